This is an optimization exercise on Yosys and OpenROAD, whose aim is small area, a short achievable clock period and few clock cycles per item, not a production implementation.
At most, simulation tests tie the RTL to the original design; equivalence was not proved.
Order is by start time. A run may have started before the one above it ended, and the first run may already hold edits.
Some runs may be left out. An edit can pass the tests and still lose a function that they never use.
Function not checked in run 2: the RTL went through the layout flow alone.

[flow/design.v]
module dxt_codec (
    input  wire         clk,
    input  wire         rst,
    input  wire         in_valid,
    output wire         in_ready,
    input  wire [2:0]   in_op,
    input  wire [511:0] in_data,
    output wire         out_valid,
    input  wire         out_ready,
    output wire [511:0] out_data
);
    localparam OP_ENC1  = 3'd0;
    localparam OP_ENC5  = 3'd1;
    localparam OP_DEC1  = 3'd2;
    localparam OP_DEC1A = 3'd3;
    localparam OP_DEC3  = 3'd4;
    localparam OP_DEC5  = 3'd5;
    localparam S_IDLE   = 3'd0;
    localparam S_DEC    = 3'd1;
    localparam S_MINMAX = 3'd2;
    localparam S_PAL    = 3'd3;
    localparam S_IDX    = 3'd4;
    localparam S_PACK   = 3'd5;
    localparam S_OUT    = 3'd6;
    reg  [2:0]   state;
    reg  [3:0]   cnt;
    reg  [2:0]   op;
    reg  [511:0] tile;
    reg  [511:0] result;
    assign in_ready  = (state == S_IDLE);
    assign out_valid = (state == S_OUT);
    assign out_data  = result;
    wire         dec_is1   = (op == OP_DEC1) || (op == OP_DEC1A);
    wire         has_alpha = (op == OP_DEC1A);
    wire [63:0]  cblk      = dec_is1 ? tile[63:0] : tile[127:64];
    wire [15:0]  c0        = cblk[15:0];
    wire [15:0]  c1        = cblk[31:16];
    wire [31:0]  cidx      = cblk[63:32];
    wire [23:0]  p0;    
    wire [23:0]  p1;
    expand565 u_exp0 (.c(c0), .rgb(p0));
    expand565 u_exp1 (.c(c1), .rgb(p1));
    wire         four_col = (c0 > c1) || !has_alpha;
    reg  [23:0]  dq2, dq3;
    reg  [127:0] dpal;         
    integer ch;
    always @(*) begin
        for (ch = 0; ch < 3; ch = ch + 1) begin
            if (four_col) begin
                dq2[8*ch +: 8] = (2 * p0[8*ch +: 8] + p1[8*ch +: 8]) / 3;
                dq3[8*ch +: 8] = (p0[8*ch +: 8] + 2 * p1[8*ch +: 8]) / 3;
            end else begin
                dq2[8*ch +: 8] = ({2'b00, p0[8*ch +: 8]} + {2'b00, p1[8*ch +: 8]}) / 2;
                dq3[8*ch +: 8] = 8'd0;
            end
        end
        dpal[31:0]   = {8'd255, p0};
        dpal[63:32]  = {8'd255, p1};
        dpal[95:64]  = {8'd255, dq2};
        dpal[127:96] = {four_col ? 8'd255 : 8'd0, dq3};
    end
    wire [7:0]   da0 = tile[7:0];
    wire [7:0]   da1 = tile[15:8];
    reg  [63:0]  dap;          
    integer k;
    always @(*) begin
        dap[7:0]  = da0;
        dap[15:8] = da1;
        if (da0 > da1) begin
            for (k = 0; k < 6; k = k + 1)
                dap[8*(k+2) +: 8] = ((6 - k) * da0 + (k + 1) * da1) / 7;
        end else begin
            for (k = 0; k < 4; k = k + 1)
                dap[8*(k+2) +: 8] = ((4 - k) * da0 + (k + 1) * da1) / 5;
            dap[55:48] = 8'd0;
            dap[63:56] = 8'd255;
        end
    end
    reg  [511:0] dec_tile;
    integer i;
    reg  [31:0]  px;
    reg  [3:0]   nib;
    always @(*) begin
        for (i = 0; i < 16; i = i + 1) begin
            px = dpal[32*cidx[2*i +: 2] +: 32];
            if (op == OP_DEC3) begin
                nib = tile[4*i +: 4];
                px[31:24] = {nib, nib};
            end else if (op == OP_DEC5) begin
                px[31:24] = dap[8*tile[16 + 3*i +: 3] +: 8];
            end
            dec_tile[32*i +: 32] = px;
        end
        if (op == 3'd6 || op == 3'd7)
            dec_tile = 512'd0;
    end
    reg  [511:0] mx_l, mn_l;
    reg  [31:0]  mx, mn;
    integer lvl, j, n;
    always @(*) begin
        mx_l = tile;
        mn_l = tile;
        n = 16;
        for (lvl = 0; lvl < 4; lvl = lvl + 1) begin
            n = n / 2;
            for (j = 0; j < 8; j = j + 1) begin
                if (j < n) begin
                    for (ch = 0; ch < 4; ch = ch + 1) begin
                        mx_l[32*j + 8*ch +: 8] = (mx_l[64*j + 8*ch +: 8] > mx_l[64*j + 32 + 8*ch +: 8])
                                               ? mx_l[64*j + 8*ch +: 8] : mx_l[64*j + 32 + 8*ch +: 8];
                        mn_l[32*j + 8*ch +: 8] = (mn_l[64*j + 8*ch +: 8] < mn_l[64*j + 32 + 8*ch +: 8])
                                               ? mn_l[64*j + 8*ch +: 8] : mn_l[64*j + 32 + 8*ch +: 8];
                    end
                end
            end
        end
        mx = mx_l[31:0];
        mn = mn_l[31:0];
    end
    reg  [31:0]  hi, lo;            
    wire [15:0]  ecol0 = {hi[7:3], hi[15:10], hi[23:19]};
    wire [15:0]  ecol1 = {lo[7:3], lo[15:10], lo[23:19]};
    reg  [23:0]  e2, e3;
    always @(*) begin
        for (ch = 0; ch < 3; ch = ch + 1) begin
            e2[8*ch +: 8] = (2 * hi[8*ch +: 8] + lo[8*ch +: 8]) / 3;
            e3[8*ch +: 8] = (hi[8*ch +: 8] + 2 * lo[8*ch +: 8]) / 3;
        end
    end
    reg  [95:0]  pal_c;        
    reg  [63:0]  pal_a;        
    reg  [63:0]  ea;
    always @(*) begin
        ea[7:0]  = hi[31:24];
        ea[15:8] = lo[31:24];
        for (k = 0; k < 6; k = k + 1)
            ea[8*(k+2) +: 8] = ((6 - k) * hi[31:24] + (k + 1) * lo[31:24]) / 7;
    end
    wire [31:0]  cur = tile[32*cnt +: 32];
    reg  [17:0]  cd;
    reg  [17:0]  cbest_d;
    reg  [1:0]   cbest;
    reg  [7:0]   df;
    reg  [8:0]   ad;
    reg  [8:0]   abest_d;
    reg  [2:0]   abest;
    always @(*) begin
        cbest   = 2'd0;
        cbest_d = 18'd0;
        for (k = 0; k < 4; k = k + 1) begin
            cd = 18'd0;
            for (ch = 0; ch < 3; ch = ch + 1) begin
                df = (cur[8*ch +: 8] > pal_c[24*k + 8*ch +: 8]) ? cur[8*ch +: 8] - pal_c[24*k + 8*ch +: 8]
                                                                : pal_c[24*k + 8*ch +: 8] - cur[8*ch +: 8];
                cd = cd + df * df;
            end
            if (k == 0 || cd < cbest_d) begin
                cbest   = k;
                cbest_d = cd;
            end
        end
        abest   = 3'd0;
        abest_d = 9'd0;
        for (k = 0; k < 8; k = k + 1) begin
            ad = (cur[31:24] > pal_a[8*k +: 8]) ? cur[31:24] - pal_a[8*k +: 8] : pal_a[8*k +: 8] - cur[31:24];
            if (k == 0 || ad < abest_d) begin
                abest   = k;
                abest_d = ad;
            end
        end
    end
    reg  [31:0]  cidx_acc;
    reg  [47:0]  aidx_acc;
    always @(posedge clk) begin
        if (rst) begin
            state <= S_IDLE;
            cnt   <= 4'd0;
        end else begin
            case (state)
                S_IDLE: if (in_valid) begin
                    op    <= in_op;
                    tile  <= in_data;
                    state <= (in_op == OP_ENC1 || in_op == OP_ENC5) ? S_MINMAX : S_DEC;
                end
                S_DEC: begin
                    result <= dec_tile;
                    state  <= S_OUT;
                end
                S_MINMAX: begin
                    hi    <= mx;
                    lo    <= mn;
                    state <= S_PAL;
                end
                S_PAL: begin
                    pal_c <= {e3, e2, lo[23:0], hi[23:0]};
                    pal_a <= ea;
                    cnt   <= 4'd0;
                    state <= S_IDX;
                end
                S_IDX: begin
                    cidx_acc[2*cnt +: 2] <= cbest;
                    aidx_acc[3*cnt +: 3] <= abest;
                    cnt <= cnt + 4'd1;
                    if (cnt == 4'd15)
                        state <= S_PACK;
                end
                S_PACK: begin
                    if (op == OP_ENC1)
                        result <= {448'd0, cidx_acc, ecol1, ecol0};
                    else
                        result <= {384'd0, cidx_acc, ecol1, ecol0, aidx_acc, lo[31:24], hi[31:24]};
                    state <= S_OUT;
                end
                S_OUT: if (out_ready)
                    state <= S_IDLE;
                default: state <= S_IDLE;
            endcase
        end
    end
endmodule
module expand565 (
    input  wire [15:0] c,
    output wire [23:0] rgb
);
    assign rgb[7:0]   = {c[15:11], c[15:13]};
    assign rgb[15:8]  = {c[10:5],  c[10:9]};
    assign rgb[23:16] = {c[4:0],   c[4:2]};
endmodule
[flow/run.sh]
#!/bin/bash
# synth_recipe.tcl (not shown) runs the flow's synth.tcl, then flattens the netlist and writes it again
# the make line also repeats each setting of config.mk as NAME=value (left out here)
make -C /OpenROAD-flow-scripts/flow DESIGN_CONFIG=/design/flow/config.mk WORK_HOME=/design/flow/orfs CLKGATE_MAP_FILE= SYNTH_SCRIPT=/design/flow/synth_recipe.tcl finish
[flow/config.mk]
export PLATFORM = sky130hd
export DESIGN_NAME = dxt_codec
export DESIGN_NICKNAME = dxt_codec
export VERILOG_FILES = /design/flow/design.v
export SDC_FILE = /design/flow/constraint.sdc
export NUM_CORES = 8
export LEC_CHECK = 0
export CAP_MARGIN = 20
export CORE_MARGIN = 2
export CORE_UTILIZATION = 40
export SLEW_MARGIN = 20
[flow/constraint.sdc]
create_clock -name core_clock -period 20.0 [get_ports {clk}]
set_input_delay 4.0000 -clock core_clock [delete_from_list [all_inputs] [get_ports {clk}]]
set_output_delay 4.0000 -clock core_clock [all_outputs]
set_load 0.01 [all_outputs]
==> flow_summary.toml, run 1 <==
[setup_path]
crit_slowest_cell = "mux4_2"
worstPathMaxFanout = 60
critPathLaunchType = "flip-flop"
arrival_ns = 19.33
crit_top_cell = "a21oi_1"
endpoint_kind = "flip-flop"
crit_type = "flip-flop to flip-flop"
cp.required_ns = 20.74
max_stage_delay_ns = 0.66
r2r_setup_slack_ns = 1.42

[timing]
setup_viol = 0
hold_viol_final = 0
relSlewSlack = 0.128
period_needed_ns = 18.58
hold-worst-slack_ns = 0.551
tightest_slew_ns = 1.29
final.period_utilization = 0.929
fmaxAchievable_ghz = 0.0538
drv_slew = 0
fin_skew_ns = 0.0805

[clocking]
tritoncts = "done"
cts_max_level = 4
clock_sinks = 1338
clk_latency_ns = 0.97
cts.clk_slew.worst_paths_ns = 0.07
root_buffer = "clkbuf_16"
cts.hold.buffers_added = 0
numCtsBuffers = 174
cts_max_path_buffers = 4

[drt]
drtPass1Iterations = 11
vias = 161541
ant_nets = 0
drt_iter0_markers = 22300
finalWirelength_mm = 794
drc = 0
post_drt_wl_per_cell_um = 30.8
viasPerCell = 6.26

[finish]
synthToLayoutAreaGrowth_pct = 14.9
fin_nets = 22809
drive_above_1_share = 0.0859
fin_util = 0.462
instances_no_fill = 25809

[synth]
synth_edf_count = 1331
synthesis.area_mm2 = 0.169
syn_inst = 19084
async_flop_share = 0
synth_top_area_share = 0.237
synth.distinct_cells = 148
syn_avg_cell_area_um2 = 8.85
synthFlopType = "edfxtp_1"
synthTopCellsByArea = "edfxtp_1 24%, ha_1 13%, fa_1 7.6%"
ys_seq_area_frac = 0.237
yosys_warnings = 1
ys_ff_latch = 1338
synth_largest_area_cell = "edfxtp_1"

[global_route]
grt_antenna_before_repair = 157
grt_max_degree = 173
grt-ovfl-total = 0
grt_pass1_vias = 148538
track_usage = 0.358
grt_pass1_wl_mm = 1100

[die]
die_x_um = 654
ios = 1033
die_area_mm2 = 0.428
core_area_mm2 = 0.420
die_h_um = 654
start_util = 0.402
num_rows = 238

[hold_path]
hp-class = "flip-flop to flip-flop"

[placed_design]
placed_cells = 25323
io_buffers = 1032
dpl.hpwl_mm = 631
gp_congestion = 1.02

[outcome]
outcome = "complete, no violations"

[run]
drv_cap = 0
-- cell usage in the layout, fill, tap and decap left out, drive strengths merged, types with 127 or more instances in the layout --
cell and instances:
inv 2097, ha 1774, nor2 1540, a21oi 1443
nand2 1410, edfxtp 1331, o21ai 1279, clkdlybuf4s50 1032
mux2i 885, fa 639, buf 524, a21o 452
xnor2 432, a211oi 399, mux4 365, nand3 286
nor3 270, o21a 255, nor2b 220, a31oi 212
clkbuf 205, o211ai 196, nand2b 185, o21bai 182
nand4 176, diode 152, xor2 144, o22ai 132
and3 127
-- cells in the mapped netlist (262+ instances only) --
cell type	number
nand2_1	1408
a211oi_1	393
ha_1	1774
a21o_1	452
nor3_1	262
edfxtp_1	1331
a21oi_1	1438
o21ai_0	1167
mux2i_1	885
nor2_1	1539
xnor2_1	430
fa_1	639
mux4_2	365
nand3_1	284
inv_1	2076
clkbuf_1	802
-- registers in the layout, summed over array words and instances (netlist names) --
register / count
lo: 32
cidx_acc: 32
pal_c: 96
aidx_acc: 48
tile: 512
hi: 32
op: 3
pal_a: 64
cnt: 4
state: 3
result: 512
-- worst paths after layout --
| check | startpoint | end | cells after the start |
|---|---|---|---|
| min | cnt[3] | cnt[3] | 2 |
| max | cnt[1] | cidx_acc[5] | 77 |
| max reg2reg | cnt[1] | cidx_acc[5] | 77 |
| min reg2reg | cnt[3] | cnt[3] | 2 |
-- logic make-up (layout without fill, tap and decap cells) --
family	after synthesis	after routing	synth area share
XOR/XNOR	581	581	0.0308
AND/OR/NAND/NOR	4746	4746	0.130
adder cells (fa/ha/maj)	2440	2440	0.209
AO/OA/AOI/OAI	5572	5572	0.215
multiplexers	1374	1374	0.109
flip-flops	1338	1338	0.237
other	0	152	0
buffers and inverters	3033	3966	0.0680
-- critical path: cells and delay by family (launching register included) --
| family | cells | cell delay, ns |
|---|---|---|
| fa+ha+maj | 13 | 5.36 |
| compound gates | 28 | 5.16 |
| simple gates | 19 | 2.51 |
| mux | 4 | 2.02 |
| buf+inv | 11 | 1.95 |
| xor+xnor | 2 | 0.75 |
| flops | 1 | 0.47 |
-- cell type report --
cell class	count	area, um2
timing repair buffer	1556	14500
inverter	2094	7870
multi-input combinational	14713	118000
sequential	1338	40100
clock buffer	205	4590
tap	5640	7060
fill	40733	226000
antenna	152	380
clock inverter	111	1250
-- through the flow --
step,TNS [ns],setup WS (ns),instance area [um2]
floorplan,0,2.22,169000
global placement,0,1.01,187000
detailed placement,0,1.04,188000
CTS,0,1.01,193000
global route,-0.0389,-0.0254,194000
finish,0,1.42,194000
-- routing by layer --
metal,part of all wire,track usage,vias to the layer above,wire length [um]
met3,0.12,0.107,2175,92100
met5,0.00093,0.00374,-,742
met1,0.39,0.463,77963,312000
met4,0.087,0.260,64,69400
li1,-,-,71282,-
met2,0.40,0.502,10057,320000
-- what timing repair did --
item                                    in CTS  in global routing
resized for setup                            0                 16
endpoints found under the setup margin       0                 80
setup buffers                                0                 12
Testbench counts, summed over its fixed seeds: cycles 52,500, items 4,000.
Power of run 1 is left out: the tool's default activity adds up to more than one toggle a clock period on the data nets, which glitch-free logic cannot reach.
==> run 2, diff against run 1 <==
==> flow/design.v (replaced) <==
module dxt_codec (
    input  wire         clk,
    input  wire         rst,
    input  wire         in_valid,
    output wire         in_ready,
    input  wire [2:0]   in_op,
    input  wire [511:0] in_data,
    output wire         out_valid,
    input  wire         out_ready,
    output wire [511:0] out_data
);
    reg          v1, v2, ov;
    wire adv = !ov || out_ready;
    assign in_ready  = adv;
    assign out_valid = ov;
    always @(posedge clk) begin
        if (rst) begin
            v1 <= 1'b0;
            v2 <= 1'b0;
            ov <= 1'b0;
        end else if (adv) begin
            v1 <= in_valid;
            v2 <= v1;
            ov <= v2;
        end
    end
    reg  [2:0]   op1;
    reg  [511:0] t1;
    reg  [31:0]  hi1, lo1;
    wire [31:0]  mx, mn;
    dxt_minmax u_mm (.d(in_data), .mx(mx), .mn(mn));
    always @(posedge clk) begin
        if (adv) begin
            op1 <= in_op;
            t1  <= in_data;
            hi1 <= mx;
            lo1 <= mn;
        end
    end
    wire [23:0] M1w, M2w, M3w;
    wire [2:0]  SLw, SHw, ELw;
    wire [17:0] N1w, K2w, K3w;
    dxt_ctile u_ct (
        .hi(hi1[23:0]), .lo(lo1[23:0]),
        .M1(M1w), .M2(M2w), .M3(M3w), .SL(SLw), .SH(SHw), .EL(ELw),
        .N1(N1w), .K2(K2w), .K3(K3w)
    );
    wire [62:0] U;
    dxt_atile u_at (.amax(hi1[31:24]), .amin(lo1[31:24]), .U(U));
    wire [47:0] aidxw;
    genvar gp;
    generate
        for (gp = 0; gp < 16; gp = gp + 1) begin : g_pa
            dxt_px_alpha u_a (
                .a  (t1[32*gp + 24 +: 8]),
                .U  (U),
                .idx(aidxw[3*gp +: 3])
            );
        end
    endgenerate
    reg  [2:0]   op2;
    reg  [511:0] t2;
    reg  [31:0]  hi2, lo2;
    reg  [47:0]  aidx2;
    reg  [23:0]  M1, M3;
    reg  [2:0]   SL, SH, EL;
    reg  [17:0]  N1, K2, K3;
    always @(posedge clk) begin
        if (adv) begin
            op2   <= op1;
            t2    <= t1;
            hi2   <= hi1;
            lo2   <= lo1;
            aidx2 <= aidxw;
            M1 <= M1w;  M3 <= M3w;
            SL <= SLw;  SH <= SHw;  EL <= ELw;
            N1 <= N1w;  K2 <= K2w;  K3 <= K3w;
        end
    end
    wire [23:0] M2 = {M1[22:16], 1'b0, M1[14:8], 1'b0, M1[6:0], 1'b0};
    wire [31:0] cidx;
    generate
        for (gp = 0; gp < 16; gp = gp + 1) begin : g_pc
            dxt_px_color u_c (
                .x  (t2[32*gp +: 24]),
                .M1 (M1), .M2 (M2), .M3 (M3),
                .SL (SL), .SH (SH), .EL (EL),
                .N1 (N1), .K2 (K2), .K3 (K3),
                .idx(cidx[2*gp +: 2])
            );
        end
    endgenerate
    wire        enc   = (op2[2:1] == 2'b00);
    wire        dec1  = (op2[2:1] == 2'b01);
    wire        resv  = (op2[2:1] == 2'b11);
    wire [63:0] cblk  = dec1 ? t2[63:0] : t2[127:64];
    wire [7:0]  amax  = hi2[31:24];
    wire [7:0]  amin  = lo2[31:24];
    wire [15:0] ecol0 = {hi2[7:3], hi2[15:10], hi2[23:19]};
    wire [15:0] ecol1 = {lo2[7:3], lo2[15:10], lo2[23:19]};
    wire        three = (op2 == 3'd3) && !(cblk[15:0] > cblk[31:16]);
    wire        a8    = (t2[7:0] > t2[15:8]);
    wire [47:0] q23;
    wire [47:0] ap27;
    dxt_dec_pal u_dp (.cblk(cblk[31:0]), .three(three), .ablk(t2[15:0]), .a8(a8),
                      .q23(q23), .ap27(ap27));
    reg  [127:0] ob;
    reg  [47:0]  oq;             
    reg  [47:0]  oa;             
    reg          o_raw;          
    reg          o_d1;           
    reg          o_d3;           
    reg          o_three;        
    always @(posedge clk) begin
        if (adv) begin
            if (enc)
                ob <= op2[0] ? {cidx, ecol1, ecol0, aidx2, amin, amax}
                             : {64'd0, cidx, ecol1, ecol0};
            else if (resv)
                ob <= 128'd0;
            else
                ob <= {t2[63:0], cblk};
            oq      <= q23;
            oa      <= ap27;
            o_raw   <= enc | resv;
            o_d1    <= dec1;
            o_d3    <= (op2 == 3'd4);
            o_three <= three;
        end
    end
    dxt_dec_out u_do (
        .ob(ob), .oq(oq), .oa(oa), .raw(o_raw), .d1(o_d1), .d3(o_d3), .three(o_three),
        .out_data(out_data)
    );
endmodule
module dxt_minmax (
    input  wire [511:0] d,
    output reg  [31:0]  mx,
    output reg  [31:0]  mn
);
    function lt8;
        input [7:0] a, b;
        integer q;
        reg c;
        begin
            c = 1'b0;
            for (q = 0; q < 8; q = q + 1)
                c = (~a[q] & b[q]) | (~a[q] & c) | (b[q] & c);
            lt8 = c;
        end
    endfunction
    function [15:0] mm4;
        input [7:0] a, b, c, e;
        reg ab, ac, ae, bc, be, ce;
        reg [7:0] hi, lo;
        begin
            ab = lt8(a, b); ac = lt8(a, c); ae = lt8(a, e);
            bc = lt8(b, c); be = lt8(b, e); ce = lt8(c, e);
            hi = ({8{~ab & ~ac & ~ae}} & a) | ({8{ab & ~bc & ~be}} & b) |
                 ({8{ac & bc & ~ce}} & c)   | ({8{ae & be & ce}} & e);
            lo = ({8{ab & ac & ae}} & a)    | ({8{~ab & bc & be}} & b) |
                 ({8{~ac & ~bc & ce}} & c)  | ({8{~ae & ~be & ~ce}} & e);
            mm4 = {hi, lo};
        end
    endfunction
    function [7:0] max4;
        input [7:0] a, b, c, e;
        reg ab, ac, ae, bc, be, ce;
        begin
            ab = lt8(a, b); ac = lt8(a, c); ae = lt8(a, e);
            bc = lt8(b, c); be = lt8(b, e); ce = lt8(c, e);
            max4 = ({8{~ab & ~ac & ~ae}} & a) | ({8{ab & ~bc & ~be}} & b) |
                   ({8{ac & bc & ~ce}} & c)   | ({8{ae & be & ce}} & e);
        end
    endfunction
    function [7:0] min4;
        input [7:0] a, b, c, e;
        reg ab, ac, ae, bc, be, ce;
        begin
            ab = lt8(a, b); ac = lt8(a, c); ae = lt8(a, e);
            bc = lt8(b, c); be = lt8(b, e); ce = lt8(c, e);
            min4 = ({8{ab & ac & ae}} & a)    | ({8{~ab & bc & be}} & b) |
                   ({8{~ac & ~bc & ce}} & c)  | ({8{~ae & ~be & ~ce}} & e);
        end
    endfunction
    reg [15:0] g [0:3];
    integer ch, j;
    always @(*) begin
        for (ch = 0; ch < 4; ch = ch + 1) begin
            for (j = 0; j < 4; j = j + 1)
                g[j] = mm4(d[128*j + 8*ch +: 8], d[128*j + 32 + 8*ch +: 8],
                           d[128*j + 64 + 8*ch +: 8], d[128*j + 96 + 8*ch +: 8]);
            mx[8*ch +: 8] = max4(g[0][15:8], g[1][15:8], g[2][15:8], g[3][15:8]);
            mn[8*ch +: 8] = min4(g[0][7:0], g[1][7:0], g[2][7:0], g[3][7:0]);
        end
    end
endmodule
module dxt_ctile (
    input  wire [23:0] hi,
    input  wire [23:0] lo,
    output reg  [23:0] M1, M2, M3,
    output reg  [2:0]  SL, SH, EL,
    output reg  [17:0] N1, K2, K3
);
    reg  [7:0]  R  [0:2];
    reg  [8:0]  R1;
    reg  [15:0] t85;
    reg  [6:0]  m  [0:2];
    reg  [1:0]  r;
    reg  [2:0]  s, e, r1, r2, big4;
    reg  [1:0]  n1, n2;
    reg         sml, odd;
    reg  [6:0]  mp [0:2];
    reg  [14:0] Q3;
    reg  [9:0]  ms, me;
    reg  [1:0]  ns, ne;
    reg  [16:0] T1u, T2u, T3u;
    reg  [15:0] Lm;
    reg  [9:0]  Ls;
    reg  [9:0]  Le;
    reg  [3:0]  t3s;
    integer ch;
    always @(*) begin
        Q3 = 15'd0; ms = 10'd0; me = 10'd0; ns = 2'd0; ne = 2'd0;
        for (ch = 0; ch < 3; ch = ch + 1) begin
            R[ch]  = hi[8*ch +: 8] - lo[8*ch +: 8];
            R1     = {1'b0, R[ch]} + 9'd1;
            t85    = R1 + (R1 << 2) + (R1 << 4) + (R1 << 6);
            m[ch]  = t85[14:8];
            r      = R[ch][1:0] + m[ch][1:0];    
            s[ch]  = r[1];
            e[ch]  = r[0];
            r1[ch] = (R[ch] == 8'd1);
            r2[ch] = (R[ch] == 8'd2);
            big4[ch] = (R[ch] == 8'd4);
            Q3 = Q3 + m[ch] * m[ch];
            ms = ms + (s[ch] ? m[ch] : 7'd0);
            me = me + (e[ch] ? m[ch] : 7'd0);
            ns = ns + s[ch];
            ne = ne + e[ch];
        end
        n1 = r1[0] + r1[1] + r1[2];
        n2 = r2[0] + r2[1] + r2[2];
        sml = (R[0] < 8'd3) && (R[1] < 8'd3) && (R[2] < 8'd3);
        odd = (n2 == 2'd2) && ((R[0] == 8'd3) || (R[1] == 8'd3) || (R[2] == 8'd3) ||
                               (big4 != 3'd0));
        case ({n1, n2})
            4'b0000: t3s = 4'd0;
            4'b0100: t3s = 4'd1;
            4'b1000: t3s = 4'd1;
            4'b1100: t3s = 4'd2;
            4'b0001: t3s = 4'd5;
            4'b0101: t3s = 4'd4;
            4'b1001: t3s = 4'd7;
            4'b0010: t3s = 4'd8;
            4'b0110: t3s = 4'd10;
            default: t3s = 4'd14;
        endcase
        for (ch = 0; ch < 3; ch = ch + 1) begin
            if (sml) begin
                mp[ch] = r2[ch] ? 7'd3 : {6'd0, r1[ch]};
                SL[ch] = 1'b0; SH[ch] = 1'b0; EL[ch] = r1[ch];
            end else if (odd) begin
                mp[ch] = r2[ch] ? 7'd1 : 7'd5;
                SL[ch] = 1'b0; SH[ch] = r2[ch]; EL[ch] = 1'b0;
            end else begin
                mp[ch] = m[ch];
                SL[ch] = s[ch]; SH[ch] = 1'b0; EL[ch] = e[ch];
            end
            M1[8*ch +: 8] = {1'b0, mp[ch]};
            M2[8*ch +: 8] = {mp[ch], 1'b0};
            M3[8*ch +: 8] = {1'b0, mp[ch]} + {mp[ch], 1'b0};
        end
        if (sml) begin
            T1u = ((n1 + 2'd1) >> 1) + {n2, 1'b0};
            T2u = 17'd0;
            T3u = t3s;
        end else if (odd) begin
            T1u = 17'd4;
            T2u = 17'd11;
            T3u = (big4 != 3'd0) ? 17'd23 : 17'd22;
        end else begin
            T1u = (Q3 >> 1) + 17'd1;
            T2u = ({Q3, 1'b0} + Q3 + {ms, 2'b00} + ns + 17'd1) >> 1;
            T3u = ({Q3, 2'b00} + Q3 + {ms, 3'b000} + {me, 2'b00} + {me, 1'b0}
                   + {ns, 1'b0} + ns + ne + 17'd1) >> 1;
        end
        Lm = lo[7:0] * mp[0] + lo[15:8] * mp[1] + lo[23:16] * mp[2];
        Ls = (SL[0] ? lo[7:0] : 8'd0) + (SL[1] ? lo[15:8] : 8'd0) + (SL[2] ? lo[23:16] : 8'd0)
           + (SH[0] ? {lo[7:0], 1'b0} : 9'd0) + (SH[1] ? {lo[15:8], 1'b0} : 9'd0)
           + (SH[2] ? {lo[23:16], 1'b0} : 9'd0);
        Le = (EL[0] ? lo[7:0] : 8'd0) + (EL[1] ? lo[15:8] : 8'd0) + (EL[2] ? lo[23:16] : 8'd0);
        N1 = 18'h20000 - T1u - Lm;
        K2 = T1u - T2u - Ls;
        K3 = T2u - T3u - Le;
    end
endmodule
module dxt_atile (
    input  wire [7:0]  amax,
    input  wire [7:0]  amin,
    output reg  [62:0] U
);
    reg  [7:0]  E;
    reg  [14:0] t73;
    reg  [5:0]  q;
    reg  [2:0]  p;
    reg  [2:0]  kk [0:7];
    reg  [8:0]  sm;
    reg         qz, forced, ce;
    integer t;
    always @(*) begin
        E   = amax - amin;
        t73 = E * 7'd73 + 15'd36;
        q   = t73[14:9];
        p   = E[2:0] + q[2:0];                
        qz  = (q == 6'd0);
        for (t = 0; t < 8; t = t + 1)
            kk[t] = (t * p + 6) / 7;
        for (t = 0; t < 7; t = t + 1) begin
            sm     = (2 * t + 1) * q + kk[t] + kk[t+1];
            forced = (t > 0) && qz && (kk[t] == p);
            ce     = (t == 6) || (qz && (kk[t+1] == p));
            if (forced)
                U[9*t +: 9] = 9'd256;
            else
                U[9*t +: 9] = {1'b0, amax} - sm[8:1] + ((t > 0) && ce && !sm[0]);
        end
    end
endmodule
module dxt_px_alpha (
    input  wire [7:0]  a,
    input  wire [62:0] U,
    output reg  [2:0]  idx
);
    function lt9;
        input [8:0] x, y;
        integer q;
        reg c;
        begin
            c = 1'b0;
            for (q = 0; q < 9; q = q + 1)
                c = (~x[q] & y[q]) | (~x[q] & c) | (y[q] & c);
            lt9 = c;
        end
    endfunction
    reg [6:0] pass;
    integer k;
    always @(*) begin
        for (k = 0; k < 7; k = k + 1)
            pass[k] = lt9({1'b0, a}, U[9*k +: 9]);
        casez (pass)
            7'b??????0: idx = 3'd0;
            7'b?????01: idx = 3'd2;
            7'b????011: idx = 3'd3;
            7'b???0111: idx = 3'd4;
            7'b??01111: idx = 3'd5;
            7'b?011111: idx = 3'd6;
            7'b0111111: idx = 3'd7;
            default:    idx = 3'd1;
        endcase
    end
endmodule
module dxt_dec_pal (
    input  wire [31:0] cblk,
    input  wire        three,
    input  wire [15:0] ablk,
    input  wire        a8,
    output reg  [47:0] q23,
    output reg  [47:0] ap27
);
    wire [15:0] c0 = cblk[15:0];
    wire [15:0] c1 = cblk[31:16];
    wire [23:0] p0 = {c0[4:0], c0[4:2], c0[10:5], c0[10:9], c0[15:11], c0[15:13]};
    wire [23:0] p1 = {c1[4:0], c1[4:2], c1[10:5], c1[10:9], c1[15:11], c1[15:13]};
    reg  [9:0]  ca;
    reg  [8:0]  cs;
    reg  [20:0] c341;
    reg  [7:0]  cq;
    reg  [1:0]  crem;
    integer ch, k;
    always @(*) begin
        for (ch = 0; ch < 3; ch = ch + 1) begin
            ca   = {p0[8*ch +: 8], 1'b0} + p1[8*ch +: 8];
            cs   = p0[8*ch +: 8] + p1[8*ch +: 8];
            c341 = (ca + 10'd1) * 9'd341;
            cq   = c341[17:10];
            crem = ca[1:0] + cq[1:0];             
            if (three) begin
                q23[8*ch +: 8]      = cs[8:1];
                q23[24 + 8*ch +: 8] = 8'd0;
            end else begin
                q23[8*ch +: 8]      = cq;
                q23[24 + 8*ch +: 8] = cs - cq - (crem != 2'd0);
            end
        end
    end
    wire [7:0]  da0 = ablk[7:0];
    wire [7:0]  da1 = ablk[15:8];
    reg  [7:0]  G;
    reg  [14:0] g73;
    reg  [15:0] g51;
    reg  [5:0]  q7, q5, qq;
    reg  [2:0]  p7, p5, pp;
    reg  [2:0]  cor;
    reg  [8:0]  tj;
    always @(*) begin
        G   = a8 ? da0 - da1 : da1 - da0;
        g73 = G * 7'd73 + 15'd36;
        q7  = g73[14:9];
        p7  = G[2:0] + q7[2:0];                   
        g51 = ({1'b0, G} + 9'd1) * 7'd51;
        q5  = g51[15:8];
        p5  = G[2:0] - {q5[0], 2'b00} - q5[2:0];   
        qq  = a8 ? q7 : q5;
        pp  = a8 ? p7 : p5;
        for (k = 1; k < 7; k = k + 1) begin
            cor = a8 ? (k * pp + 6) / 7 : (k * pp) / 5;
            tj  = k * qq + cor;
            ap27[8*(k-1) +: 8] = a8 ? da0 - tj[7:0] : da0 + tj[7:0];
        end
        if (!a8) begin
            ap27[39:32] = 8'd0;
            ap27[47:40] = 8'd255;
        end
    end
endmodule
module dxt_dec_out (
    input  wire [127:0] ob,
    input  wire [47:0]  oq,
    input  wire [47:0]  oa,
    input  wire         raw,
    input  wire         d1,
    input  wire         d3,
    input  wire         three,
    output reg  [511:0] out_data
);
    wire [15:0] c0 = ob[15:0];
    wire [15:0] c1 = ob[31:16];
    wire [23:0] p0 = {c0[4:0], c0[4:2], c0[10:5], c0[10:9], c0[15:11], c0[15:13]};
    wire [23:0] p1 = {c1[4:0], c1[4:2], c1[10:5], c1[10:9], c1[15:11], c1[15:13]};
    wire        dec = !raw;
    wire [23:0] g0  = dec ? p0 : 24'd0;
    wire [23:0] g1  = dec ? p1 : 24'd0;
    wire [23:0] g2  = dec ? oq[23:0] : 24'd0;
    wire [23:0] g3  = dec ? oq[47:24] : 24'd0;
    wire [7:0]  ga3 = (dec && !three) ? 8'd255 : 8'd0;
    wire [7:0]  ga  = dec ? 8'd255 : 8'd0;
    wire [63:0] gap = (dec && !d1 && !d3) ? {oa, ob[79:64]} : 64'd0;
    wire        gn  = dec && d3;
    reg  [1:0]   ci;
    reg  [3:0]   nb;
    integer i;
    always @(*) begin
        for (i = 0; i < 16; i = i + 1) begin
            ci = ob[32 + 2*i +: 2];
            case (ci)
                2'd0: out_data[32*i +: 24] = g0;
                2'd1: out_data[32*i +: 24] = g1;
                2'd2: out_data[32*i +: 24] = g2;
                default: out_data[32*i +: 24] = g3;
            endcase
            nb = ob[64 + 4*i +: 4];
            if (d1)
                out_data[32*i + 24 +: 8] = (ci == 2'd3) ? ga3 : ga;
            else
                out_data[32*i + 24 +: 8] = gap[8*ob[80 + 3*i +: 3] +: 8] | (gn ? {nb, nb} : 8'd0);
        end
        out_data[127:0] = out_data[127:0] | (raw ? ob : 128'd0);
    end
endmodule
module dxt_px_color (
    input  wire [23:0] x,
    input  wire [23:0] M1, M2, M3,
    input  wire [2:0]  SL, SH, EL,
    input  wire [17:0] N1, K2, K3,
    output wire [1:0]  idx
);
    wire w1 = ~x[1] & x[0];
    wire w2 = x[1] & ~x[0];
    wire w3 = x[1] & x[0];
    wire w4 = (w1 & M1[0]) | (w2 & M2[0]) | (w3 & M3[0]);
    wire w5 = (w1 & M1[1]) | (w2 & M2[1]) | (w3 & M3[1]);
    wire w6 = (w1 & M1[2]) | (w2 & M2[2]) | (w3 & M3[2]);
    wire w7 = (w1 & M1[3]) | (w2 & M2[3]) | (w3 & M3[3]);
    wire w8 = (w1 & M1[4]) | (w2 & M2[4]) | (w3 & M3[4]);
    wire w9 = (w1 & M1[5]) | (w2 & M2[5]) | (w3 & M3[5]);
    wire w10 = (w1 & M1[6]) | (w2 & M2[6]) | (w3 & M3[6]);
    wire w11 = (w1 & M1[7]) | (w2 & M2[7]) | (w3 & M3[7]);
    wire w12 = ~x[3] & x[2];
    wire w13 = x[3] & ~x[2];
    wire w14 = x[3] & x[2];
    wire w15 = (w12 & M1[0]) | (w13 & M2[0]) | (w14 & M3[0]);
    wire w16 = (w12 & M1[1]) | (w13 & M2[1]) | (w14 & M3[1]);
    wire w17 = (w12 & M1[2]) | (w13 & M2[2]) | (w14 & M3[2]);
    wire w18 = (w12 & M1[3]) | (w13 & M2[3]) | (w14 & M3[3]);
    wire w19 = (w12 & M1[4]) | (w13 & M2[4]) | (w14 & M3[4]);
    wire w20 = (w12 & M1[5]) | (w13 & M2[5]) | (w14 & M3[5]);
    wire w21 = (w12 & M1[6]) | (w13 & M2[6]) | (w14 & M3[6]);
    wire w22 = (w12 & M1[7]) | (w13 & M2[7]) | (w14 & M3[7]);
    wire w23 = ~x[5] & x[4];
    wire w24 = x[5] & ~x[4];
    wire w25 = x[5] & x[4];
    wire w26 = (w23 & M1[0]) | (w24 & M2[0]) | (w25 & M3[0]);
    wire w27 = (w23 & M1[1]) | (w24 & M2[1]) | (w25 & M3[1]);
    wire w28 = (w23 & M1[2]) | (w24 & M2[2]) | (w25 & M3[2]);
    wire w29 = (w23 & M1[3]) | (w24 & M2[3]) | (w25 & M3[3]);
    wire w30 = (w23 & M1[4]) | (w24 & M2[4]) | (w25 & M3[4]);
    wire w31 = (w23 & M1[5]) | (w24 & M2[5]) | (w25 & M3[5]);
    wire w32 = (w23 & M1[6]) | (w24 & M2[6]) | (w25 & M3[6]);
    wire w33 = (w23 & M1[7]) | (w24 & M2[7]) | (w25 & M3[7]);
    wire w34 = ~x[7] & x[6];
    wire w35 = x[7] & ~x[6];
    wire w36 = x[7] & x[6];
    wire w37 = (w34 & M1[0]) | (w35 & M2[0]) | (w36 & M3[0]);
    wire w38 = (w34 & M1[1]) | (w35 & M2[1]) | (w36 & M3[1]);
    wire w39 = (w34 & M1[2]) | (w35 & M2[2]) | (w36 & M3[2]);
    wire w40 = (w34 & M1[3]) | (w35 & M2[3]) | (w36 & M3[3]);
    wire w41 = (w34 & M1[4]) | (w35 & M2[4]) | (w36 & M3[4]);
    wire w42 = (w34 & M1[5]) | (w35 & M2[5]) | (w36 & M3[5]);
    wire w43 = (w34 & M1[6]) | (w35 & M2[6]) | (w36 & M3[6]);
    wire w44 = (w34 & M1[7]) | (w35 & M2[7]) | (w36 & M3[7]);
    wire w45 = ~x[9] & x[8];
    wire w46 = x[9] & ~x[8];
    wire w47 = x[9] & x[8];
    wire w48 = (w45 & M1[8]) | (w46 & M2[8]) | (w47 & M3[8]);
    wire w49 = (w45 & M1[9]) | (w46 & M2[9]) | (w47 & M3[9]);
    wire w50 = (w45 & M1[10]) | (w46 & M2[10]) | (w47 & M3[10]);
    wire w51 = (w45 & M1[11]) | (w46 & M2[11]) | (w47 & M3[11]);
    wire w52 = (w45 & M1[12]) | (w46 & M2[12]) | (w47 & M3[12]);
    wire w53 = (w45 & M1[13]) | (w46 & M2[13]) | (w47 & M3[13]);
    wire w54 = (w45 & M1[14]) | (w46 & M2[14]) | (w47 & M3[14]);
    wire w55 = (w45 & M1[15]) | (w46 & M2[15]) | (w47 & M3[15]);
    wire w56 = ~x[11] & x[10];
    wire w57 = x[11] & ~x[10];
    wire w58 = x[11] & x[10];
    wire w59 = (w56 & M1[8]) | (w57 & M2[8]) | (w58 & M3[8]);
    wire w60 = (w56 & M1[9]) | (w57 & M2[9]) | (w58 & M3[9]);
    wire w61 = (w56 & M1[10]) | (w57 & M2[10]) | (w58 & M3[10]);
    wire w62 = (w56 & M1[11]) | (w57 & M2[11]) | (w58 & M3[11]);
    wire w63 = (w56 & M1[12]) | (w57 & M2[12]) | (w58 & M3[12]);
    wire w64 = (w56 & M1[13]) | (w57 & M2[13]) | (w58 & M3[13]);
    wire w65 = (w56 & M1[14]) | (w57 & M2[14]) | (w58 & M3[14]);
    wire w66 = (w56 & M1[15]) | (w57 & M2[15]) | (w58 & M3[15]);
    wire w67 = ~x[13] & x[12];
    wire w68 = x[13] & ~x[12];
    wire w69 = x[13] & x[12];
    wire w70 = (w67 & M1[8]) | (w68 & M2[8]) | (w69 & M3[8]);
    wire w71 = (w67 & M1[9]) | (w68 & M2[9]) | (w69 & M3[9]);
    wire w72 = (w67 & M1[10]) | (w68 & M2[10]) | (w69 & M3[10]);
    wire w73 = (w67 & M1[11]) | (w68 & M2[11]) | (w69 & M3[11]);
    wire w74 = (w67 & M1[12]) | (w68 & M2[12]) | (w69 & M3[12]);
    wire w75 = (w67 & M1[13]) | (w68 & M2[13]) | (w69 & M3[13]);
    wire w76 = (w67 & M1[14]) | (w68 & M2[14]) | (w69 & M3[14]);
    wire w77 = (w67 & M1[15]) | (w68 & M2[15]) | (w69 & M3[15]);
    wire w78 = ~x[15] & x[14];
    wire w79 = x[15] & ~x[14];
    wire w80 = x[15] & x[14];
    wire w81 = (w78 & M1[8]) | (w79 & M2[8]) | (w80 & M3[8]);
    wire w82 = (w78 & M1[9]) | (w79 & M2[9]) | (w80 & M3[9]);
    wire w83 = (w78 & M1[10]) | (w79 & M2[10]) | (w80 & M3[10]);
    wire w84 = (w78 & M1[11]) | (w79 & M2[11]) | (w80 & M3[11]);
    wire w85 = (w78 & M1[12]) | (w79 & M2[12]) | (w80 & M3[12]);
    wire w86 = (w78 & M1[13]) | (w79 & M2[13]) | (w80 & M3[13]);
    wire w87 = (w78 & M1[14]) | (w79 & M2[14]) | (w80 & M3[14]);
    wire w88 = (w78 & M1[15]) | (w79 & M2[15]) | (w80 & M3[15]);
    wire w89 = ~x[17] & x[16];
    wire w90 = x[17] & ~x[16];
    wire w91 = x[17] & x[16];
    wire w92 = (w89 & M1[16]) | (w90 & M2[16]) | (w91 & M3[16]);
    wire w93 = (w89 & M1[17]) | (w90 & M2[17]) | (w91 & M3[17]);
    wire w94 = (w89 & M1[18]) | (w90 & M2[18]) | (w91 & M3[18]);
    wire w95 = (w89 & M1[19]) | (w90 & M2[19]) | (w91 & M3[19]);
    wire w96 = (w89 & M1[20]) | (w90 & M2[20]) | (w91 & M3[20]);
    wire w97 = (w89 & M1[21]) | (w90 & M2[21]) | (w91 & M3[21]);
    wire w98 = (w89 & M1[22]) | (w90 & M2[22]) | (w91 & M3[22]);
    wire w99 = (w89 & M1[23]) | (w90 & M2[23]) | (w91 & M3[23]);
    wire w100 = ~x[19] & x[18];
    wire w101 = x[19] & ~x[18];
    wire w102 = x[19] & x[18];
    wire w103 = (w100 & M1[16]) | (w101 & M2[16]) | (w102 & M3[16]);
    wire w104 = (w100 & M1[17]) | (w101 & M2[17]) | (w102 & M3[17]);
    wire w105 = (w100 & M1[18]) | (w101 & M2[18]) | (w102 & M3[18]);
    wire w106 = (w100 & M1[19]) | (w101 & M2[19]) | (w102 & M3[19]);
    wire w107 = (w100 & M1[20]) | (w101 & M2[20]) | (w102 & M3[20]);
    wire w108 = (w100 & M1[21]) | (w101 & M2[21]) | (w102 & M3[21]);
    wire w109 = (w100 & M1[22]) | (w101 & M2[22]) | (w102 & M3[22]);
    wire w110 = (w100 & M1[23]) | (w101 & M2[23]) | (w102 & M3[23]);
    wire w111 = ~x[21] & x[20];
    wire w112 = x[21] & ~x[20];
    wire w113 = x[21] & x[20];
    wire w114 = (w111 & M1[16]) | (w112 & M2[16]) | (w113 & M3[16]);
    wire w115 = (w111 & M1[17]) | (w112 & M2[17]) | (w113 & M3[17]);
    wire w116 = (w111 & M1[18]) | (w112 & M2[18]) | (w113 & M3[18]);
    wire w117 = (w111 & M1[19]) | (w112 & M2[19]) | (w113 & M3[19]);
    wire w118 = (w111 & M1[20]) | (w112 & M2[20]) | (w113 & M3[20]);
    wire w119 = (w111 & M1[21]) | (w112 & M2[21]) | (w113 & M3[21]);
    wire w120 = (w111 & M1[22]) | (w112 & M2[22]) | (w113 & M3[22]);
    wire w121 = (w111 & M1[23]) | (w112 & M2[23]) | (w113 & M3[23]);
    wire w122 = ~x[23] & x[22];
    wire w123 = x[23] & ~x[22];
    wire w124 = x[23] & x[22];
    wire w125 = (w122 & M1[16]) | (w123 & M2[16]) | (w124 & M3[16]);
    wire w126 = (w122 & M1[17]) | (w123 & M2[17]) | (w124 & M3[17]);
    wire w127 = (w122 & M1[18]) | (w123 & M2[18]) | (w124 & M3[18]);
    wire w128 = (w122 & M1[19]) | (w123 & M2[19]) | (w124 & M3[19]);
    wire w129 = (w122 & M1[20]) | (w123 & M2[20]) | (w124 & M3[20]);
    wire w130 = (w122 & M1[21]) | (w123 & M2[21]) | (w124 & M3[21]);
    wire w131 = (w122 & M1[22]) | (w123 & M2[22]) | (w124 & M3[22]);
    wire w132 = (w122 & M1[23]) | (w123 & M2[23]) | (w124 & M3[23]);
    wire w133 = w8 ^ w17;
    wire w134 = w8 & w17;
    wire w135 = w9 ^ w18 ^ w27;
    wire w136 = (w9 & w18) | (w9 & w27) | (w18 & w27);
    wire w137 = w10 ^ w19 ^ w28;
    wire w138 = (w10 & w19) | (w10 & w28) | (w19 & w28);
    wire w139 = w37 ^ w54 ^ w63;
    wire w140 = (w37 & w54) | (w37 & w63) | (w54 & w63);
    wire w141 = w72 ^ w81;
    wire w142 = w72 & w81;
    wire w143 = w11 ^ w20 ^ w29;
    wire w144 = (w11 & w20) | (w11 & w29) | (w20 & w29);
    wire w145 = w38 ^ w55 ^ w64;
    wire w146 = (w38 & w55) | (w38 & w64) | (w55 & w64);
    wire w147 = w73 ^ w82 ^ w99;
    wire w148 = (w73 & w82) | (w73 & w99) | (w82 & w99);
    wire w149 = w108 ^ w117;
    wire w150 = w108 & w117;
    wire w151 = w21 ^ w30 ^ w39;
    wire w152 = (w21 & w30) | (w21 & w39) | (w30 & w39);
    wire w153 = w65 ^ w74 ^ w83;
    wire w154 = (w65 & w74) | (w65 & w83) | (w74 & w83);
    wire w155 = w109 ^ w118;
    wire w156 = w109 & w118;
    wire w157 = w22 ^ w31 ^ w40;
    wire w158 = (w22 & w31) | (w22 & w40) | (w31 & w40);
    wire w159 = w66 ^ w75 ^ w84;
    wire w160 = (w66 & w75) | (w66 & w84) | (w75 & w84);
    wire w161 = w6 ^ w15;
    wire w162 = w6 & w15;
    wire w163 = w7 ^ w16 ^ w51;
    wire w164 = (w7 & w16) | (w7 & w51) | (w16 & w51);
    wire w165 = w133 ^ w26 ^ w52;
    wire w166 = (w133 & w26) | (w133 & w52) | (w26 & w52);
    wire w167 = w61 ^ w70 ^ w96;
    wire w168 = (w61 & w70) | (w61 & w96) | (w70 & w96);
    wire w169 = w134 ^ w135 ^ w53;
    wire w170 = (w134 & w135) | (w134 & w53) | (w135 & w53);
    wire w171 = w62 ^ w71 ^ w97;
    wire w172 = (w62 & w71) | (w62 & w97) | (w71 & w97);
    wire w173 = w106 ^ w115;
    wire w174 = w106 & w115;
    wire w175 = w136 ^ w137 ^ w139;
    wire w176 = (w136 & w137) | (w136 & w139) | (w137 & w139);
    wire w177 = w141 ^ w98 ^ w107;
    wire w178 = (w141 & w98) | (w141 & w107) | (w98 & w107);
    wire w179 = w116 ^ w125 ^ N1[6];
    wire w180 = (w116 & w125) | (w116 & N1[6]) | (w125 & N1[6]);
    wire w181 = w138 ^ w140 ^ w142;
    wire w182 = (w138 & w140) | (w138 & w142) | (w140 & w142);
    wire w183 = w143 ^ w145 ^ w147;
    wire w184 = (w143 & w145) | (w143 & w147) | (w145 & w147);
    wire w185 = w149 ^ w126 ^ N1[7];
    wire w186 = (w149 & w126) | (w149 & N1[7]) | (w126 & N1[7]);
    wire w187 = w144 ^ w146 ^ w148;
    wire w188 = (w144 & w146) | (w144 & w148) | (w146 & w148);
    wire w189 = w150 ^ w151 ^ w153;
    wire w190 = (w150 & w151) | (w150 & w153) | (w151 & w153);
    wire w191 = w155 ^ w127 ^ N1[8];
    wire w192 = (w155 & w127) | (w155 & N1[8]) | (w127 & N1[8]);
    wire w193 = w152 ^ w154 ^ w156;
    wire w194 = (w152 & w154) | (w152 & w156) | (w154 & w156);
    wire w195 = w157 ^ w159 ^ w110;
    wire w196 = (w157 & w159) | (w157 & w110) | (w159 & w110);
    wire w197 = w119 ^ w128 ^ N1[9];
    wire w198 = (w119 & w128) | (w119 & N1[9]) | (w128 & N1[9]);
    wire w199 = w158 ^ w160 ^ w32;
    wire w200 = (w158 & w160) | (w158 & w32) | (w160 & w32);
    wire w201 = w41 ^ w76 ^ w85;
    wire w202 = (w41 & w76) | (w41 & w85) | (w76 & w85);
    wire w203 = w120 ^ w129 ^ N1[10];
    wire w204 = (w120 & w129) | (w120 & N1[10]) | (w129 & N1[10]);
    wire w205 = w33 ^ w42 ^ w77;
    wire w206 = (w33 & w42) | (w33 & w77) | (w42 & w77);
    wire w207 = w86 ^ w121 ^ w130;
    wire w208 = (w86 & w121) | (w86 & w130) | (w121 & w130);
    wire w209 = w161 ^ w50 ^ w59;
    wire w210 = (w161 & w50) | (w161 & w59) | (w50 & w59);
    wire w211 = w162 ^ w163 ^ w60;
    wire w212 = (w162 & w163) | (w162 & w60) | (w163 & w60);
    wire w213 = w95 ^ w104;
    wire w214 = w95 & w104;
    wire w215 = w164 ^ w165 ^ w167;
    wire w216 = (w164 & w165) | (w164 & w167) | (w165 & w167);
    wire w217 = w105 ^ w114 ^ N1[4];
    wire w218 = (w105 & w114) | (w105 & N1[4]) | (w114 & N1[4]);
    wire w219 = w166 ^ w168 ^ w169;
    wire w220 = (w166 & w168) | (w166 & w169) | (w168 & w169);
    wire w221 = w171 ^ w173 ^ N1[5];
    wire w222 = (w171 & w173) | (w171 & N1[5]) | (w173 & N1[5]);
    wire w223 = w170 ^ w172 ^ w174;
    wire w224 = (w170 & w172) | (w170 & w174) | (w172 & w174);
    wire w225 = w175 ^ w177 ^ w179;
    wire w226 = (w175 & w177) | (w175 & w179) | (w177 & w179);
    wire w227 = w176 ^ w178 ^ w180;
    wire w228 = (w176 & w178) | (w176 & w180) | (w178 & w180);
    wire w229 = w181 ^ w183 ^ w185;
    wire w230 = (w181 & w183) | (w181 & w185) | (w183 & w185);
    wire w231 = w182 ^ w184 ^ w186;
    wire w232 = (w182 & w184) | (w182 & w186) | (w184 & w186);
    wire w233 = w187 ^ w189 ^ w191;
    wire w234 = (w187 & w189) | (w187 & w191) | (w189 & w191);
    wire w235 = w188 ^ w190 ^ w192;
    wire w236 = (w188 & w190) | (w188 & w192) | (w190 & w192);
    wire w237 = w193 ^ w195 ^ w197;
    wire w238 = (w193 & w195) | (w193 & w197) | (w195 & w197);
    wire w239 = w194 ^ w196 ^ w198;
    wire w240 = (w194 & w196) | (w194 & w198) | (w196 & w198);
    wire w241 = w199 ^ w201 ^ w203;
    wire w242 = (w199 & w201) | (w199 & w203) | (w201 & w203);
    wire w243 = w200 ^ w202 ^ w204;
    wire w244 = (w200 & w202) | (w200 & w204) | (w202 & w204);
    wire w245 = w205 ^ w207 ^ N1[11];
    wire w246 = (w205 & w207) | (w205 & N1[11]) | (w207 & N1[11]);
    wire w247 = w206 ^ w208 ^ w43;
    wire w248 = (w206 & w208) | (w206 & w43) | (w208 & w43);
    wire w249 = w87 ^ w131 ^ N1[12];
    wire w250 = (w87 & w131) | (w87 & N1[12]) | (w131 & N1[12]);
    wire w251 = w44 ^ w88 ^ w132;
    wire w252 = (w44 & w88) | (w44 & w132) | (w88 & w132);
    wire w253 = w4 ^ w48;
    wire w254 = w4 & w48;
    wire w255 = w5 ^ w49 ^ w93;
    wire w256 = (w5 & w49) | (w5 & w93) | (w49 & w93);
    wire w257 = w209 ^ w94 ^ w103;
    wire w258 = (w209 & w94) | (w209 & w103) | (w94 & w103);
    wire w259 = w210 ^ w211 ^ w213;
    wire w260 = (w210 & w211) | (w210 & w213) | (w211 & w213);
    wire w261 = w212 ^ w214 ^ w215;
    wire w262 = (w212 & w214) | (w212 & w215) | (w214 & w215);
    wire w263 = w216 ^ w218 ^ w219;
    wire w264 = (w216 & w218) | (w216 & w219) | (w218 & w219);
    wire w265 = w220 ^ w222 ^ w223;
    wire w266 = (w220 & w222) | (w220 & w223) | (w222 & w223);
    wire w267 = w224 ^ w226 ^ w227;
    wire w268 = (w224 & w226) | (w224 & w227) | (w226 & w227);
    wire w269 = w228 ^ w230 ^ w231;
    wire w270 = (w228 & w230) | (w228 & w231) | (w230 & w231);
    wire w271 = w232 ^ w234 ^ w235;
    wire w272 = (w232 & w234) | (w232 & w235) | (w234 & w235);
    wire w273 = w236 ^ w238 ^ w239;
    wire w274 = (w236 & w238) | (w236 & w239) | (w238 & w239);
    wire w275 = w240 ^ w242 ^ w243;
    wire w276 = (w240 & w242) | (w240 & w243) | (w242 & w243);
    wire w277 = w244 ^ w246 ^ w247;
    wire w278 = (w244 & w246) | (w244 & w247) | (w246 & w247);
    wire w279 = w248 ^ w250 ^ w251;
    wire w280 = (w248 & w250) | (w248 & w251) | (w250 & w251);
    wire w281 = w253 ^ w92;
    wire w282 = w253 & w92;
    wire w283 = w254 ^ w255 ^ N1[1];
    wire w284 = (w254 & w255) | (w254 & N1[1]) | (w255 & N1[1]);
    wire w285 = w256 ^ w257 ^ N1[2];
    wire w286 = (w256 & w257) | (w256 & N1[2]) | (w257 & N1[2]);
    wire w287 = w258 ^ w259 ^ N1[3];
    wire w288 = (w258 & w259) | (w258 & N1[3]) | (w259 & N1[3]);
    wire w289 = w260 ^ w261 ^ w217;
    wire w290 = (w260 & w261) | (w260 & w217) | (w261 & w217);
    wire w291 = w262 ^ w263 ^ w221;
    wire w292 = (w262 & w263) | (w262 & w221) | (w263 & w221);
    wire w293 = w264 ^ w265 ^ w225;
    wire w294 = (w264 & w265) | (w264 & w225) | (w265 & w225);
    wire w295 = w266 ^ w267 ^ w229;
    wire w296 = (w266 & w267) | (w266 & w229) | (w267 & w229);
    wire w297 = w268 ^ w269 ^ w233;
    wire w298 = (w268 & w269) | (w268 & w233) | (w269 & w233);
    wire w299 = w270 ^ w271 ^ w237;
    wire w300 = (w270 & w271) | (w270 & w237) | (w271 & w237);
    wire w301 = w272 ^ w273 ^ w241;
    wire w302 = (w272 & w273) | (w272 & w241) | (w273 & w241);
    wire w303 = w274 ^ w275 ^ w245;
    wire w304 = (w274 & w275) | (w274 & w245) | (w275 & w245);
    wire w305 = w276 ^ w277 ^ w249;
    wire w306 = (w276 & w277) | (w276 & w249) | (w277 & w249);
    wire w307 = w278 ^ w279 ^ N1[13];
    wire w308 = (w278 & w279) | (w278 & N1[13]) | (w279 & N1[13]);
    wire w309 = w280 ^ w252 ^ N1[14];
    wire w310 = (w280 & w252) | (w280 & N1[14]) | (w252 & N1[14]);
    wire w311 = w281 & N1[0];
    wire w312 = (w282 & w283) | (w282 & w311) | (w283 & w311);
    wire w313 = (w284 & w285) | (w284 & w312) | (w285 & w312);
    wire w314 = (w286 & w287) | (w286 & w313) | (w287 & w313);
    wire w315 = (w288 & w289) | (w288 & w314) | (w289 & w314);
    wire w316 = (w290 & w291) | (w290 & w315) | (w291 & w315);
    wire w317 = (w292 & w293) | (w292 & w316) | (w293 & w316);
    wire w318 = (w294 & w295) | (w294 & w317) | (w295 & w317);
    wire w319 = (w296 & w297) | (w296 & w318) | (w297 & w318);
    wire w320 = (w298 & w299) | (w298 & w319) | (w299 & w319);
    wire w321 = (w300 & w301) | (w300 & w320) | (w301 & w320);
    wire w322 = (w302 & w303) | (w302 & w321) | (w303 & w321);
    wire w323 = (w304 & w305) | (w304 & w322) | (w305 & w322);
    wire w324 = (w306 & w307) | (w306 & w323) | (w307 & w323);
    wire w325 = (w308 & w309) | (w308 & w324) | (w309 & w324);
    wire w326 = (w310 & N1[15]) | (w310 & w325) | (N1[15] & w325);
    wire w327 = N1[16] & w326;
    wire w328 = N1[17] ^ w327;
    wire w329 = (SL[0] & x[0]);
    wire w330 = (SL[0] & x[1]) | (SH[0] & x[0]);
    wire w331 = (SL[0] & x[2]) | (SH[0] & x[1]);
    wire w332 = (SL[0] & x[3]) | (SH[0] & x[2]);
    wire w333 = (SL[0] & x[4]) | (SH[0] & x[3]);
    wire w334 = (SL[0] & x[5]) | (SH[0] & x[4]);
    wire w335 = (SL[0] & x[6]) | (SH[0] & x[5]);
    wire w336 = (SL[0] & x[7]) | (SH[0] & x[6]);
    wire w337 = (SH[0] & x[7]);
    wire w338 = (SL[1] & x[8]);
    wire w339 = (SL[1] & x[9]) | (SH[1] & x[8]);
    wire w340 = (SL[1] & x[10]) | (SH[1] & x[9]);
    wire w341 = (SL[1] & x[11]) | (SH[1] & x[10]);
    wire w342 = (SL[1] & x[12]) | (SH[1] & x[11]);
    wire w343 = (SL[1] & x[13]) | (SH[1] & x[12]);
    wire w344 = (SL[1] & x[14]) | (SH[1] & x[13]);
    wire w345 = (SL[1] & x[15]) | (SH[1] & x[14]);
    wire w346 = (SH[1] & x[15]);
    wire w347 = (SL[2] & x[16]);
    wire w348 = (SL[2] & x[17]) | (SH[2] & x[16]);
    wire w349 = (SL[2] & x[18]) | (SH[2] & x[17]);
    wire w350 = (SL[2] & x[19]) | (SH[2] & x[18]);
    wire w351 = (SL[2] & x[20]) | (SH[2] & x[19]);
    wire w352 = (SL[2] & x[21]) | (SH[2] & x[20]);
    wire w353 = (SL[2] & x[22]) | (SH[2] & x[21]);
    wire w354 = (SL[2] & x[23]) | (SH[2] & x[22]);
    wire w355 = (SH[2] & x[23]);
    wire w356 = w281 ^ N1[0] ^ w329;
    wire w357 = (w281 & N1[0]) | (w281 & w329) | (N1[0] & w329);
    wire w358 = w282 ^ w283 ^ w330;
    wire w359 = (w282 & w283) | (w282 & w330) | (w283 & w330);
    wire w360 = w339 ^ w348;
    wire w361 = w339 & w348;
    wire w362 = w284 ^ w285 ^ w331;
    wire w363 = (w284 & w285) | (w284 & w331) | (w285 & w331);
    wire w364 = w340 ^ w349 ^ K2[2];
    wire w365 = (w340 & w349) | (w340 & K2[2]) | (w349 & K2[2]);
    wire w366 = w286 ^ w287 ^ w332;
    wire w367 = (w286 & w287) | (w286 & w332) | (w287 & w332);
    wire w368 = w341 ^ w350 ^ K2[3];
    wire w369 = (w341 & w350) | (w341 & K2[3]) | (w350 & K2[3]);
    wire w370 = w288 ^ w289 ^ w333;
    wire w371 = (w288 & w289) | (w288 & w333) | (w289 & w333);
    wire w372 = w342 ^ w351 ^ K2[4];
    wire w373 = (w342 & w351) | (w342 & K2[4]) | (w351 & K2[4]);
    wire w374 = w290 ^ w291 ^ w334;
    wire w375 = (w290 & w291) | (w290 & w334) | (w291 & w334);
    wire w376 = w343 ^ w352 ^ K2[5];
    wire w377 = (w343 & w352) | (w343 & K2[5]) | (w352 & K2[5]);
    wire w378 = w292 ^ w293 ^ w335;
    wire w379 = (w292 & w293) | (w292 & w335) | (w293 & w335);
    wire w380 = w344 ^ w353 ^ K2[6];
    wire w381 = (w344 & w353) | (w344 & K2[6]) | (w353 & K2[6]);
    wire w382 = w294 ^ w295 ^ w336;
    wire w383 = (w294 & w295) | (w294 & w336) | (w295 & w336);
    wire w384 = w345 ^ w354 ^ K2[7];
    wire w385 = (w345 & w354) | (w345 & K2[7]) | (w354 & K2[7]);
    wire w386 = w296 ^ w297 ^ w337;
    wire w387 = (w296 & w297) | (w296 & w337) | (w297 & w337);
    wire w388 = w346 ^ w355 ^ K2[8];
    wire w389 = (w346 & w355) | (w346 & K2[8]) | (w355 & K2[8]);
    wire w390 = w298 ^ w299;
    wire w391 = w298 & w299;
    wire w392 = w356 ^ w338;
    wire w393 = w356 & w338;
    wire w394 = w357 ^ w358 ^ w360;
    wire w395 = (w357 & w358) | (w357 & w360) | (w358 & w360);
    wire w396 = w359 ^ w361 ^ w362;
    wire w397 = (w359 & w361) | (w359 & w362) | (w361 & w362);
    wire w398 = w363 ^ w365 ^ w366;
    wire w399 = (w363 & w365) | (w363 & w366) | (w365 & w366);
    wire w400 = w367 ^ w369 ^ w370;
    wire w401 = (w367 & w369) | (w367 & w370) | (w369 & w370);
    wire w402 = w371 ^ w373 ^ w374;
    wire w403 = (w371 & w373) | (w371 & w374) | (w373 & w374);
    wire w404 = w375 ^ w377 ^ w378;
    wire w405 = (w375 & w377) | (w375 & w378) | (w377 & w378);
    wire w406 = w379 ^ w381 ^ w382;
    wire w407 = (w379 & w381) | (w379 & w382) | (w381 & w382);
    wire w408 = w383 ^ w385 ^ w386;
    wire w409 = (w383 & w385) | (w383 & w386) | (w385 & w386);
    wire w410 = w387 ^ w389 ^ w390;
    wire w411 = (w387 & w389) | (w387 & w390) | (w389 & w390);
    wire w412 = w391 ^ w300 ^ w301;
    wire w413 = (w391 & w300) | (w391 & w301) | (w300 & w301);
    wire w414 = w302 ^ w303;
    wire w415 = w302 & w303;
    wire w416 = w304 ^ w305;
    wire w417 = w304 & w305;
    wire w418 = w306 ^ w307;
    wire w419 = w306 & w307;
    wire w420 = w308 ^ w309;
    wire w421 = w308 & w309;
    wire w422 = w310 ^ N1[15];
    wire w423 = w310 & N1[15];
    wire w424 = w392 ^ w347;
    wire w425 = w392 & w347;
    wire w426 = w393 ^ w394 ^ K2[1];
    wire w427 = (w393 & w394) | (w393 & K2[1]) | (w394 & K2[1]);
    wire w428 = w395 ^ w396 ^ w364;
    wire w429 = (w395 & w396) | (w395 & w364) | (w396 & w364);
    wire w430 = w397 ^ w398 ^ w368;
    wire w431 = (w397 & w398) | (w397 & w368) | (w398 & w368);
    wire w432 = w399 ^ w400 ^ w372;
    wire w433 = (w399 & w400) | (w399 & w372) | (w400 & w372);
    wire w434 = w401 ^ w402 ^ w376;
    wire w435 = (w401 & w402) | (w401 & w376) | (w402 & w376);
    wire w436 = w403 ^ w404 ^ w380;
    wire w437 = (w403 & w404) | (w403 & w380) | (w404 & w380);
    wire w438 = w405 ^ w406 ^ w384;
    wire w439 = (w405 & w406) | (w405 & w384) | (w406 & w384);
    wire w440 = w407 ^ w408 ^ w388;
    wire w441 = (w407 & w408) | (w407 & w388) | (w408 & w388);
    wire w442 = w409 ^ w410 ^ K2[9];
    wire w443 = (w409 & w410) | (w409 & K2[9]) | (w410 & K2[9]);
    wire w444 = w411 ^ w412 ^ K2[10];
    wire w445 = (w411 & w412) | (w411 & K2[10]) | (w412 & K2[10]);
    wire w446 = w413 ^ w414 ^ K2[11];
    wire w447 = (w413 & w414) | (w413 & K2[11]) | (w414 & K2[11]);
    wire w448 = w415 ^ w416 ^ K2[12];
    wire w449 = (w415 & w416) | (w415 & K2[12]) | (w416 & K2[12]);
    wire w450 = w417 ^ w418 ^ K2[13];
    wire w451 = (w417 & w418) | (w417 & K2[13]) | (w418 & K2[13]);
    wire w452 = w419 ^ w420 ^ K2[14];
    wire w453 = (w419 & w420) | (w419 & K2[14]) | (w420 & K2[14]);
    wire w454 = w421 ^ w422 ^ K2[15];
    wire w455 = (w421 & w422) | (w421 & K2[15]) | (w422 & K2[15]);
    wire w456 = w423 ^ N1[16] ^ K2[16];
    wire w457 = (w423 & N1[16]) | (w423 & K2[16]) | (N1[16] & K2[16]);
    wire w458 = N1[17] ^ K2[17];
    wire w459 = N1[17] & K2[17];
    wire w460 = w424 & K2[0];
    wire w461 = (w425 & w426) | (w425 & w460) | (w426 & w460);
    wire w462 = (w427 & w428) | (w427 & w461) | (w428 & w461);
    wire w463 = (w429 & w430) | (w429 & w462) | (w430 & w462);
    wire w464 = (w431 & w432) | (w431 & w463) | (w432 & w463);
    wire w465 = (w433 & w434) | (w433 & w464) | (w434 & w464);
    wire w466 = (w435 & w436) | (w435 & w465) | (w436 & w465);
    wire w467 = (w437 & w438) | (w437 & w466) | (w438 & w466);
    wire w468 = (w439 & w440) | (w439 & w467) | (w440 & w467);
    wire w469 = (w441 & w442) | (w441 & w468) | (w442 & w468);
    wire w470 = (w443 & w444) | (w443 & w469) | (w444 & w469);
    wire w471 = (w445 & w446) | (w445 & w470) | (w446 & w470);
    wire w472 = (w447 & w448) | (w447 & w471) | (w448 & w471);
    wire w473 = (w449 & w450) | (w449 & w472) | (w450 & w472);
    wire w474 = (w451 & w452) | (w451 & w473) | (w452 & w473);
    wire w475 = (w453 & w454) | (w453 & w474) | (w454 & w474);
    wire w476 = (w455 & w456) | (w455 & w475) | (w456 & w475);
    wire w477 = w457 ^ w458 ^ w476;
    wire w478 = EL[0] & x[0];
    wire w479 = EL[0] & x[1];
    wire w480 = EL[0] & x[2];
    wire w481 = EL[0] & x[3];
    wire w482 = EL[0] & x[4];
    wire w483 = EL[0] & x[5];
    wire w484 = EL[0] & x[6];
    wire w485 = EL[0] & x[7];
    wire w486 = EL[1] & x[8];
    wire w487 = EL[1] & x[9];
    wire w488 = EL[1] & x[10];
    wire w489 = EL[1] & x[11];
    wire w490 = EL[1] & x[12];
    wire w491 = EL[1] & x[13];
    wire w492 = EL[1] & x[14];
    wire w493 = EL[1] & x[15];
    wire w494 = EL[2] & x[16];
    wire w495 = EL[2] & x[17];
    wire w496 = EL[2] & x[18];
    wire w497 = EL[2] & x[19];
    wire w498 = EL[2] & x[20];
    wire w499 = EL[2] & x[21];
    wire w500 = EL[2] & x[22];
    wire w501 = EL[2] & x[23];
    wire w502 = w424 ^ K2[0] ^ w478;
    wire w503 = (w424 & K2[0]) | (w424 & w478) | (K2[0] & w478);
    wire w504 = w425 ^ w426 ^ w479;
    wire w505 = (w425 & w426) | (w425 & w479) | (w426 & w479);
    wire w506 = w487 ^ w495;
    wire w507 = w487 & w495;
    wire w508 = w427 ^ w428 ^ w480;
    wire w509 = (w427 & w428) | (w427 & w480) | (w428 & w480);
    wire w510 = w488 ^ w496 ^ K3[2];
    wire w511 = (w488 & w496) | (w488 & K3[2]) | (w496 & K3[2]);
    wire w512 = w429 ^ w430 ^ w481;
    wire w513 = (w429 & w430) | (w429 & w481) | (w430 & w481);
    wire w514 = w489 ^ w497 ^ K3[3];
    wire w515 = (w489 & w497) | (w489 & K3[3]) | (w497 & K3[3]);
    wire w516 = w431 ^ w432 ^ w482;
    wire w517 = (w431 & w432) | (w431 & w482) | (w432 & w482);
    wire w518 = w490 ^ w498 ^ K3[4];
    wire w519 = (w490 & w498) | (w490 & K3[4]) | (w498 & K3[4]);
    wire w520 = w433 ^ w434 ^ w483;
    wire w521 = (w433 & w434) | (w433 & w483) | (w434 & w483);
    wire w522 = w491 ^ w499 ^ K3[5];
    wire w523 = (w491 & w499) | (w491 & K3[5]) | (w499 & K3[5]);
    wire w524 = w435 ^ w436 ^ w484;
    wire w525 = (w435 & w436) | (w435 & w484) | (w436 & w484);
    wire w526 = w492 ^ w500 ^ K3[6];
    wire w527 = (w492 & w500) | (w492 & K3[6]) | (w500 & K3[6]);
    wire w528 = w437 ^ w438 ^ w485;
    wire w529 = (w437 & w438) | (w437 & w485) | (w438 & w485);
    wire w530 = w493 ^ w501 ^ K3[7];
    wire w531 = (w493 & w501) | (w493 & K3[7]) | (w501 & K3[7]);
    wire w532 = w439 ^ w440;
    wire w533 = w439 & w440;
    wire w534 = w502 ^ w486;
    wire w535 = w502 & w486;
    wire w536 = w503 ^ w504 ^ w506;
    wire w537 = (w503 & w504) | (w503 & w506) | (w504 & w506);
    wire w538 = w505 ^ w507 ^ w508;
    wire w539 = (w505 & w507) | (w505 & w508) | (w507 & w508);
    wire w540 = w509 ^ w511 ^ w512;
    wire w541 = (w509 & w511) | (w509 & w512) | (w511 & w512);
    wire w542 = w513 ^ w515 ^ w516;
    wire w543 = (w513 & w515) | (w513 & w516) | (w515 & w516);
    wire w544 = w517 ^ w519 ^ w520;
    wire w545 = (w517 & w519) | (w517 & w520) | (w519 & w520);
    wire w546 = w521 ^ w523 ^ w524;
    wire w547 = (w521 & w523) | (w521 & w524) | (w523 & w524);
    wire w548 = w525 ^ w527 ^ w528;
    wire w549 = (w525 & w527) | (w525 & w528) | (w527 & w528);
    wire w550 = w529 ^ w531 ^ w532;
    wire w551 = (w529 & w531) | (w529 & w532) | (w531 & w532);
    wire w552 = w533 ^ w441 ^ w442;
    wire w553 = (w533 & w441) | (w533 & w442) | (w441 & w442);
    wire w554 = w443 ^ w444;
    wire w555 = w443 & w444;
    wire w556 = w445 ^ w446;
    wire w557 = w445 & w446;
    wire w558 = w447 ^ w448;
    wire w559 = w447 & w448;
    wire w560 = w449 ^ w450;
    wire w561 = w449 & w450;
    wire w562 = w451 ^ w452;
    wire w563 = w451 & w452;
    wire w564 = w453 ^ w454;
    wire w565 = w453 & w454;
    wire w566 = w455 ^ w456;
    wire w567 = w455 & w456;
    wire w568 = w457 ^ w458;
    wire w569 = w457 & w458;
    wire w570 = w534 ^ w494;
    wire w571 = w534 & w494;
    wire w572 = w535 ^ w536 ^ K3[1];
    wire w573 = (w535 & w536) | (w535 & K3[1]) | (w536 & K3[1]);
    wire w574 = w537 ^ w538 ^ w510;
    wire w575 = (w537 & w538) | (w537 & w510) | (w538 & w510);
    wire w576 = w539 ^ w540 ^ w514;
    wire w577 = (w539 & w540) | (w539 & w514) | (w540 & w514);
    wire w578 = w541 ^ w542 ^ w518;
    wire w579 = (w541 & w542) | (w541 & w518) | (w542 & w518);
    wire w580 = w543 ^ w544 ^ w522;
    wire w581 = (w543 & w544) | (w543 & w522) | (w544 & w522);
    wire w582 = w545 ^ w546 ^ w526;
    wire w583 = (w545 & w546) | (w545 & w526) | (w546 & w526);
    wire w584 = w547 ^ w548 ^ w530;
    wire w585 = (w547 & w548) | (w547 & w530) | (w548 & w530);
    wire w586 = w549 ^ w550 ^ K3[8];
    wire w587 = (w549 & w550) | (w549 & K3[8]) | (w550 & K3[8]);
    wire w588 = w551 ^ w552 ^ K3[9];
    wire w589 = (w551 & w552) | (w551 & K3[9]) | (w552 & K3[9]);
    wire w590 = w553 ^ w554 ^ K3[10];
    wire w591 = (w553 & w554) | (w553 & K3[10]) | (w554 & K3[10]);
    wire w592 = w555 ^ w556 ^ K3[11];
    wire w593 = (w555 & w556) | (w555 & K3[11]) | (w556 & K3[11]);
    wire w594 = w557 ^ w558 ^ K3[12];
    wire w595 = (w557 & w558) | (w557 & K3[12]) | (w558 & K3[12]);
    wire w596 = w559 ^ w560 ^ K3[13];
    wire w597 = (w559 & w560) | (w559 & K3[13]) | (w560 & K3[13]);
    wire w598 = w561 ^ w562 ^ K3[14];
    wire w599 = (w561 & w562) | (w561 & K3[14]) | (w562 & K3[14]);
    wire w600 = w563 ^ w564 ^ K3[15];
    wire w601 = (w563 & w564) | (w563 & K3[15]) | (w564 & K3[15]);
    wire w602 = w565 ^ w566 ^ K3[16];
    wire w603 = (w565 & w566) | (w565 & K3[16]) | (w566 & K3[16]);
    wire w604 = w567 ^ w568 ^ K3[17];
    wire w605 = (w567 & w568) | (w567 & K3[17]) | (w568 & K3[17]);
    wire w606 = w570 & K3[0];
    wire w607 = (w571 & w572) | (w571 & w606) | (w572 & w606);
    wire w608 = (w573 & w574) | (w573 & w607) | (w574 & w607);
    wire w609 = (w575 & w576) | (w575 & w608) | (w576 & w608);
    wire w610 = (w577 & w578) | (w577 & w609) | (w578 & w609);
    wire w611 = (w579 & w580) | (w579 & w610) | (w580 & w610);
    wire w612 = (w581 & w582) | (w581 & w611) | (w582 & w611);
    wire w613 = (w583 & w584) | (w583 & w612) | (w584 & w612);
    wire w614 = (w585 & w586) | (w585 & w613) | (w586 & w613);
    wire w615 = (w587 & w588) | (w587 & w614) | (w588 & w614);
    wire w616 = (w589 & w590) | (w589 & w615) | (w590 & w615);
    wire w617 = (w591 & w592) | (w591 & w616) | (w592 & w616);
    wire w618 = (w593 & w594) | (w593 & w617) | (w594 & w617);
    wire w619 = (w595 & w596) | (w595 & w618) | (w596 & w618);
    wire w620 = (w597 & w598) | (w597 & w619) | (w598 & w619);
    wire w621 = (w599 & w600) | (w599 & w620) | (w600 & w620);
    wire w622 = (w601 & w602) | (w601 & w621) | (w602 & w621);
    wire w623 = w603 ^ w604 ^ w622;
    wire lt1 = ~w328;
    wire lt2 = ~w477;
    wire lt3 = ~w623;
    assign idx = lt1 ? 2'd1 : lt2 ? 2'd3 : lt3 ? 2'd2 : 2'd0;
endmodule
==> flow_summary.toml, run 2 <==
[synth]
async_flop_share = 0
yosys_warnings = 12
syn_inst = 29493
ys_ff_latch = 1430
synthTopCellsByArea = "fa_1 22%, edfxtp_1 16%, ha_1 8.8%"
syn_avg_cell_area_um2 = 9.25
synth_top_area_share = 0.221
synth_edf_count = 1427
synthFlopType = "edfxtp_1"
ys_seq_area_frac = 0.157
synthTopCellsByCount = "4524 x inv_1, 3015 x fa_1, 1919 x ha_1"
synth_largest_area_cell = "fa_1"
synthesis.area_mm2 = 0.273
yosysMostFrequentCell = "inv_1"
synth.distinct_cells = 141

[clocking]
cts.clk_slew.worst_paths_ns = 0.07
root_buffer = "clkbuf_16"
tritoncts = "done"
cts_resized = 0
cts_max_path_buffers = 4
clock_sinks = 1430
clk_latency_ns = 1.03
cts.hold.buffers_added = 0
cts_max_level = 4
numCtsBuffers = 180
cts_setup_buffers = 0

[global_route]
grt_pass1_wl_mm = 1910
grt_max_degree = 127
track_usage = 0.391
grt-ovfl-total = 0
grt_antenna_before_repair = 387
grt_pass1_vias = 239903

[timing]
hold-worst-slack_ns = 0.352
fmaxAchievable_ghz = 0.0539
tightest_slew_ns = 1.44
hold_viol_final = 0
period_needed_ns = 18.56
relSlewSlack = 0.0410
rsz0062_at_grt = "false"
fin_skew_ns = 0.107
final.period_utilization = 0.928
drv_slew = 0
setup_ws_ns = 1.44
setup_viol = 0
setup_tns_ns = 0

[setup_path]
cp.required_ns = 20.69
arrival_ns = 19.25
crit_slowest_cell = "mux4_2"
endpoint_kind = "flip-flop"
crit_top_cell = "ha_1"
crit_type = "flip-flop to flip-flop"
critPathLaunchType = "flip-flop"
max_stage_delay_ns = 0.70
r2r_setup_slack_ns = 1.44
worstPathMaxFanout = 16

[drt]
post_drt_wl_per_cell_um = 35.8
viasPerCell = 6.44
drc = 0
drtPass1Iterations = 9
finalWirelength_mm = 1400
vias = 252139
ant_nets = 0
drt_iter0_markers = 36231

[die]
ios = 1033
num_rows = 303
core_area_mm2 = 0.680
die_x_um = 830
die_area_mm2 = 0.689
die_h_um = 830
start_util = 0.401

[finish]
fin_util = 0.442
top_register = "t1"
layout_commonest_cell = "inv_1"
multi_input_area_mm2 = 0.206
synthToLayoutAreaGrowth_pct = 10.3
layout_common_cells = "4511 x inv_1, 3015 x fa_1, 1917 x ha_1, 1813 x nand2_1, 1427 x edfxtp_1"
regArea_mm2 = 0.0429
fillCellCount = 65964
drive_above_1_share = 0.108
largest_reg_flops = 512
fin_nets = 34896

[hold_path]
hp-class = "flip-flop to flip-flop"

[placed_design]
pre_cts_ws_ns = 1.76
gp_congestion = 1.04
dpl.hpwl_mm = 1080
io_buffers = 1032

[run]
drv_cap = 0

[outcome]
outcome = "complete, no violations"
-- run 2: cell count changes in the layout (fill, tap and decap cells not counted), sizes merged, moves of 408 or more --
cell	previous run	this run
inv	2097	4556
maj3	27	875
nand2	1410	1818
fa	639	3015
a22oi	48	495
mux2i	885	226
and2	110	723
a22o	44	1163
mux2	124	1354
-- run 2: path summary, 6_finish.rpt --
kind	from	depth (start not counted)	endpoint
max	hi1[24]	63	aidx2[3]
min	t1[375]	0	t2[375]
max reg2reg	hi1[24]	63	aidx2[3]
min reg2reg	t1[375]	0	t2[375]
-- run 2: logic make-up (layout without fill, tap and decap cells) --
logic type | count (synthesis) | after routing | share of synthesized area
compound gates | 6998 | 6998 | 0.185
xor+xnor | 775 | 775 | 0.0250
other cells | 2 | 541 | 0.0000275
fa+ha+maj | 5809 | 5809 | 0.342
simple gates | 5961 | 5961 | 0.107
mux | 1924 | 1924 | 0.0926
flops | 1430 | 1430 | 0.157
buf+inv | 6594 | 6693 | 0.0914
-- run 2: through the flow --
stage          instance area, um2  cells
2_1_floorplan              273000  29494
3_3_place_gp               293000  38248
3_5_place_dp               293000  38252
4_1_cts                    299000  38584
5_1_grt                    300000  38797
6_report                   301000  39128
-- run 2: cell type report --
| cell class | instances | share of cell area |
|---|---|---|
| tap | 8997 | 0.0374 |
| multi-input combinational | 21470 | 0.683 |
| sequential | 1430 | 0.143 |
| clock buffer | 199 | 0.0153 |
| timing repair buffer | 1819 | 0.0551 |
| inverter | 4542 | 0.0567 |
| clock inverter | 133 | 0.00509 |
| antenna | 538 | 0.00448 |
-- run 2: critical path: cells and delay by family, from the launching register on --
kind | cells | cell delay [ns]
buffers and inverters | 9 | 1.44
flip-flops | 1 | 0.41
AND/OR/NAND/NOR | 7 | 2.01
multiplexers | 1 | 0.70
adder cells (fa/ha/maj) | 21 | 7.70
XOR/XNOR | 5 | 1.59
AO/OA/AOI/OAI | 20 | 4.38
-- run 2: routing by layer --
layer | part of all wire | vias up | GRT usage
met2 | 0.39 | 18667 | 0.537
met3 | 0.14 | 4090 | 0.154
met1 | 0.38 | 125947 | 0.497
met5 | 0.0010 | - | 0.00165
li1 | - | 103277 | -
met4 | 0.088 | 158 | 0.283
Power of run 2 is left out for the same reason.
## Run 3: large edit since run 2, in outline
flow/design.v: 1105 -> 4056 lines; modules unchanged: 1
  dxt_codec: edited, 135 -> 129 lines
  dxt_minmax: edited, 62 -> 49 lines
  dxt_ctile: edited, 100 -> 2073 lines, shown in part
  dxt_atile: edited, 32 -> 295 lines
  dxt_px_alpha: edited, 33 -> 37 lines
  dxt_dec_pal: edited, 64 -> 607 lines, not shown
  dxt_px_color: edited, 635 -> 822 lines, not shown
==> module dxt_codec as of run 3 <==
module dxt_codec (
    input  wire         clk,
    input  wire         rst,
    input  wire         in_valid,
    output wire         in_ready,
    input  wire [2:0]   in_op,
    input  wire [511:0] in_data,
    output wire         out_valid,
    input  wire         out_ready,
    output wire [511:0] out_data
);
    reg          v1, v2, ov;
    wire adv = !ov || out_ready;
    assign in_ready  = adv;
    assign out_valid = ov;
    always @(posedge clk) begin
        if (rst) begin
            v1 <= 1'b0;
            v2 <= 1'b0;
            ov <= 1'b0;
        end else if (adv) begin
            v1 <= in_valid;
            v2 <= v1;
            ov <= v2;
        end
    end
    reg  [2:0]   op1;
    reg  [511:0] t1;
    reg  [31:0]  hi1, lo1;
    wire [31:0]  mx, mn;
    dxt_minmax u_mm (.d(in_data), .mx(mx), .mn(mn));
    always @(posedge clk) begin
        if (adv) begin
            op1 <= in_op;
            t1  <= in_data;
            hi1 <= mx;
            lo1 <= mn;
        end
    end
    wire [23:0] M1w, M2w, M3w;
    wire [2:0]  SLw, SHw, ELw;
    wire [17:0] N1w, K2w, K23w;
    dxt_ctile u_ct (
        .hi(hi1[23:0]), .lo(lo1[23:0]),
        .M1(M1w), .M2(M2w), .M3(M3w), .SL(SLw), .SH(SHw), .EL(ELw),
        .N1(N1w), .K2(K2w), .K23(K23w)
    );
    wire [62:0] Uw;
    dxt_atile u_at (.amax(hi1[31:24]), .amin(lo1[31:24]), .U(Uw));
    reg  [2:0]   op2;
    reg  [511:0] t2;
    reg  [15:0]  ec0, ec1;
    reg  [7:0]   amax2, amin2;
    reg  [62:0]  U;
    reg  [23:0]  M1, M3;
    reg  [2:0]   SL, SH, EL;
    reg  [17:0]  N1, K2, K23;
    always @(posedge clk) begin
        if (adv) begin
            op2   <= op1;
            t2    <= t1;
            ec0   <= {hi1[7:3], hi1[15:10], hi1[23:19]};
            ec1   <= {lo1[7:3], lo1[15:10], lo1[23:19]};
            amax2 <= hi1[31:24];
            amin2 <= lo1[31:24];
            U     <= Uw;
            M1 <= M1w;  M3 <= M3w;
            SL <= SLw;  SH <= SHw;  EL <= ELw;
            N1 <= N1w;  K2 <= K2w;  K23 <= K23w;
        end
    end
    wire [23:0] M2 = {M1[22:16], 1'b0, M1[14:8], 1'b0, M1[6:0], 1'b0};
    wire [31:0] cidx;
    wire [47:0] aidx;
    genvar gp;
    generate
        for (gp = 0; gp < 16; gp = gp + 1) begin : g_px
            dxt_px_color u_c (
                .x  (t2[32*gp +: 24]),
                .M1 (M1), .M2 (M2), .M3 (M3),
                .SL (SL), .SH (SH), .EL (EL),
                .N1 (N1), .K2 (K2), .K23 (K23),
                .idx(cidx[2*gp +: 2])
            );
            dxt_px_alpha u_a (
                .a  (t2[32*gp + 24 +: 8]),
                .U  (U),
                .idx(aidx[3*gp +: 3])
            );
        end
    endgenerate
    wire        enc   = (op2[2:1] == 2'b00);
    wire        dec1  = (op2[2:1] == 2'b01);
    wire        resv  = (op2[2:1] == 2'b11);
    wire [63:0] cblk  = dec1 ? t2[63:0] : t2[127:64];
    wire [47:0] q23;
    wire [47:0] ap27;
    wire        three;
    dxt_dec_pal u_dp (.cblk(cblk[31:0]), .ha(op2 == 3'd3), .ablk(t2[15:0]),
                      .q23(q23), .ap27(ap27), .three(three));
    reg  [127:0] ob;
    reg  [47:0]  oq;             
    reg  [47:0]  oa;             
    reg          o_raw;          
    reg          o_d1;           
    reg          o_d3;           
    reg          o_three;        
    always @(posedge clk) begin
        if (adv) begin
            if (enc)
                ob <= op2[0] ? {cidx, ec1, ec0, aidx, amin2, amax2}
                             : {64'd0, cidx, ec1, ec0};
            else if (resv)
                ob <= 128'd0;
            else
                ob <= {t2[63:0], cblk};
            oq      <= q23;
            oa      <= ap27;
            o_raw   <= enc | resv;
            o_d1    <= dec1;
            o_d3    <= (op2 == 3'd4);
            o_three <= three;
        end
    end
    dxt_dec_out u_do (
        .ob(ob), .oq(oq), .oa(oa), .raw(o_raw), .d1(o_d1), .d3(o_d3), .three(o_three),
        .out_data(out_data)
    );
endmodule
==> module dxt_minmax as of run 3 <==
module dxt_minmax (
    input  wire [511:0] d,
    output reg  [31:0]  mx,
    output reg  [31:0]  mn
);
    function lt8;
        input [7:0] a, b;
        reg [7:0] g, p;
        integer q, w;
        begin
            g = ~a & b;
            p = ~a | b;
            for (w = 1; w < 8; w = w * 2)
                for (q = 7; q >= w; q = q - 1) begin
                    g[q] = g[q] | (p[q] & g[q-w]);
                    p[q] = p[q] & p[q-w];
                end
            lt8 = g[7];
        end
    endfunction
    function [15:0] mm4;
        input [7:0] a, b, c, e;
        reg ab, ac, ae, bc, be, ce;
        reg [7:0] hi, lo;
        begin
            ab = lt8(a, b); ac = lt8(a, c); ae = lt8(a, e);
            bc = lt8(b, c); be = lt8(b, e); ce = lt8(c, e);
            hi = ({8{~ab & ~ac & ~ae}} & a) | ({8{ab & ~bc & ~be}} & b) |
                 ({8{ac & bc & ~ce}} & c)   | ({8{ae & be & ce}} & e);
            lo = ({8{ab & ac & ae}} & a)    | ({8{~ab & bc & be}} & b) |
                 ({8{~ac & ~bc & ce}} & c)  | ({8{~ae & ~be & ~ce}} & e);
            mm4 = {hi, lo};
        end
    endfunction
    reg [15:0] g [0:3];
    reg [15:0] tmx, tmn;
    integer ch, j;
    always @(*) begin
        for (ch = 0; ch < 4; ch = ch + 1) begin
            for (j = 0; j < 4; j = j + 1)
                g[j] = mm4(d[128*j + 8*ch +: 8], d[128*j + 32 + 8*ch +: 8],
                           d[128*j + 64 + 8*ch +: 8], d[128*j + 96 + 8*ch +: 8]);
            tmx = mm4(g[0][15:8], g[1][15:8], g[2][15:8], g[3][15:8]);
            tmn = mm4(g[0][7:0], g[1][7:0], g[2][7:0], g[3][7:0]);
            mx[8*ch +: 8] = tmx[15:8];
            mn[8*ch +: 8] = tmn[7:0];
        end
    end
endmodule
==> module dxt_ctile, changes in run 3, first 40 of 2132 lines <==
@@ -4,48 +4,565 @@
     output reg  [23:0] M1, M2, M3,
     output reg  [2:0]  SL, SH, EL,
-    output reg  [17:0] N1, K2, K3
+    output wire [17:0] N1, K2, K23
 );
+    function [8:0] div3;
+        input [7:0] v;
+        begin
+            case (v)
+                8'd0: div3 = {1'b0, 1'b0, 7'd0};
+                8'd1: div3 = {1'b0, 1'b1, 7'd0};
+                8'd2: div3 = {1'b1, 1'b0, 7'd0};
+                8'd3: div3 = {1'b0, 1'b0, 7'd1};
+                8'd4: div3 = {1'b0, 1'b1, 7'd1};
+                8'd5: div3 = {1'b1, 1'b0, 7'd1};
+                8'd6: div3 = {1'b0, 1'b0, 7'd2};
+                8'd7: div3 = {1'b0, 1'b1, 7'd2};
+                8'd8: div3 = {1'b1, 1'b0, 7'd2};
+                8'd9: div3 = {1'b0, 1'b0, 7'd3};
+                8'd10: div3 = {1'b0, 1'b1, 7'd3};
+                8'd11: div3 = {1'b1, 1'b0, 7'd3};
+                8'd12: div3 = {1'b0, 1'b0, 7'd4};
+                8'd13: div3 = {1'b0, 1'b1, 7'd4};
+                8'd14: div3 = {1'b1, 1'b0, 7'd4};
+                8'd15: div3 = {1'b0, 1'b0, 7'd5};
+                8'd16: div3 = {1'b0, 1'b1, 7'd5};
+                8'd17: div3 = {1'b1, 1'b0, 7'd5};
+                8'd18: div3 = {1'b0, 1'b0, 7'd6};
+                8'd19: div3 = {1'b0, 1'b1, 7'd6};
+                8'd20: div3 = {1'b1, 1'b0, 7'd6};
+                8'd21: div3 = {1'b0, 1'b0, 7'd7};
+                8'd22: div3 = {1'b0, 1'b1, 7'd7};
+                8'd23: div3 = {1'b1, 1'b0, 7'd7};
+                8'd24: div3 = {1'b0, 1'b0, 7'd8};
+                8'd25: div3 = {1'b0, 1'b1, 7'd8};
+                8'd26: div3 = {1'b1, 1'b0, 7'd8};
+                8'd27: div3 = {1'b0, 1'b0, 7'd9};
+                8'd28: div3 = {1'b0, 1'b1, 7'd9};
+                8'd29: div3 = {1'b1, 1'b0, 7'd9};
==> module dxt_atile as of run 3 <==
module dxt_atile (
    input  wire [7:0]  amax,
    input  wire [7:0]  amin,
    output reg  [62:0] U
);
    function [8:0] div7;
        input [7:0] v;
        begin
            case (v)
                8'd0: div7 = {3'd0, 6'd0};
                8'd1: div7 = {3'd1, 6'd0};
                8'd2: div7 = {3'd2, 6'd0};
                8'd3: div7 = {3'd3, 6'd0};
                8'd4: div7 = {3'd4, 6'd0};
                8'd5: div7 = {3'd5, 6'd0};
                8'd6: div7 = {3'd6, 6'd0};
                8'd7: div7 = {3'd0, 6'd1};
                8'd8: div7 = {3'd1, 6'd1};
                8'd9: div7 = {3'd2, 6'd1};
                8'd10: div7 = {3'd3, 6'd1};
                8'd11: div7 = {3'd4, 6'd1};
                8'd12: div7 = {3'd5, 6'd1};
                8'd13: div7 = {3'd6, 6'd1};
                8'd14: div7 = {3'd0, 6'd2};
                8'd15: div7 = {3'd1, 6'd2};
                8'd16: div7 = {3'd2, 6'd2};
                8'd17: div7 = {3'd3, 6'd2};
                8'd18: div7 = {3'd4, 6'd2};
                8'd19: div7 = {3'd5, 6'd2};
                8'd20: div7 = {3'd6, 6'd2};
                8'd21: div7 = {3'd0, 6'd3};
                8'd22: div7 = {3'd1, 6'd3};
                8'd23: div7 = {3'd2, 6'd3};
                8'd24: div7 = {3'd3, 6'd3};
                8'd25: div7 = {3'd4, 6'd3};
                8'd26: div7 = {3'd5, 6'd3};
                8'd27: div7 = {3'd6, 6'd3};
                8'd28: div7 = {3'd0, 6'd4};
                8'd29: div7 = {3'd1, 6'd4};
                8'd30: div7 = {3'd2, 6'd4};
                8'd31: div7 = {3'd3, 6'd4};
                8'd32: div7 = {3'd4, 6'd4};
                8'd33: div7 = {3'd5, 6'd4};
                8'd34: div7 = {3'd6, 6'd4};
                8'd35: div7 = {3'd0, 6'd5};
                8'd36: div7 = {3'd1, 6'd5};
                8'd37: div7 = {3'd2, 6'd5};
                8'd38: div7 = {3'd3, 6'd5};
                8'd39: div7 = {3'd4, 6'd5};
                8'd40: div7 = {3'd5, 6'd5};
                8'd41: div7 = {3'd6, 6'd5};
                8'd42: div7 = {3'd0, 6'd6};
                8'd43: div7 = {3'd1, 6'd6};
                8'd44: div7 = {3'd2, 6'd6};
                8'd45: div7 = {3'd3, 6'd6};
                8'd46: div7 = {3'd4, 6'd6};
                8'd47: div7 = {3'd5, 6'd6};
                8'd48: div7 = {3'd6, 6'd6};
                8'd49: div7 = {3'd0, 6'd7};
                8'd50: div7 = {3'd1, 6'd7};
                8'd51: div7 = {3'd2, 6'd7};
                8'd52: div7 = {3'd3, 6'd7};
                8'd53: div7 = {3'd4, 6'd7};
                8'd54: div7 = {3'd5, 6'd7};
                8'd55: div7 = {3'd6, 6'd7};
                8'd56: div7 = {3'd0, 6'd8};
                8'd57: div7 = {3'd1, 6'd8};
                8'd58: div7 = {3'd2, 6'd8};
                8'd59: div7 = {3'd3, 6'd8};
                8'd60: div7 = {3'd4, 6'd8};
                8'd61: div7 = {3'd5, 6'd8};
                8'd62: div7 = {3'd6, 6'd8};
                8'd63: div7 = {3'd0, 6'd9};
                8'd64: div7 = {3'd1, 6'd9};
                8'd65: div7 = {3'd2, 6'd9};
                8'd66: div7 = {3'd3, 6'd9};
                8'd67: div7 = {3'd4, 6'd9};
                8'd68: div7 = {3'd5, 6'd9};
                8'd69: div7 = {3'd6, 6'd9};
                8'd70: div7 = {3'd0, 6'd10};
                8'd71: div7 = {3'd1, 6'd10};
                8'd72: div7 = {3'd2, 6'd10};
                8'd73: div7 = {3'd3, 6'd10};
                8'd74: div7 = {3'd4, 6'd10};
                8'd75: div7 = {3'd5, 6'd10};
                8'd76: div7 = {3'd6, 6'd10};
                8'd77: div7 = {3'd0, 6'd11};
                8'd78: div7 = {3'd1, 6'd11};
                8'd79: div7 = {3'd2, 6'd11};
                8'd80: div7 = {3'd3, 6'd11};
                8'd81: div7 = {3'd4, 6'd11};
                8'd82: div7 = {3'd5, 6'd11};
                8'd83: div7 = {3'd6, 6'd11};
                8'd84: div7 = {3'd0, 6'd12};
                8'd85: div7 = {3'd1, 6'd12};
                8'd86: div7 = {3'd2, 6'd12};
                8'd87: div7 = {3'd3, 6'd12};
                8'd88: div7 = {3'd4, 6'd12};
                8'd89: div7 = {3'd5, 6'd12};
                8'd90: div7 = {3'd6, 6'd12};
                8'd91: div7 = {3'd0, 6'd13};
                8'd92: div7 = {3'd1, 6'd13};
                8'd93: div7 = {3'd2, 6'd13};
                8'd94: div7 = {3'd3, 6'd13};
                8'd95: div7 = {3'd4, 6'd13};
                8'd96: div7 = {3'd5, 6'd13};
                8'd97: div7 = {3'd6, 6'd13};
                8'd98: div7 = {3'd0, 6'd14};
                8'd99: div7 = {3'd1, 6'd14};
                8'd100: div7 = {3'd2, 6'd14};
                8'd101: div7 = {3'd3, 6'd14};
                8'd102: div7 = {3'd4, 6'd14};
                8'd103: div7 = {3'd5, 6'd14};
                8'd104: div7 = {3'd6, 6'd14};
                8'd105: div7 = {3'd0, 6'd15};
                8'd106: div7 = {3'd1, 6'd15};
                8'd107: div7 = {3'd2, 6'd15};
                8'd108: div7 = {3'd3, 6'd15};
                8'd109: div7 = {3'd4, 6'd15};
                8'd110: div7 = {3'd5, 6'd15};
                8'd111: div7 = {3'd6, 6'd15};
                8'd112: div7 = {3'd0, 6'd16};
                8'd113: div7 = {3'd1, 6'd16};
                8'd114: div7 = {3'd2, 6'd16};
                8'd115: div7 = {3'd3, 6'd16};
                8'd116: div7 = {3'd4, 6'd16};
                8'd117: div7 = {3'd5, 6'd16};
                8'd118: div7 = {3'd6, 6'd16};
                8'd119: div7 = {3'd0, 6'd17};
                8'd120: div7 = {3'd1, 6'd17};
                8'd121: div7 = {3'd2, 6'd17};
                8'd122: div7 = {3'd3, 6'd17};
                8'd123: div7 = {3'd4, 6'd17};
                8'd124: div7 = {3'd5, 6'd17};
                8'd125: div7 = {3'd6, 6'd17};
                8'd126: div7 = {3'd0, 6'd18};
                8'd127: div7 = {3'd1, 6'd18};
                8'd128: div7 = {3'd2, 6'd18};
                8'd129: div7 = {3'd3, 6'd18};
                8'd130: div7 = {3'd4, 6'd18};
                8'd131: div7 = {3'd5, 6'd18};
                8'd132: div7 = {3'd6, 6'd18};
                8'd133: div7 = {3'd0, 6'd19};
                8'd134: div7 = {3'd1, 6'd19};
                8'd135: div7 = {3'd2, 6'd19};
                8'd136: div7 = {3'd3, 6'd19};
                8'd137: div7 = {3'd4, 6'd19};
                8'd138: div7 = {3'd5, 6'd19};
                8'd139: div7 = {3'd6, 6'd19};
                8'd140: div7 = {3'd0, 6'd20};
                8'd141: div7 = {3'd1, 6'd20};
                8'd142: div7 = {3'd2, 6'd20};
                8'd143: div7 = {3'd3, 6'd20};
                8'd144: div7 = {3'd4, 6'd20};
                8'd145: div7 = {3'd5, 6'd20};
                8'd146: div7 = {3'd6, 6'd20};
                8'd147: div7 = {3'd0, 6'd21};
                8'd148: div7 = {3'd1, 6'd21};
                8'd149: div7 = {3'd2, 6'd21};
                8'd150: div7 = {3'd3, 6'd21};
                8'd151: div7 = {3'd4, 6'd21};
                8'd152: div7 = {3'd5, 6'd21};
                8'd153: div7 = {3'd6, 6'd21};
                8'd154: div7 = {3'd0, 6'd22};
                8'd155: div7 = {3'd1, 6'd22};
                8'd156: div7 = {3'd2, 6'd22};
                8'd157: div7 = {3'd3, 6'd22};
                8'd158: div7 = {3'd4, 6'd22};
                8'd159: div7 = {3'd5, 6'd22};
                8'd160: div7 = {3'd6, 6'd22};
                8'd161: div7 = {3'd0, 6'd23};
                8'd162: div7 = {3'd1, 6'd23};
                8'd163: div7 = {3'd2, 6'd23};
                8'd164: div7 = {3'd3, 6'd23};
                8'd165: div7 = {3'd4, 6'd23};
                8'd166: div7 = {3'd5, 6'd23};
                8'd167: div7 = {3'd6, 6'd23};
                8'd168: div7 = {3'd0, 6'd24};
                8'd169: div7 = {3'd1, 6'd24};
                8'd170: div7 = {3'd2, 6'd24};
                8'd171: div7 = {3'd3, 6'd24};
                8'd172: div7 = {3'd4, 6'd24};
                8'd173: div7 = {3'd5, 6'd24};
                8'd174: div7 = {3'd6, 6'd24};
                8'd175: div7 = {3'd0, 6'd25};
                8'd176: div7 = {3'd1, 6'd25};
                8'd177: div7 = {3'd2, 6'd25};
                8'd178: div7 = {3'd3, 6'd25};
                8'd179: div7 = {3'd4, 6'd25};
                8'd180: div7 = {3'd5, 6'd25};
                8'd181: div7 = {3'd6, 6'd25};
                8'd182: div7 = {3'd0, 6'd26};
                8'd183: div7 = {3'd1, 6'd26};
                8'd184: div7 = {3'd2, 6'd26};
                8'd185: div7 = {3'd3, 6'd26};
                8'd186: div7 = {3'd4, 6'd26};
                8'd187: div7 = {3'd5, 6'd26};
                8'd188: div7 = {3'd6, 6'd26};
                8'd189: div7 = {3'd0, 6'd27};
                8'd190: div7 = {3'd1, 6'd27};
                8'd191: div7 = {3'd2, 6'd27};
                8'd192: div7 = {3'd3, 6'd27};
                8'd193: div7 = {3'd4, 6'd27};
                8'd194: div7 = {3'd5, 6'd27};
                8'd195: div7 = {3'd6, 6'd27};
                8'd196: div7 = {3'd0, 6'd28};
                8'd197: div7 = {3'd1, 6'd28};
                8'd198: div7 = {3'd2, 6'd28};
                8'd199: div7 = {3'd3, 6'd28};
                8'd200: div7 = {3'd4, 6'd28};
                8'd201: div7 = {3'd5, 6'd28};
                8'd202: div7 = {3'd6, 6'd28};
                8'd203: div7 = {3'd0, 6'd29};
                8'd204: div7 = {3'd1, 6'd29};
                8'd205: div7 = {3'd2, 6'd29};
                8'd206: div7 = {3'd3, 6'd29};
                8'd207: div7 = {3'd4, 6'd29};
                8'd208: div7 = {3'd5, 6'd29};
                8'd209: div7 = {3'd6, 6'd29};
                8'd210: div7 = {3'd0, 6'd30};
                8'd211: div7 = {3'd1, 6'd30};
                8'd212: div7 = {3'd2, 6'd30};
                8'd213: div7 = {3'd3, 6'd30};
                8'd214: div7 = {3'd4, 6'd30};
                8'd215: div7 = {3'd5, 6'd30};
                8'd216: div7 = {3'd6, 6'd30};
                8'd217: div7 = {3'd0, 6'd31};
                8'd218: div7 = {3'd1, 6'd31};
                8'd219: div7 = {3'd2, 6'd31};
                8'd220: div7 = {3'd3, 6'd31};
                8'd221: div7 = {3'd4, 6'd31};
                8'd222: div7 = {3'd5, 6'd31};
                8'd223: div7 = {3'd6, 6'd31};
                8'd224: div7 = {3'd0, 6'd32};
                8'd225: div7 = {3'd1, 6'd32};
                8'd226: div7 = {3'd2, 6'd32};
                8'd227: div7 = {3'd3, 6'd32};
                8'd228: div7 = {3'd4, 6'd32};
                8'd229: div7 = {3'd5, 6'd32};
                8'd230: div7 = {3'd6, 6'd32};
                8'd231: div7 = {3'd0, 6'd33};
                8'd232: div7 = {3'd1, 6'd33};
                8'd233: div7 = {3'd2, 6'd33};
                8'd234: div7 = {3'd3, 6'd33};
                8'd235: div7 = {3'd4, 6'd33};
                8'd236: div7 = {3'd5, 6'd33};
                8'd237: div7 = {3'd6, 6'd33};
                8'd238: div7 = {3'd0, 6'd34};
                8'd239: div7 = {3'd1, 6'd34};
                8'd240: div7 = {3'd2, 6'd34};
                8'd241: div7 = {3'd3, 6'd34};
                8'd242: div7 = {3'd4, 6'd34};
                8'd243: div7 = {3'd5, 6'd34};
                8'd244: div7 = {3'd6, 6'd34};
                8'd245: div7 = {3'd0, 6'd35};
                8'd246: div7 = {3'd1, 6'd35};
                8'd247: div7 = {3'd2, 6'd35};
                8'd248: div7 = {3'd3, 6'd35};
                8'd249: div7 = {3'd4, 6'd35};
                8'd250: div7 = {3'd5, 6'd35};
                8'd251: div7 = {3'd6, 6'd35};
                8'd252: div7 = {3'd0, 6'd36};
                8'd253: div7 = {3'd1, 6'd36};
                8'd254: div7 = {3'd2, 6'd36};
                8'd255: div7 = {3'd3, 6'd36};
                default: div7 = 9'd0;
            endcase
        end
    endfunction
    reg  [7:0]  E;
    reg  [8:0]  qp;
    reg  [5:0]  q;
    reg  [2:0]  p;
    reg  [2:0]  kk [0:7];
    reg  [9:0]  sm, u2;
    reg         qz, forced, ce, adj;
    integer t;
    always @(*) begin
        E  = amax - amin;
        qp = div7(E);
        q  = qp[5:0];
        p  = qp[8:6];
        qz = (q == 6'd0);
        for (t = 0; t < 8; t = t + 1)
            kk[t] = (t * p + 6) / 7;
        for (t = 0; t < 7; t = t + 1) begin
            sm     = (2 * t + 1) * q + kk[t] + kk[t+1];
            forced = (t > 0) && qz && (kk[t] == p);
            ce     = (t == 6) || (qz && (kk[t+1] == p));
            adj    = (t > 0) && ce && !sm[0];
            u2     = {1'b0, amax, 1'b1} + {adj, 1'b0} - sm;
            U[9*t +: 9] = forced ? 9'd256 : u2[9:1];
        end
    end
endmodule
==> module dxt_px_alpha, changes in run 3 <==
@@ -6,11 +6,15 @@
     function lt9;
         input [8:0] x, y;
-        integer q;
-        reg c;
+        reg [8:0] g, p;
+        integer q, w;
         begin
-            c = 1'b0;
-            for (q = 0; q < 9; q = q + 1)
-                c = (~x[q] & y[q]) | (~x[q] & c) | (y[q] & c);
-            lt9 = c;
+            g = ~x & y;
+            p = ~x | y;
+            for (w = 1; w < 9; w = w * 2)
+                for (q = 8; q >= w; q = q - 1) begin
+                    g[q] = g[q] | (p[q] & g[q-w]);
+                    p[q] = p[q] & p[q-w];
+                end
+            lt9 = g[8];
         end
     endfunction
==> flow_summary.toml, run 3 <==
[clocking]
cts_max_path_buffers = 4
cts_max_level = 4
numCtsBuffers = 194
clk_latency_ns = 1.02
cts.hold.buffers_added = 0
root_buffer = "clkbuf_16"
cts.clk_slew.worst_paths_ns = 0.06
cts_setup_buffers = 0
clock_sinks = 1541
tritoncts = "done"
cts_resized = 0

[global_route]
track_usage = 0.391
grt_max_degree = 173
top_usage_layer = "met2"
grt-ovfl-total = 0
grt_use_met2 = 0.529
grt_pass1_wl_mm = 1910
gr-usage-met3 = 0.167
grt_pass1_vias = 235978
grt_antenna_before_repair = 292
use_met1 = 0.509

[setup_path]
critPathLaunchType = "flip-flop"
worstPathMaxFanout = 31
ff2ff_path_depth = 46
max_stage_delay_ns = 0.82
worstReg2RegEnd = "K23[16]"
cp.required_ns = 20.71
crit_type = "flip-flop to flip-flop"
endpoint_kind = "flip-flop"
rr_startpoint = "lo1[16]"
cp.buffers_inverters = 8
r2r_setup_slack_ns = 4.90
critPathTopFamily = "adder cells"
crit_slowest_cell = "edfxtp_1"
crit_cells = 46
arrival_ns = 15.82
crit_top_cell = "fa_1"

[timing]
rsz0062_at_grt = "false"
period_needed_ns = 15.10
fin_skew_ns = 0.0760
setup_viol = 0
fmaxAchievable_ghz = 0.0662
tightest_slew_ns = 1.35
final.period_utilization = 0.755
drv_slew = 0
setup_tns_ns = 0
setup_ws_ns = 4.90
hold_viol_final = 0
hold-worst-slack_ns = 0.380
relSlewSlack = 0.0991

[drt]
vias = 247347
drc = 0
drtPass1Iterations = 10
drt_iter0_markers = 37039
viasPerCell = 6.45
ant_nets = 0
post_drt_wl_per_cell_um = 36.3
finalWirelength_mm = 1390

[placed_design]
gp_congestion = 1.03
placed_cells = 37639
pre_cts_ws_ns = 5.26
dpl.hpwl_mm = 1060
io_buffers = 1032

[finish]
synthToLayoutAreaGrowth_pct = 10.5
fin_nets = 34141
instances_no_fill = 38324
drive_above_1_share = 0.108
layout_common_cells = "4753 x inv_1, 3474 x fa_1, 1750 x nand2_1, 1538 x edfxtp_1, 1345 x a21oi_1"
layout_commonest_cell = "inv_1"

[hold_path]
min_path_cells = 0
min_from = "t1[96]"
hp-class = "flip-flop to flip-flop"
hold_path_end = "t2[96]"

[synth]
synth_edf_count = 1538
async_flop_share = 0
ys_ff_latch = 1541
synthTopCellsByCount = "4768 x inv_1, 3474 x fa_1, 1752 x nand2_1"
synthesis.area_mm2 = 0.272
synth_top_area_share = 0.256
synth.distinct_cells = 118
syn_avg_cell_area_um2 = 9.45
syn_inst = 28787
ys_seq_area_frac = 0.170
synth_largest_area_cell = "fa_1"
synthTopCellsByArea = "fa_1 26%, edfxtp_1 17%, inv_1 6.6%"
yosys_warnings = 12
yosysMostFrequentCell = "inv_1"
synthFlopType = "edfxtp_1"

[die]
die_x_um = 829
num_rows = 302
start_util = 0.402
die_h_um = 829
ios = 1033
core_area_mm2 = 0.677
die_area_mm2 = 0.687

[run]
drv_cap = 0

[outcome]
outcome = "complete, no violations"
==> run 3: logic make-up (layout without fill, tap and decap cells) <==
family	Yosys count	count (layout)	share of synthesized area
flip-flops	1541	1541	0.170
AO/OA/AOI/OAI	6682	6682	0.170
AND/OR/NAND/NOR	5271	5271	0.0926
XOR/XNOR	509	509	0.0166
other	1	318	0.0000138
buffers and inverters	6783	7035	0.0942
adder cells (fa/ha/maj)	6075	6075	0.363
multiplexers	1925	1925	0.0931
==> run 3: layer usage <==
metal  up-vias  wire length, um
met1    124495           531000
met2     18786           545000
met5         -             1230
li1      99802                -
met4       150           111000
met3      4114           205000
==> run 3: final cells by class <==
| class | instances | area (um2) |
|---|---|---|
| Antenna cell | 317 | 793 |
| Multi-Input combinational cell | 20463 | 201000 |
| Fill cell | 65115 | 376000 |
| Clock inverter | 141 | 1580 |
| Sequential cell | 1541 | 46200 |
| Clock buffer | 218 | 4960 |
| Timing Repair Buffer | 1880 | 17100 |
| Inverter | 4796 | 18000 |
| Tap cell | 8968 | 11200 |
==> run 3: through the flow <==
step	utilization	instance area [um2]
floorplan	-	272000
global placement	0.433	293000
detailed placement	0.433	293000
CTS	0.443	300000
global route	0.443	300000
finish	0.444	300000
==> run 3: worst reg2reg max path, delay by kind of cell, from the launching register on <==
| family | cells | cell delay [ns] |
|---|---|---|
| adder cells (fa/ha/maj) | 13 | 6.03 |
| AO/OA/AOI/OAI | 17 | 4.16 |
| AND/OR/NAND/NOR | 6 | 2.05 |
| buffers and inverters | 8 | 1.44 |
| flip-flops | 1 | 0.82 |
| XOR/XNOR | 2 | 0.34 |
==> run 3: worst max path at each step <==
stage	from	endpoint
after floorplan	out_ready	in_ready
after global placement	lo1[16]	K23[16]
after detailed placement	lo1[16]	K23[17]
after CTS	lo1[16]	K23[17]
after global routing	lo1[16]	K23[16]
final	lo1[16]	K23[16]
Testbench counts for the RTL of run 3, summed over its fixed seeds: cycles 4,024, items 4,000.
Power of run 3 is left out for the same reason.
==> run 4, diff against run 3 <==
--- a/flow/design.v
+++ b/flow/design.v
@@ -10,7 +10,8 @@
     output wire [511:0] out_data
 );
-    reg          v1, v2, ov;
-    wire adv = !ov || out_ready;
-    assign in_ready  = adv;
+    reg          v1, v2, ov, sv;
+    wire en    = !sv;
+    wire ofree = !ov || out_ready;
+    assign in_ready  = en;
     assign out_valid = ov;
     always @(posedge clk) begin
@@ -19,8 +20,20 @@
             v2 <= 1'b0;
             ov <= 1'b0;
-        end else if (adv) begin
-            v1 <= in_valid;
-            v2 <= v1;
-            ov <= v2;
+            sv <= 1'b0;
+        end else begin
+            if (en) begin
+                v1 <= in_valid;
+                v2 <= v1;
+            end
+            if (sv) begin
+                if (ofree) begin
+                    ov <= 1'b1;
+                    sv <= 1'b0;
+                end
+            end else if (ofree) begin
+                ov <= v2;
+            end else begin
+                sv <= v2;
+            end
         end
     end
@@ -31,5 +44,5 @@
     dxt_minmax u_mm (.d(in_data), .mx(mx), .mn(mn));
     always @(posedge clk) begin
-        if (adv) begin
+        if (en) begin
             op1 <= in_op;
             t1  <= in_data;
@@ -46,23 +59,38 @@
         .N1(N1w), .K2(K2w), .K23(K23w)
     );
-    wire [62:0] Uw;
-    dxt_atile u_at (.amax(hi1[31:24]), .amin(lo1[31:24]), .U(Uw));
+    wire [62:0] U;
+    dxt_atile u_at (.amax(hi1[31:24]), .amin(lo1[31:24]), .U(U));
+    wire [47:0] aidxw;
+    genvar gp;
+    generate
+        for (gp = 0; gp < 16; gp = gp + 1) begin : g_pa
+            dxt_px_alpha u_a (
+                .a  (t1[32*gp + 24 +: 8]),
+                .U  (U),
+                .idx(aidxw[3*gp +: 3])
+            );
+        end
+    endgenerate
+    integer      k2;
     reg  [2:0]   op2;
     reg  [511:0] t2;
     reg  [15:0]  ec0, ec1;
     reg  [7:0]   amax2, amin2;
-    reg  [62:0]  U;
+    reg  [47:0]  aidx;
     reg  [23:0]  M1, M3;
     reg  [2:0]   SL, SH, EL;
     reg  [17:0]  N1, K2, K23;
     always @(posedge clk) begin
-        if (adv) begin
+        if (en) begin
             op2   <= op1;
-            t2    <= t1;
+            for (k2 = 0; k2 < 16; k2 = k2 + 1)
+                t2[32*k2 +: 24] <= t1[32*k2 +: 24];
+            for (k2 = 0; k2 < 4; k2 = k2 + 1)
+                t2[32*k2 + 24 +: 8] <= t1[32*k2 + 24 +: 8];
             ec0   <= {hi1[7:3], hi1[15:10], hi1[23:19]};
             ec1   <= {lo1[7:3], lo1[15:10], lo1[23:19]};
             amax2 <= hi1[31:24];
             amin2 <= lo1[31:24];
-            U     <= Uw;
+            aidx  <= aidxw;
             M1 <= M1w;  M3 <= M3w;
             SL <= SLw;  SH <= SHw;  EL <= ELw;
@@ -72,6 +100,4 @@
     wire [23:0] M2 = {M1[22:16], 1'b0, M1[14:8], 1'b0, M1[6:0], 1'b0};
     wire [31:0] cidx;
-    wire [47:0] aidx;
-    genvar gp;
     generate
         for (gp = 0; gp < 16; gp = gp + 1) begin : g_px
@@ -83,9 +109,4 @@
                 .idx(cidx[2*gp +: 2])
             );
-            dxt_px_alpha u_a (
-                .a  (t2[32*gp + 24 +: 8]),
-                .U  (U),
-                .idx(aidx[3*gp +: 3])
-            );
         end
     endgenerate
@@ -99,28 +120,23 @@
     dxt_dec_pal u_dp (.cblk(cblk[31:0]), .ha(op2 == 3'd3), .ablk(t2[15:0]),
                       .q23(q23), .ap27(ap27), .three(three));
-    reg  [127:0] ob;
-    reg  [47:0]  oq;             
-    reg  [47:0]  oa;             
-    reg          o_raw;          
-    reg          o_d1;           
-    reg          o_d3;           
-    reg          o_three;        
+    wire [127:0] rb = enc  ? (op2[0] ? {cidx, ec1, ec0, aidx, amin2, amax2}
+                                     : {64'd0, cidx, ec1, ec0}) :
+                      resv ? 128'd0 : {t2[63:0], cblk};
+    wire [227:0] res = {rb, q23, ap27, enc | resv, dec1, op2 == 3'd4, three};
+    reg  [227:0] sk;             
+    reg  [227:0] oreg;           
     always @(posedge clk) begin
-        if (adv) begin
-            if (enc)
-                ob <= op2[0] ? {cidx, ec1, ec0, aidx, amin2, amax2}
-                             : {64'd0, cidx, ec1, ec0};
-            else if (resv)
-                ob <= 128'd0;
-            else
-                ob <= {t2[63:0], cblk};
-            oq      <= q23;
-            oa      <= ap27;
-            o_raw   <= enc | resv;
-            o_d1    <= dec1;
-            o_d3    <= (op2 == 3'd4);
-            o_three <= three;
-        end
+        if (ofree)
+            oreg <= sv ? sk : res;
+        if (!sv && !ofree)
+            sk <= res;
     end
+    wire [127:0] ob      = oreg[227:100];
+    wire [47:0]  oq      = oreg[99:52];    
+    wire [47:0]  oa      = oreg[51:4];      
+    wire         o_raw   = oreg[3];         
+    wire         o_d1    = oreg[2];         
+    wire         o_d3    = oreg[1];         
+    wire         o_three = oreg[0];         
     dxt_dec_out u_do (
         .ob(ob), .oq(oq), .oa(oa), .raw(o_raw), .d1(o_d1), .d3(o_d3), .three(o_three),
@@ -3550,507 +3566,319 @@
     wire w309 = w280 ^ w252 ^ N1[14];
     wire w310 = (w280 & w252) | (w280 & N1[14]) | (w252 & N1[14]);
-    wire w311 = w281 & N1[0];
-    wire w312 = w281 | N1[0];
-    wire w313 = w282 & w283;
-    wire w314 = w282 | w283;
-    wire w315 = w284 & w285;
-    wire w316 = w284 | w285;
-    wire w317 = w286 & w287;
-    wire w318 = w286 | w287;
-    wire w319 = w288 & w289;
-    wire w320 = w288 | w289;
-    wire w321 = w290 & w291;
-    wire w322 = w290 | w291;
-    wire w323 = w292 & w293;
-    wire w324 = w292 | w293;
-    wire w325 = w294 & w295;
-    wire w326 = w294 | w295;
-    wire w327 = w296 & w297;
-    wire w328 = w296 | w297;
-    wire w329 = w298 & w299;
-    wire w330 = w298 | w299;
-    wire w331 = w300 & w301;
-    wire w332 = w300 | w301;
-    wire w333 = w302 & w303;
-    wire w334 = w302 | w303;
-    wire w335 = w304 & w305;
-    wire w336 = w304 | w305;
-    wire w337 = w306 & w307;
-    wire w338 = w306 | w307;
-    wire w339 = w308 & w309;
-    wire w340 = w308 | w309;
-    wire w341 = w310 & N1[15];
-    wire w342 = w310 | N1[15];
-    wire w343 = w313 | (w314 & w311);
-    wire w344 = w314 & w312;
-    wire w345 = w317 | (w318 & w315);
-    wire w346 = w318 & w316;
-    wire w347 = w321 | (w322 & w319);
-    wire w348 = w322 & w320;
-    wire w349 = w325 | (w326 & w323);
-    wire w350 = w326 & w324;
-    wire w351 = w329 | (w330 & w327);
-    wire w352 = w330 & w328;
-    wire w353 = w333 | (w334 & w331);
-    wire w354 = w334 & w332;
-    wire w355 = w337 | (w338 & w335);
-    wire w356 = w338 & w336;
-    wire w357 = w341 | (w342 & w339);
-    wire w358 = w342 & w340;
-    wire w359 = w345 | (w346 & w343);
-    wire w360 = w346 & w344;
-    wire w361 = w349 | (w350 & w347);
-    wire w362 = w350 & w348;
-    wire w363 = w353 | (w354 & w351);
-    wire w364 = w354 & w352;
-    wire w365 = w357 | (w358 & w355);
-    wire w366 = w358 & w356;
-    wire w367 = w361 | (w362 & w359);
-    wire w368 = w362 & w360;
-    wire w369 = w365 | (w366 & w363);
-    wire w370 = w366 & w364;
-    wire w371 = w369 | (w370 & w367);
-    wire w372 = w370 & w368;
-    wire w373 = 1'b0 | (N1[16] & w371);
-    wire w374 = N1[16] & w372;
-    wire w375 = N1[17] ^ w373;
-    wire w376 = ~w375;
-    wire w377 = (SL[0] & x[0]);
-    wire w378 = (SL[0] & x[1]) | (SH[0] & x[0]);
-    wire w379 = (SL[0] & x[2]) | (SH[0] & x[1]);
-    wire w380 = (SL[0] & x[3]) | (SH[0] & x[2]);
-    wire w381 = (SL[0] & x[4]) | (SH[0] & x[3]);
-    wire w382 = (SL[0] & x[5]) | (SH[0] & x[4]);
-    wire w383 = (SL[0] & x[6]) | (SH[0] & x[5]);
-    wire w384 = (SL[0] & x[7]) | (SH[0] & x[6]);
-    wire w385 = (SH[0] & x[7]);
-    wire w386 = (SL[1] & x[8]);
-    wire w387 = (SL[1] & x[9]) | (SH[1] & x[8]);
-    wire w388 = (SL[1] & x[10]) | (SH[1] & x[9]);
-    wire w389 = (SL[1] & x[11]) | (SH[1] & x[10]);
-    wire w390 = (SL[1] & x[12]) | (SH[1] & x[11]);
-    wire w391 = (SL[1] & x[13]) | (SH[1] & x[12]);
-    wire w392 = (SL[1] & x[14]) | (SH[1] & x[13]);
-    wire w393 = (SL[1] & x[15]) | (SH[1] & x[14]);
-    wire w394 = (SH[1] & x[15]);
-    wire w395 = (SL[2] & x[16]);
-    wire w396 = (SL[2] & x[17]) | (SH[2] & x[16]);
-    wire w397 = (SL[2] & x[18]) | (SH[2] & x[17]);
-    wire w398 = (SL[2] & x[19]) | (SH[2] & x[18]);
-    wire w399 = (SL[2] & x[20]) | (SH[2] & x[19]);
-    wire w400 = (SL[2] & x[21]) | (SH[2] & x[20]);
-    wire w401 = (SL[2] & x[22]) | (SH[2] & x[21]);
-    wire w402 = (SL[2] & x[23]) | (SH[2] & x[22]);
-    wire w403 = (SH[2] & x[23]);
-    wire w404 = w377 ^ w386;
-    wire w405 = w377 & w386;
-    wire w406 = w378 ^ w387 ^ w396;
-    wire w407 = (w378 & w387) | (w378 & w396) | (w387 & w396);
-    wire w408 = w379 ^ w388 ^ w397;
-    wire w409 = (w379 & w388) | (w379 & w397) | (w388 & w397);
-    wire w410 = w380 ^ w389 ^ w398;
-    wire w411 = (w380 & w389) | (w380 & w398) | (w389 & w398);
-    wire w412 = w381 ^ w390 ^ w399;
-    wire w413 = (w381 & w390) | (w381 & w399) | (w390 & w399);
-    wire w414 = w382 ^ w391 ^ w400;
-    wire w415 = (w382 & w391) | (w382 & w400) | (w391 & w400);
-    wire w416 = w383 ^ w392 ^ w401;
-    wire w417 = (w383 & w392) | (w383 & w401) | (w392 & w401);
-    wire w418 = w384 ^ w393 ^ w402;
-    wire w419 = (w384 & w393) | (w384 & w402) | (w393 & w402);
-    wire w420 = w385 ^ w394 ^ w403;
-    wire w421 = (w385 & w394) | (w385 & w403) | (w394 & w403);
-    wire w422 = EL[0] & x[0];
-    wire w423 = EL[0] & x[1];
-    wire w424 = EL[0] & x[2];
-    wire w425 = EL[0] & x[3];
-    wire w426 = EL[0] & x[4];
-    wire w427 = EL[0] & x[5];
-    wire w428 = EL[0] & x[6];
-    wire w429 = EL[0] & x[7];
-    wire w430 = EL[1] & x[8];
-    wire w431 = EL[1] & x[9];
-    wire w432 = EL[1] & x[10];
-    wire w433 = EL[1] & x[11];
-    wire w434 = EL[1] & x[12];
-    wire w435 = EL[1] & x[13];
-    wire w436 = EL[1] & x[14];
-    wire w437 = EL[1] & x[15];
-    wire w438 = EL[2] & x[16];
-    wire w439 = EL[2] & x[17];
-    wire w440 = EL[2] & x[18];
-    wire w441 = EL[2] & x[19];
-    wire w442 = EL[2] & x[20];
-    wire w443 = EL[2] & x[21];
-    wire w444 = EL[2] & x[22];
-    wire w445 = EL[2] & x[23];
-    wire w446 = w404 ^ w395;
-    wire w447 = w404 & w395;
-    wire w448 = w405 ^ w406 ^ w423;
-    wire w449 = (w405 & w406) | (w405 & w423) | (w406 & w423);
-    wire w450 = w407 ^ w408 ^ w424;
-    wire w451 = (w407 & w408) | (w407 & w424) | (w408 & w424);
-    wire w452 = w409 ^ w410 ^ w425;
-    wire w453 = (w409 & w410) | (w409 & w425) | (w410 & w425);
-    wire w454 = w411 ^ w412 ^ w426;
-    wire w455 = (w411 & w412) | (w411 & w426) | (w412 & w426);
-    wire w456 = w413 ^ w414 ^ w427;
-    wire w457 = (w413 & w414) | (w413 & w427) | (w414 & w427);
-    wire w458 = w415 ^ w416 ^ w428;
-    wire w459 = (w415 & w416) | (w415 & w428) | (w416 & w428);
-    wire w460 = w417 ^ w418 ^ w429;
-    wire w461 = (w417 & w418) | (w417 & w429) | (w418 & w429);
-    wire w462 = w446 ^ w422;
-    wire w463 = w446 & w422;
-    wire w464 = w447 ^ w448 ^ w431;
-    wire w465 = (w447 & w448) | (w447 & w431) | (w448 & w431);
-    wire w466 = w449 ^ w450 ^ w432;
-    wire w467 = (w449 & w450) | (w449 & w432) | (w450 & w432);
-    wire w468 = w451 ^ w452 ^ w433;
-    wire w469 = (w451 & w452) | (w451 & w433) | (w452 & w433);
-    wire w470 = w453 ^ w454 ^ w434;
-    wire w471 = (w453 & w454) | (w453 & w434) | (w454 & w434);
-    wire w472 = w455 ^ w456 ^ w435;
-    wire w473 = (w455 & w456) | (w455 & w435) | (w456 & w435);
-    wire w474 = w457 ^ w458 ^ w436;
-    wire w475 = (w457 & w458) | (w457 & w436) | (w458 & w436);
-    wire w476 = w459 ^ w460 ^ w437;
-    wire w477 = (w459 & w460) | (w459 & w437) | (w460 & w437);
-    wire w478 = w461 ^ w419;
-    wire w479 = w461 & w419;
-    wire w480 = w462 ^ w430;
-    wire w481 = w462 & w430;
-    wire w482 = w463 ^ w464 ^ w439;
-    wire w483 = (w463 & w464) | (w463 & w439) | (w464 & w439);
-    wire w484 = w465 ^ w466 ^ w440;
-    wire w485 = (w465 & w466) | (w465 & w440) | (w466 & w440);
-    wire w486 = w467 ^ w468 ^ w441;
-    wire w487 = (w467 & w468) | (w467 & w441) | (w468 & w441);
-    wire w488 = w469 ^ w470 ^ w442;
-    wire w489 = (w469 & w470) | (w469 & w442) | (w470 & w442);
-    wire w490 = w471 ^ w472 ^ w443;
-    wire w491 = (w471 & w472) | (w471 & w443) | (w472 & w443);
-    wire w492 = w473 ^ w474 ^ w444;
-    wire w493 = (w473 & w474) | (w473 & w444) | (w474 & w444);
-    wire w494 = w475 ^ w476 ^ w445;
-    wire w495 = (w475 & w476) | (w475 & w445) | (w476 & w445);
-    wire w496 = w477 ^ w478 ^ w420;
-    wire w497 = (w477 & w478) | (w477 & w420) | (w478 & w420);
-    wire w498 = w479 ^ w421;
-    wire w499 = w479 & w421;
-    wire w500 = w404 ^ w395;
-    wire w501 = w404 & w395;
-    wire w502 = w405 ^ w406 ^ w282;
-    wire w503 = (w405 & w406) | (w405 & w282) | (w406 & w282);
-    wire w504 = w407 ^ w408 ^ w284;
-    wire w505 = (w407 & w408) | (w407 & w284) | (w408 & w284);
-    wire w506 = w409 ^ w410 ^ w286;
-    wire w507 = (w409 & w410) | (w409 & w286) | (w410 & w286);
-    wire w508 = w411 ^ w412 ^ w288;
-    wire w509 = (w411 & w412) | (w411 & w288) | (w412 & w288);
-    wire w510 = w413 ^ w414 ^ w290;
-    wire w511 = (w413 & w414) | (w413 & w290) | (w414 & w290);
-    wire w512 = w415 ^ w416 ^ w292;
-    wire w513 = (w415 & w416) | (w415 & w292) | (w416 & w292);
-    wire w514 = w417 ^ w418 ^ w294;
-    wire w515 = (w417 & w418) | (w417 & w294) | (w418 & w294);
-    wire w516 = w419 ^ w420 ^ w296;
-    wire w517 = (w419 & w420) | (w419 & w296) | (w420 & w296);
-    wire w518 = w421 ^ w298;
-    wire w519 = w421 & w298;
-    wire w520 = w500 ^ w281;
-    wire w521 = w500 & w281;
-    wire w522 = w501 ^ w502 ^ w283;
-    wire w523 = (w501 & w502) | (w501 & w283) | (w502 & w283);
-    wire w524 = w503 ^ w504 ^ w285;
-    wire w525 = (w503 & w504) | (w503 & w285) | (w504 & w285);
-    wire w526 = w505 ^ w506 ^ w287;
-    wire w527 = (w505 & w506) | (w505 & w287) | (w506 & w287);
-    wire w528 = w507 ^ w508 ^ w289;
-    wire w529 = (w507 & w508) | (w507 & w289) | (w508 & w289);
-    wire w530 = w509 ^ w510 ^ w291;
-    wire w531 = (w509 & w510) | (w509 & w291) | (w510 & w291);
-    wire w532 = w511 ^ w512 ^ w293;
-    wire w533 = (w511 & w512) | (w511 & w293) | (w512 & w293);
-    wire w534 = w513 ^ w514 ^ w295;
-    wire w535 = (w513 & w514) | (w513 & w295) | (w514 & w295);
-    wire w536 = w515 ^ w516 ^ w297;
-    wire w537 = (w515 & w516) | (w515 & w297) | (w516 & w297);
-    wire w538 = w517 ^ w518 ^ w299;
-    wire w539 = (w517 & w518) | (w517 & w299) | (w518 & w299);
-    wire w540 = w519 ^ w300 ^ w301;
-    wire w541 = (w519 & w300) | (w519 & w301) | (w300 & w301);
-    wire w542 = w302 ^ w303;
-    wire w543 = w302 & w303;
-    wire w544 = w304 ^ w305;
-    wire w545 = w304 & w305;
-    wire w546 = w306 ^ w307;
-    wire w547 = w306 & w307;
-    wire w548 = w308 ^ w309;
-    wire w549 = w308 & w309;
-    wire w550 = w310 ^ N1[15];
-    wire w551 = w310 & N1[15];
-    wire w552 = w520 ^ N1[0];
-    wire w553 = w520 & N1[0];
-    wire w554 = w521 ^ w522 ^ K2[1];
-    wire w555 = (w521 & w522) | (w521 & K2[1]) | (w522 & K2[1]);
-    wire w556 = w523 ^ w524 ^ K2[2];
-    wire w557 = (w523 & w524) | (w523 & K2[2]) | (w524 & K2[2]);
-    wire w558 = w525 ^ w526 ^ K2[3];
-    wire w559 = (w525 & w526) | (w525 & K2[3]) | (w526 & K2[3]);
-    wire w560 = w527 ^ w528 ^ K2[4];
-    wire w561 = (w527 & w528) | (w527 & K2[4]) | (w528 & K2[4]);
-    wire w562 = w529 ^ w530 ^ K2[5];
-    wire w563 = (w529 & w530) | (w529 & K2[5]) | (w530 & K2[5]);
-    wire w564 = w531 ^ w532 ^ K2[6];
-    wire w565 = (w531 & w532) | (w531 & K2[6]) | (w532 & K2[6]);
-    wire w566 = w533 ^ w534 ^ K2[7];
-    wire w567 = (w533 & w534) | (w533 & K2[7]) | (w534 & K2[7]);
-    wire w568 = w535 ^ w536 ^ K2[8];
-    wire w569 = (w535 & w536) | (w535 & K2[8]) | (w536 & K2[8]);
-    wire w570 = w537 ^ w538 ^ K2[9];
-    wire w571 = (w537 & w538) | (w537 & K2[9]) | (w538 & K2[9]);
-    wire w572 = w539 ^ w540 ^ K2[10];
-    wire w573 = (w539 & w540) | (w539 & K2[10]) | (w540 & K2[10]);
-    wire w574 = w541 ^ w542 ^ K2[11];
-    wire w575 = (w541 & w542) | (w541 & K2[11]) | (w542 & K2[11]);
-    wire w576 = w543 ^ w544 ^ K2[12];
-    wire w577 = (w543 & w544) | (w543 & K2[12]) | (w544 & K2[12]);
-    wire w578 = w545 ^ w546 ^ K2[13];
-    wire w579 = (w545 & w546) | (w545 & K2[13]) | (w546 & K2[13]);
-    wire w580 = w547 ^ w548 ^ K2[14];
-    wire w581 = (w547 & w548) | (w547 & K2[14]) | (w548 & K2[14]);
-    wire w582 = w549 ^ w550 ^ K2[15];
-    wire w583 = (w549 & w550) | (w549 & K2[15]) | (w550 & K2[15]);
-    wire w584 = w551 ^ N1[16] ^ K2[16];
-    wire w585 = (w551 & N1[16]) | (w551 & K2[16]) | (N1[16] & K2[16]);
-    wire w586 = N1[17] ^ K2[17];
-    wire w587 = N1[17] & K2[17];
-    wire w588 = w552 & K2[0];
-    wire w589 = w552 | K2[0];
+    wire [17:0] w311 = {N1[17], N1[16], w310, w308, w306, w304, w302, w300, w298, w296, w294, w292, w290, w288, w286, w284, w282, w281} + {1'b0, 1'b0, N1[15], w309, w307, w305, w303, w301, w299, w297, w295, w293, w291, w289, w287, w285, w283, N1[0]};
+    wire w312 = ~w311[17];
+    wire w313 = (SL[0] & x[0]);
+    wire w314 = (SL[0] & x[1]) | (SH[0] & x[0]);
+    wire w315 = (SL[0] & x[2]) | (SH[0] & x[1]);
+    wire w316 = (SL[0] & x[3]) | (SH[0] & x[2]);
+    wire w317 = (SL[0] & x[4]) | (SH[0] & x[3]);
+    wire w318 = (SL[0] & x[5]) | (SH[0] & x[4]);
+    wire w319 = (SL[0] & x[6]) | (SH[0] & x[5]);
+    wire w320 = (SL[0] & x[7]) | (SH[0] & x[6]);
+    wire w321 = (SH[0] & x[7]);
+    wire w322 = (SL[1] & x[8]);
+    wire w323 = (SL[1] & x[9]) | (SH[1] & x[8]);
+    wire w324 = (SL[1] & x[10]) | (SH[1] & x[9]);
+    wire w325 = (SL[1] & x[11]) | (SH[1] & x[10]);
+    wire w326 = (SL[1] & x[12]) | (SH[1] & x[11]);
+    wire w327 = (SL[1] & x[13]) | (SH[1] & x[12]);
+    wire w328 = (SL[1] & x[14]) | (SH[1] & x[13]);
+    wire w329 = (SL[1] & x[15]) | (SH[1] & x[14]);
+    wire w330 = (SH[1] & x[15]);
+    wire w331 = (SL[2] & x[16]);
+    wire w332 = (SL[2] & x[17]) | (SH[2] & x[16]);
+    wire w333 = (SL[2] & x[18]) | (SH[2] & x[17]);
+    wire w334 = (SL[2] & x[19]) | (SH[2] & x[18]);
+    wire w335 = (SL[2] & x[20]) | (SH[2] & x[19]);
+    wire w336 = (SL[2] & x[21]) | (SH[2] & x[20]);
+    wire w337 = (SL[2] & x[22]) | (SH[2] & x[21]);
+    wire w338 = (SL[2] & x[23]) | (SH[2] & x[22]);
+    wire w339 = (SH[2] & x[23]);
+    wire w340 = w313 ^ w322;
+    wire w341 = w313 & w322;
+    wire w342 = w314 ^ w323 ^ w332;
+    wire w343 = (w314 & w323) | (w314 & w332) | (w323 & w332);
+    wire w344 = w315 ^ w324 ^ w333;
+    wire w345 = (w315 & w324) | (w315 & w333) | (w324 & w333);
+    wire w346 = w316 ^ w325 ^ w334;
+    wire w347 = (w316 & w325) | (w316 & w334) | (w325 & w334);
+    wire w348 = w317 ^ w326 ^ w335;
+    wire w349 = (w317 & w326) | (w317 & w335) | (w326 & w335);
+    wire w350 = w318 ^ w327 ^ w336;
+    wire w351 = (w318 & w327) | (w318 & w336) | (w327 & w336);
+    wire w352 = w319 ^ w328 ^ w337;
+    wire w353 = (w319 & w328) | (w319 & w337) | (w328 & w337);
+    wire w354 = w320 ^ w329 ^ w338;
+    wire w355 = (w320 & w329) | (w320 & w338) | (w329 & w338);
+    wire w356 = w321 ^ w330 ^ w339;
+    wire w357 = (w321 & w330) | (w321 & w339) | (w330 & w339);
+    wire [10:0] w358 = {1'b0, w357, w355, w353, w351, w349, w347, w345, w343, w341, w340} + {1'b0, 1'b0, w356, w354, w352, w350, w348, w346, w344, w342, w331};
+    wire w359 = EL[0] & x[0];
+    wire w360 = EL[0] & x[1];
+    wire w361 = EL[0] & x[2];
+    wire w362 = EL[0] & x[3];
+    wire w363 = EL[0] & x[4];
+    wire w364 = EL[0] & x[5];
+    wire w365 = EL[0] & x[6];
+    wire w366 = EL[0] & x[7];
+    wire w367 = EL[1] & x[8];
+    wire w368 = EL[1] & x[9];
+    wire w369 = EL[1] & x[10];
+    wire w370 = EL[1] & x[11];
+    wire w371 = EL[1] & x[12];
+    wire w372 = EL[1] & x[13];
+    wire w373 = EL[1] & x[14];
+    wire w374 = EL[1] & x[15];
+    wire w375 = EL[2] & x[16];
+    wire w376 = EL[2] & x[17];
+    wire w377 = EL[2] & x[18];
+    wire w378 = EL[2] & x[19];
+    wire w379 = EL[2] & x[20];
+    wire w380 = EL[2] & x[21];
+    wire w381 = EL[2] & x[22];
+    wire w382 = EL[2] & x[23];
+    wire w383 = w358[0] ^ w359;
+    wire w384 = w358[0] & w359;
+    wire w385 = w358[1] ^ w360 ^ w368;
+    wire w386 = (w358[1] & w360) | (w358[1] & w368) | (w360 & w368);
+    wire w387 = w358[2] ^ w361 ^ w369;
+    wire w388 = (w358[2] & w361) | (w358[2] & w369) | (w361 & w369);
+    wire w389 = w358[3] ^ w362 ^ w370;
+    wire w390 = (w358[3] & w362) | (w358[3] & w370) | (w362 & w370);
+    wire w391 = w358[4] ^ w363 ^ w371;
+    wire w392 = (w358[4] & w363) | (w358[4] & w371) | (w363 & w371);
+    wire w393 = w358[5] ^ w364 ^ w372;
+    wire w394 = (w358[5] & w364) | (w358[5] & w372) | (w364 & w372);
+    wire w395 = w358[6] ^ w365 ^ w373;
+    wire w396 = (w358[6] & w365) | (w358[6] & w373) | (w365 & w373);
+    wire w397 = w358[7] ^ w366 ^ w374;
+    wire w398 = (w358[7] & w366) | (w358[7] & w374) | (w366 & w374);
+    wire w399 = w383 ^ w367;
+    wire w400 = w383 & w367;
+    wire w401 = w384 ^ w385 ^ w376;
+    wire w402 = (w384 & w385) | (w384 & w376) | (w385 & w376);
+    wire w403 = w386 ^ w387 ^ w377;
+    wire w404 = (w386 & w387) | (w386 & w377) | (w387 & w377);
+    wire w405 = w388 ^ w389 ^ w378;
+    wire w406 = (w388 & w389) | (w388 & w378) | (w389 & w378);
+    wire w407 = w390 ^ w391 ^ w379;
+    wire w408 = (w390 & w391) | (w390 & w379) | (w391 & w379);
+    wire w409 = w392 ^ w393 ^ w380;
+    wire w410 = (w392 & w393) | (w392 & w380) | (w393 & w380);
+    wire w411 = w394 ^ w395 ^ w381;
+    wire w412 = (w394 & w395) | (w394 & w381) | (w395 & w381);
+    wire w413 = w396 ^ w397 ^ w382;
+    wire w414 = (w396 & w397) | (w396 & w382) | (w397 & w382);
+    wire w415 = w398 ^ w358[8];
+    wire w416 = w398 & w358[8];
+    wire [10:0] w417 = {w358[10], w416, w414, w412, w410, w408, w406, w404, w402, w400, w399} + {1'b0, w358[9], w415, w413, w411, w409, w407, w405, w403, w401, w375};
+    wire w418 = w311[0] ^ w358[0];
+    wire w419 = w311[0] & w358[0];
+    wire w420 = w311[1] ^ w358[1] ^ K2[1];
+    wire w421 = (w311[1] & w358[1]) | (w311[1] & K2[1]) | (w358[1] & K2[1]);
+    wire w422 = w311[2] ^ w358[2] ^ K2[2];
+    wire w423 = (w311[2] & w358[2]) | (w311[2] & K2[2]) | (w358[2] & K2[2]);
+    wire w424 = w311[3] ^ w358[3] ^ K2[3];
+    wire w425 = (w311[3] & w358[3]) | (w311[3] & K2[3]) | (w358[3] & K2[3]);
+    wire w426 = w311[4] ^ w358[4] ^ K2[4];
+    wire w427 = (w311[4] & w358[4]) | (w311[4] & K2[4]) | (w358[4] & K2[4]);
+    wire w428 = w311[5] ^ w358[5] ^ K2[5];
+    wire w429 = (w311[5] & w358[5]) | (w311[5] & K2[5]) | (w358[5] & K2[5]);
+    wire w430 = w311[6] ^ w358[6] ^ K2[6];
+    wire w431 = (w311[6] & w358[6]) | (w311[6] & K2[6]) | (w358[6] & K2[6]);
+    wire w432 = w311[7] ^ w358[7] ^ K2[7];
+    wire w433 = (w311[7] & w358[7]) | (w311[7] & K2[7]) | (w358[7] & K2[7]);
+    wire w434 = w311[8] ^ w358[8] ^ K2[8];
+    wire w435 = (w311[8] & w358[8]) | (w311[8] & K2[8]) | (w358[8] & K2[8]);
+    wire w436 = w311[9] ^ w358[9] ^ K2[9];
+    wire w437 = (w311[9] & w358[9]) | (w311[9] & K2[9]) | (w358[9] & K2[9]);
+    wire w438 = w311[10] ^ w358[10] ^ K2[10];
+    wire w439 = (w311[10] & w358[10]) | (w311[10] & K2[10]) | (w358[10] & K2[10]);
+    wire w440 = w311[11] ^ K2[11];
+    wire w441 = w311[11] & K2[11];
+    wire w442 = w311[12] ^ K2[12];
+    wire w443 = w311[12] & K2[12];
+    wire w444 = w311[13] ^ K2[13];
+    wire w445 = w311[13] & K2[13];
+    wire w446 = w311[14] ^ K2[14];
+    wire w447 = w311[14] & K2[14];
+    wire w448 = w311[15] ^ K2[15];
+    wire w449 = w311[15] & K2[15];
+    wire w450 = w311[16] ^ K2[16];
+    wire w451 = w311[16] & K2[16];
+    wire w452 = w311[17] ^ K2[17];
+    wire w453 = w311[17] & K2[17];
+    wire w454 = w418 & K2[0];
+    wire w455 = w418 | K2[0];
+    wire w456 = w419 & w420;
+    wire w457 = w419 | w420;
+    wire w458 = w421 & w422;
+    wire w459 = w421 | w422;
+    wire w460 = w423 & w424;
+    wire w461 = w423 | w424;
+    wire w462 = w425 & w426;
+    wire w463 = w425 | w426;
+    wire w464 = w427 & w428;
+    wire w465 = w427 | w428;
+    wire w466 = w429 & w430;
+    wire w467 = w429 | w430;
+    wire w468 = w431 & w432;
+    wire w469 = w431 | w432;
+    wire w470 = w433 & w434;
+    wire w471 = w433 | w434;
+    wire w472 = w435 & w436;
+    wire w473 = w435 | w436;
+    wire w474 = w437 & w438;
+    wire w475 = w437 | w438;
+    wire w476 = w439 & w440;
+    wire w477 = w439 | w440;
+    wire w478 = w441 & w442;
+    wire w479 = w441 | w442;
+    wire w480 = w443 & w444;
+    wire w481 = w443 | w444;
+    wire w482 = w445 & w446;
+    wire w483 = w445 | w446;
+    wire w484 = w447 & w448;
+    wire w485 = w447 | w448;
+    wire w486 = w449 & w450;
+    wire w487 = w449 | w450;
+    wire w488 = w456 | (w457 & w454);
+    wire w489 = w457 & w455;
+    wire w490 = w460 | (w461 & w458);
+    wire w491 = w461 & w459;
+    wire w492 = w464 | (w465 & w462);
+    wire w493 = w465 & w463;
+    wire w494 = w468 | (w469 & w466);
+    wire w495 = w469 & w467;
+    wire w496 = w472 | (w473 & w470);
+    wire w497 = w473 & w471;
+    wire w498 = w476 | (w477 & w474);
+    wire w499 = w477 & w475;
+    wire w500 = w480 | (w481 & w478);
+    wire w501 = w481 & w479;
+    wire w502 = w484 | (w485 & w482);
+    wire w503 = w485 & w483;
+    wire w504 = w490 | (w491 & w488);
+    wire w505 = w491 & w489;
+    wire w506 = w494 | (w495 & w492);
+    wire w507 = w495 & w493;
+    wire w508 = w498 | (w499 & w496);
+    wire w509 = w499 & w497;
+    wire w510 = w502 | (w503 & w500);
+    wire w511 = w503 & w501;
+    wire w512 = w506 | (w507 & w504);
+    wire w513 = w507 & w505;
+    wire w514 = w510 | (w511 & w508);
+    wire w515 = w511 & w509;
+    wire w516 = w514 | (w515 & w512);
+    wire w517 = w515 & w513;
+    wire w518 = w486 | (w487 & w516);
+    wire w519 = w487 & w517;
+    wire w520 = w451 ^ w452 ^ w518;
+    wire w521 = ~w520;
+    wire w522 = w311[0] ^ w417[0];
+    wire w523 = w311[0] & w417[0];
+    wire w524 = w311[1] ^ w417[1] ^ K23[1];
+    wire w525 = (w311[1] & w417[1]) | (w311[1] & K23[1]) | (w417[1] & K23[1]);
+    wire w526 = w311[2] ^ w417[2] ^ K23[2];
+    wire w527 = (w311[2] & w417[2]) | (w311[2] & K23[2]) | (w417[2] & K23[2]);
+    wire w528 = w311[3] ^ w417[3] ^ K23[3];
+    wire w529 = (w311[3] & w417[3]) | (w311[3] & K23[3]) | (w417[3] & K23[3]);
+    wire w530 = w311[4] ^ w417[4] ^ K23[4];
+    wire w531 = (w311[4] & w417[4]) | (w311[4] & K23[4]) | (w417[4] & K23[4]);
+    wire w532 = w311[5] ^ w417[5] ^ K23[5];
+    wire w533 = (w311[5] & w417[5]) | (w311[5] & K23[5]) | (w417[5] & K23[5]);
+    wire w534 = w311[6] ^ w417[6] ^ K23[6];
+    wire w535 = (w311[6] & w417[6]) | (w311[6] & K23[6]) | (w417[6] & K23[6]);
+    wire w536 = w311[7] ^ w417[7] ^ K23[7];
+    wire w537 = (w311[7] & w417[7]) | (w311[7] & K23[7]) | (w417[7] & K23[7]);
+    wire w538 = w311[8] ^ w417[8] ^ K23[8];
+    wire w539 = (w311[8] & w417[8]) | (w311[8] & K23[8]) | (w417[8] & K23[8]);
+    wire w540 = w311[9] ^ w417[9] ^ K23[9];
+    wire w541 = (w311[9] & w417[9]) | (w311[9] & K23[9]) | (w417[9] & K23[9]);
+    wire w542 = w311[10] ^ w417[10] ^ K23[10];
+    wire w543 = (w311[10] & w417[10]) | (w311[10] & K23[10]) | (w417[10] & K23[10]);
+    wire w544 = w311[11] ^ K23[11];
+    wire w545 = w311[11] & K23[11];
+    wire w546 = w311[12] ^ K23[12];
+    wire w547 = w311[12] & K23[12];
+    wire w548 = w311[13] ^ K23[13];
+    wire w549 = w311[13] & K23[13];
+    wire w550 = w311[14] ^ K23[14];
+    wire w551 = w311[14] & K23[14];
+    wire w552 = w311[15] ^ K23[15];
+    wire w553 = w311[15] & K23[15];
+    wire w554 = w311[16] ^ K23[16];
+    wire w555 = w311[16] & K23[16];
+    wire w556 = w311[17] ^ K23[17];
+    wire w557 = w311[17] & K23[17];
+    wire w558 = w522 & K23[0];
+    wire w559 = w522 | K23[0];
+    wire w560 = w523 & w524;
+    wire w561 = w523 | w524;
+    wire w562 = w525 & w526;
+    wire w563 = w525 | w526;
+    wire w564 = w527 & w528;
+    wire w565 = w527 | w528;
+    wire w566 = w529 & w530;
+    wire w567 = w529 | w530;
+    wire w568 = w531 & w532;
+    wire w569 = w531 | w532;
+    wire w570 = w533 & w534;
+    wire w571 = w533 | w534;
+    wire w572 = w535 & w536;
+    wire w573 = w535 | w536;
+    wire w574 = w537 & w538;
+    wire w575 = w537 | w538;
+    wire w576 = w539 & w540;
+    wire w577 = w539 | w540;
+    wire w578 = w541 & w542;
+    wire w579 = w541 | w542;
+    wire w580 = w543 & w544;
+    wire w581 = w543 | w544;
+    wire w582 = w545 & w546;
+    wire w583 = w545 | w546;
+    wire w584 = w547 & w548;
+    wire w585 = w547 | w548;
+    wire w586 = w549 & w550;
+    wire w587 = w549 | w550;
+    wire w588 = w551 & w552;
+    wire w589 = w551 | w552;
     wire w590 = w553 & w554;
     wire w591 = w553 | w554;
-    wire w592 = w555 & w556;
-    wire w593 = w555 | w556;
-    wire w594 = w557 & w558;
-    wire w595 = w557 | w558;
-    wire w596 = w559 & w560;
-    wire w597 = w559 | w560;
-    wire w598 = w561 & w562;
-    wire w599 = w561 | w562;
-    wire w600 = w563 & w564;
-    wire w601 = w563 | w564;
-    wire w602 = w565 & w566;
-    wire w603 = w565 | w566;
-    wire w604 = w567 & w568;
-    wire w605 = w567 | w568;
-    wire w606 = w569 & w570;
-    wire w607 = w569 | w570;
-    wire w608 = w571 & w572;
-    wire w609 = w571 | w572;
-    wire w610 = w573 & w574;
-    wire w611 = w573 | w574;
-    wire w612 = w575 & w576;
-    wire w613 = w575 | w576;
-    wire w614 = w577 & w578;
-    wire w615 = w577 | w578;
-    wire w616 = w579 & w580;
-    wire w617 = w579 | w580;
-    wire w618 = w581 & w582;
-    wire w619 = w581 | w582;
-    wire w620 = w583 & w584;
-    wire w621 = w583 | w584;
-    wire w622 = w590 | (w591 & w588);
-    wire w623 = w591 & w589;
-    wire w624 = w594 | (w595 & w592);
-    wire w625 = w595 & w593;
-    wire w626 = w598 | (w599 & w596);
-    wire w627 = w599 & w597;
-    wire w628 = w602 | (w603 & w600);
-    wire w629 = w603 & w601;
-    wire w630 = w606 | (w607 & w604);
-    wire w631 = w607 & w605;
-    wire w632 = w610 | (w611 & w608);
-    wire w633 = w611 & w609;
-    wire w634 = w614 | (w615 & w612);
-    wire w635 = w615 & w613;
-    wire w636 = w618 | (w619 & w616);
-    wire w637 = w619 & w617;
-    wire w638 = w624 | (w625 & w622);
-    wire w639 = w625 & w623;
-    wire w640 = w628 | (w629 & w626);
-    wire w641 = w629 & w627;
-    wire w642 = w632 | (w633 & w630);
-    wire w643 = w633 & w631;
-    wire w644 = w636 | (w637 & w634);
-    wire w645 = w637 & w635;
-    wire w646 = w640 | (w641 & w638);
-    wire w647 = w641 & w639;
-    wire w648 = w644 | (w645 & w642);
-    wire w649 = w645 & w643;
-    wire w650 = w648 | (w649 & w646);
-    wire w651 = w649 & w647;
-    wire w652 = w620 | (w621 & w650);
-    wire w653 = w621 & w651;
-    wire w654 = w585 ^ w586 ^ w652;
-    wire w655 = ~w654;
-    wire w656 = w480 ^ w438;
-    wire w657 = w480 & w438;
-    wire w658 = w481 ^ w482 ^ w282;
-    wire w659 = (w481 & w482) | (w481 & w282) | (w482 & w282);
-    wire w660 = w483 ^ w484 ^ w284;
-    wire w661 = (w483 & w484) | (w483 & w284) | (w484 & w284);
-    wire w662 = w485 ^ w486 ^ w286;
-    wire w663 = (w485 & w486) | (w485 & w286) | (w486 & w286);
-    wire w664 = w487 ^ w488 ^ w288;
-    wire w665 = (w487 & w488) | (w487 & w288) | (w488 & w288);
-    wire w666 = w489 ^ w490 ^ w290;
-    wire w667 = (w489 & w490) | (w489 & w290) | (w490 & w290);
-    wire w668 = w491 ^ w492 ^ w292;
-    wire w669 = (w491 & w492) | (w491 & w292) | (w492 & w292);
-    wire w670 = w493 ^ w494 ^ w294;
-    wire w671 = (w493 & w494) | (w493 & w294) | (w494 & w294);
-    wire w672 = w495 ^ w496 ^ w296;
-    wire w673 = (w495 & w496) | (w495 & w296) | (w496 & w296);
-    wire w674 = w497 ^ w498 ^ w298;
-    wire w675 = (w497 & w498) | (w497 & w298) | (w498 & w298);
-    wire w676 = w499 ^ w300;
-    wire w677 = w499 & w300;
-    wire w678 = w656 ^ w281;
-    wire w679 = w656 & w281;
-    wire w680 = w657 ^ w658 ^ w283;
-    wire w681 = (w657 & w658) | (w657 & w283) | (w658 & w283);
-    wire w682 = w659 ^ w660 ^ w285;
-    wire w683 = (w659 & w660) | (w659 & w285) | (w660 & w285);
-    wire w684 = w661 ^ w662 ^ w287;
-    wire w685 = (w661 & w662) | (w661 & w287) | (w662 & w287);
-    wire w686 = w663 ^ w664 ^ w289;
-    wire w687 = (w663 & w664) | (w663 & w289) | (w664 & w289);
-    wire w688 = w665 ^ w666 ^ w291;
-    wire w689 = (w665 & w666) | (w665 & w291) | (w666 & w291);
-    wire w690 = w667 ^ w668 ^ w293;
-    wire w691 = (w667 & w668) | (w667 & w293) | (w668 & w293);
-    wire w692 = w669 ^ w670 ^ w295;
-    wire w693 = (w669 & w670) | (w669 & w295) | (w670 & w295);
-    wire w694 = w671 ^ w672 ^ w297;
-    wire w695 = (w671 & w672) | (w671 & w297) | (w672 & w297);
-    wire w696 = w673 ^ w674 ^ w299;
-    wire w697 = (w673 & w674) | (w673 & w299) | (w674 & w299);
-    wire w698 = w675 ^ w676 ^ w301;
-    wire w699 = (w675 & w676) | (w675 & w301) | (w676 & w301);
-    wire w700 = w677 ^ w302 ^ w303;
-    wire w701 = (w677 & w302) | (w677 & w303) | (w302 & w303);
-    wire w702 = w304 ^ w305;
-    wire w703 = w304 & w305;
-    wire w704 = w306 ^ w307;
-    wire w705 = w306 & w307;
-    wire w706 = w308 ^ w309;
-    wire w707 = w308 & w309;
-    wire w708 = w310 ^ N1[15];
-    wire w709 = w310 & N1[15];
-    wire w710 = w678 ^ N1[0];
-    wire w711 = w678 & N1[0];
-    wire w712 = w679 ^ w680 ^ K23[1];
-    wire w713 = (w679 & w680) | (w679 & K23[1]) | (w680 & K23[1]);
-    wire w714 = w681 ^ w682 ^ K23[2];
-    wire w715 = (w681 & w682) | (w681 & K23[2]) | (w682 & K23[2]);
-    wire w716 = w683 ^ w684 ^ K23[3];
-    wire w717 = (w683 & w684) | (w683 & K23[3]) | (w684 & K23[3]);
-    wire w718 = w685 ^ w686 ^ K23[4];
-    wire w719 = (w685 & w686) | (w685 & K23[4]) | (w686 & K23[4]);
-    wire w720 = w687 ^ w688 ^ K23[5];
-    wire w721 = (w687 & w688) | (w687 & K23[5]) | (w688 & K23[5]);
-    wire w722 = w689 ^ w690 ^ K23[6];
-    wire w723 = (w689 & w690) | (w689 & K23[6]) | (w690 & K23[6]);
-    wire w724 = w691 ^ w692 ^ K23[7];
-    wire w725 = (w691 & w692) | (w691 & K23[7]) | (w692 & K23[7]);
-    wire w726 = w693 ^ w694 ^ K23[8];
-    wire w727 = (w693 & w694) | (w693 & K23[8]) | (w694 & K23[8]);
-    wire w728 = w695 ^ w696 ^ K23[9];
-    wire w729 = (w695 & w696) | (w695 & K23[9]) | (w696 & K23[9]);
-    wire w730 = w697 ^ w698 ^ K23[10];
-    wire w731 = (w697 & w698) | (w697 & K23[10]) | (w698 & K23[10]);
-    wire w732 = w699 ^ w700 ^ K23[11];
-    wire w733 = (w699 & w700) | (w699 & K23[11]) | (w700 & K23[11]);
-    wire w734 = w701 ^ w702 ^ K23[12];
-    wire w735 = (w701 & w702) | (w701 & K23[12]) | (w702 & K23[12]);
-    wire w736 = w703 ^ w704 ^ K23[13];
-    wire w737 = (w703 & w704) | (w703 & K23[13]) | (w704 & K23[13]);
-    wire w738 = w705 ^ w706 ^ K23[14];
-    wire w739 = (w705 & w706) | (w705 & K23[14]) | (w706 & K23[14]);
-    wire w740 = w707 ^ w708 ^ K23[15];
-    wire w741 = (w707 & w708) | (w707 & K23[15]) | (w708 & K23[15]);
-    wire w742 = w709 ^ N1[16] ^ K23[16];
-    wire w743 = (w709 & N1[16]) | (w709 & K23[16]) | (N1[16] & K23[16]);
-    wire w744 = N1[17] ^ K23[17];
-    wire w745 = N1[17] & K23[17];
-    wire w746 = w710 & K23[0];
-    wire w747 = w710 | K23[0];
-    wire w748 = w711 & w712;
-    wire w749 = w711 | w712;
-    wire w750 = w713 & w714;
-    wire w751 = w713 | w714;
-    wire w752 = w715 & w716;
-    wire w753 = w715 | w716;
-    wire w754 = w717 & w718;
-    wire w755 = w717 | w718;
-    wire w756 = w719 & w720;
-    wire w757 = w719 | w720;
-    wire w758 = w721 & w722;
-    wire w759 = w721 | w722;
-    wire w760 = w723 & w724;
-    wire w761 = w723 | w724;
-    wire w762 = w725 & w726;
-    wire w763 = w725 | w726;
-    wire w764 = w727 & w728;
-    wire w765 = w727 | w728;
-    wire w766 = w729 & w730;
-    wire w767 = w729 | w730;
-    wire w768 = w731 & w732;
-    wire w769 = w731 | w732;
-    wire w770 = w733 & w734;
-    wire w771 = w733 | w734;
-    wire w772 = w735 & w736;
-    wire w773 = w735 | w736;
-    wire w774 = w737 & w738;
-    wire w775 = w737 | w738;
-    wire w776 = w739 & w740;
-    wire w777 = w739 | w740;
-    wire w778 = w741 & w742;
-    wire w779 = w741 | w742;
-    wire w780 = w748 | (w749 & w746);
-    wire w781 = w749 & w747;
-    wire w782 = w752 | (w753 & w750);
-    wire w783 = w753 & w751;
-    wire w784 = w756 | (w757 & w754);
-    wire w785 = w757 & w755;
-    wire w786 = w760 | (w761 & w758);
-    wire w787 = w761 & w759;
-    wire w788 = w764 | (w765 & w762);
-    wire w789 = w765 & w763;
-    wire w790 = w768 | (w769 & w766);
-    wire w791 = w769 & w767;
-    wire w792 = w772 | (w773 & w770);
-    wire w793 = w773 & w771;
-    wire w794 = w776 | (w777 & w774);
-    wire w795 = w777 & w775;
-    wire w796 = w782 | (w783 & w780);
-    wire w797 = w783 & w781;
-    wire w798 = w786 | (w787 & w784);
-    wire w799 = w787 & w785;
-    wire w800 = w790 | (w791 & w788);
-    wire w801 = w791 & w789;
-    wire w802 = w794 | (w795 & w792);
-    wire w803 = w795 & w793;
-    wire w804 = w798 | (w799 & w796);
-    wire w805 = w799 & w797;
-    wire w806 = w802 | (w803 & w800);
-    wire w807 = w803 & w801;
-    wire w808 = w806 | (w807 & w804);
-    wire w809 = w807 & w805;
-    wire w810 = w778 | (w779 & w808);
-    wire w811 = w779 & w809;
-    wire w812 = w743 ^ w744 ^ w810;
-    wire w813 = ~w812;
-    assign idx = w376 ? 2'd1 : w655 ? 2'd3 : w813 ? 2'd2 : 2'd0;
+    wire w592 = w560 | (w561 & w558);
+    wire w593 = w561 & w559;
+    wire w594 = w564 | (w565 & w562);
+    wire w595 = w565 & w563;
+    wire w596 = w568 | (w569 & w566);
+    wire w597 = w569 & w567;
+    wire w598 = w572 | (w573 & w570);
+    wire w599 = w573 & w571;
+    wire w600 = w576 | (w577 & w574);
+    wire w601 = w577 & w575;
+    wire w602 = w580 | (w581 & w578);
+    wire w603 = w581 & w579;
+    wire w604 = w584 | (w585 & w582);
+    wire w605 = w585 & w583;
+    wire w606 = w588 | (w589 & w586);
+    wire w607 = w589 & w587;
+    wire w608 = w594 | (w595 & w592);
+    wire w609 = w595 & w593;
+    wire w610 = w598 | (w599 & w596);
+    wire w611 = w599 & w597;
+    wire w612 = w602 | (w603 & w600);
+    wire w613 = w603 & w601;
+    wire w614 = w606 | (w607 & w604);
+    wire w615 = w607 & w605;
+    wire w616 = w610 | (w611 & w608);
+    wire w617 = w611 & w609;
+    wire w618 = w614 | (w615 & w612);
+    wire w619 = w615 & w613;
+    wire w620 = w618 | (w619 & w616);
+    wire w621 = w619 & w617;
+    wire w622 = w590 | (w591 & w620);
+    wire w623 = w591 & w621;
+    wire w624 = w555 ^ w556 ^ w622;
+    wire w625 = ~w624;
+    assign idx = w312 ? 2'd1 : w521 ? 2'd3 : w625 ? 2'd2 : 2'd0;
 endmodule
==> flow/flow/run.sh (new file) <==
#!/bin/bash
# Own layout flow: the standard ORFS flow with two changes. Synthesis maps
# the logic with ABC alone (no full/half-adder cell extraction) using the
# script in flow/abc.script, and the layout's timing repair aims for the setup
# slack margin in flow/margin.txt (the clock and constraints are unchanged). The registers must come out exactly as in the standard
# synthesis (same names and cell types); run.sh checks this and falls back to
# the standard netlist if they do not.
set -uo pipefail
D=$(pwd)
P=${FLOW_PLATFORM:-sky130hd}
MK=(make -C "$FLOW_HOME" DESIGN_CONFIG="$D/config.mk" CLKGATE_MAP_FILE= CAP_MARGIN=20 CORE_MARGIN=2 CORE_UTILIZATION=40 SLEW_MARGIN=20)

# 1. the standard synthesis, for reference
"${MK[@]}" WORK_HOME="$D/orfs_std" SYNTH_SCRIPT="$D/synth_recipe.tcl" synth > "$D/synth_standard.log" 2>&1 \
  || { echo "standard synthesis failed"; exit 1; }
STD="$D/orfs_std/results/$P/dxt_codec/base/1_2_yosys.v"

# 2. this flow's synthesis, in the layout's work folder
export OWN_ABC_SCRIPT="$D/flow/abc.script"
"${MK[@]}" WORK_HOME="$D/orfs" SYNTH_SCRIPT="$D/flow/own_synth.tcl" synth > "$D/synth_own.log" 2>&1 \
  || { echo "own synthesis failed"; exit 1; }
OWN="$D/orfs/results/$P/dxt_codec/base/1_2_yosys.v"

regs() { python3 "$D/flow/regs.py" "$1"; }
if ! cmp -s <(regs "$STD") <(regs "$OWN"); then
  echo "register sets differ; using the standard netlist"
  diff <(regs "$STD") <(regs "$OWN") | head -20
  cp "$STD" "$OWN"
  touch "$OWN"
fi

# 4. the rest of the standard flow on that netlist, as standard.sh runs it
#    but with the repair margin
M=$(cat "$D/flow/margin.txt")
"${MK[@]}" WORK_HOME="$D/orfs" SYNTH_SCRIPT="$D/synth_recipe.tcl" SETUP_SLACK_MARGIN="$M" finish > "$D/layout.log" 2>&1 \
  || { echo "layout failed"; tail -20 "$D/layout.log"; exit 1; }
F="$D/orfs/results/$P/dxt_codec/base/6_final.odb"
: # left out here: write the final layout as DEF
==> flow/flow/abc.script (new file) <==
strash
dch
map -B 0.9
topo
stime -c
buffer -c
upsize -c
dnsize -c
==> flow/flow/margin.txt (new file) <==
12
==> flow/flow/own_synth.tcl (new file) <==
# The standard synthesis (synth_recipe.tcl) with two changes: no full/half
# adder extraction (ADDER_MAP_FILE cleared), and the final ABC mapping uses
# the script named by OWN_ABC_SCRIPT.
proc synth {args} { yosys synth -nofsm -noshare {*}$args }
proc abc {args} {
  set i [lsearch -exact $args -script]
  if {$i >= 0} { lset args [expr {$i + 1}] $::env(OWN_ABC_SCRIPT) }
  yosys abc {*}$args
}
set ::env(ADDER_MAP_FILE) ""
source $::env(SCRIPTS_DIR)/synth.tcl
# left out here: clear keep_hierarchy, flatten, clean up, hide names made inside functions, write 1_2_yosys.v
==> flow/flow/regs.py (new file) <==
# Lists a netlist's flip-flops as "instance cell-type" (drive strength dropped).
import re, sys
txt = open(sys.argv[1]).read()
out = []
for cell, inst in re.findall(r"\b(sky130_fd_sc_hd__\w*(?:df|dl)\w*?)_\d+\s+(\\?\S+)\s*\(", txt):
    out.append(f"{inst} {cell}")
print("\n".join(sorted(out)))
==> flow/standard.sh (new file) <==
#!/bin/bash
# synth_recipe.tcl (not shown) runs the flow's synth.tcl, then flattens the netlist and writes it again
# the make line also repeats each setting of config.mk as NAME=value (left out here)
make -C /OpenROAD-flow-scripts/flow DESIGN_CONFIG=/design/flow/config.mk WORK_HOME=/design/flow/orfs CLKGATE_MAP_FILE= SYNTH_SCRIPT=/design/flow/synth_recipe.tcl "${@:-finish}"
removed: flow/run.sh
==> flow_summary.toml, run 4 <==
[timing]
final.period_utilization = 0.600
fin_skew_ns = 0.101
period_needed_ns = 11.99
setup_tns_ns = 0
setup_viol = 0
hold_viol_final = 0
relSlewSlack = 0.0631
fmaxAchievable_ghz = 0.0834
drv_slew = 0
rsz0062_at_grt = "true"
tightest_slew_ns = 1.41

[setup_path]
crit_slowest_cell = "fa_2"
cp.required_ns = 20.76
critPathLaunchType = "flip-flop"
worstPathMaxFanout = 15
endpoint_kind = "flip-flop"
crit_type = "flip-flop to flip-flop"
arrival_ns = 12.76
max_stage_delay_ns = 0.62

[synth]
synthesis.area_mm2 = 0.275
syn_inst = 30057
yosys_warnings = 12
syn_avg_cell_area_um2 = 9.14

[finish]
fillCellCount = 62606
layout_commonest_cell = "inv_1"
layout_common_cells = "3561 x inv_1, 2449 x fa_1, 2024 x buf_4, 1897 x nand2_1, 1655 x edfxtp_1"
top_register = "t1"
largest_reg_flops = 512
synthToLayoutAreaGrowth_pct = 26.1
fin_nets = 36769
drive_above_1_share = 0.271

[clocking]
clock_sinks = 1659
numCtsBuffers = 204
cts_max_path_buffers = 4
root_buffer = "clkbuf_16"
tritoncts = "done"
cts_max_level = 4
clk_latency_ns = 1.06
cts.clk_slew.worst_paths_ns = 0.07
cts.hold.buffers_added = 0

[drt]
viasPerCell = 6.72
drtPass1Iterations = 10
finalWirelength_mm = 1590
drc = 0
drt_iter0_markers = 41978
ant_nets = 4
vias = 280393
post_drt_wl_per_cell_um = 38.0

[die]
start_util = 0.401
core_area_mm2 = 0.685
die_h_um = 833
die_area_mm2 = 0.693
die_x_um = 833
ios = 1033
num_rows = 304

[global_route]
grt_pass1_wl_mm = 2130
grt_pass1_vias = 263252
grt_max_degree = 149
track_usage = 0.437
grt-ovfl-total = 0
grt_antenna_before_repair = 364

[hold_path]
hp-class = "flip-flop to flip-flop"

[placed_design]
gp_congestion = 1.05
dpl.hpwl_mm = 1110
io_buffers = 1032

[outcome]
outcome = "finished with violations"
so.violations = "antenna violations"

[run]
drv_cap = 0
run 4: cell count changes in the layout (fill, tap and decap cells not counted), sizes merged, moves of 357 or more:
cell / change
buf: +1975
inv: -1027
nor2: +370
fa: -912
clkdlybuf4s50: -376
ha: +479
a21oi: +357
maj3: -542
run 4: cell type report:
class                   instances  area (um2)  share of cell area
flip-flops and latches       1659       49800               0.144
diodes                        455        1140             0.00329
multi-input cells           22414      223000               0.645
clock inverters               138        1550             0.00449
clock buffers                 235        5310              0.0153
well taps                    9180       11500              0.0332
repair buffers               3859       39100               0.113
repair inverters                1        11.3           0.0000325
inverters                    3798       14600              0.0421
run 4: per-stage QoR:
step | hold slack (ns) | worst slack [ns] | instances | utilization | cell area [um2]
floorplan | 0.400 | 3.81 | 30057 | - | 275000
global placement | 0.400 | 2.28 | 39051 | 0.433 | 297000
detailed placement | 0.405 | 2.56 | 39052 | 0.433 | 297000
CTS | 0.352 | 8.16 | 40837 | 0.489 | 335000
global route | 0.375 | 7.65 | 41481 | 0.505 | 346000
finish | 0.352 | 8.01 | 41739 | 0.506 | 346000
run 4: final timing paths:
check                              from                 to  slack [ns]  cells after the start
worst max-delay path            hi1[24]           aidx[11]        8.01                     54
worst max register to register  hi1[24]           aidx[11]        8.01                     54
worst min register to register  t1[277]  g_px[8].u_c.x[21]        0.35                      0
worst min-delay path            t1[277]  g_px[8].u_c.x[21]        0.35                      0
run 4: critical path, delay by kind of cell, from the launching register on:
kind | cells | cell delay, ns
and+or+nand+nor | 15 | 2.94
adders and majority gates | 14 | 4.70
xor gates and xnor gates | 3 | 0.48
DFF | 1 | 0.43
buffers and inverters | 13 | 1.58
AOI/OAI and AO/OA | 9 | 1.57
run 4: repair_timing:
item,4_1_cts,5_1_grt
gates resized for setup,5181,1495
gates cloned,106,15
setup endpoints to repair,892,504
setup buffers,1306,419
pin swaps,1800,1338
run 4: routing by layer:
metal,track usage,wire length (um)
met5,0.0154,2180
met2,0.589,613000
met1,0.524,558000
met3,0.200,243000
met4,0.370,170000
Testbench counts for the RTL of run 4, summed over its fixed seeds: cycles 4,024, items 4,000.
Power of run 4 is left out for the same reason.
==> run 5, diff against run 4 <==
--- a/flow/flow/run.sh
+++ b/flow/flow/run.sh
@@ -1,6 +1,5 @@
 #!/bin/bash
 # Own layout flow: the standard ORFS flow with two changes. Synthesis maps
-# the logic with ABC alone (no full/half-adder cell extraction) using the
-# script in flow/abc.script, and the layout's timing repair aims for the setup
+# the logic with the ABC script in flow/abc.script, and the layout's timing repair aims for the setup
 # slack margin in flow/margin.txt (the clock and constraints are unchanged). The registers must come out exactly as in the standard
 # synthesis (same names and cell types); run.sh checks this and falls back to
@@ -9,5 +8,5 @@
 D=$(pwd)
 P=${FLOW_PLATFORM:-sky130hd}
-MK=(make -C "$FLOW_HOME" DESIGN_CONFIG="$D/config.mk" CLKGATE_MAP_FILE= CAP_MARGIN=20 CORE_MARGIN=2 CORE_UTILIZATION=40 SLEW_MARGIN=20)
+MK=(make -C "$FLOW_HOME" DESIGN_CONFIG="$D/config.mk" CLKGATE_MAP_FILE=)
 
 # 1. the standard synthesis, for reference
==> flow/flow/abc.script (replaced) <==
strash
&get -n
&st
&syn2
&if -g -K 6
&synch2
&nf
&put
strash
dch
map -D 1000 -a
topo
upsize -c
dnsize -c
==> flow/flow/own_synth.tcl (replaced) <==
# The standard synthesis (synth_recipe.tcl) with one change: the final ABC
# mapping uses the script named by OWN_ABC_SCRIPT.
proc synth {args} { yosys synth -nofsm -noshare {*}$args }
proc abc {args} {
  set i [lsearch -exact $args -script]
  if {$i >= 0} { lset args [expr {$i + 1}] $::env(OWN_ABC_SCRIPT) }
  yosys abc {*}$args
}
source $::env(SCRIPTS_DIR)/synth.tcl
# left out here: clear keep_hierarchy, flatten, clean up, hide names made inside functions, write 1_2_yosys.v
==> flow/flow/regs.py (replaced) <==
# Lists a netlist's flip-flops and latches as "instance cell-type" (drive
# strength dropped).
import re, sys
txt = open(sys.argv[1]).read()
out = []
for cell, inst in re.findall(r"\b(sky130_fd_sc_hd__(?:e?s?df\w*?|dl[xr]\w*?|dlclk\w*?))_\d+\s+(\\?\S+)\s*\(", txt):
    out.append(f"{inst} {cell}")
print("\n".join(sorted(out)))
--- a/flow/config.mk
+++ b/flow/config.mk
@@ -8,4 +8,5 @@
 export CAP_MARGIN = 20
 export CORE_MARGIN = 2
-export CORE_UTILIZATION = 40
+export CORE_UTILIZATION = 30
+export PLACE_DENSITY = 0.45
 export SLEW_MARGIN = 20
==> flow_summary.toml, run 5 <==
[synth]
synthFlopType = "edfxtp_1"
synth_mux_area_frac = 0.000320
synth_edf_count = 1655
async_flop_share = 0
synthesis.area_mm2 = 0.255
ys_seq_area_frac = 0.196
synth_simple_gate_area_frac = 0.129
synth_fa_ha_area_frac = 0.291
yosys.area_share.xor_xnor = 0.0306
synth_largest_area_cell = "fa_1"
synth.distinct_cells = 97
yosysMostFrequentCell = "clkinv_1"
syn_avg_cell_area_um2 = 7.95
synth_top_area_share = 0.202
synth_comb_area_leader = "adder cells"
synth_compound_area_frac = 0.268
synthTopCellsByArea = "fa_1 20%, edfxtp_1 20%, ha_1 8.6%"
syn_inst = 32005
yosys_warnings = 12
ys_ff_latch = 1659
synthTopCellsByCount = "5703 x clkinv_1, 3635 x nand2_1, 3572 x o21ai_0"

[hold_path]
hp-class = "flip-flop to flip-flop"
min_from = "t1[489]"

[outcome]
outcome = "finished with violations"
so.violations = "antenna violations"

[timing]
hold_viol_final = 0
fmaxAchievable_ghz = 0.0889
fin_skew_ns = 0.142
rsz0062_at_grt = "true"
setup_viol = 0
final.period_utilization = 0.563
tightest_slew_ns = 1.36
period_needed_ns = 11.25
drv_slew = 0
setup_tns_ns = 0
relSlewSlack = 0.0939

[setup_path]
endpoint_kind = "flip-flop"
worstReg2RegEnd = "N1[14]"
critPathLaunchType = "flip-flop"
cp.required_ns = 20.77
arrival_ns = 12.03
worstPathMaxFanout = 7
crit_type = "flip-flop to flip-flop"
crit_slowest_cell = "fa_2"
endpoint = "N1[14]"
max_stage_delay_ns = 0.60
rr_startpoint = "lo1[1]"
ff2ff_path_depth = 61
critical_path.startpoint = "lo1[1]"
r2r_setup_slack_ns = 8.75

[drt]
viasPerCell = 6.23
ant_nets = 1
drt_iter0_markers = 47955
drtPass1Iterations = 9
drc = 0
post_drt_wl_per_cell_um = 37.2
finalWirelength_mm = 1800
vias = 302479

[die]
core_area_mm2 = 0.846
die_h_um = 925
ios = 1033
die_x_um = 925
die_area_mm2 = 0.856
num_rows = 338
start_util = 0.301

[finish]
synthToLayoutAreaGrowth_pct = 37.0
top_register = "t1"
fin_util = 0.412
layout_commonest_cell = "clkinv_1"
largest_reg_flops = 512
fillCellCount = 85248
fin_nets = 41519
stdcell_area_mm2 = 0.349
drive_above_1_share = 0.246
layout_common_cells = "4650 x clkinv_1, 3287 x nand2_1, 3074 x nor2_1, 2893 x o21ai_0, 2543 x buf_4"

[placed_design]
placed_area_mm2 = 0.288
dpl.hpwl_mm = 1290
io_buffers = 1032
gp_congestion = 1.03

[global_route]
grt_pass1_vias = 277850
grt_pass1_wl_mm = 2390
track_usage = 0.399
grt-ovfl-total = 0
grt_max_degree = 149
grt_antenna_before_repair = 388

[clocking]
clk_latency_ns = 1.12
root_buffer = "clkbuf_16"
cts.clk_slew.worst_paths_ns = 0.08
numCtsBuffers = 214
cts_max_level = 4
tritoncts = "done"
clock_sinks = 1659
cts_max_path_buffers = 4

[run]
drv_cap = 0
-- run 5: layer usage --
metal | up-vias | global-route usage | wire length (um)
li1 | 123085 | - | -
met1 | 149256 | 0.512 | 690000
met5 | - | 0.00359 | 2190
met3 | 5921 | 0.169 | 262000
met2 | 24035 | 0.537 | 691000
met4 | 182 | 0.273 | 159000
-- run 5: worst min path at each step --
stage | endpoint | slack [ns] | cells after the start
floorplan | g_px[0].u_c.x[0] | 0.40 | 0
global placement | g_px[4].u_c.x[7] | 0.40 | 0
detailed placement | g_px[12].u_c.x[3] | 0.40 | 0
CTS | g_px[5].u_c.x[17] | 0.37 | 0
global route | g_px[15].u_c.x[9] | 0.37 | 0
finish | g_px[15].u_c.x[9] | 0.36 | 0
-- run 5: area by class of cell --
| type | instances | area [um2] | share of cell area |
|---|---|---|---|
| diodes | 457 | 1140 | 0.00328 |
| clock buffers | 245 | 5470 | 0.0157 |
| clock inverters | 146 | 1580 | 0.00454 |
| inverters | 5814 | 24500 | 0.0702 |
| multi-input cells | 24553 | 208000 | 0.597 |
| flip-flops and latches | 1659 | 49800 | 0.143 |
| well taps | 11220 | 14000 | 0.0403 |
| repair buffers | 4432 | 43800 | 0.126 |
| repair inverters | 14 | 168 | 0.000481 |
-- run 5: cells by family after synthesis --
logic type               count (synthesis)
AO/OA/AOI/OAI                        11036
XOR/XNOR                               887
adder cells (fa/ha/maj)               4398
buffers and inverters                 5818
flip-flops                            1659
multiplexers                             8
other                                    1
AND/OR/NAND/NOR                       8198
-- run 5: what timing repair did --
action	CTS	global route
hold buffers	0	0
setup buffers	1577	818
pin swaps	1495	1891
endpoints found under the setup margin	938	570
cloned	99	20
resized for setup	6148	3240
-- run 5: per-stage QoR --
step | hold slack, ns | worst slack [ns] | cells
6_report | 0.360 | 8.75 | 48540
5_1_grt | 0.370 | 8.38 | 48184
4_1_cts | 0.370 | 8.46 | 47236
3_5_place_dp | 0.405 | 6.52 | 45169
3_3_place_gp | 0.401 | 6.16 | 45163
2_1_floorplan | 0.400 | 4.60 | 32005
-- run 5: critical path: cells and delay by family, from the launching register on --
family	cells	cell delay, ns
flip-flops	1	0.42
buffers and inverters	20	1.55
adder cells (fa/ha/maj)	13	6.02
AO/OA/AOI/OAI	10	1.33
AND/OR/NAND/NOR	17	1.57
XOR/XNOR	1	0.08
Power of run 5 is left out for the same reason.
==> run 6, diff against run 5 <==
--- a/flow/flow/run.sh
+++ b/flow/flow/run.sh
@@ -32,5 +32,5 @@
 #    but with the repair margin
 M=$(cat "$D/flow/margin.txt")
-"${MK[@]}" WORK_HOME="$D/orfs" SYNTH_SCRIPT="$D/synth_recipe.tcl" SETUP_SLACK_MARGIN="$M" finish > "$D/layout.log" 2>&1 \
+"${MK[@]}" WORK_HOME="$D/orfs" SYNTH_SCRIPT="$D/synth_recipe.tcl" SETUP_SLACK_MARGIN="$M" MAX_REPAIR_ANTENNAS_ITER_DRT=12 finish > "$D/layout.log" 2>&1 \
   || { echo "layout failed"; tail -20 "$D/layout.log"; exit 1; }
 F="$D/orfs/results/$P/dxt_codec/base/6_final.odb"
--- a/flow/config.mk
+++ b/flow/config.mk
@@ -8,5 +8,5 @@
 export CAP_MARGIN = 20
 export CORE_MARGIN = 2
-export CORE_UTILIZATION = 30
-export PLACE_DENSITY = 0.45
+export CORE_UTILIZATION = 25
+export PLACE_DENSITY = 0.35
 export SLEW_MARGIN = 20
==> flow_summary.toml, run 6 <==
[finish]
top_register = "t1"
layout_common_cells = "4649 x clkinv_1, 3312 x nand2_1, 3052 x nor2_1, 2930 x o21ai_0, 2639 x buf_4"
regArea_mm2 = 0.0498
multi_input_area_mm2 = 0.208
synthToLayoutAreaGrowth_pct = 39.6
fin_nets = 41801
fillCellCount = 106396
largest_reg_flops = 512
layout_commonest_cell = "clkinv_1"
drive_above_1_share = 0.253

[synth]
syn_avg_cell_area_um2 = 7.95
synth_largest_area_cell = "fa_1"
synthTopCellsByCount = "5703 x clkinv_1, 3635 x nand2_1, 3572 x o21ai_0"
synthTopCellsByArea = "fa_1 20%, edfxtp_1 20%, ha_1 8.6%"
ys_ff_latch = 1659
async_flop_share = 0
synth_edf_count = 1655
yosysMostFrequentCell = "clkinv_1"
synth_top_area_share = 0.202
synthFlopType = "edfxtp_1"
ys_seq_area_frac = 0.196
synthesis.area_mm2 = 0.255
yosys_warnings = 12
synth.distinct_cells = 97
syn_inst = 32005

[drt]
vias = 299210
drtPass1Iterations = 9
post_drt_wl_per_cell_um = 38.5
viasPerCell = 5.86
drt_iter0_markers = 41385
finalWirelength_mm = 1970
ant_nets = 0
drc = 0

[placed_design]
pre_cts_ws_ns = 6.31
dpl.hpwl_mm = 1460
io_buffers = 1032
gp_congestion = 0.982

[clocking]
clk_latency_ns = 1.03
cts.hold.buffers_added = 0
numCtsBuffers = 229
tritoncts = "done"
clock_sinks = 1659
cts_max_level = 4
cts_max_path_buffers = 4
root_buffer = "clkbuf_16"
cts.clk_slew.worst_paths_ns = 0.06

[die]
num_rows = 370
die_x_mm = 1.01
ios = 1033
die_area_mm2 = 1.03
core_area_mm2 = 1.01
start_util = 0.251
die_h_mm = 1.01

[outcome]
outcome = "complete, no violations"

[setup_path]
critPathLaunchType = "flip-flop"
cp.required_ns = 20.70
endpoint_kind = "flip-flop"
worstPathMaxFanout = 6
critPathTopFamily = "adder cells"
crit_type = "flip-flop to flip-flop"
r2r_setup_slack_ns = 8.70
crit_slowest_cell = "fa_2"
max_stage_delay_ns = 0.60
cp.buffers_inverters = 19
arrival_ns = 12.00

[timing]
fmaxAchievable_ghz = 0.0885
relSlewSlack = 0.140
rsz0062_at_grt = "true"
final.period_utilization = 0.565
tightest_slew_ns = 1.29
setup_viol = 0
setup_tns_ns = 0
period_needed_ns = 11.30
setup_ws_ns = 8.70
hold_viol_final = 0
drv_slew = 0
fin_skew_ns = 0.0989

[hold_path]
hp-class = "flip-flop to flip-flop"

[global_route]
grt_pass1_vias = 281210
grt_antenna_before_repair = 386
grt_max_degree = 146
grt-ovfl-total = 0
grt_pass1_wl_mm = 2570
track_usage = 0.366

[run]
drv_cap = 0
-- run 6: metrics by stage --
step	utilization	cell area [um2]	std cells	hold slack (ns)
after floorplan	-	256000	32005	0.400
after global placement	0.288	293000	47742	0.401
after detailed placement	0.289	293000	47753	0.405
after CTS	0.333	338000	49951	0.380
after global routing	0.350	355000	50833	0.401
final	0.350	355000	51073	0.393
-- run 6: cells by family after synthesis --
logic type,count (synthesis),share of synthesized area
AOI/OAI and AO/OA,11036,0.268
and+or+nand+nor,8198,0.129
buffers and inverters,5818,0.0861
adders and majority gates,4398,0.291
DFF,1659,0.196
xor gates and xnor gates,887,0.0306
muxes,8,0.000320
other,1,0.0000147
-- run 6: cell type report --
| class | instances | area share |
|---|---|---|
| diodes | 335 | 0.00236 |
| well taps | 13578 | 0.0478 |
| repair inverters | 20 | 0.000627 |
| clock inverters | 151 | 0.00465 |
| flip-flops and latches | 1659 | 0.140 |
| clock buffers | 270 | 0.0166 |
| inverters | 5814 | 0.0694 |
| multi-input cells | 24549 | 0.586 |
| repair buffers | 4697 | 0.133 |
-- run 6: worst paths after layout --
path                            startpoint           endpoint  cells after the start
worst min-delay path               t1[112]  g_px[3].u_c.x[16]                      0
worst min register to register     t1[112]  g_px[3].u_c.x[16]                      0
worst max register to register     hi1[24]            aidx[2]                     63
worst max-delay path               hi1[24]            aidx[2]                     63
-- run 6: layer usage --
layer / GRT usage / share of wire / vias up
met2: 0.518 / 0.40 / 19874
li1: - / - / 123604
met1: 0.485 / 0.41 / 151200
met5: 0.0000460 / 0.0010 / -
met3: 0.125 / 0.12 / 4372
met4: 0.204 / 0.068 / 160
-- run 6: what timing repair did --
item                                    in CTS  in global routing
pin swaps                                 1441               1736
resized for setup                         6622               3076
endpoints found under the setup margin     896                568
setup buffers                             1677                763
gates cloned                               100                 14
-- run 6: worst reg2reg max path: cells and delay by family (launching register included) --
| family | cells | cell delay (ns) |
|---|---|---|
| AOI/OAI and AO/OA | 12 | 1.96 |
| xor gates and xnor gates | 5 | 0.99 |
| DFF | 1 | 0.43 |
| adders and majority gates | 12 | 4.05 |
| buffers and inverters | 19 | 1.98 |
| and+or+nand+nor | 15 | 1.61 |
Power of run 6 is left out for the same reason.
==> run 7, diff against run 6 <==
==> flow/run.sh (new file) <==
#!/bin/bash
# synth_recipe.tcl (not shown) runs the flow's synth.tcl, then flattens the netlist and writes it again
# the make line also repeats each setting of config.mk as NAME=value (left out here)
make -C /OpenROAD-flow-scripts/flow DESIGN_CONFIG=/design/flow/config.mk WORK_HOME=/design/flow/orfs CLKGATE_MAP_FILE= SYNTH_SCRIPT=/design/flow/synth_recipe.tcl finish
--- a/flow/config.mk
+++ b/flow/config.mk
@@ -8,5 +8,6 @@
 export CAP_MARGIN = 20
 export CORE_MARGIN = 2
-export CORE_UTILIZATION = 25
-export PLACE_DENSITY = 0.35
+export CORE_UTILIZATION = 30
+export PLACE_DENSITY = 0.45
+export SETUP_SLACK_MARGIN = 5
 export SLEW_MARGIN = 20
removed: flow/flow/run.sh
removed: flow/flow/abc.script
removed: flow/flow/margin.txt
removed: flow/flow/own_synth.tcl
removed: flow/flow/regs.py
removed: flow/standard.sh
==> flow_summary.toml, run 7 <==
[outcome]
so.violations = "antenna violations"
outcome = "finished with violations"

[placed_design]
io_buffers = 1032
placed_cells = 42187
gp_congestion = 1.02
dpl.hpwl_mm = 1240

[synth]
syn_avg_cell_area_um2 = 9.14
syn_inst = 30057
synth_largest_area_cell = "fa_1"
synthFlopType = "edfxtp_1"
ys_ff_latch = 1659
ys_seq_area_frac = 0.181
async_flop_share = 0
yosys_warnings = 12
synthesis.area_mm2 = 0.275
synth.distinct_cells = 118
synth_top_area_share = 0.187
yosysMostFrequentCell = "inv_1"
synth_edf_count = 1655
synthTopCellsByArea = "fa_1 19%, edfxtp_1 18%, ha_1 8.0%"
synthTopCellsByCount = "3775 x inv_1, 2562 x fa_1, 2043 x nand2_1"

[drt]
post_drt_wl_per_cell_um = 37.2
vias = 261786
drc = 0
viasPerCell = 6.06
finalWirelength_mm = 1610
drtPass1Iterations = 10
ant_nets = 1
drt_iter0_markers = 35862

[timing]
relSlewSlack = 0.104
drv_slew = 0
tightest_slew_ns = 1.34
final.period_utilization = 0.716
rsz0062_at_grt = "true"
fmaxAchievable_ghz = 0.0698
setup_tns_ns = 0
hold_viol_final = 0
fin_skew_ns = 0.0952
period_needed_ns = 14.32
setup_viol = 0

[global_route]
grt-ovfl-total = 0
grt_pass1_wl_mm = 2160
grt_antenna_before_repair = 375
grt_pass1_vias = 248998
grt_max_degree = 153
track_usage = 0.335

[clocking]
cts.hold.buffers_added = 0
clock_sinks = 1659
root_buffer = "clkbuf_16"
numCtsBuffers = 212
cts.clk_slew.worst_paths_ns = 0.07
cts_max_path_buffers = 4
cts_max_level = 4
clk_latency_ns = 1.05
tritoncts = "done"

[die]
num_rows = 351
ios = 1033
die_area_mm2 = 0.923
core_area_mm2 = 0.913
die_h_um = 961
start_util = 0.301
die_x_um = 961

[finish]
layout_commonest_cell = "inv_1"
drive_above_1_share = 0.120
instances_no_fill = 43179
synthToLayoutAreaGrowth_pct = 13.3
layout_common_cells = "3765 x inv_1, 2559 x fa_1, 2039 x nand2_1, 1739 x ha_1, 1703 x a21oi_1"
fillCellCount = 93902
top_register = "t1"
largest_reg_flops = 512
fin_nets = 35109

[setup_path]
critPathLaunchType = "flip-flop"
max_stage_delay_ns = 0.70
crit_slowest_cell = "nor2_1"
crit_type = "flip-flop to flip-flop"
endpoint_kind = "flip-flop"
cp.required_ns = 20.75
crit_top_cell = "fa_1"
worstPathMaxFanout = 33
arrival_ns = 15.07

[run]
drv_cap = 0

[hold_path]
hp-class = "flip-flop to flip-flop"
## run 7: final timing paths
| path | start | to | slack, ns | depth (start not counted) |
|---|---|---|---|---|
| min | t1[75] | g_px[2].u_c.x[11] | 0.38 | 0 |
| max reg2reg | lo1[18] | N1[16] | 5.68 | 43 |
| max | lo1[18] | N1[16] | 5.68 | 43 |
| min reg2reg | t1[75] | g_px[2].u_c.x[11] | 0.38 | 0 |
## run 7: critical path: cells and delay by family, from the launching register on
family,cells,cell delay (ns)
AOI/OAI and AO/OA,8,2.32
xor gates and xnor gates,1,0.13
adders and majority gates,14,6.37
buffers and inverters,12,2.18
DFF,1,0.59
and+or+nand+nor,8,2.43
## run 7: what timing repair did
item | in CTS | in global routing
gates resized for setup | 45 | 39
pin swaps | 9 | 6
hold endpoints to repair | 0 | 0
setup buffers | 14 | 19
setup endpoints to repair | 62 | 83
cloned | 4 | 1
## run 7: kinds of logic after synthesis
| logic type | after synthesis | synth area share |
|---|---|---|
| AOI/OAI and AO/OA | 8193 | 0.207 |
| adders and majority gates | 5100 | 0.295 |
| DFF | 1659 | 0.181 |
| and+or+nand+nor | 5911 | 0.0998 |
| buffers and inverters | 5988 | 0.0822 |
| xor gates and xnor gates | 1018 | 0.0328 |
| muxes | 2187 | 0.102 |
| other | 1 | 0.0000136 |
## run 7: area by class of cell
type	instances	area [um2]	area share
Antenna cell	544	1360	0.00437
Clock buffer	239	5430	0.0174
Clock inverter	155	1730	0.00555
Inverter	3798	14300	0.0459
Multi-Input combinational cell	22415	204000	0.655
Sequential cell	1659	49800	0.160
Tap cell	12178	15200	0.0490
Timing Repair Buffer	2191	19600	0.0631
## run 7: stage by stage
stage	cell area, um2	utilization	setup WS (ns)	hold slack (ns)
after global placement	301000	0.330	2.18	0.400
final	311000	0.341	5.68	0.384
after global routing	311000	0.340	4.81	0.417
after detailed placement	302000	0.330	2.35	0.405
after CTS	309000	0.339	5.01	0.412
after floorplan	275000	-	1.77	0.400
## run 7: routing by layer
metal / global-route usage / vias up / routed length, um
met5: 0.000206 / - / 1040
met4: 0.217 / 126 / 125000
met3: 0.109 / 3581 / 187000
met2: 0.475 / 16929 / 652000
met1: 0.434 / 133013 / 644000
li1: - / 108137 / -
Power of run 7 is left out for the same reason.

## re-timing with driven ports
No port has a modelled driver above. Below, the same layouts with a new extraction and two added sets of constraints.
Step 1 (the two cells are an assumption about what drives the block):
set clk [get_ports {clk}]
set_driving_cell -lib_cell sky130_fd_sc_hd__clkbuf_16 $clk
set_driving_cell -lib_cell sky130_fd_sc_hd__buf_2 [delete_from_list [all_inputs] $clk]
Step 2 moves the port delays by t, midway between the first and last clock arrival at a register: inputs arrive t later, outputs are due t later. That takes back most of the time a late clock gives input paths.
Three values: ideal ports, drivers, drivers and shift; two values: the first two.
| run | t (ns) | setup slack, ns | worst data-port slew with drivers (ns) |
|---|---|---|---|
| run 1 | 1.067 | 1.417 / 1.417 / 1.417 | 0.24 |
| run 2 | 1.118 | 1.442 / 1.442 / 1.442 | 0.52 |
| run 3 | 1.118 | 4.896 / 4.896 / 4.896 | 0.38 |
| run 4 | 1.144 | 8.006 / 8.006 / 8.006 | 0.49 |
| run 5 | 1.204 | 8.749 / 8.749 / 8.749 | 0.46 |
| run 6 | 1.157 | 8.701 / 8.701 / 8.701 | 0.29 |
| run 7 | 1.155 | 5.678 / 5.678 / 5.678 | 0.54 |
